Background: an optimization exercise with open tools, aiming at small area, a short achievable clock period and few clock cycles per item. Do not read the settings as production practice. At most, simulation tests tie the RTL to the original design; equivalence was not proved. Order is by start time. A run may have started before the one above it ended, and the first run may already hold edits. Not every run is shown, and edits may drop behaviour that the tests do not exercise. Only the layout flow was run in runs 8, 9 and 14; the RTL was not checked for function there. No activity file was given, so power comes from the tool's default toggle rates.

**design/flow/config.mk**
```make
export PLATFORM = sky130hd
export DESIGN_NAME = babe_cls
export DESIGN_NICKNAME = babe_cls
export VERILOG_FILES = /design/flow/design.v
export SDC_FILE = /design/flow/constraint.sdc
export NUM_CORES = 4
export LEC_CHECK = 0
export CAP_MARGIN = 20
export CORE_MARGIN = 2
export CORE_UTILIZATION = 40
export PLACE_DENSITY = 0.6
export SLEW_MARGIN = 20
```
**design/flow/constraint.sdc**
```tcl
create_clock -name core_clock -period 11.0 [get_ports {clk}]
set_input_delay 2.2000 -clock core_clock [delete_from_list [all_inputs] [get_ports {clk}]]
set_output_delay 2.2000 -clock core_clock [all_outputs]
set_load 0.01 [all_outputs]
```
**design/flow/design.v**
```verilog
module babe_cls (
    input  wire        clk,
    input  wire        rst,
    input  wire        start,
    input  wire [7:0]  reg_w,        
    input  wire [7:0]  reg_h,        
    input  wire [15:0] maxgrad,
    output wire        busy,
    input  wire        pix_valid,
    input  wire [7:0]  pix_r,
    input  wire [7:0]  pix_g,
    input  wire [7:0]  pix_b,
    output wire        pix_ready,
    output reg  [1:0]  res_kind,     
    output reg  [7:0]  res_a1,
    output reg  [7:0]  res_a2,
    output reg  [2:0]  res_step,
    output reg  [7:0]  avg_r,
    output reg  [7:0]  avg_g,
    output reg  [7:0]  avg_b
);
    localparam S_IDLE = 2'd0;
    localparam S_PIX  = 2'd1;
    localparam S_DIV  = 2'd2;
    reg [1:0]  state;
    reg [7:0]  w, h;
    reg [15:0] mg;
    reg [7:0]  col, row;
    reg [15:0] all_min, all_max;
    reg [15:0] ring_min, ring_max;
    reg [15:0] in_min, in_max;
    reg        in_any;
    reg [23:0] sum_r, sum_g, sum_b;
    reg [15:0] npix;
    reg [4:0]  dcnt;
    reg [23:0] rem_r, rem_g, rem_b;
    wire [15:0] luma = 16'd77 * pix_r + 16'd150 * pix_g + 16'd29 * pix_b;
    wire take    = (state == S_PIX) && pix_valid;
    wire on_ring = (col == 8'd0) || (col == w - 8'd1) || (row == 8'd0) || (row == h - 8'd1);
    wire last    = (col == w - 8'd1) && (row == h - 8'd1);
    wire [15:0] e_all  = all_max - all_min;
    wire [15:0] e_ring = ring_max - ring_min;
    wire [15:0] e_in   = in_any ? (in_max - in_min) : 16'd0;
    wire edge_dom = (e_ring != 16'd0) && (e_in != 16'd0) && ({1'b0, e_ring} >= {e_in, 1'b0}) &&
                    ((w > 8'd2) || (h > 8'd2));
    wire [24:0] tr = {rem_r[22:0], sum_r[23]} - {9'd0, npix};
    wire [24:0] tg = {rem_g[22:0], sum_g[23]} - {9'd0, npix};
    wire [24:0] tb = {rem_b[22:0], sum_b[23]} - {9'd0, npix};
    always @(posedge clk) begin
        if (rst) begin
            state    <= S_IDLE;
            res_kind <= 2'd0;
            res_a1   <= 8'd0;
            res_a2   <= 8'd0;
            res_step <= 3'd0;
            avg_r    <= 8'd0;
            avg_g    <= 8'd0;
            avg_b    <= 8'd0;
        end else begin
            case (state)
            S_IDLE: begin
                if (start) begin
                    w        <= reg_w;
                    h        <= reg_h;
                    mg       <= maxgrad;
                    col      <= 8'd0;
                    row      <= 8'd0;
                    all_min  <= 16'hffff;
                    all_max  <= 16'd0;
                    ring_min <= 16'hffff;
                    ring_max <= 16'd0;
                    in_min   <= 16'hffff;
                    in_max   <= 16'd0;
                    in_any   <= 1'b0;
                    sum_r    <= 24'd0;
                    sum_g    <= 24'd0;
                    sum_b    <= 24'd0;
                    npix     <= 16'd0;
                    state    <= S_PIX;
                end
            end
            S_PIX: begin
                if (take) begin
                    if (luma < all_min) all_min <= luma;
                    if (luma > all_max) all_max <= luma;
                    if (on_ring) begin
                        if (luma < ring_min) ring_min <= luma;
                        if (luma > ring_max) ring_max <= luma;
                    end else begin
                        in_any <= 1'b1;
                        if (luma < in_min) in_min <= luma;
                        if (luma > in_max) in_max <= luma;
                    end
                    sum_r <= sum_r + {16'd0, pix_r};
                    sum_g <= sum_g + {16'd0, pix_g};
                    sum_b <= sum_b + {16'd0, pix_b};
                    npix  <= npix + 16'd1;
                    if (col == w - 8'd1) begin
                        col <= 8'd0;
                        row <= row + 8'd1;
                    end else begin
                        col <= col + 8'd1;
                    end
                    if (last) begin
                        rem_r <= 24'd0;
                        rem_g <= 24'd0;
                        rem_b <= 24'd0;
                        dcnt  <= 5'd0;
                        state <= S_DIV;
                    end
                end
            end
            S_DIV: begin
                if (tr[24]) rem_r <= {rem_r[22:0], sum_r[23]};
                else        rem_r <= tr[23:0];
                sum_r <= {sum_r[22:0], ~tr[24]};
                if (tg[24]) rem_g <= {rem_g[22:0], sum_g[23]};
                else        rem_g <= tg[23:0];
                sum_g <= {sum_g[22:0], ~tg[24]};
                if (tb[24]) rem_b <= {rem_b[22:0], sum_b[23]};
                else        rem_b <= tb[23:0];
                sum_b <= {sum_b[22:0], ~tb[24]};
                dcnt <= dcnt + 5'd1;
                if (dcnt == 5'd23) begin
                    avg_r <= {sum_r[6:0], ~tr[24]};
                    avg_g <= {sum_g[6:0], ~tg[24]};
                    avg_b <= {sum_b[6:0], ~tb[24]};
                    if (w <= 8'd1 && h <= 8'd1) begin
                        res_kind <= 2'd0; res_a1 <= 8'd0; res_a2 <= 8'd0; res_step <= 3'd1;
                    end else if (e_all == 16'd0) begin
                        res_kind <= 2'd0; res_a1 <= 8'd0; res_a2 <= 8'd0; res_step <= 3'd2;
                    end else if (!edge_dom && e_all <= mg && w <= 8'd4 && h <= 8'd4) begin
                        res_kind <= 2'd0; res_a1 <= 8'd0; res_a2 <= 8'd0; res_step <= 3'd4;
                    end else if (w >= h && w >= 8'd2) begin
                        res_kind <= 2'd1; res_a1 <= w >> 1; res_a2 <= w - (w >> 1); res_step <= 3'd5;
                    end else if (h >= 8'd2) begin
                        res_kind <= 2'd2; res_a1 <= h >> 1; res_a2 <= h - (h >> 1); res_step <= 3'd5;
                    end else begin
                        res_kind <= 2'd0; res_a1 <= 8'd0; res_a2 <= 8'd0; res_step <= 3'd6;
                    end
                    state <= S_IDLE;
                end
            end
            default: state <= S_IDLE;
            endcase
        end
    end
    assign busy      = (state != S_IDLE);
    assign pix_ready = (state == S_PIX);
endmodule
```
**design/flow/run.sh**
```bash
#!/bin/bash
# synth_recipe.tcl (not shown) runs the flow's synth.tcl, then flattens the netlist and writes it again
# the make line also repeats each setting of config.mk as NAME=value (left out here)
make -C /OpenROAD-flow-scripts/flow DESIGN_CONFIG=/design/flow/config.mk WORK_HOME=/design/flow/orfs CLKGATE_MAP_FILE= SYNTH_SCRIPT=/design/flow/synth_recipe.tcl finish
```
==> results of run 1 <==
-- stage by stage --
stage / setup slack (ps) / cell area, um^2 / instances / util
2_1_floorplan: 1070 / 28000 / 2885 / -
3_3_place_gp: 731 / 30300 / 3899 / 0.435
3_5_place_dp: 601 / 30300 / 3899 / 0.435
4_1_cts: 1160 / 31600 / 3977 / 0.454
5_1_grt: 618 / 31600 / 3977 / 0.454
6_report: 1190 / 31600 / 3977 / 0.454
-- worst min path at each step --
| stage | from | endpoint | slack, ps |
|---|---|---|---|
| 5_1_grt | res_a1[4]$_SDFFE_PP0P_ | res_a1[4]$_SDFFE_PP0P_ | 470 |
| 2_1_floorplan | avg_b[1]$_SDFFE_PP0P_ | avg_b[1]$_SDFFE_PP0P_ | 480 |
| 6_report | res_kind[1]$_SDFFE_PP0P_ | res_kind[1]$_SDFFE_PP0P_ | 460 |
| 4_1_cts | avg_b[7]$_SDFFE_PP0P_ | avg_b[7]$_SDFFE_PP0P_ | 460 |
| 3_5_place_dp | avg_b[7]$_SDFFE_PP0P_ | avg_b[7]$_SDFFE_PP0P_ | 450 |
| 3_3_place_gp | res_kind[0]$_SDFFE_PP0P_ | res_kind[0]$_SDFFE_PP0P_ | 440 |
-- flip-flops by register name (all words and copies together) (netlist names), 16 cells and up --
name,flops
sum_b,24
sum_g,24
sum_r,24
rem_b,23
rem_g,23
rem_r,23
all_max,16
all_min,16
in_max,16
in_min,16
mg,16
npix,16
ring_max,16
ring_min,16
-- cell usage in the layout, fill, tap and decap left out, drive strengths merged, types with 72 or more instances in the layout --
| master | instances |
|---|---|
| xor2 | 78 |
| nor2 | 216 |
| inv | 307 |
| edfxtp | 307 |
| nand3 | 72 |
| xnor2 | 133 |
| o21ai | 138 |
| ha | 378 |
| nand2 | 230 |
| a21oi | 178 |
| clkdlybuf4s50 | 104 |
-- logic make-up after synthesis --
family | share of synthesized area
AO/OA/AOI/OAI | 0.143
XOR/XNOR | 0.0660
adder cells (fa/ha/maj) | 0.217
buffers and inverters | 0.0506
flip-flops | 0.362
multiplexers | 0.00760
other | 0.000134
AND/OR/NAND/NOR | 0.153
-- worst max-delay path, delay by kind of cell --
family	cells	cell delay [ps]
AOI/OAI and AO/OA	7	1870
xor gates and xnor gates	2	380
adders and majority gates	11	4270
buffers and inverters	5	800
and+or+nand+nor	4	470
-- cell type report --
| class | instances | area [um^2] | area share |
|---|---|---|---|
| sequential | 353 | 10100 | 0.320 |
| clock buffer | 52 | 1110 | 0.0351 |
| tap | 940 | 1180 | 0.0372 |
| inverter | 303 | 1140 | 0.0359 |
| multi-input combinational | 2164 | 16500 | 0.522 |
| timing repair buffer | 139 | 1300 | 0.0411 |
| clock inverter | 26 | 249 | 0.00787 |
-- metal layers --
metal / GRT usage / routed length (um) / part of all wire
met5: 0 / 10 / 0.00013
met4: 0.0602 / 1890 / 0.025
met3: 0.0257 / 3740 / 0.050
met2: 0.352 / 35100 / 0.47
met1: 0.278 / 34100 / 0.46
==> impl_metrics.csv, run 1 <==
group,metric,value,unit
clocking,clock_latency,600,ps
floorplan,dieArea,72100,um^2
floorplan,pin_count,107,
logic_synthesis,yosysSeqAreaShare,0.362,
logic_synthesis,synth_edf_count,307,
critical_path,cp.required,11190,ps
sta,rsz0062_at_grt,"no",
floorplan,initial_core_util,0.402,
clocking,cts.htree.levels,2,
sta,slew_headroom,0.217,
global_routing,grt_pass1_vias,21800,
logic_synthesis,yosysMostFrequentCell,"ha_1",
critical_path,reg2reg_from,"all_max[0]$_DFFE_PP_",
status,outcome,"complete, no violations",
clocking,cts_made_buffers,43,
global_routing,grt_pass1_wl,119000,um
critical_path,reg2reg_slack,4990,ps
clocking,hold_buffers,0,
critical_path,endpoint_kind,"flip-flop",
drt,via_count,21600,
logic_synthesis,postSynthCellCount,2885,
sta,clock.fmax,102,MHz
logic_synthesis,ys_types,89,
drt,avgViaCountPerCell,5.44,
clocking,numClockSinks,353,
clocking,cts_tree,"done",
floorplan,die_w,269,um
sta,worst_pin_slew,1160,ps
critical_path,critPathMaxStageDelay,790,ps
hold_path,whs_path_depth,2,
global_routing,grt.total_usage,0.207,
sta,holdWs,458,ps
sta,min_period,9810,ps
floorplan,die_h,269,um
logic_synthesis,synth_area_per_cell,9.71,um^2
critical_path,slowest_stage,"a31oi_2",
logic_synthesis,synth_area_leader_cell,"edfxtp_1",
sta,timing.final.crit_share,0.892,
sta,drv_slew,0,
critical_path,critPathArrivalTime,10000,ps
sta,finClkSkew,36.3,ps
logic_synthesis,synthTopCellsByCount,"378 x ha_1, 307 x edfxtp_1, 303 x inv_1, 230 x nand2_1, 216 x nor2_1",
logic_synthesis,syn_area,28000,um^2
logic_synthesis,ys_warn_count,1,
critical_path,critPathCapture,"ring_max[11]$_DFFE_PP_",
clocking,post_cts_resize_count,0,
logic_synthesis,async_reset_ff_frac,0,
cells_and_area,final_net_count,3509,
clocking,clock_path_buffers,3,
drt,wl_per_cell,18.8,um
logic_synthesis,synth_ff_type,"edfxtp_1",
critical_path,cp_max_fo,16,
logic_synthesis,synth_seq_cells,353,
drt,drc,0,
hold_path,hold_class,"flip-flop to flip-flop",
clocking,cts-root-buf,"clkbuf_16",
global_routing,antenna_found_initial,1,
drt,final_antenna_net_count,0,
global_routing,overflow,0,
logic_synthesis,synth_top_area_frac,0.329,
global_routing,grt_max_degree,75,
drt,drt_iter0_markers,1346,
clocking,cts.clk_slew.worst_paths,60,ps
cells_and_area,area_growth,13.0,%
sta,timing.setup.tns,0,ps
cells_and_area,num_antenna_cells,0,
clocking,postCtsSetupBuffers,0,
sta,hold_viol_final,0,
job,maxCapViolCount,0,
placement,gp_congestion,0.950,
placement,io_buffers,105,
cells_and_area,fill_cells,6599,
critical_path,startpoint,"pix_g[4]",
critical_path,timing.rr.end,"res_a2[5]$_SDFFE_PP0P_",
drt,wirelength,74800,um
critical_path,worst_setup_path_start_kind,"input pin",
critical_path,path_common_cell,"ha_1",
floorplan,rows,97,
drt,drtPass1Iterations,5,
logic_synthesis,synth_area_leaders,"edfxtp_1 33%, ha_1 17%, fa_1 4.8%",
cells_and_area,drive_gt1_frac,0.0514,
critical_path,r2r_cells,22,
placement,hpwlAfterDp,57200,um
logic_synthesis,synth_fp_nets,3390,
sta,finalSetupViolCount,0,
floorplan,core-area,69700,um^2
critical_path,critical_path_class,"input pin to flip-flop",
Testbench counts, summed over its fixed seeds: cycles 99,323, regions 1,280.
Power of run 1 is not shown: default switching activity piles up to over one toggle a cycle in this logic, so the estimate is an artifact.
==> run 2: changes to the inputs <==
==> design/flow/design.v (replaced) <==
module babe_cls (
    input  wire        clk,
    input  wire        rst,
    input  wire        start,
    input  wire [7:0]  reg_w,        
    input  wire [7:0]  reg_h,        
    input  wire [15:0] maxgrad,
    output wire        busy,
    input  wire        pix_valid,
    input  wire [7:0]  pix_r,
    input  wire [7:0]  pix_g,
    input  wire [7:0]  pix_b,
    output wire        pix_ready,
    output reg  [1:0]  res_kind,     
    output wire [7:0]  res_a1,
    output wire [7:0]  res_a2,
    output reg  [2:0]  res_step,
    output wire [7:0]  avg_r,
    output wire [7:0]  avg_g,
    output wire [7:0]  avg_b
);
    reg        busy_r, rdy_r;
    reg [7:0]  col_left, row_left, wm1;
    reg        frow, fcol;
    reg        div;
    reg [2:0]  dcnt;
    reg [15:0] mg;
    reg [7:0]  x;             
    reg [1:0]  kpre;          
    reg        one, smallr;
    reg        v1, f1, ring1, last1;
    reg [7:0]  p1r, p1g, p1b;
    reg        v2, f2, ring2;
    reg [15:0] luma2;
    reg [15:0] rmin, rmax, imin, imax;
    reg        iempty;
    reg        edom;
    reg [23:0] sr, sg, sb;
    reg [15:0] npix;
    wire take     = pix_valid & rdy_r;
    wire col_end  = (col_left == 8'd0);
    wire row_end  = (row_left == 8'd0);
    wire on_ring  = frow | fcol | col_end | row_end;
    wire [15:0] luma1 = 16'd77 * p1r + 16'd150 * p1g + 16'd29 * p1b;
    wire [15:0] cmin = ring2 ? rmin : imin;
    wire [15:0] cmax = ring2 ? rmax : imax;
    wire lt = luma2 < cmin;
    wire gt = luma2 > cmax;
    function [23:0] dstep(input [23:0] s, input [15:0] n);
        reg [17:0] t;
        begin
            t = {1'b0, s[23:7]} - {2'b0, n};
            dstep = {t[17] ? s[22:7] : t[15:0], s[6:0], ~t[17]};
        end
    endfunction
    wire [18:0] eddiff = {3'b0, rmax} + {2'b0, imin, 1'b0} - {3'b0, rmin} - {2'b0, imax, 1'b0};
    wire        ei_pos = imax > imin;
    wire        e_zero = (rmax == rmin);
    wire [16:0] lediff = {1'b0, rmin} + {1'b0, mg} - {1'b0, rmax};
    wire        e_le   = ~lediff[16];
    wire        r4     = smallr & ~edom & e_le;
    always @(posedge clk) begin
        p1r   <= pix_r;
        p1g   <= pix_g;
        p1b   <= pix_b;
        ring1 <= on_ring;
        last1 <= col_end & row_end;
        f1    <= frow & fcol;
        f2    <= f1;
        ring2 <= ring1 | div;
        if (div && dcnt == 3'd1)      luma2 <= imin;
        else if (div && dcnt == 3'd2) luma2 <= imax;
        else                          luma2 <= luma1;
        if (rst) begin
            busy_r <= 1'b0;
            rdy_r  <= 1'b0;
            v1     <= 1'b0;
            v2     <= 1'b0;
            div    <= 1'b0;
        end else begin
            v1 <= take;
            v2 <= v1 | (div & (dcnt == 3'd1 || dcnt == 3'd2) & ~iempty);
            if (start && !busy_r) begin
                busy_r   <= 1'b1;
                rdy_r    <= 1'b1;
                col_left <= reg_w - 8'd1;
                row_left <= reg_h - 8'd1;
                wm1      <= reg_w - 8'd1;
                frow     <= 1'b1;
                fcol     <= 1'b1;
                mg       <= maxgrad;
                one      <= (reg_w <= 8'd1) && (reg_h <= 8'd1);
                smallr    <= (reg_w <= 8'd4) && (reg_h <= 8'd4);
                if (reg_w >= reg_h) begin
                    x    <= reg_w;
                    kpre <= (reg_w >= 8'd2) ? 2'd1 : 2'd0;
                end else begin
                    x    <= reg_h;
                    kpre <= 2'd2;
                end
                iempty   <= 1'b1;
            end
            if (take) begin
                if (col_end) begin
                    col_left <= wm1;
                    row_left <= row_left - 8'd1;
                    fcol     <= 1'b1;
                    frow     <= 1'b0;
                    if (row_end) rdy_r <= 1'b0;
                end else begin
                    col_left <= col_left - 8'd1;
                    fcol     <= 1'b0;
                end
            end
            if (v1) begin
                sr   <= (f1 ? 24'd0 : sr) + {16'd0, p1r};
                sg   <= (f1 ? 24'd0 : sg) + {16'd0, p1g};
                sb   <= (f1 ? 24'd0 : sb) + {16'd0, p1b};
                npix <= f1 ? 16'd1 : npix + 16'd1;
                if (last1) begin
                    div  <= 1'b1;
                    dcnt <= 3'd0;
                end
            end
            if (v2) begin
                if (ring2) begin
                    if (lt || f2) rmin <= luma2;
                    if (gt || f2) rmax <= luma2;
                end else begin
                    iempty <= 1'b0;
                    if (lt || iempty) imin <= luma2;
                    if (gt || iempty) imax <= luma2;
                end
            end
            if (div) begin
                sr   <= dstep(sr, npix);
                sg   <= dstep(sg, npix);
                sb   <= dstep(sb, npix);
                dcnt <= dcnt + 3'd1;
                if (dcnt == 3'd1)
                    edom <= ~iempty & ei_pos & ~eddiff[18];
                if (dcnt == 3'd7) begin
                    div    <= 1'b0;
                    busy_r <= 1'b0;
                    if (one) begin
                        res_kind <= 2'd0; res_step <= 3'd1;
                    end else if (e_zero) begin
                        res_kind <= 2'd0; res_step <= 3'd2;
                    end else if (r4) begin
                        res_kind <= 2'd0; res_step <= 3'd4;
                    end else begin
                        res_kind <= kpre; res_step <= 3'd5;
                    end
                end
            end
        end
    end
    assign busy      = busy_r;
    assign pix_ready = rdy_r;
    assign avg_r     = sr[7:0];
    assign avg_g     = sg[7:0];
    assign avg_b     = sb[7:0];
    wire   split     = (res_kind != 2'd0);
    assign res_a1    = split ? {1'b0, x[7:1]} : 8'd0;
    assign res_a2    = split ? ({1'b0, x[7:1]} + {7'd0, x[0]}) : 8'd0;
endmodule
==> impl_metrics.csv, run 2 <==
group,metric,value,unit
critical_path,critical_path_class,"flip-flop to flip-flop",
clocking,clock_path_buffers,3,
cells_and_area,final_cell_mix,"267 x ha_1, 260 x inv_1, 216 x edfxtp_1",
power,power.density,182,nW/um^2
sta,min_period,6400,ps
logic_synthesis,synth_edf_count,216,
drt,via_count,16200,
clocking,cts_tree,"done",
global_routing,overflow,0,
drt,drtPass1Iterations,6,
sta,finalSetupViolCount,0,
cells_and_area,ff_latch_area,7490,um^2
placement,gp_congestion,0.865,
sta,rsz0062_at_grt,"no",
sta,drv_slew,0,
global_routing,grt_pass1_vias,16400,
hold_path,hold_class,"flip-flop to flip-flop",
sta,timing.setup.tns,0,ps
clocking,numClockSinks,266,
drt,drt_iter0_markers,976,
sta,timing.final.crit_share,0.582,
placement,io_buffers,105,
logic_synthesis,synth_seq_cells,266,
clocking,cts_made_buffers,35,
logic_synthesis,synthTopCellsByCount,"267 x ha_1, 260 x inv_1, 216 x edfxtp_1, 162 x nor2_1, 147 x nand2_1",
critical_path,cp_max_fo,5,
critical_path,endpoint_kind,"flip-flop",
floorplan,core-area,54000,um^2
floorplan,pin_count,107,
critical_path,cp.required,11400,ps
critical_path,critPathArrivalTime,6800,ps
clocking,postCtsSetupBuffers,0,
logic_synthesis,ys_types,76,
power,p_leak,10.6,nW
job,maxCapViolCount,0,
drt,avgViaCountPerCell,5.36,
logic_synthesis,async_reset_ff_frac,0,
cells_and_area,instances_no_fill,3021,
logic_synthesis,yosysMostFrequentCell,"ha_1",
critical_path,path_common_cell,"fa_1",
clocking,cts.htree.levels,2,
clocking,cts.clk_slew.worst_paths,60,ps
cells_and_area,num_antenna_cells,0,
floorplan,rows,85,
sta,holdWs,406,ps
logic_synthesis,synth_area_leader_cell,"edfxtp_1",
logic_synthesis,ys_warn_count,1,
logic_synthesis,synth_area_per_cell,9.90,um^2
drt,wirelength,55200,um
cells_and_area,final_net_count,2733,
floorplan,die_h,238,um
global_routing,antenna_found_initial,0,
logic_synthesis,postSynthCellCount,2220,
clocking,post_cts_resize_count,0,
cells_and_area,final_common_cell,"ha_1",
global_routing,grt_max_degree,73,
power,peakVddDrop,0.242,mV
power,finalPower,4.50,mW
cells_and_area,reg_top3,"sb x24, sg x24, sr x24",
placement,pre_cts_ws,4640,ps
global_routing,grt.total_usage,0.195,
critical_path,critical_path.cell_chain,"ha_1, ha_1, inv_1, fa_1, fa_1, inv_1, ha_1, xnor2_1, fa_1, fa_1, inv_1, fa_1, fa_1, inv_1, ha_1, o21a_1, o311a_1, nand3_1, a31oi_1, a31oi_1, xnor2_1, a21oi_1",
drt,wl_per_cell,18.3,um
floorplan,initial_core_util,0.407,
sta,worst_pin_slew,1140,ps
logic_synthesis,synth_area_leaders,"edfxtp_1 30%, ha_1 15%, fa_1 9.7%",
placement,place_inst,2958,
placement,hpwlAfterDp,42300,um
global_routing,grt_pass1_wl,88300,um
clocking,clock_latency,560,ps
critical_path,slowest_stage,"fa_1",
clocking,hold_buffers,0,
critical_path,worst_setup_path_start_kind,"flip-flop",
floorplan,dieArea,56800,um^2
sta,slew_headroom,0.241,
status,outcome,"complete, no violations",
sta,hold_viol_final,0,
sta,finClkSkew,17.4,ps
cells_and_area,drive_gt1_frac,0.0417,
logic_synthesis,yosysSeqAreaShare,0.341,
logic_synthesis,synth_top_area_frac,0.295,
logic_synthesis,syn_area,22000,um^2
sta,clock.fmax,156,MHz
drt,final_antenna_net_count,0,
sta,layout_setup_ws,4600,ps
clocking,cts-root-buf,"clkbuf_16",
drt,drc,0,
cells_and_area,area_growth,12.8,%
critical_path,critPathMaxStageDelay,540,ps
cells_and_area,fill_cells,5092,
floorplan,die_w,238,um
logic_synthesis,synth_ff_type,"edfxtp_1",
logic_synthesis,synth_fp_nets,2653,
cells_and_area,multi_input_area,13200,um^2
-- run 2: report_power, final --
| part | internal [mW] | switching, mW |
|---|---|---|
| logic | 0.948 | 1.07 |
| clock network | 0.717 | 0.470 |
| registers | 1.21 | 0.0916 |
| total | 2.87 | 1.63 |
-- run 2: cell type report --
type | instances | share of cell area
Multi-Input combinational cell | 1623 | 0.530
Sequential cell | 266 | 0.302
Timing Repair Buffer | 113 | 0.0456
Clock buffer | 49 | 0.0408
Inverter | 261 | 0.0395
Tap cell | 696 | 0.0351
Clock inverter | 13 | 0.00676
-- run 2: cells by family (layout without fill, tap and decap cells) --
group | after synthesis | in the layout | synth area share
buf+inv | 331 | 436 | 0.0617
flops | 266 | 266 | 0.341
simple gates | 570 | 570 | 0.124
mux | 64 | 64 | 0.0296
xor+xnor | 157 | 157 | 0.0626
other cells | 1 | 1 | 0.000171
compound gates | 458 | 458 | 0.132
fa+ha+maj | 373 | 373 | 0.249
-- run 2: through the flow --
step | instance area, um^2 | utilization
after floorplan | 22000 | -
after global placement | 23600 | 0.437
after detailed placement | 23600 | 0.437
after CTS | 24800 | 0.459
after global routing | 24800 | 0.459
final | 24800 | 0.459
-- run 2: per-layer routing --
| layer | track usage | up-vias | wire length [um] |
|---|---|---|---|
| li1 | - | 7959 | - |
| met1 | 0.264 | 7927 | 25800 |
| met2 | 0.332 | 246 | 26600 |
| met3 | 0.0241 | 69 | 1650 |
| met4 | 0.0485 | 0 | 1100 |
| met5 | 0 | - | 0 |
-- run 2: worst paths after layout --
kind / from / to / slack [ps] / cells after the start
worst max-delay path: p1g[4]$_DFF_P_ / luma2[15]$_DFF_P_ / 4600 / 22
worst max register to register: p1g[4]$_DFF_P_ / luma2[15]$_DFF_P_ / 4600 / 22
worst min register to register: ring1$_DFF_P_ / ring2$_DFF_P_ / 410 / 1
worst min-delay path: ring1$_DFF_P_ / ring2$_DFF_P_ / 410 / 1
-- run 2: worst max-delay path, delay by kind of cell, from the launching register on --
family	cells	cell delay [ps]
DFF	1	470
AOI/OAI and AO/OA	5	900
adders and majority gates	10	4180
and+or+nand+nor	1	120
buffers and inverters	4	190
xor gates and xnor gates	2	380
Testbench counts for the RTL of run 2, summed over its fixed seeds: cycles 80,123, regions 1,280.
==> run 3: changes to the inputs <==
==> design/flow/design.v (replaced) <==
module babe_cls (
    input  wire        clk,
    input  wire        rst,
    input  wire        start,
    input  wire [7:0]  reg_w,        
    input  wire [7:0]  reg_h,        
    input  wire [15:0] maxgrad,
    output wire        busy,
    input  wire        pix_valid,
    input  wire [7:0]  pix_r,
    input  wire [7:0]  pix_g,
    input  wire [7:0]  pix_b,
    output wire        pix_ready,
    output reg  [1:0]  res_kind,     
    output reg  [7:0]  res_a1,
    output reg  [7:0]  res_a2,
    output reg  [2:0]  res_step,
    output wire [7:0]  avg_r,
    output wire [7:0]  avg_g,
    output wire [7:0]  avg_b
);
    reg        busy_r, rdy_r;
    reg        div;
    reg [2:0]  dcnt;
    reg [7:0]  wreg, hreg;
    reg [15:0] mg;
    reg [7:0]  col, row;
    reg        frst;          
    reg        v1;
    reg [7:0]  p1r, p1g, p1b;
    reg        v2, f2, ring2;
    reg [15:0] lx2, ly2;
    reg        v3, f3, ring3;
    reg [15:0] luma3;
    reg [15:0] rmin, rmax, imin, imax;
    reg        iempty;
    reg        edom;
    reg [23:0] sr, sg, sb;
    reg [15:0] npix;
    wire [7:0] wm1    = wreg - 8'd1;
    wire [7:0] hm1    = hreg - 8'd1;
    wire col_end = (col == wm1);
    wire row_end = (row == hm1);
    wire first   = frst;
    wire on_ring = (col == 8'd0) || (row == 8'd0) || col_end || row_end;
    function [31:0] csa(input [15:0] a, input [15:0] b, input [15:0] c);
        csa = {a ^ b ^ c, ((a & b) | (a & c) | (b & c)) << 1};
    endfunction
    wire [15:0] R = {8'd0, p1r}, G = {8'd0, p1g}, B = {8'd0, p1b};
    wire [31:0] l1a = csa(R, R << 2, R << 3);
    wire [31:0] l1b = csa(R << 6, G << 1, G << 2);
    wire [31:0] l1c = csa(G << 4, G << 7, B);
    wire [31:0] l1d = csa(B << 2, B << 3, B << 4);
    wire [31:0] l2a = csa(l1a[31:16], l1a[15:0], l1b[31:16]);
    wire [31:0] l2b = csa(l1b[15:0], l1c[31:16], l1c[15:0]);
    wire [31:0] l3a = csa(l2a[31:16], l2a[15:0], l2b[31:16]);
    wire [31:0] l3b = csa(l2b[15:0], l1d[31:16], l1d[15:0]);
    wire [31:0] l4a = csa(l3a[31:16], l3a[15:0], l3b[31:16]);
    wire [31:0] l5a = csa(l4a[31:16], l4a[15:0], l3b[15:0]);
    wire [15:0] cmin = ring3 ? rmin : imin;
    wire [15:0] cmax = ring3 ? rmax : imax;
    wire lt = luma3 < cmin;
    wire gt = luma3 > cmax;
    function [23:0] dstep(input [23:0] s, input [15:0] n);
        reg [17:0] t;
        begin
            t = {1'b0, s[23:7]} - {2'b0, n};
            dstep = {t[17] ? s[22:7] : t[15:0], s[6:0], ~t[17]};
        end
    endfunction
    wire [18:0] eddiff = {3'b0, rmax} + {2'b0, imin, 1'b0} - {3'b0, rmin} - {2'b0, imax, 1'b0};
    wire        ei_pos = imax > imin;
    wire        e_zero = (rmax == rmin);
    wire [16:0] lediff = {1'b0, rmin} + {1'b0, mg} - {1'b0, rmax};
    wire        e_le   = ~lediff[16];
    wire        one    = (wreg == 8'd1) && (hreg == 8'd1);
    wire        smallr = (wreg <= 8'd4) && (hreg <= 8'd4);
    wire        wge    = (wreg >= hreg);
    wire [7:0]  xs     = wge ? wreg : hreg;
    always @(posedge clk) begin
        p1r   <= pix_r;
        p1g   <= pix_g;
        p1b   <= pix_b;
        lx2   <= l5a[31:16];
        ly2   <= l5a[15:0];
        f2    <= first;
        ring2 <= on_ring;
        f3    <= f2;
        ring3 <= ring2 | div;
        if (div && dcnt == 3'd2)      luma3 <= imin;
        else if (div && dcnt == 3'd3) luma3 <= imax;
        else                          luma3 <= lx2 + ly2;
        if (!busy_r) begin
            wreg <= reg_w;
            hreg <= reg_h;
            mg   <= maxgrad;
        end
        if (!busy_r) begin
            col  <= 8'd0;
            row  <= 8'd0;
            frst <= 1'b1;
        end else if (v1) begin
            frst <= 1'b0;
            if (col_end) begin
                col <= 8'd0;
                row <= row + 8'd1;
            end else begin
                col <= col + 8'd1;
            end
        end
        if (v1) begin
            sr   <= (first ? 24'd0 : sr) + {16'd0, p1r};
            sg   <= (first ? 24'd0 : sg) + {16'd0, p1g};
            sb   <= (first ? 24'd0 : sb) + {16'd0, p1b};
            npix <= first ? 16'd1 : npix + 16'd1;
        end else if (div) begin
            sr   <= dstep(sr, npix);
            sg   <= dstep(sg, npix);
            sb   <= dstep(sb, npix);
        end
        if (v3) begin
            if (ring3) begin
                if (lt || f3) rmin <= luma3;
                if (gt || f3) rmax <= luma3;
            end else begin
                if (lt || iempty) imin <= luma3;
                if (gt || iempty) imax <= luma3;
            end
        end
        if (v2 && f2)
            iempty <= 1'b1;
        else if (v3 && !ring3)
            iempty <= 1'b0;
        if (div && dcnt == 3'd2)
            edom <= ~iempty & ei_pos & ~eddiff[18];
        if (div && dcnt == 3'd7) begin
            if (one) begin
                res_kind <= 2'd0; res_step <= 3'd1;
            end else if (e_zero) begin
                res_kind <= 2'd0; res_step <= 3'd2;
            end else if (smallr && !edom && e_le) begin
                res_kind <= 2'd0; res_step <= 3'd4;
            end else begin
                res_kind <= wge ? 2'd1 : 2'd2; res_step <= 3'd5;
            end
            if (one || e_zero || (smallr && !edom && e_le)) begin
                res_a1 <= 8'd0;
                res_a2 <= 8'd0;
            end else begin
                res_a1 <= {1'b0, xs[7:1]};
                res_a2 <= {1'b0, xs[7:1]} + {7'd0, xs[0]};
            end
        end
        if (rst) begin
            busy_r <= 1'b0;
            rdy_r  <= 1'b0;
            v1     <= 1'b0;
            v2     <= 1'b0;
            v3     <= 1'b0;
            div    <= 1'b0;
        end else begin
            v1 <= pix_valid & rdy_r;
            v2 <= v1;
            v3 <= v2 | (div & (dcnt == 3'd2 || dcnt == 3'd3) & ~iempty);
            if (start && !busy_r) begin
                busy_r <= 1'b1;
                rdy_r  <= 1'b1;
            end
            if (v1 && col_end && row_end) begin
                rdy_r <= 1'b0;
                div   <= 1'b1;
                dcnt  <= 3'd0;
            end
            if (div) begin
                dcnt <= dcnt + 3'd1;
                if (dcnt == 3'd7) begin
                    div    <= 1'b0;
                    busy_r <= 1'b0;
                end
            end
        end
    end
    assign busy      = busy_r;
    assign pix_ready = rdy_r;
    assign avg_r     = sr[7:0];
    assign avg_g     = sg[7:0];
    assign avg_b     = sb[7:0];
endmodule
==> impl_metrics.csv, run 3 <==
group,metric,value,unit
logic_synthesis,postSynthCellCount,2251,
power,power_frac_clock,0.347,
job,maxCapViolCount,0,
cells_and_area,final_net_count,2726,
cells_and_area,reg_top3,"sb x24, sg x24, sr x24",
logic_synthesis,synthTopCellsByCount,"278 x inv_1, 229 x ha_1, 208 x edfxtp_1, 158 x nor2_1, 150 x a21oi_1",
sta,drv_slew,0,
critical_path,critical_path.cell_chain,"ha_1, a21oi_1, o21ai_1, a311oi_2, nand2_1, a21o_1, o21ai_0, ha_1, nor4b_1, nand3_1, nor3b_1, a31oi_1, xor2_1, nor2_1",
critical_path,reg2reg_slack,7070,ps
floorplan,die_w,242,um
floorplan,core-area,56300,um^2
sta,min_period,3930,ps
logic_synthesis,synth_area_leaders,"edfxtp_1 28%, ha_1 13%, fa_1 10%",
drt,drtPass1Iterations,5,
logic_synthesis,async_reset_ff_frac,0,
hold_path,hold_class,"flip-flop to flip-flop",
critical_path,cp.required,11280,ps
hold_path,whs_path_depth,0,
critical_path,cp_top_family,"compound AO/OA/AOI/OAI gates",
logic_synthesis,synth_top_area_frac,0.275,
sta,timing.setup.tns,0,ps
global_routing,grt_pass1_vias,16700,
sta,hold_viol_final,0,
logic_synthesis,synth_edf_count,208,
drt,drt_iter0_markers,1009,
critical_path,critical_path_class,"flip-flop to flip-flop",
cells_and_area,final_common_cell,"inv_1",
status,outcome,"complete, no violations",
sta,finClkSkew,23.3,ps
floorplan,dieArea,58700,um^2
power,p_seq_frac,0.395,
hold_path,min_to,"f3$_DFF_P_",
placement,gp_congestion,0.895,
global_routing,overflow,0,
cells_and_area,drive_gt1_frac,0.0532,
critical_path,timing.rr.end,"res_a2[5]$_SDFFCE_PP0P_",
clocking,clock_path_buffers,3,
drt,drc,0,
clocking,cts_made_buffers,38,
floorplan,die_h,242,um
sta,timing.final.crit_share,0.357,
drt,wirelength,55300,um
clocking,hold_buffers,0,
cells_and_area,instances_no_fill,3107,
clocking,cts_tree,"done",
sta,finalSetupViolCount,0,
placement,hpwlAfterDp,41100,um
power,power.density,146,nW/um^2
sta,layout_setup_ws,7070,ps
logic_synthesis,synth_area_leader_cell,"edfxtp_1",
floorplan,pin_count,107,
critical_path,critPathArrivalTime,4200,ps
logic_synthesis,synth_ff_type,"edfxtp_1",
drt,avgViaCountPerCell,5.29,
drt,final_antenna_net_count,0,
critical_path,critPathMaxStageDelay,540,ps
clocking,clock_latency,560,ps
sta,worst_pin_slew,1040,ps
clocking,cts.htree.levels,2,
clocking,cts.clk_slew.worst_paths,60,ps
logic_synthesis,ys_types,86,
placement,placed_area,24300,um^2
logic_synthesis,syn_area,22700,um^2
cells_and_area,final_cell_mix,"277 x inv_1, 229 x ha_1, 208 x edfxtp_1",
logic_synthesis,yosysSeqAreaShare,0.361,
critical_path,endpoint_kind,"flip-flop",
power,p_leak,10.8,nW
hold_path,worstHoldStart,"f2$_DFF_P_",
placement,pre_cts_ws,7090,ps
global_routing,grt.total_usage,0.188,
logic_synthesis,synth_fp_nets,2656,
global_routing,grt_pass1_wl,89300,um
critical_path,reg2reg_from,"wreg[2]$_DFFE_PN_",
power,p_sw_frac,0.316,
global_routing,grt_max_degree,83,
clocking,post_cts_resize_count,0,
critical_path,path_common_cell,"ha_1",
global_routing,antenna_found_initial,0,
critical_path,slowest_stage,"edfxtp_1",
power,combPwrFrac,0.259,
critical_path,r2r_cells,14,
logic_synthesis,ys_warn_count,1,
logic_synthesis,synth_seq_cells,305,
sta,clock.fmax,255,MHz
sta,rsz0062_at_grt,"no",
logic_synthesis,synth_area_per_cell,10.1,um^2
critical_path,startpoint,"wreg[2]$_DFFE_PN_",
critical_path,cp_max_fo,17,
floorplan,rows,87,
placement,io_buffers,105,
power,p_switching,1.19,mW
clocking,cts-root-buf,"clkbuf_16",
critical_path,worst_setup_path_start_kind,"flip-flop",
clocking,numClockSinks,305,
cells_and_area,num_antenna_cells,0,
power,p_int,2.57,mW
placement,place_inst,3036,
floorplan,initial_core_util,0.403,
drt,via_count,16400,
power,peakVddDrop,0.0929,mV
critical_path,path_buf_inv,0,
drt,wl_per_cell,17.8,um
logic_synthesis,yosysMostFrequentCell,"inv_1",
cells_and_area,fin_util,0.456,
cells_and_area,final_cell_area,25700,um^2
sta,slew_headroom,0.308,
clocking,postCtsSetupBuffers,0,
cells_and_area,area_growth,13.0,%
[run 3: cell types whose count changed after synthesis, moves of 10 or more]
cell / previous run / this run
dfxtp_1: 50 / 97
mux2_2: 7 / 19
o21ai_0: 112 / 76
xnor2_1: 95 / 105
a21oi_1: 114 / 150
ha_1: 267 / 229
inv_1: 260 / 278
nand2_1: 147 / 112
o211ai_1: 17 / 5
fa_1: 106 / 116
[run 3: final cells by class]
class | count | area (um^2)
clock buffer | 50 | 1100
clock inverter | 20 | 198
fill | 5329 | 30600
inverter | 279 | 1050
multi-input combinational | 1583 | 13000
sequential | 305 | 8190
tap | 756 | 946
timing repair buffer | 114 | 1140
[run 3: cell families after synthesis]
family	count (synthesis)	share of synthesized area
simple gates	560	0.125
flops	305	0.361
mux	72	0.0328
xor+xnor	165	0.0636
fa+ha+maj	345	0.228
compound gates	440	0.124
buf+inv	363	0.0660
other cells	1	0.000165
[run 3: worst max path at each step]
stage,to,slack [ps],cells after the start
after floorplan,sb[20]$_DFFE_PP_,7460,13
after global placement,res_a2[5]$_SDFFCE_PP0P_,7100,14
after detailed placement,res_a2[5]$_SDFFCE_PP0P_,7090,14
after CTS,res_a2[5]$_SDFFCE_PP0P_,7060,15
after global routing,res_a2[5]$_SDFFCE_PP0P_,6590,14
final,res_a2[5]$_SDFFCE_PP0P_,7070,14
[run 3: power groups by stage]
stage,clock [mW],sequential [mW],combinational (mW)
2_1_floorplan,0,1.46,0.738
3_3_place_gp,0,1.50,0.958
3_5_place_dp,0,1.51,0.976
4_1_cts,1.33,1.48,0.986
5_1_grt,1.37,1.50,1.12
6_report,1.30,1.48,0.972
[run 3: layer usage]
layer	track usage	wire (um)	vias up	part of all wire
li1	-	-	7980	-
met1	0.263	26300	8008	0.48
met2	0.301	24800	376	0.45
met3	0.0310	2850	80	0.052
met4	0.0539	1310	0	0.024
met5	0	0	-	0
[run 3: metrics by stage]
step / hold slack [ps] / total power, mW
2_1_floorplan: 329 / 2.20
3_3_place_gp: 339 / 2.46
3_5_place_dp: 341 / 2.48
4_1_cts: 357 / 3.80
5_1_grt: 359 / 3.99
6_report: 354 / 3.76
[run 3: worst reg2reg max path: cells and delay by family (launching register included)]
family	cells	cell delay (ps)
compound gates	6	1450
fa+ha+maj	2	620
xor+xnor	1	160
flops	1	540
simple gates	5	870
Testbench counts for the RTL of run 3, summed over its fixed seeds: cycles 80,123, regions 1,280.
==> run 4: changes to the inputs <==
--- a/design/flow/design.v
+++ b/design/flow/design.v
@@ -73,10 +73,8 @@
     wire        e_zero = (rmax == rmin);
     wire [16:0] lediff = {1'b0, rmin} + {1'b0, mg} - {1'b0, rmax};
     wire        e_le   = ~lediff[16];
-    wire        one    = (wreg == 8'd1) && (hreg == 8'd1);
-    wire        smallr = (wreg <= 8'd4) && (hreg <= 8'd4);
-    wire        wge    = (wreg >= hreg);
-    wire [7:0]  xs     = wge ? wreg : hreg;
+    reg         one, smallr, wge;
+    reg  [7:0]  xs;
     always @(posedge clk) begin
         p1r   <= pix_r;
         p1g   <= pix_g;
@@ -90,6 +88,10 @@
         if (div && dcnt == 3'd2)      luma3 <= imin;
         else if (div && dcnt == 3'd3) luma3 <= imax;
         else                          luma3 <= lx2 + ly2;
+        one    <= (wreg == 8'd1) && (hreg == 8'd1);
+        smallr <= (wreg <= 8'd4) && (hreg <= 8'd4);
+        wge    <= (wreg >= hreg);
+        xs     <= (wreg >= hreg) ? wreg : hreg;
         if (!busy_r) begin
             wreg <= reg_w;
             hreg <= reg_h;
@@ -109,9 +111,9 @@
             end
         end
         if (v1) begin
-            sr   <= (first ? 24'd0 : sr) + {16'd0, p1r};
-            sg   <= (first ? 24'd0 : sg) + {16'd0, p1g};
-            sb   <= (first ? 24'd0 : sb) + {16'd0, p1b};
+            sr   <= first ? {16'd0, p1r} : sr + {16'd0, p1r};
+            sg   <= first ? {16'd0, p1g} : sg + {16'd0, p1g};
+            sb   <= first ? {16'd0, p1b} : sb + {16'd0, p1b};
             npix <= first ? 16'd1 : npix + 16'd1;
         end else if (div) begin
             sr   <= dstep(sr, npix);
==> impl_metrics.csv, run 4 <==
group,metric,value,unit
status,outcome,"complete, no violations",
logic_synthesis,ys_warn_count,1,
cells_and_area,reg_top3,"sb x24, sg x24, sr x24",
drt,drt_iter0_markers,916,
logic_synthesis,yosys.area_share.simple,0.118,
drt,wl_per_cell,18.0,um
clocking,cts-root-buf,"clkbuf_16",
logic_synthesis,synth_edf_count,208,
placement,gp_congestion,0.875,
drt,drc,0,
cells_and_area,fill_cells,5329,
cells_and_area,final_cell_area,25700,um^2
clocking,clock_path_buffers,3,
logic_synthesis,syn_area,22800,um^2
sta,clock.fmax,247,MHz
sta,drv_slew,0,
hold_path,hold_class,"flip-flop to flip-flop",
logic_synthesis,synth_fp_nets,2630,
sta,timing.final.crit_share,0.369,
logic_synthesis,yosysSeqAreaShare,0.369,
logic_synthesis,synth_ff_type,"edfxtp_1",
clocking,postCtsSetupBuffers,0,
drt,final_antenna_net_count,0,
drt,drtPass1Iterations,5,
logic_synthesis,synth_fa_ha_area_frac,0.228,
clocking,post_cts_resize_count,0,
critical_path,critPathMaxStageDelay,700,ps
floorplan,core-area,56400,um^2
logic_synthesis,synth_comb_area_leader,"adder cells",
clocking,cts_made_buffers,38,
clocking,hold_buffers,0,
logic_synthesis,ys_types,78,
cells_and_area,fin_util,0.456,
floorplan,pin_count,107,
logic_synthesis,synth_area_leaders,"edfxtp_1 27%, ha_1 13%, fa_1 10%",
global_routing,antenna_found_initial,0,
drt,m1WireLength,25500,um
drt,dr_wl_met2,26100,um
logic_synthesis,synth_area_per_cell,10.2,um^2
sta,finClkSkew,15.0,ps
critical_path,critical_path_class,"flip-flop to output pin",
critical_path,worst_setup_path_start_kind,"flip-flop",
job,maxCapViolCount,0,
sta,timing.setup.tns,0,ps
cells_and_area,area_growth,12.8,%
logic_synthesis,synth-xor-area-share,0.0592,
floorplan,rows,87,
logic_synthesis,synth_area_leader_cell,"edfxtp_1",
clocking,clock_latency,560,ps
critical_path,critPathArrivalTime,1850,ps
placement,io_buffers,105,
floorplan,dieArea,58800,um^2
drt,top_layer,"met4",
floorplan,die_w,243,um
cells_and_area,final_common_cell,"inv_1",
cells_and_area,final_net_count,2704,
logic_synthesis,yosys-mux-area-fraction,0.0370,
cells_and_area,num_antenna_cells,0,
sta,finalSetupViolCount,0,
power,p_leak,11.0,nW
power,peakVddDrop,0.100,mV
global_routing,overflow,0,
placement,placed_area,24500,um^2
critical_path,cp_top_family,"buffers and inverters",
drt,via_count,16500,
logic_synthesis,postSynthCellCount,2225,
critical_path,endpoint_kind,"output pin",
sta,min_period,4050,ps
global_routing,grt_pass1_wl,89400,um
logic_synthesis,synth-compound-area-share,0.124,
logic_synthesis,synth_seq_cells,316,
logic_synthesis,async_reset_ff_frac,0,
clocking,cts.htree.levels,2,
drt,wirelength,55400,um
floorplan,die_h,243,um
global_routing,grt_max_degree,73,
critical_path,path_buf_inv,1,
global_routing,grt_pass1_vias,16900,
cells_and_area,final_cell_mix,"277 x inv_1, 229 x ha_1, 208 x edfxtp_1",
critical_path,slowest_stage,"clkdlybuf4s50_1",
clocking,cts.clk_slew.worst_paths,60,ps
clocking,cts_tree,"done",
placement,hpwlAfterDp,41500,um
global_routing,grt.total_usage,0.189,
clocking,numClockSinks,316,
critical_path,critical_path.cell_chain,"clkdlybuf4s50_1",
sta,slew_headroom,0.281,
sta,rsz0062_at_grt,"no",
sta,hold_viol_final,0,
sta,worst_pin_slew,1080,ps
logic_synthesis,yosysMostFrequentCell,"inv_1",
floorplan,initial_core_util,0.404,
cells_and_area,drive_gt1_frac,0.0438,
drt,met3RoutedLength,2490,um
logic_synthesis,synthTopCellsByCount,"278 x inv_1, 229 x ha_1, 208 x edfxtp_1, 150 x nor2_1, 116 x fa_1",
logic_synthesis,synth_top_area_frac,0.274,
critical_path,cp_max_fo,12,
critical_path,cp.required,8800,ps
power,power.density,145,nW/um^2
drt,avgViaCountPerCell,5.34,
[run 4: cell count changes after synthesis, sizes merged, moves of 11 or more]
cell | before | now
dfxtp | 97 | 108
nor3 | 34 | 47
xor2 | 60 | 48
mux2i | 53 | 74
a21oi | 151 | 112
nor2b | 60 | 22
nand2 | 113 | 99
[run 4: worst paths after layout]
| path | startpoint | slack (ps) | cells after the start | end |
|---|---|---|---|---|
| max | busy_r$_SDFF_PP0_ | 6950 | 1 | busy |
| min reg2reg | f2$_DFF_P_ | 360 | 0 | f3$_DFF_P_ |
| max reg2reg | rmin[1]$_DFFE_PP_ | 7300 | 11 | res_step[0]$_SDFFCE_PP1P_ |
| min | f2$_DFF_P_ | 360 | 0 | f3$_DFF_P_ |
[run 4: metal layers]
layer / track usage / up-vias
met3: 0.0261 / 72
met1: 0.249 / 8020
li1: - / 8007
met4: 0.0536 / 0
met2: 0.322 / 374
met5: 0 / -
[run 4: layout make-up]
cell class | count | area (um^2) | share of cell area
Clock buffer | 52 | 1080 | 0.0419
Clock inverter | 16 | 138 | 0.00536
Inverter | 278 | 1040 | 0.0406
Multi-Input combinational cell | 1550 | 12900 | 0.504
Sequential cell | 316 | 8410 | 0.327
Tap cell | 756 | 946 | 0.0368
Timing Repair Buffer | 115 | 1130 | 0.0438
[run 4: logic make-up (layout without fill, tap and decap cells)]
logic type	Yosys count	count (layout)
buffers and inverters	359	461
adders and majority gates	345	345
other	1	1
DFF	316	316
and+or+nand+nor	533	533
muxes	83	83
xor gates and xnor gates	154	154
AOI/OAI and AO/OA	434	434
[run 4: metrics by stage]
| stage | setup WS (ps) | instances | power [mW] | hold slack (ps) |
|---|---|---|---|---|
| 3_3_place_gp | 7350 | 3015 | 2.48 | 356 |
| 4_1_cts | 6910 | 3083 | 3.77 | 361 |
| 3_5_place_dp | 7320 | 3015 | 2.51 | 355 |
| 6_report | 6950 | 3083 | 3.72 | 363 |
| 5_1_grt | 6860 | 3083 | 3.97 | 373 |
| 2_1_floorplan | 7250 | 2225 | 2.24 | 331 |
[run 4: where the power goes]
part           internal, mW  switching, mW
Clock                 0.733          0.508
Sequential             1.42          0.119
Combinational         0.439          0.505
Testbench counts for the RTL of run 4, summed over its fixed seeds: cycles 80,123, regions 1,280.
==> run 5: changes to the inputs <==
==> design/flow/flow/run.sh (new file) <==
#!/bin/bash
set -euo pipefail
bash standard.sh SETUP_SLACK_MARGIN=7.5 finish > std_flow.log 2>&1
==> design/flow/standard.sh (new file) <==
#!/bin/bash
# synth_recipe.tcl (not shown) runs the flow's synth.tcl, then flattens the netlist and writes it again
# the make line also repeats each setting of config.mk as NAME=value (left out here)
make -C /OpenROAD-flow-scripts/flow DESIGN_CONFIG=/design/flow/config.mk WORK_HOME=/design/flow/orfs CLKGATE_MAP_FILE= SYNTH_SCRIPT=/design/flow/synth_recipe.tcl "${@:-finish}"
removed: design/flow/run.sh
==> impl_metrics.csv, run 5 <==
group,metric,value,unit
power,p_int,2.66,mW
sta,drv_slew,0,
drt,drtPass1Iterations,5,
floorplan,pin_count,107,
hold_path,min_to,"f3$_DFF_P_",
drt,drc,0,
placement,placed_area,24400,um^2
clocking,hold_buffers,0,
logic_synthesis,synth_edf_count,208,
global_routing,grt_pass1_vias,16900,
power,p_seq_frac,0.404,
placement,hpwlAfterDp,41400,um
critical_path,cp_max_fo,12,
power,p_sw_frac,0.302,
global_routing,antenna_found_initial,1,
cells_and_area,area_growth,14.9,%
clocking,cts-root-buf,"clkbuf_16",
floorplan,die_h,243,um
logic_synthesis,synth_top_area_frac,0.274,
status,outcome,"complete, no violations",
sta,timing.final.crit_share,0.315,
critical_path,cp_top_family,"flip-flops",
logic_synthesis,postSynthCellCount,2225,
drt,wl_per_cell,18.2,um
critical_path,worst_setup_path_start_kind,"flip-flop",
logic_synthesis,synthTopCellsByCount,"278 x inv_1, 229 x ha_1, 208 x edfxtp_1, 150 x nor2_1, 116 x fa_1",
logic_synthesis,synth_seq_cells,316,
logic_synthesis,yosysSeqAreaShare,0.369,
floorplan,initial_core_util,0.404,
floorplan,rows,87,
global_routing,grt.total_usage,0.190,
sta,clock.fmax,288,MHz
global_routing,grt_pass1_wl,90200,um
hold_path,worstHoldStart,"f2$_DFF_P_",
logic_synthesis,synth_area_leader_cell,"edfxtp_1",
sta,rsz0062_at_grt,"yes",
sta,slew_headroom,0.274,
floorplan,die_w,243,um
placement,gp_congestion,0.882,
critical_path,critPathMaxStageDelay,480,ps
critical_path,reg2reg_slack,7590,ps
critical_path,critPathArrivalTime,1270,ps
logic_synthesis,synth_area_per_cell,10.2,um^2
cells_and_area,drive_gt1_frac,0.0760,
critical_path,reg2reg_from,"p1r[5]$_DFF_P_",
sta,worst_pin_slew,1090,ps
clocking,cts.htree.levels,2,
sta,min_period,3470,ps
logic_synthesis,synth_area_leaders,"edfxtp_1 27%, ha_1 13%, fa_1 10%",
logic_synthesis,yosysMostFrequentCell,"inv_1",
drt,drt_iter0_markers,906,
global_routing,overflow,0,
power,power_frac_clock,0.345,
critical_path,critical_path.cell_chain,"clkbuf_2",
hold_path,whs_path_depth,0,
power,p_leak,11.3,nW
critical_path,timing.rr.end,"lx2[7]$_DFF_P_",
drt,wirelength,56700,um
placement,io_buffers,105,
power,combPwrFrac,0.251,
cells_and_area,final_net_count,2745,
cells_and_area,reg_top3,"sb x24, sg x24, sr x24",
critical_path,slowest_stage,"dfxtp_2",
power,peakVddDrop,0.0980,mV
clocking,numClockSinks,316,
hold_path,hold_class,"flip-flop to flip-flop",
logic_synthesis,ys_types,78,
clocking,clock_latency,570,ps
critical_path,critical_path_class,"flip-flop to output pin",
clocking,cts_made_buffers,39,
floorplan,dieArea,58800,um^2
power,p_switching,1.15,mW
floorplan,core-area,56400,um^2
cells_and_area,num_antenna_cells,0,
drt,avgViaCountPerCell,5.36,
critical_path,path_buf_inv,1,
cells_and_area,final_cell_area,26200,um^2
sta,finalSetupViolCount,0,
logic_synthesis,ys_warn_count,1,
clocking,cts.clk_slew.worst_paths,60,ps
critical_path,cp.required,8800,ps
critical_path,r2r_cells,9,
sta,timing.setup.tns,0,ps
critical_path,endpoint_kind,"output pin",
power,power.density,146,nW/um^2
logic_synthesis,synth_ff_type,"edfxtp_1",
drt,final_antenna_net_count,0,
logic_synthesis,synth_fp_nets,2630,
logic_synthesis,async_reset_ff_frac,0,
clocking,clock_path_buffers,3,
logic_synthesis,syn_area,22800,um^2
drt,via_count,16700,
sta,hold_viol_final,0,
job,maxCapViolCount,0,
sta,finClkSkew,23.2,ps
clocking,cts_tree,"done",
global_routing,grt_max_degree,73,
cells_and_area,final_cell_mix,"276 x inv_1, 227 x ha_1, 208 x edfxtp_1",
cells_and_area,final_common_cell,"inv_1",
[run 5: power by group through the flow]
stage	clock, mW	sequential (mW)	combinational [mW]
2_1_floorplan	0	1.51	0.733
3_3_place_gp	0	1.56	0.923
3_5_place_dp	0	1.56	0.951
4_1_cts	1.35	1.54	0.960
5_1_grt	1.39	1.55	1.11
6_report	1.32	1.54	0.955
[run 5: metal layers]
| metal | track usage | share of wire | up-vias |
|---|---|---|---|
| li1 | - | - | 8088 |
| met1 | 0.249 | 0.45 | 8133 |
| met2 | 0.327 | 0.48 | 440 |
| met3 | 0.0311 | 0.053 | 85 |
| met4 | 0.0496 | 0.023 | 2 |
| met5 | 0 | 0.00023 | - |
[run 5: how the worst max path moves through the flow]
stage                                  from                   endpoint  slack, ps  cells past startpoint
after floorplan               ring3$_DFF_P_          imax[0]$_DFFE_PP_       7250                     10
after global placement    rmin[1]$_DFFE_PP_  res_step[0]$_SDFFCE_PP1P_       7370                     11
after detailed placement  rmin[9]$_DFFE_PP_  res_step[0]$_SDFFCE_PP1P_       7320                     10
after CTS                 busy_r$_SDFF_PP0_                       busy       7350                      1
after global routing      rmax[8]$_DFFE_PP_             edom$_DFFE_PP_       7460                     11
final                     busy_r$_SDFF_PP0_                       busy       7530                      1
[run 5: area by class of cell]
cell class                 count  area (um^2)
clock buffer                  58         1150
clock inverter                12          145
fill                        5275        30200
inverter                     278         1040
multi-input combinational   1551        13100
sequential                   316         8430
tap                          756          946
timing repair buffer         154         1380
[run 5: stage by stage]
step	setup WS, ps	power, mW	cells	hold WS [ps]	util
2_1_floorplan	7250	2.24	2225	331	-
3_3_place_gp	7370	2.48	3013	362	0.434
3_5_place_dp	7320	2.52	3013	362	0.434
4_1_cts	7350	3.85	3108	360	0.460
5_1_grt	7460	4.05	3125	369	0.464
6_report	7530	3.81	3125	361	0.464
[run 5: cells by family after synthesis]
family / Yosys count / synth area share
AO/OA/AOI/OAI: 434 / 0.124
XOR/XNOR: 154 / 0.0592
adder cells (fa/ha/maj): 345 / 0.228
buffers and inverters: 359 / 0.0646
flip-flops: 316 / 0.369
multiplexers: 83 / 0.0370
other: 1 / 0.000165
AND/OR/NAND/NOR: 533 / 0.118
[run 5: repair_timing]
item / in CTS / in global routing
pin swaps: 0 / 17
setup buffers: 25 / 16
cloned: 0 / 1
resized for setup: 87 / 27
endpoints found under the setup margin: 85 / 65
==> run 6: changes to the inputs <==
==> design/flow/flow/run.sh (replaced) <==
#!/bin/bash
set -euo pipefail
bash standard.sh SETUP_SLACK_MARGIN=8.4 finish > std_flow.log 2>&1
==> impl_metrics.csv, run 6 <==
group,metric,value,unit
power,finalPower,3.97,mW
drt,wl_per_cell,18.7,um
cells_and_area,final_cell_area,29400,um^2
global_routing,grt_max_degree,75,
sta,timing.setup.tns,0,ps
critical_path,worst_setup_path_start_kind,"flip-flop",
logic_synthesis,synth_edf_count,208,
floorplan,core-area,56400,um^2
global_routing,antenna_found_initial,0,
clocking,cts.htree.levels,2,
sta,finalSetupViolCount,0,
clocking,numClockSinks,316,
logic_synthesis,synth_area_per_cell,10.2,um^2
critical_path,path_buf_inv,1,
critical_path,critical_path_class,"flip-flop to output pin",
global_routing,grt.total_usage,0.207,
critical_path,critPathArrivalTime,1230,ps
drt,drtPass1Iterations,5,
clocking,clock_path_buffers,3,
placement,placed_area,24600,um^2
clocking,clock_latency,570,ps
clocking,cts_made_buffers,39,
drt,final_antenna_net_count,0,
sta,rsz0062_at_grt,"yes",
sta,holdWs,353,ps
sta,timing.final.crit_share,0.311,
cells_and_area,reg_top3,"sb x24, sg x24, sr x24",
placement,hpwlAfterDp,41900,um
sta,hold_viol_final,0,
global_routing,overflow,0,
cells_and_area,multi_input_area,14400,um^2
drt,drc,0,
power,p_leak,12.5,nW
critical_path,critical_path.cell_chain,"buf_2",
critical_path,cp_max_fo,2,
status,outcome,"complete, no violations",
global_routing,grt_pass1_wl,97800,um
sta,slew_headroom,0.351,
floorplan,die_w,243,um
sta,clock.fmax,292,MHz
critical_path,cp.required,8800,ps
clocking,cts_tree,"done",
placement,io_buffers,105,
drt,avgViaCountPerCell,5.38,
drt,wirelength,62400,um
global_routing,grt_pass1_vias,18200,
logic_synthesis,synth_ff_type,"edfxtp_1",
logic_synthesis,yosysSeqAreaShare,0.369,
placement,gp_congestion,0.848,
cells_and_area,num_antenna_cells,0,
floorplan,dieArea,58800,um^2
clocking,cts.clk_slew.worst_paths,60,ps
sta,finClkSkew,30.0,ps
sta,worst_pin_slew,973,ps
sta,min_period,3430,ps
job,maxCapViolCount,0,
logic_synthesis,synth_area_leader_cell,"edfxtp_1",
floorplan,pin_count,107,
critical_path,critPathMaxStageDelay,480,ps
logic_synthesis,synthTopCellsByCount,"278 x inv_1, 229 x ha_1, 208 x edfxtp_1, 150 x nor2_1, 116 x fa_1",
logic_synthesis,synth_top_area_frac,0.274,
cells_and_area,final_common_cell,"inv_1",
logic_synthesis,async_reset_ff_frac,0,
logic_synthesis,postSynthCellCount,2225,
clocking,cts-root-buf,"clkbuf_16",
logic_synthesis,synth_fp_nets,2630,
drt,via_count,18000,
cells_and_area,ff_latch_area,8480,um^2
cells_and_area,fin_util,0.522,
cells_and_area,fill_cells,4983,
critical_path,endpoint_kind,"output pin",
floorplan,rows,87,
cells_and_area,final_net_count,2954,
floorplan,die_h,243,um
logic_synthesis,synth_area_leaders,"edfxtp_1 27%, ha_1 13%, fa_1 10%",
logic_synthesis,synth_seq_cells,316,
logic_synthesis,ys_warn_count,1,
critical_path,cp_top_family,"flip-flops",
drt,drt_iter0_markers,1025,
power,power.density,135,nW/um^2
floorplan,initial_core_util,0.404,
logic_synthesis,syn_area,22800,um^2
logic_synthesis,yosysMostFrequentCell,"inv_1",
power,peakVddDrop,0.124,mV
cells_and_area,area_growth,29.2,%
sta,drv_slew,0,
cells_and_area,drive_gt1_frac,0.264,
critical_path,slowest_stage,"edfxtp_1",
logic_synthesis,ys_types,78,
hold_path,hold_class,"flip-flop to flip-flop",
cells_and_area,final_cell_mix,"224 x inv_1, 208 x edfxtp_1, 196 x ha_1",
## run 6: worst paths after layout
kind / startpoint / to / slack [ps] / depth (start not counted)
worst max-delay path: sg[7]$_DFFE_PP_ / avg_g[7] / 7570 / 1
worst min-delay path: f2$_DFF_P_ / f3$_DFF_P_ / 350 / 0
worst max register to register: rmin[7]$_DFFE_PP_ / edom$_DFFE_PP_ / 7640 / 11
worst min register to register: f2$_DFF_P_ / f3$_DFF_P_ / 350 / 0
## run 6: per-stage QoR
step,cells,setup slack [ps]
after global routing,3336,7530
after detailed placement,3013,7490
after global placement,3013,7560
final,3336,7570
after CTS,3252,7530
after floorplan,2225,7800
## run 6: per-layer routing
| layer | vias up | global-route usage | part of all wire |
|---|---|---|---|
| li1 | 8533 | - | - |
| met1 | 8797 | 0.266 | 0.44 |
| met2 | 504 | 0.354 | 0.49 |
| met3 | 127 | 0.0332 | 0.046 |
| met4 | 0 | 0.0706 | 0.032 |
| met5 | - | 0 | 0 |
## run 6: cell families after synthesis
kind of cell	synth area share
AOI/OAI and AO/OA	0.124
xor gates and xnor gates	0.0592
adders and majority gates	0.228
buffers and inverters	0.0646
DFF	0.369
muxes	0.0370
other	0.000165
and+or+nand+nor	0.118
## run 6: timing repair
action / in CTS / in global routing
cloned: 7 / 3
gates resized for setup: 402 / 172
hold buffers: 0 / 0
pin swaps: 98 / 104
endpoints found under the setup margin: 304 / 296
setup buffers: 160 / 81
## run 6: final cells by class
class	instances	area share
clock inverter	10	0.00340
clock buffer	62	0.0414
inverter	278	0.0369
sequential	316	0.288
multi-input combinational	1556	0.490
tap	756	0.0322
timing repair buffer	358	0.108
## run 6: report_power, final
| part | internal (mW) | switching, mW |
|---|---|---|
| clock | 0.788 | 0.531 |
| sequential | 1.42 | 0.112 |
| combinational | 0.539 | 0.577 |
| total | 2.75 | 1.22 |
==> run 7: changes to the inputs <==
==> design/flow/flow/run.sh (replaced) <==
#!/bin/bash
set -euo pipefail
bash standard.sh SETUP_SLACK_MARGIN=8.0 finish > std_flow.log 2>&1
==> impl_metrics.csv, run 7 <==
group,metric,value,unit
cells_and_area,final_cell_area,27600,um^2
placement,placed_area,24500,um^2
critical_path,critPathMaxStageDelay,490,ps
sta,timing.final.crit_share,0.314,
clocking,cts.htree.levels,2,
floorplan,rows,87,
power,p_leak,11.8,nW
floorplan,dieArea,58800,um^2
clocking,cts_made_buffers,40,
critical_path,critical_path_class,"flip-flop to output pin",
sta,holdWs,369,ps
logic_synthesis,synth_fp_nets,2630,
logic_synthesis,postSynthCellCount,2225,
floorplan,die_w,243,um
critical_path,critical_path.cell_chain,"buf_2",
logic_synthesis,ys_warn_count,1,
logic_synthesis,yosysMostFrequentCell,"inv_1",
cells_and_area,area_growth,21.1,%
power,p_sw_frac,0.305,
floorplan,initial_core_util,0.404,
logic_synthesis,synth_ff_type,"edfxtp_1",
drt,avgViaCountPerCell,5.34,
logic_synthesis,ys_types,78,
sta,slew_headroom,0.298,
power,p_int,2.71,mW
sta,rsz0062_at_grt,"yes",
critical_path,cp_top_family,"flip-flops",
logic_synthesis,synth_edf_count,208,
global_routing,grt_pass1_vias,17400,
placement,place_inst,3012,
power,p_switching,1.19,mW
logic_synthesis,synth_area_leader_cell,"edfxtp_1",
logic_synthesis,synth_area_leaders,"edfxtp_1 27%, ha_1 13%, fa_1 10%",
global_routing,grt_max_degree,73,
cells_and_area,final_common_cell,"inv_1",
cells_and_area,num_antenna_cells,0,
power,finalPower,3.89,mW
sta,drv_slew,0,
power,p_seq_frac,0.393,
drt,wl_per_cell,18.5,um
logic_synthesis,yosysSeqAreaShare,0.369,
cells_and_area,instances_no_fill,3227,
status,outcome,"complete, no violations",
sta,min_period,3460,ps
drt,wirelength,59600,um
clocking,hold_buffers,0,
drt,drt_iter0_markers,1127,
clocking,clock_latency,570,ps
logic_synthesis,synth_area_per_cell,10.2,um^2
sta,finalSetupViolCount,0,
logic_synthesis,async_reset_ff_frac,0,
placement,io_buffers,105,
global_routing,grt.total_usage,0.198,
power,power.density,141,nW/um^2
floorplan,pin_count,107,
clocking,clock_path_buffers,3,
drt,drtPass1Iterations,5,
cells_and_area,final_cell_mix,"244 x inv_1, 212 x ha_1, 208 x edfxtp_1",
floorplan,die_h,243,um
critical_path,slowest_stage,"edfxtp_1",
power,peakVddDrop,0.102,mV
cells_and_area,drive_gt1_frac,0.174,
clocking,cts-root-buf,"clkbuf_16",
logic_synthesis,synthTopCellsByCount,"278 x inv_1, 229 x ha_1, 208 x edfxtp_1, 150 x nor2_1, 116 x fa_1",
cells_and_area,reg_top3,"sb x24, sg x24, sr x24",
cells_and_area,final_net_count,2844,
drt,drc,0,
drt,final_antenna_net_count,0,
hold_path,hold_class,"flip-flop to flip-flop",
sta,timing.setup.tns,0,ps
sta,finClkSkew,9.72,ps
global_routing,overflow,0,
logic_synthesis,synth_seq_cells,316,
placement,hpwlAfterDp,41800,um
placement,gp_congestion,0.842,
drt,via_count,17200,
clocking,numClockSinks,316,
critical_path,cp.required,8800,ps
power,power_frac_clock,0.340,
job,maxCapViolCount,0,
critical_path,cp_max_fo,3,
logic_synthesis,synth_top_area_frac,0.274,
clocking,cts.clk_slew.worst_paths,60,ps
logic_synthesis,syn_area,22800,um^2
global_routing,grt_pass1_wl,93800,um
critical_path,worst_setup_path_start_kind,"flip-flop",
power,combPwrFrac,0.266,
clocking,cts_tree,"done",
critical_path,critPathArrivalTime,1260,ps
sta,worst_pin_slew,1050,ps
critical_path,endpoint_kind,"output pin",
floorplan,core-area,56400,um^2
global_routing,antenna_found_initial,0,
sta,hold_viol_final,0,
critical_path,path_buf_inv,1,
sta,clock.fmax,289,MHz
## run 7: cell counts after synthesis
No cell type changed its count.
## run 7: final timing paths
path / from / end / slack (ps) / cells past startpoint
worst min-delay path: f2$_DFF_P_ / f3$_DFF_P_ / 370 / 0
worst max register to register: rmin[6]$_DFFE_PP_ / edom$_DFFE_PP_ / 7640 / 11
worst min register to register: f2$_DFF_P_ / f3$_DFF_P_ / 370 / 0
worst max-delay path: sg[0]$_DFFE_PP_ / avg_g[0] / 7540 / 1
## run 7: cell type report
class / count / area (um^2)
Clock buffer: 66 / 1210
Clock inverter: 8 / 105
Fill cell: 5227 / 28800
Inverter: 278 / 1080
Multi-Input combinational cell: 1555 / 13700
Sequential cell: 316 / 8480
Tap cell: 756 / 946
Timing Repair Buffer: 248 / 2070
## run 7: power groups by stage
stage          clock network (mW)  logic (mW)  registers [mW]
2_1_floorplan                   0       0.734            1.51
3_3_place_gp                    0       0.920            1.56
3_5_place_dp                    0       0.954            1.56
4_1_cts                      1.36       0.988            1.53
5_1_grt                      1.41        1.19            1.55
6_report                     1.33        1.04            1.53
## run 7: routing by layer
| metal | vias up | share of wire | GRT usage |
|---|---|---|---|
| li1 | 8300 | - | - |
| met1 | 8401 | 0.45 | 0.263 |
| met2 | 439 | 0.48 | 0.329 |
| met3 | 95 | 0.051 | 0.0320 |
| met4 | 0 | 0.025 | 0.0689 |
| met5 | - | 0 | 0 |
## run 7: timing repair
item | in CTS | in global routing
setup buffers | 72 | 64
pin swaps | 42 | 56
endpoints found under the hold margin | 0 | 0
resized for setup | 263 | 123
cloned | 3 | 2
setup endpoints to repair | 192 | 192
## run 7: cells by family after synthesis
logic type,synth area share
simple gates,0.118
mux,0.0370
buf+inv,0.0646
compound gates,0.124
fa+ha+maj,0.228
xor+xnor,0.0592
other cells,0.000165
flops,0.369
## run 7: through the flow
stage / utilization / setup slack, ps
floorplan: - / 7800
global placement: 0.435 / 7490
detailed placement: 0.435 / 7450
CTS: 0.471 / 7510
global route: 0.489 / 7520
finish: 0.489 / 7540
==> run 8: changes to the inputs <==
--- a/design/flow/design.v
+++ b/design/flow/design.v
@@ -43,20 +43,154 @@
     wire row_end = (row == hm1);
     wire first   = frst;
     wire on_ring = (col == 8'd0) || (row == 8'd0) || col_end || row_end;
-    function [31:0] csa(input [15:0] a, input [15:0] b, input [15:0] c);
-        csa = {a ^ b ^ c, ((a & b) | (a & c) | (b & c)) << 1};
-    endfunction
-    wire [15:0] R = {8'd0, p1r}, G = {8'd0, p1g}, B = {8'd0, p1b};
-    wire [31:0] l1a = csa(R, R << 2, R << 3);
-    wire [31:0] l1b = csa(R << 6, G << 1, G << 2);
-    wire [31:0] l1c = csa(G << 4, G << 7, B);
-    wire [31:0] l1d = csa(B << 2, B << 3, B << 4);
-    wire [31:0] l2a = csa(l1a[31:16], l1a[15:0], l1b[31:16]);
-    wire [31:0] l2b = csa(l1b[15:0], l1c[31:16], l1c[15:0]);
-    wire [31:0] l3a = csa(l2a[31:16], l2a[15:0], l2b[31:16]);
-    wire [31:0] l3b = csa(l2b[15:0], l1d[31:16], l1d[15:0]);
-    wire [31:0] l4a = csa(l3a[31:16], l3a[15:0], l3b[31:16]);
-    wire [31:0] l5a = csa(l4a[31:16], l4a[15:0], l3b[15:0]);
+    wire t1 = p1r[4] ^ p1r[2];
+    wire t2 = p1r[4] & p1r[2];
+    wire t3 = p1r[5] ^ p1r[3] ^ p1r[2];
+    wire t4 = (p1r[5] & p1r[3]) | (p1r[5] & p1r[2]) | (p1r[3] & p1r[2]);
+    wire t5 = p1r[6] ^ p1r[4] ^ p1r[3];
+    wire t6 = (p1r[6] & p1r[4]) | (p1r[6] & p1r[3]) | (p1r[4] & p1r[3]);
+    wire t7 = p1r[0] ^ p1g[5];
+    wire t8 = p1r[0] & p1g[5];
+    wire t9 = p1r[7] ^ p1r[5] ^ p1r[4];
+    wire t10 = (p1r[7] & p1r[5]) | (p1r[7] & p1r[4]) | (p1r[5] & p1r[4]);
+    wire t11 = p1r[1] ^ p1g[6] ^ p1g[5];
+    wire t12 = (p1r[1] & p1g[6]) | (p1r[1] & p1g[5]) | (p1g[6] & p1g[5]);
+    wire t13 = p1g[3] ^ p1g[0];
+    wire t14 = p1g[3] & p1g[0];
+    wire t15 = p1r[6] ^ p1r[5] ^ p1r[2];
+    wire t16 = (p1r[6] & p1r[5]) | (p1r[6] & p1r[2]) | (p1r[5] & p1r[2]);
+    wire t17 = p1g[7] ^ p1g[6] ^ p1g[4];
+    wire t18 = (p1g[7] & p1g[6]) | (p1g[7] & p1g[4]) | (p1g[6] & p1g[4]);
+    wire t19 = p1r[7] ^ p1r[6] ^ p1r[3];
+    wire t20 = (p1r[7] & p1r[6]) | (p1r[7] & p1r[3]) | (p1r[6] & p1r[3]);
+    wire t21 = p1r[3] ^ p1r[1] ^ p1r[0];
+    wire t22 = (p1r[3] & p1r[1]) | (p1r[3] & p1r[0]) | (p1r[1] & p1r[0]);
+    wire t23 = p1r[1] ^ p1g[3] ^ p1g[2];
+    wire t24 = (p1r[1] & p1g[3]) | (p1r[1] & p1g[2]) | (p1g[3] & p1g[2]);
+    wire t25 = p1g[0] ^ p1b[4] ^ p1b[2];
+    wire t26 = (p1g[0] & p1b[4]) | (p1g[0] & p1b[2]) | (p1b[4] & p1b[2]);
+    wire t27 = p1g[4] ^ p1g[3] ^ p1g[1];
+    wire t28 = (p1g[4] & p1g[3]) | (p1g[4] & p1g[1]) | (p1g[3] & p1g[1]);
+    wire t29 = p1b[5] ^ p1b[3] ^ p1b[2];
+    wire t30 = (p1b[5] & p1b[3]) | (p1b[5] & p1b[2]) | (p1b[3] & p1b[2]);
+    wire t31 = p1b[1] ^ t2;
+    wire t32 = p1b[1] & t2;
+    wire t33 = p1g[4] ^ p1g[2] ^ p1b[6];
+    wire t34 = (p1g[4] & p1g[2]) | (p1g[4] & p1b[6]) | (p1g[2] & p1b[6]);
+    wire t35 = p1b[4] ^ p1b[3] ^ p1b[2];
+    wire t36 = (p1b[4] & p1b[3]) | (p1b[4] & p1b[2]) | (p1b[3] & p1b[2]);
+    wire t37 = t4 ^ t5 ^ t7;
+    wire t38 = (t4 & t5) | (t4 & t7) | (t5 & t7);
+    wire t39 = p1b[7] ^ p1b[5] ^ p1b[4];
+    wire t40 = (p1b[7] & p1b[5]) | (p1b[7] & p1b[4]) | (p1b[5] & p1b[4]);
+    wire t41 = p1b[3] ^ t6 ^ t8;
+    wire t42 = (p1b[3] & t6) | (p1b[3] & t8) | (t6 & t8);
+    wire t43 = t9 ^ t11 ^ t13;
+    wire t44 = (t9 & t11) | (t9 & t13) | (t11 & t13);
+    wire t45 = p1g[1] ^ p1b[6] ^ p1b[5];
+    wire t46 = (p1g[1] & p1b[6]) | (p1g[1] & p1b[5]) | (p1b[6] & p1b[5]);
+    wire t47 = p1b[4] ^ t10 ^ t12;
+    wire t48 = (p1b[4] & t10) | (p1b[4] & t12) | (t10 & t12);
+    wire t49 = t14 ^ t15 ^ t17;
+    wire t50 = (t14 & t15) | (t14 & t17) | (t15 & t17);
+    wire t51 = p1g[7] ^ p1g[5] ^ p1g[2];
+    wire t52 = (p1g[7] & p1g[5]) | (p1g[7] & p1g[2]) | (p1g[5] & p1g[2]);
+    wire t53 = p1b[7] ^ p1b[6] ^ p1b[5];
+    wire t54 = (p1b[7] & p1b[6]) | (p1b[7] & p1b[5]) | (p1b[6] & p1b[5]);
+    wire t55 = t16 ^ t18 ^ t19;
+    wire t56 = (t16 & t18) | (t16 & t19) | (t18 & t19);
+    wire t57 = p1r[7] ^ p1r[4] ^ p1g[6];
+    wire t58 = (p1r[7] & p1r[4]) | (p1r[7] & p1g[6]) | (p1r[4] & p1g[6]);
+    wire t59 = p1g[3] ^ p1b[7] ^ p1b[6];
+    wire t60 = (p1g[3] & p1b[7]) | (p1g[3] & p1b[6]) | (p1b[7] & p1b[6]);
+    wire t61 = p1r[2] ^ p1r[0] ^ p1g[1];
+    wire t62 = (p1r[2] & p1r[0]) | (p1r[2] & p1g[1]) | (p1r[0] & p1g[1]);
+    wire t63 = p1g[2] ^ p1g[1] ^ p1b[3];
+    wire t64 = (p1g[2] & p1g[1]) | (p1g[2] & p1b[3]) | (p1g[1] & p1b[3]);
+    wire t65 = p1b[1] ^ p1b[0];
+    wire t66 = p1b[1] & p1b[0];
+    wire t67 = p1b[1] ^ p1b[0] ^ t1;
+    wire t68 = (p1b[1] & p1b[0]) | (p1b[1] & t1) | (p1b[0] & t1);
+    wire t69 = t22 ^ t23 ^ t25;
+    wire t70 = (t22 & t23) | (t22 & t25) | (t23 & t25);
+    wire t71 = t3 ^ t24 ^ t26;
+    wire t72 = (t3 & t24) | (t3 & t26) | (t24 & t26);
+    wire t73 = t27 ^ t29 ^ t31;
+    wire t74 = (t27 & t29) | (t27 & t31) | (t29 & t31);
+    wire t75 = t28 ^ t30 ^ t32;
+    wire t76 = (t28 & t30) | (t28 & t32) | (t30 & t32);
+    wire t77 = t33 ^ t35 ^ t37;
+    wire t78 = (t33 & t35) | (t33 & t37) | (t35 & t37);
+    wire t79 = t34 ^ t36 ^ t38;
+    wire t80 = (t34 & t36) | (t34 & t38) | (t36 & t38);
+    wire t81 = t39 ^ t41 ^ t43;
+    wire t82 = (t39 & t41) | (t39 & t43) | (t41 & t43);
+    wire t83 = t40 ^ t42 ^ t44;
+    wire t84 = (t40 & t42) | (t40 & t44) | (t42 & t44);
+    wire t85 = t45 ^ t47 ^ t49;
+    wire t86 = (t45 & t47) | (t45 & t49) | (t47 & t49);
+    wire t87 = t46 ^ t48 ^ t50;
+    wire t88 = (t46 & t48) | (t46 & t50) | (t48 & t50);
+    wire t89 = t51 ^ t53 ^ t55;
+    wire t90 = (t51 & t53) | (t51 & t55) | (t53 & t55);
+    wire t91 = t20 ^ t52 ^ t54;
+    wire t92 = (t20 & t52) | (t20 & t54) | (t52 & t54);
+    wire t93 = t56 ^ t57 ^ t59;
+    wire t94 = (t56 & t57) | (t56 & t59) | (t57 & t59);
+    wire t95 = p1r[5] ^ p1g[7] ^ p1g[4];
+    wire t96 = (p1r[5] & p1g[7]) | (p1r[5] & p1g[4]) | (p1g[7] & p1g[4]);
+    wire t97 = p1b[7] ^ t58 ^ t60;
+    wire t98 = (p1b[7] & t58) | (p1b[7] & t60) | (t58 & t60);
+    wire t99 = p1g[0] ^ p1b[2];
+    wire t100 = p1g[0] & p1b[2];
+    wire t101 = t21 ^ t62 ^ t63;
+    wire t102 = (t21 & t62) | (t21 & t63) | (t62 & t63);
+    wire t103 = t64 ^ t66 ^ t67;
+    wire t104 = (t64 & t66) | (t64 & t67) | (t66 & t67);
+    wire t105 = t68 ^ t70 ^ t71;
+    wire t106 = (t68 & t70) | (t68 & t71) | (t70 & t71);
+    wire t107 = t72 ^ t74 ^ t75;
+    wire t108 = (t72 & t74) | (t72 & t75) | (t74 & t75);
+    wire t109 = t76 ^ t78 ^ t79;
+    wire t110 = (t76 & t78) | (t76 & t79) | (t78 & t79);
+    wire t111 = t80 ^ t82 ^ t83;
+    wire t112 = (t80 & t82) | (t80 & t83) | (t82 & t83);
+    wire t113 = t84 ^ t86 ^ t87;
+    wire t114 = (t84 & t86) | (t84 & t87) | (t86 & t87);
+    wire t115 = t88 ^ t90 ^ t91;
+    wire t116 = (t88 & t90) | (t88 & t91) | (t90 & t91);
+    wire t117 = t92 ^ t94 ^ t95;
+    wire t118 = (t92 & t94) | (t92 & t95) | (t94 & t95);
+    wire t119 = p1r[6] ^ p1g[5] ^ t96;
+    wire t120 = (p1r[6] & p1g[5]) | (p1r[6] & t96) | (p1g[5] & t96);
+    wire t121 = p1r[1] ^ p1g[0];
+    wire t122 = p1r[1] & p1g[0];
+    wire t123 = p1b[0] ^ t61 ^ t99;
+    wire t124 = (p1b[0] & t61) | (p1b[0] & t99) | (t61 & t99);
+    wire t125 = t65 ^ t100 ^ t101;
+    wire t126 = (t65 & t100) | (t65 & t101) | (t100 & t101);
+    wire t127 = t69 ^ t102 ^ t103;
+    wire t128 = (t69 & t102) | (t69 & t103) | (t102 & t103);
+    wire t129 = t73 ^ t104 ^ t105;
+    wire t130 = (t73 & t104) | (t73 & t105) | (t104 & t105);
+    wire t131 = t77 ^ t106 ^ t107;
+    wire t132 = (t77 & t106) | (t77 & t107) | (t106 & t107);
+    wire t133 = t81 ^ t108 ^ t109;
+    wire t134 = (t81 & t108) | (t81 & t109) | (t108 & t109);
+    wire t135 = t85 ^ t110 ^ t111;
+    wire t136 = (t85 & t110) | (t85 & t111) | (t110 & t111);
+    wire t137 = t89 ^ t112 ^ t113;
+    wire t138 = (t89 & t112) | (t89 & t113) | (t112 & t113);
+    wire t139 = t93 ^ t114 ^ t115;
+    wire t140 = (t93 & t114) | (t93 & t115) | (t114 & t115);
+    wire t141 = t97 ^ t116 ^ t117;
+    wire t142 = (t97 & t116) | (t97 & t117) | (t116 & t117);
+    wire t143 = t98 ^ t118 ^ t119;
+    wire t144 = (t98 & t118) | (t98 & t119) | (t118 & t119);
+    wire t145 = p1r[7] ^ p1g[6] ^ t120;
+    wire t146 = (p1r[7] & p1g[6]) | (p1r[7] & t120) | (p1g[6] & t120);
+    wire [15:0] lsx = {1'b0, p1g[7], t144, t142, t140, t138, t136, t134, t132, t130, t128, t126, t124, t122, p1b[1], p1r[0]};
+    wire [15:0] lsy = {1'b0, t146, t145, t143, t141, t139, t137, t135, t133, t131, t129, t127, t125, t123, t121, p1b[0]};
     wire [15:0] cmin = ring3 ? rmin : imin;
     wire [15:0] cmax = ring3 ? rmax : imax;
     wire lt = luma3 < cmin;
@@ -79,8 +213,8 @@
         p1r   <= pix_r;
         p1g   <= pix_g;
         p1b   <= pix_b;
-        lx2   <= l5a[31:16];
-        ly2   <= l5a[15:0];
+        lx2   <= lsx;
+        ly2   <= lsy;
         f2    <= first;
         ring2 <= on_ring;
         f3    <= f2;
==> design/flow/flow/run.sh (replaced) <==
#!/bin/bash
set -euo pipefail
bash standard.sh SETUP_SLACK_MARGIN=7.5 finish > std_flow.log 2>&1
==> impl_metrics.csv, run 8 <==
group,metric,value,unit
placement,gp_congestion,0.868,
critical_path,critical_path.cell_chain,"buf_2",
power,combPwrFrac,0.243,
drt,wirelength,55700,um
sta,rsz0062_at_grt,"no",
logic_synthesis,synth_area_leader_cell,"edfxtp_1",
critical_path,path_buf_inv,1,
logic_synthesis,yosysMostFrequentCell,"inv_1",
floorplan,die_h,241,um
power,p_int,2.64,mW
floorplan,rows,86,
sta,timing.final.crit_share,0.316,
critical_path,critPathMaxStageDelay,510,ps
cells_and_area,num_antenna_cells,0,
drt,drt_iter0_markers,882,
sta,timing.setup.tns,0,ps
critical_path,cp_top_family,"flip-flops",
power,peakVddDrop,0.115,mV
critical_path,critical_path_class,"flip-flop to output pin",
drt,drtPass1Iterations,5,
sta,min_period,3470,ps
critical_path,worst_setup_path_start_kind,"flip-flop",
placement,hpwlAfterDp,41500,um
logic_synthesis,synth_area_leaders,"edfxtp_1 28%, ha_1 11%, fa_1 10%",
floorplan,initial_core_util,0.406,
critical_path,cp_max_fo,3,
power,p_sw_frac,0.300,
sta,worst_pin_slew,971,ps
clocking,cts_tree,"done",
critical_path,reg2reg_slack,7650,ps
clocking,cts-root-buf,"clkbuf_16",
global_routing,grt_pass1_wl,89600,um
floorplan,pin_count,107,
placement,io_buffers,105,
sta,slew_headroom,0.351,
logic_synthesis,syn_area,22500,um^2
hold_path,whs_path_depth,0,
logic_synthesis,synth_ff_type,"edfxtp_1",
floorplan,core-area,55400,um^2
clocking,hold_buffers,0,
sta,drv_slew,0,
critical_path,r2r_cells,11,
global_routing,grt_max_degree,76,
logic_synthesis,ys_types,79,
power,p_leak,10.9,nW
sta,clock.fmax,288,MHz
logic_synthesis,async_reset_ff_frac,0,
drt,final_antenna_net_count,0,
power,p_seq_frac,0.404,
clocking,clock_latency,570,ps
critical_path,cp.required,8800,ps
logic_synthesis,ys_warn_count,1,
critical_path,slowest_stage,"edfxtp_1",
cells_and_area,drive_gt1_frac,0.0720,
floorplan,dieArea,58200,um^2
critical_path,reg2reg_from,"rmin[1]$_DFFE_PP_",
logic_synthesis,synth_edf_count,208,
clocking,cts.clk_slew.worst_paths,60,ps
clocking,numClockSinks,317,
logic_synthesis,synth_seq_cells,317,
global_routing,antenna_found_initial,0,
logic_synthesis,postSynthCellCount,2198,
floorplan,die_w,241,um
critical_path,startpoint,"sb[0]$_DFFE_PP_",
status,outcome,"complete, no violations",
critical_path,timing.rr.end,"edom$_DFFE_PP_",
hold_path,hold_class,"flip-flop to flip-flop",
cells_and_area,reg_top3,"sb x24, sg x24, sr x24",
clocking,cts.htree.levels,2,
cells_and_area,final_common_cell,"inv_1",
drt,wl_per_cell,18.1,um
sta,hold_viol_final,0,
hold_path,worstHoldStart,"f2$_DFF_P_",
critical_path,critPathArrivalTime,1270,ps
logic_synthesis,synthTopCellsByCount,"265 x inv_1, 208 x edfxtp_1, 202 x ha_1, 131 x nor2_1",
drt,via_count,16600,
critical_path,endpoint_kind,"output pin",
logic_synthesis,synth_top_area_frac,0.277,
logic_synthesis,yosysSeqAreaShare,0.374,
power,power.density,146,nW/um^2
drt,avgViaCountPerCell,5.39,
sta,finalSetupViolCount,0,
cells_and_area,final_cell_mix,"265 x inv_1, 208 x edfxtp_1, 202 x ha_1",
hold_path,min_to,"f3$_DFF_P_",
sta,finClkSkew,15.8,ps
global_routing,grt.total_usage,0.194,
cells_and_area,area_growth,14.6,%
power,p_switching,1.13,mW
global_routing,grt_pass1_vias,17000,
cells_and_area,final_net_count,2680,
global_routing,overflow,0,
clocking,clock_path_buffers,3,
logic_synthesis,synth_fp_nets,2577,
power,finalPower,3.77,mW
placement,pre_cts_ws,7250,ps
job,maxCapViolCount,0,
power,power_frac_clock,0.353,
sta,layout_setup_ws,7530,ps
drt,drc,0,
logic_synthesis,synth_area_per_cell,10.2,um^2
clocking,cts_made_buffers,39,
run 8: cell families after synthesis:
| logic type | Yosys count | synth area share |
|---|---|---|
| and+or+nand+nor | 531 | 0.122 |
| muxes | 75 | 0.0341 |
| AOI/OAI and AO/OA | 471 | 0.139 |
| DFF | 317 | 0.374 |
| adders and majority gates | 319 | 0.216 |
| other | 1 | 0.000166 |
| xor gates and xnor gates | 135 | 0.0525 |
| buffers and inverters | 349 | 0.0624 |
run 8: layer usage:
| metal | share of wire | track usage | vias up |
|---|---|---|---|
| met5 | 0 | 0 | - |
| met4 | 0.024 | 0.0600 | 0 |
| met1 | 0.45 | 0.255 | 8049 |
| li1 | - | - | 8042 |
| met3 | 0.053 | 0.0276 | 91 |
| met2 | 0.47 | 0.332 | 426 |
run 8: how the worst max path moves through the flow:
stage          cells after the start  slack, ps           endpoint
2_1_floorplan                     10       7250  imax[0]$_DFFE_PP_
3_3_place_gp                       9       7090   sg[18]$_DFFE_PP_
3_5_place_dp                      10       7250    sg[8]$_DFFE_PP_
4_1_cts                            1       7360               busy
5_1_grt                            1       7500           avg_g[4]
6_report                           1       7530           avg_b[0]
run 8: power groups by stage:
stage / Clock [mW] / Combinational, mW / Sequential, mW
3_5_place_dp: 0 / 0.909 / 1.55
5_1_grt: 1.41 / 1.06 / 1.54
6_report: 1.33 / 0.915 / 1.53
3_3_place_gp: 0 / 0.883 / 1.55
2_1_floorplan: 0 / 0.695 / 1.51
4_1_cts: 1.37 / 0.920 / 1.53
run 8: worst reg2reg max path: cells and delay by family, from the launching register on:
| kind | cells | cell delay [ps] |
|---|---|---|
| flops | 1 | 460 |
| compound gates | 7 | 1470 |
| fa+ha+maj | 3 | 1150 |
| buf+inv | 1 | 40 |
run 8: stage by stage:
| stage | cells | hold WS, ps | utilization | instance area [um^2] |
|---|---|---|---|---|
| floorplan | 2198 | 329 | - | 22500 |
| global placement | 2979 | 341 | 0.438 | 24200 |
| detailed placement | 2980 | 358 | 0.438 | 24300 |
| CTS | 3074 | 365 | 0.464 | 25700 |
| global route | 3080 | 372 | 0.466 | 25800 |
| finish | 3080 | 363 | 0.466 | 25800 |
run 8: cell type report:
class,count,area (um^2)
well taps,748,936
fillers,5176,29600
clock buffers,56,1150
flip-flops and latches,317,8440
repair buffers,142,1280
multi-input cells,1533,12800
inverters,268,1010
clock inverters,16,174
run 8: what timing repair did:
item,CTS,global route
gates cloned,0,1
endpoints found under the setup margin,89,62
setup buffers,22,3
pin swaps,1,4
gates resized for setup,90,11
==> run 9: changes to the inputs <==
--- a/design/flow/config.mk
+++ b/design/flow/config.mk
@@ -8,5 +8,7 @@
 export CAP_MARGIN = 20
 export CORE_MARGIN = 2
 export CORE_UTILIZATION = 40
+export CTS_CLUSTER_DIAMETER = 100
+export CTS_CLUSTER_SIZE = 40
 export PLACE_DENSITY = 0.6
 export SLEW_MARGIN = 20
==> impl_metrics.csv, run 9 <==
group,metric,value,unit
power,power.density,130,nW/um^2
critical_path,cp_max_fo,3,
drt,via_count,16500,
cells_and_area,reg_top3,"sb x24, sg x24, sr x24",
logic_synthesis,synth_fp_nets,2577,
logic_synthesis,synth_area_per_cell,10.2,um^2
floorplan,die_h,241,um
cells_and_area,area_growth,11.7,%
placement,gp_congestion,0.868,
drt,drc,0,
logic_synthesis,async_reset_ff_frac,0,
global_routing,grt.busiest_layer,"met2",
drt,drtPass1Iterations,5,
floorplan,pin_count,107,
critical_path,r2r_cells,11,
clocking,cts.clk_slew.worst_paths,110,ps
clocking,cts-root-buf,"clkbuf_16",
placement,place_inst,2980,
global_routing,grt_max_degree,76,
logic_synthesis,ys_types,79,
clocking,clock_latency,560,ps
floorplan,core-area,55400,um^2
critical_path,slowest_stage,"edfxtp_1",
drt,wl_per_cell,18.1,um
critical_path,endpoint_kind,"output pin",
hold_path,whs_path_depth,0,
sta,slew_headroom,0.303,
power,p_leak,10.6,nW
cells_and_area,drive_gt1_frac,0.0631,
critical_path,path_buf_inv,1,
clocking,cts.htree.levels,1,
sta,finalSetupViolCount,0,
critical_path,cp_top_family,"flip-flops",
critical_path,critPathArrivalTime,1280,ps
placement,placed_area,24300,um^2
global_routing,grt_use_met3,0.0207,
clocking,clock_path_buffers,3,
global_routing,grt_pass1_wl,88400,um
sta,finClkSkew,21.1,ps
critical_path,critPathMaxStageDelay,520,ps
cells_and_area,fin_util,0.454,
status,outcome,"complete, no violations",
floorplan,die_w,241,um
placement,io_buffers,105,
sta,drv_slew,0,
critical_path,reg2reg_slack,7600,ps
cells_and_area,final_common_cell,"inv_1",
drt,final_antenna_net_count,0,
critical_path,critical_path.cell_chain,"buf_2",
sta,min_period,3480,ps
logic_synthesis,synth_seq_cells,317,
floorplan,initial_core_util,0.406,
logic_synthesis,postSynthCellCount,2198,
critical_path,worst_setup_path_start_kind,"flip-flop",
hold_path,min_to,"f3$_DFF_P_",
sta,worst_pin_slew,1050,ps
drt,drt_iter0_markers,995,
clocking,numClockSinks,317,
drt,avgViaCountPerCell,5.42,
global_routing,overflow,0,
logic_synthesis,synth_edf_count,208,
critical_path,reg2reg_from,"rmin[1]$_DFFE_PP_",
sta,holdWs,370,ps
power,peakVddDrop,0.142,mV
floorplan,rows,86,
drt,wirelength,55000,um
power,finalPower,3.26,mW
clocking,hold_buffers,0,
global_routing,antenna_found_initial,0,
cells_and_area,ff_latch_area,8440,um^2
cells_and_area,num_antenna_cells,0,
cells_and_area,final_net_count,2666,
sta,clock.fmax,287,MHz
sta,hold_viol_final,0,
placement,hpwlAfterDp,41500,um
critical_path,cp.required,8800,ps
sta,timing.setup.tns,0,ps
global_routing,met1_usage,0.255,
global_routing,grt_util_met2,0.330,
cells_and_area,final_cell_area,25200,um^2
logic_synthesis,ys_warn_count,1,
cells_and_area,final_cell_mix,"265 x inv_1, 208 x edfxtp_1, 202 x ha_1",
global_routing,grt.total_usage,0.190,
cells_and_area,fill_cells,5231,
clocking,cts_made_buffers,18,
sta,rsz0062_at_grt,"yes",
job,maxCapViolCount,0,
hold_path,worstHoldStart,"f2$_DFF_P_",
logic_synthesis,synth_area_leader_cell,"edfxtp_1",
floorplan,dieArea,58200,um^2
critical_path,timing.rr.end,"edom$_DFFE_PP_",
logic_synthesis,synth_top_area_frac,0.277,
cells_and_area,multi_input_area,12800,um^2
cells_and_area,instances_no_fill,3047,
sta,layout_setup_ws,7520,ps
placement,pre_cts_ws,7250,ps
logic_synthesis,yosysSeqAreaShare,0.374,
hold_path,hold_class,"flip-flop to flip-flop",
logic_synthesis,synth_ff_type,"edfxtp_1",
logic_synthesis,synthTopCellsByCount,"265 x inv_1, 208 x edfxtp_1, 202 x ha_1, 131 x nor2_1",
clocking,cts_tree,"done",
global_routing,grt_pass1_vias,16800,
logic_synthesis,yosysMostFrequentCell,"inv_1",
critical_path,critical_path_class,"flip-flop to output pin",
logic_synthesis,syn_area,22500,um^2
logic_synthesis,synth_area_leaders,"edfxtp_1 28%, ha_1 11%, fa_1 10%",
sta,timing.final.crit_share,0.316,
-- run 9: changes by cell type in the layout (fill, tap and decap cells not counted), moves of 3 or more --
| cell | previous run | this run |
|---|---|---|
| clkbuf_8 | 5 | 0 |
| clkbuf_1 | 9 | 2 |
| clkbuf_16 | 42 | 19 |
| clkinv_2 | 5 | 1 |
| buf_4 | 33 | 39 |
| inv_12 | 0 | 3 |
-- run 9: how the worst max path moves through the flow --
stage / startpoint / end / slack [ps] / cells past startpoint
floorplan: ring3$_DFF_P_ / imax[0]$_DFFE_PP_ / 7250 / 10
global placement: npix[1]$_SDFFCE_PP0P_ / sg[18]$_DFFE_PP_ / 7090 / 9
detailed placement: npix[1]$_SDFFCE_PP0P_ / sg[8]$_DFFE_PP_ / 7250 / 10
CTS: busy_r$_SDFF_PP0_ / busy / 7360 / 1
global route: sb[0]$_DFFE_PP_ / avg_b[0] / 7490 / 1
finish: sb[0]$_DFFE_PP_ / avg_b[0] / 7520 / 1
-- run 9: what timing repair did --
action	in CTS	in global routing
endpoints found under the setup margin	92	69
cloned	0	1
pin swaps	1	4
resized for setup	92	15
setup buffers	22	10
-- run 9: cell families (layout without fill, tap and decap cells) --
| family | count (synthesis) | after routing | synth area share |
|---|---|---|---|
| flip-flops | 317 | 317 | 0.374 |
| other | 1 | 1 | 0.000166 |
| buffers and inverters | 349 | 449 | 0.0624 |
| XOR/XNOR | 135 | 135 | 0.0525 |
| AO/OA/AOI/OAI | 471 | 472 | 0.139 |
| AND/OR/NAND/NOR | 531 | 531 | 0.122 |
| multiplexers | 75 | 75 | 0.0341 |
| adder cells (fa/ha/maj) | 319 | 319 | 0.216 |
-- run 9: report_power, final --
group | switching, mW | total, mW | internal (mW)
Clock | 0.459 | 0.827 | 0.368
Combinational | 0.491 | 0.914 | 0.422
Sequential | 0.109 | 1.52 | 1.41
Total | 1.06 | 3.26 | 2.20
-- run 9: final cells by class --
cell class | count | share of cell area
timing repair buffer | 149 | 0.0528
multi-input combinational | 1533 | 0.509
clock inverter | 11 | 0.00651
inverter | 268 | 0.0400
sequential | 317 | 0.335
tap | 748 | 0.0372
clock buffer | 21 | 0.0192
-- run 9: per-layer routing --
metal	wire length [um]	up-vias
met2	26300	406
met3	2540	64
met1	25100	8052
li1	-	7989
met4	1130	0
met5	0	-
-- run 9: worst register-to-register path, delay by kind of cell (launching register included) --
family,cells,cell delay (ps)
flops,1,480
buf+inv,1,40
compound gates,7,1500
fa+ha+maj,3,1140
==> run 10: changes to the inputs <==
--- a/design/flow/design.v
+++ b/design/flow/design.v
@@ -208,7 +208,7 @@
     wire [16:0] lediff = {1'b0, rmin} + {1'b0, mg} - {1'b0, rmax};
     wire        e_le   = ~lediff[16];
     reg         one, smallr, wge;
-    reg  [7:0]  xs;
+    wire [7:0]  xs = wge ? wreg : hreg;    
     always @(posedge clk) begin
         p1r   <= pix_r;
         p1g   <= pix_g;
@@ -225,7 +225,6 @@
         one    <= (wreg == 8'd1) && (hreg == 8'd1);
         smallr <= (wreg <= 8'd4) && (hreg <= 8'd4);
         wge    <= (wreg >= hreg);
-        xs     <= (wreg >= hreg) ? wreg : hreg;
         if (!busy_r) begin
             wreg <= reg_w;
             hreg <= reg_h;
==> design/flow/flow/run.sh (replaced) <==
#!/bin/bash
set -euo pipefail
bash standard.sh "BUFFER_PORTS_ARGS=-buffer_cell sky130_fd_sc_hd__buf_2" \
    SETUP_SLACK_MARGIN=7.5 finish > std_flow.log 2>&1
==> impl_metrics.csv, run 10 <==
group,metric,value,unit
global_routing,grt.total_usage,0.183,
clocking,clock_latency,560,ps
logic_synthesis,synth_area_per_cell,10.3,um^2
status,outcome,"complete, no violations",
logic_synthesis,synth_edf_count,208,
global_routing,grt_pass1_vias,15600,
logic_synthesis,synth_top_area_frac,0.283,
global_routing,grt_max_degree,73,
logic_synthesis,postSynthCellCount,2142,
sta,timing.setup.tns,0,ps
floorplan,rows,86,
floorplan,pin_count,107,
critical_path,critPathArrivalTime,1260,ps
clocking,cts_made_buffers,18,
logic_synthesis,yosysMostFrequentCell,"inv_1",
drt,wirelength,52600,um
logic_synthesis,synth_area_leaders,"edfxtp_1 28%, ha_1 11%, fa_1 11%",
clocking,cts.clk_slew.worst_paths,120,ps
job,maxCapViolCount,0,
sta,hold_viol_final,0,
logic_synthesis,yosysSeqAreaShare,0.375,
critical_path,cp_top_family,"flip-flops",
logic_synthesis,synth_ff_type,"edfxtp_1",
logic_synthesis,ys_warn_count,1,
critical_path,critPathMaxStageDelay,500,ps
clocking,cts_tree,"done",
floorplan,die_w,239,um
drt,drt_iter0_markers,938,
clocking,clock_path_buffers,3,
drt,final_antenna_net_count,0,
critical_path,endpoint_kind,"output pin",
sta,min_period,3460,ps
critical_path,path_buf_inv,1,
logic_synthesis,syn_area,22100,um^2
logic_synthesis,async_reset_ff_frac,0,
logic_synthesis,yosys-mux-area-fraction,0.0341,
cells_and_area,final_common_cell,"inv_1",
critical_path,critical_path.cell_chain,"buf_2",
clocking,cts-root-buf,"clkbuf_16",
critical_path,slowest_stage,"edfxtp_1",
placement,placed_area,23100,um^2
sta,drv_slew,0,
placement,gp_congestion,0.852,
sta,finalSetupViolCount,0,
global_routing,grt_pass1_wl,83500,um
critical_path,worst_setup_path_start_kind,"flip-flop",
drt,wl_per_cell,18.0,um
placement,io_buffers,105,
cells_and_area,final_net_count,2591,
logic_synthesis,synth_comb_area_leader,"adder cells",
cells_and_area,num_antenna_cells,0,
sta,worst_pin_slew,1060,ps
clocking,hold_buffers,0,
placement,pre_cts_ws,7180,ps
logic_synthesis,synthTopCellsByCount,"262 x inv_1, 208 x edfxtp_1, 202 x ha_1, 156 x nor2_1, 130 x a21oi_1",
power,p_leak,10.3,nW
logic_synthesis,synth-xor-area-share,0.0615,
drt,via_count,15700,
cells_and_area,reg_top3,"sb x24, sg x24, sr x24",
floorplan,core-area,54800,um^2
floorplan,dieArea,57000,um^2
clocking,cts.htree.levels,1,
drt,drtPass1Iterations,5,
global_routing,antenna_found_initial,0,
logic_synthesis,synth_area_leader_cell,"edfxtp_1",
sta,finClkSkew,37.5,ps
drt,avgViaCountPerCell,5.38,
sta,timing.final.crit_share,0.314,
critical_path,cp.required,8800,ps
cells_and_area,final_cell_mix,"261 x inv_1, 208 x edfxtp_1, 202 x ha_1",
critical_path,cp_max_fo,3,
floorplan,die_h,239,um
hold_path,hold_class,"flip-flop to flip-flop",
placement,hpwlAfterDp,39900,um
power,power.density,133,nW/um^2
cells_and_area,final_cell_area,24000,um^2
global_routing,overflow,0,
sta,clock.fmax,289,MHz
logic_synthesis,synth-compound-area-share,0.129,
cells_and_area,area_growth,8.60,%
power,peakVddDrop,0.0967,mV
logic_synthesis,synth_fa_ha_area_frac,0.221,
sta,layout_setup_ws,7540,ps
critical_path,critical_path_class,"flip-flop to output pin",
cells_and_area,drive_gt1_frac,0.0949,
sta,rsz0062_at_grt,"yes",
logic_synthesis,yosys.area_share.simple,0.116,
floorplan,initial_core_util,0.403,
clocking,numClockSinks,309,
drt,drc,0,
logic_synthesis,ys_types,85,
logic_synthesis,synth_fp_nets,2521,
sta,slew_headroom,0.294,
logic_synthesis,synth_seq_cells,309,
[run 10: cell types whose count changed after synthesis, sizes merged, moves of 10 or more]
cell / previous run / this run
a211oi: 25 / 12
a21oi: 117 / 135
a31oi: 21 / 11
and2: 20 / 7
nand3: 58 / 45
nor2: 131 / 156
o21a: 35 / 24
xnor2: 90 / 100
xor2: 45 / 55
[run 10: where the power goes]
part | internal [mW] | switching [mW] | leakage (nW)
combinational | 0.407 | 0.468 | 7.19
clock | 0.345 | 0.456 | 0.307
sequential | 1.38 | 0.120 | 2.76
[run 10: final timing paths]
kind	start	to	slack, ps	cells past startpoint
max reg2reg	imax[0]$_DFFE_PP_	edom$_DFFE_PP_	7600	12
min reg2reg	f2$_DFF_P_	f3$_DFF_P_	380	0
min	f2$_DFF_P_	f3$_DFF_P_	380	0
max	sr[6]$_DFFE_PP_	avg_r[6]	7540	1
[run 10: kinds of logic (layout without fill, tap and decap cells)]
family                     Yosys count  in the layout
and+or+nand+nor                    512            512
DFF                                309            309
other                                1              1
AOI/OAI and AO/OA                  429            429
buffers and inverters              343            425
adders and majority gates          319            319
xor gates and xnor gates           155            155
muxes                               74             74
[run 10: routing by layer]
metal | wire length (um) | vias up | GRT usage
met2 | 24500 | 296 | 0.308
met3 | 2140 | 63 | 0.0237
met5 | 0 | - | 0
met1 | 24700 | 7745 | 0.250
met4 | 1210 | 0 | 0.0447
li1 | - | 7642 | -
[run 10: repair_timing]
item / 4_1_cts / 5_1_grt
endpoints found under the setup margin: 3 / 38
resized for setup: 6 / 12
pin swaps: 0 / 7
setup buffers: 3 / 9
[run 10: final cells by class]
cell class / instances / area (um^2)
multi-input cells: 1490 / 12400
clock buffers: 20 / 479
clock inverters: 12 / 156
repair buffers: 129 / 738
well taps: 704 / 881
fillers: 5184 / 30800
flip-flops and latches: 309 / 8280
inverters: 264 / 991
[run 10: metrics by stage]
step / power [mW] / cells / hold WS [ps] / utilization
2_1_floorplan: 2.16 / 2142 / 331 / -
3_3_place_gp: 2.37 / 2882 / 354 / 0.422
3_5_place_dp: 2.40 / 2882 / 353 / 0.422
4_1_cts: 3.21 / 2917 / 372 / 0.435
5_1_grt: 3.39 / 2928 / 388 / 0.437
6_report: 3.18 / 2928 / 376 / 0.437
Testbench counts for the RTL of run 10, summed over its fixed seeds: cycles 80,123, regions 1,280.
==> run 11: changes to the inputs <==
==> design/flow/flow/run.sh (replaced) <==
#!/bin/bash
set -euo pipefail
bash standard.sh "BUFFER_PORTS_ARGS=-buffer_cell sky130_fd_sc_hd__buf_2" \
    SETUP_SLACK_MARGIN=7.2 finish > std_flow.log 2>&1
==> impl_metrics.csv, run 11 <==
group,metric,value,unit
drt,wirelength,52200,um
critical_path,endpoint_kind,"output pin",
hold_path,worstHoldStart,"f2$_DFF_P_",
logic_synthesis,ys_warn_count,1,
logic_synthesis,async_reset_ff_frac,0,
global_routing,antenna_found_initial,0,
clocking,cts-root-buf,"clkbuf_16",
power,peakVddDrop,0.0972,mV
logic_synthesis,yosysMostFrequentCell,"inv_1",
sta,layout_setup_ws,7350,ps
placement,gp_congestion,0.852,
clocking,cts_tree,"done",
clocking,cts_made_buffers,18,
drt,drc,0,
placement,hpwlAfterDp,39900,um
floorplan,initial_core_util,0.403,
floorplan,die_h,239,um
logic_synthesis,synth_fp_nets,2521,
critical_path,critPathMaxStageDelay,650,ps
sta,slew_headroom,0.251,
sta,min_period,3650,ps
floorplan,die_w,239,um
drt,via_count,15700,
global_routing,overflow,0,
clocking,clock_latency,560,ps
logic_synthesis,ys_types,85,
drt,final_antenna_net_count,0,
critical_path,critical_path.cell_chain,"buf_2",
sta,drv_slew,0,
logic_synthesis,synthTopCellsByCount,"262 x inv_1, 208 x edfxtp_1, 202 x ha_1, 156 x nor2_1, 130 x a21oi_1",
critical_path,path_buf_inv,1,
cells_and_area,num_antenna_cells,0,
critical_path,critPathArrivalTime,1450,ps
floorplan,rows,86,
global_routing,grt_max_degree,73,
logic_synthesis,postSynthCellCount,2142,
sta,holdWs,376,ps
logic_synthesis,synth_seq_cells,309,
hold_path,whs_path_depth,0,
hold_path,min_to,"f3$_DFF_P_",
logic_synthesis,synth_ff_type,"edfxtp_1",
logic_synthesis,synth_area_leader_cell,"edfxtp_1",
critical_path,slowest_stage,"dfxtp_1",
critical_path,reg2reg_from,"rmin[1]$_DFFE_PP_",
global_routing,grt_pass1_vias,15600,
sta,worst_pin_slew,1110,ps
cells_and_area,instances_no_fill,2916,
status,outcome,"complete, no violations",
floorplan,pin_count,107,
drt,wl_per_cell,17.9,um
clocking,clock_path_buffers,3,
drt,avgViaCountPerCell,5.37,
logic_synthesis,synth_area_per_cell,10.3,um^2
global_routing,grt_pass1_wl,83300,um
clocking,hold_buffers,0,
logic_synthesis,synth_edf_count,208,
critical_path,critical_path_class,"flip-flop to output pin",
critical_path,reg2reg_slack,7360,ps
sta,timing.final.crit_share,0.332,
sta,clock.fmax,274,MHz
floorplan,dieArea,57000,um^2
cells_and_area,drive_gt1_frac,0.0863,
logic_synthesis,syn_area,22100,um^2
critical_path,cp_top_family,"flip-flops",
cells_and_area,final_common_cell,"inv_1",
logic_synthesis,synth_area_leaders,"edfxtp_1 28%, ha_1 11%, fa_1 11%",
cells_and_area,final_net_count,2579,
cells_and_area,final_cell_mix,"262 x inv_1, 208 x edfxtp_1, 202 x ha_1",
hold_path,hold_class,"flip-flop to flip-flop",
drt,drtPass1Iterations,5,
job,maxCapViolCount,0,
global_routing,grt.total_usage,0.183,
critical_path,r2r_cells,12,
clocking,numClockSinks,309,
clocking,cts.clk_slew.worst_paths,120,ps
cells_and_area,ff_latch_area,8270,um^2
placement,io_buffers,105,
critical_path,cp_max_fo,14,
critical_path,cp.required,8800,ps
logic_synthesis,synth_top_area_frac,0.283,
placement,place_inst,2882,
drt,drt_iter0_markers,927,
floorplan,core-area,54800,um^2
placement,pre_cts_ws,7180,ps
cells_and_area,reg_top3,"sb x24, sg x24, sr x24",
cells_and_area,fill_cells,5187,
critical_path,worst_setup_path_start_kind,"flip-flop",
cells_and_area,multi_input_area,12400,um^2
sta,finClkSkew,39.5,ps
sta,timing.setup.tns,0,ps
cells_and_area,area_growth,7.90,%
power,power.density,133,nW/um^2
sta,rsz0062_at_grt,"no",
sta,finalSetupViolCount,0,
power,p_leak,10.2,nW
clocking,cts.htree.levels,1,
logic_synthesis,yosysSeqAreaShare,0.375,
critical_path,timing.rr.end,"edom$_DFFE_PP_",
sta,hold_viol_final,0,
run 11: worst max path at each step:
stage	start	slack (ps)	endpoint	cells after the start
2_1_floorplan	ring3$_DFF_P_	7420	imax[0]$_DFFE_PP_	12
3_3_place_gp	rmin[1]$_DFFE_PP_	7210	edom$_DFFE_PP_	12
3_5_place_dp	rmin[1]$_DFFE_PP_	7180	edom$_DFFE_PP_	12
4_1_cts	rmin[1]$_DFFE_PP_	7270	edom$_DFFE_PP_	12
5_1_grt	rmin[1]$_DFFE_PP_	7200	edom$_DFFE_PP_	12
6_report	busy_r$_SDFF_PP0_	7350	busy	1
run 11: timing repair:
action	CTS	global route
setup endpoints to repair	1	2
pin swaps	0	0
setup buffers	0	0
resized for setup	1	2
run 11: final cells by class:
cell class / instances / share of cell area
Clock buffer: 20 / 0.0201
Tap cell: 704 / 0.0370
Multi-Input combinational cell: 1490 / 0.520
Sequential cell: 309 / 0.348
Timing Repair Buffer: 117 / 0.0267
Clock inverter: 12 / 0.00657
Inverter: 264 / 0.0416
run 11: through the flow:
step	utilization	power (mW)	instance area, um^2
global route	0.435	3.39	23800
CTS	0.434	3.20	23800
global placement	0.422	2.37	23100
finish	0.435	3.17	23800
floorplan	-	2.16	22100
detailed placement	0.422	2.40	23100
run 11: logic make-up (layout without fill, tap and decap cells):
| kind of cell | count (synthesis) | in the layout | synth area share |
|---|---|---|---|
| AOI/OAI and AO/OA | 429 | 429 | 0.129 |
| xor gates and xnor gates | 155 | 155 | 0.0615 |
| adders and majority gates | 319 | 319 | 0.221 |
| buffers and inverters | 343 | 413 | 0.0643 |
| DFF | 309 | 309 | 0.375 |
| muxes | 74 | 74 | 0.0341 |
| other | 1 | 1 | 0.000170 |
| and+or+nand+nor | 512 | 512 | 0.116 |
run 11: worst reg2reg max path, cell delays in order, from the launching register on:
cell,delay (ps)
edfxtp_1,480
ha_1,350
fa_1,510
inv_1,40
ha_1,280
a31o_2,240
a21o_1,170
a21o_1,180
a21o_1,180
a2111oi_2,400
o21ai_0,140
a221oi_1,330
nor4_1,90
run 11: power breakdown:
group	leakage, nW	switching, mW	internal [mW]
combinational	7.12	0.464	0.406
clock	0.307	0.458	0.345
sequential	2.76	0.121	1.38
total	10.2	1.04	2.13
run 11: routing by layer:
metal  up-vias  global-route usage  share of wire
met1      7647               0.249           0.47
met2       333               0.308           0.47
met4         0              0.0443          0.022
met5         -                   0              0
li1       7629                   -              -
met3        57              0.0237          0.042
==> run 12: changes to the inputs <==
==> design/flow/flow/run.sh (replaced) <==
#!/bin/bash
set -euo pipefail
bash standard.sh "BUFFER_PORTS_ARGS=-buffer_cell sky130_fd_sc_hd__buf_2" \
    "CTS_ARGS=-sink_clustering_enable -repair_clock_nets -sink_clustering_size 40 -sink_clustering_max_diameter 100 -distance_between_buffers 1000 -branching_point_buffers_distance 1000" \
    SETUP_SLACK_MARGIN=7.5 finish > std_flow.log 2>&1
==> impl_metrics.csv, run 12 <==
group,metric,value,unit
logic_synthesis,yosys-mux-area-fraction,0.0341,
floorplan,initial_core_util,0.403,
logic_synthesis,synth_area_leaders,"edfxtp_1 28%, ha_1 11%, fa_1 11%",
critical_path,path_buf_inv,1,
floorplan,rows,86,
drt,wl_per_cell,18.0,um
power,finalPower,3.18,mW
critical_path,critical_path.cell_chain,"buf_2",
logic_synthesis,synth_fp_nets,2521,
sta,drv_slew,0,
cells_and_area,area_growth,8.60,%
logic_synthesis,synth_comb_area_leader,"adder cells",
sta,finClkSkew,37.5,ps
logic_synthesis,postSynthCellCount,2142,
logic_synthesis,synth_seq_cells,309,
floorplan,dieArea,57000,um^2
clocking,cts-root-buf,"clkbuf_16",
global_routing,grt_max_degree,73,
sta,timing.setup.tns,0,ps
critical_path,worst_setup_path_start_kind,"flip-flop",
sta,hold_viol_final,0,
drt,wirelength,52600,um
sta,worst_pin_slew,1060,ps
drt,avgViaCountPerCell,5.38,
status,outcome,"complete, no violations",
logic_synthesis,ys_warn_count,1,
floorplan,die_h,239,um
clocking,hold_buffers,0,
logic_synthesis,synth-xor-area-share,0.0615,
critical_path,reg2reg_from,"imax[0]$_DFFE_PP_",
critical_path,endpoint_kind,"output pin",
placement,gp_congestion,0.852,
clocking,clock_path_buffers,3,
logic_synthesis,synth_edf_count,208,
critical_path,critPathMaxStageDelay,500,ps
floorplan,pin_count,107,
logic_synthesis,synth_ff_type,"edfxtp_1",
clocking,cts_tree,"done",
clocking,cts_made_buffers,18,
logic_synthesis,synth_area_per_cell,10.3,um^2
critical_path,startpoint,"sr[6]$_DFFE_PP_",
placement,io_buffers,105,
job,maxCapViolCount,0,
sta,clock.fmax,289,MHz
floorplan,core-area,54800,um^2
critical_path,slowest_stage,"edfxtp_1",
cells_and_area,instances_no_fill,2928,
cells_and_area,final_net_count,2591,
power,peakVddDrop,0.0967,mV
logic_synthesis,synth-compound-area-share,0.129,
sta,min_period,3460,ps
logic_synthesis,yosysSeqAreaShare,0.375,
cells_and_area,final_cell_mix,"261 x inv_1, 208 x edfxtp_1, 202 x ha_1",
floorplan,die_w,239,um
cells_and_area,final_common_cell,"inv_1",
power,p_leak,10.3,nW
global_routing,grt_pass1_wl,83500,um
drt,drt_iter0_markers,938,
global_routing,overflow,0,
critical_path,cp.required,8800,ps
placement,hpwlAfterDp,39900,um
sta,finalSetupViolCount,0,
critical_path,cp_max_fo,3,
placement,place_inst,2882,
global_routing,grt_pass1_vias,15600,
clocking,clock_latency,560,ps
clocking,cts.clk_slew.worst_paths,120,ps
drt,drc,0,
logic_synthesis,yosys.area_share.simple,0.116,
logic_synthesis,async_reset_ff_frac,0,
sta,slew_headroom,0.294,
sta,timing.final.crit_share,0.314,
logic_synthesis,yosysMostFrequentCell,"inv_1",
critical_path,cp_top_family,"flip-flops",
global_routing,grt.total_usage,0.183,
logic_synthesis,ys_types,85,
clocking,numClockSinks,309,
hold_path,worstHoldStart,"f2$_DFF_P_",
cells_and_area,drive_gt1_frac,0.0949,
drt,final_antenna_net_count,0,
drt,via_count,15700,
logic_synthesis,synth_area_leader_cell,"edfxtp_1",
hold_path,hold_class,"flip-flop to flip-flop",
cells_and_area,reg_top3,"sb x24, sg x24, sr x24",
sta,rsz0062_at_grt,"yes",
power,power.density,133,nW/um^2
cells_and_area,num_antenna_cells,0,
critical_path,critical_path_class,"flip-flop to output pin",
logic_synthesis,syn_area,22100,um^2
clocking,cts.htree.levels,1,
drt,drtPass1Iterations,5,
logic_synthesis,synth_fa_ha_area_frac,0.221,
critical_path,critPathArrivalTime,1260,ps
logic_synthesis,synth_top_area_frac,0.283,
logic_synthesis,synthTopCellsByCount,"262 x inv_1, 208 x edfxtp_1, 202 x ha_1, 156 x nor2_1, 130 x a21oi_1",
global_routing,antenna_found_initial,0,
-- run 12: cell counts after synthesis --
No cell type changed its count.
-- run 12: final timing paths --
| check | to | slack [ps] | cells after the start |
|---|---|---|---|
| worst max-delay path | avg_r[6] | 7540 | 1 |
| worst min register to register | f3$_DFF_P_ | 380 | 0 |
| worst min-delay path | f3$_DFF_P_ | 380 | 0 |
| worst max register to register | edom$_DFFE_PP_ | 7600 | 12 |
-- run 12: report_power, final --
group,leakage [nW],internal [mW],total [mW],switching [mW]
sequential,2.76,1.38,1.50,0.120
clock,0.307,0.345,0.801,0.456
combinational,7.19,0.407,0.875,0.468
total,10.3,2.13,3.18,1.04
-- run 12: logic make-up (layout without fill, tap and decap cells) --
kind of cell,after synthesis,after routing
AO/OA/AOI/OAI,429,429
XOR/XNOR,155,155
adder cells (fa/ha/maj),319,319
buffers and inverters,343,425
flip-flops,309,309
multiplexers,74,74
other,1,1
AND/OR/NAND/NOR,512,512
-- run 12: cell type report --
| type | count | area, um^2 |
|---|---|---|
| multi-input cells | 1490 | 12400 |
| clock buffers | 20 | 479 |
| inverters | 264 | 991 |
| well taps | 704 | 881 |
| clock inverters | 12 | 156 |
| repair buffers | 129 | 738 |
| fillers | 5184 | 30800 |
| flip-flops and latches | 309 | 8280 |
-- run 12: routing by layer --
layer | vias to the layer above | part of all wire | track usage
li1 | 7642 | - | -
met1 | 7745 | 0.47 | 0.250
met2 | 296 | 0.47 | 0.308
met3 | 63 | 0.041 | 0.0237
met4 | 0 | 0.023 | 0.0447
met5 | - | 0 | 0
-- run 12: worst reg2reg max path, delay by kind of cell (launching register included) --
family                   cells  cell delay [ps]
AO/OA/AOI/OAI                7             1470
adder cells (fa/ha/maj)      3             1140
buffers and inverters        1               40
flip-flops                   1              440
AND/OR/NAND/NOR              1               60
-- run 12: through the flow --
step / hold WS [ps] / setup WS [ps] / utilization / cell area, um^2
2_1_floorplan: 331 / 7420 / - / 22100
6_report: 376 / 7540 / 0.437 / 24000
3_3_place_gp: 354 / 7210 / 0.422 / 23100
5_1_grt: 388 / 7470 / 0.437 / 24000
3_5_place_dp: 353 / 7180 / 0.422 / 23100
4_1_cts: 372 / 7470 / 0.435 / 23800
-- run 12: what timing repair did --
action | CTS | global route
endpoints found under the setup margin | 3 | 38
resized for setup | 6 | 12
setup buffers | 3 | 9
pin swaps | 0 | 7
==> run 13: changes to the inputs <==
--- a/design/flow/design.v
+++ b/design/flow/design.v
@@ -26,7 +26,7 @@
     reg [15:0] mg;
     reg [7:0]  col, row;
     reg        frst;          
-    reg        v1;
+    reg        v1, f1, ring1, last1;
     reg [7:0]  p1r, p1g, p1b;
     reg        v2, f2, ring2;
     reg [15:0] lx2, ly2;
@@ -37,12 +37,12 @@
     reg        edom;
     reg [23:0] sr, sg, sb;
     reg [15:0] npix;
-    wire [7:0] wm1    = wreg - 8'd1;
-    wire [7:0] hm1    = hreg - 8'd1;
-    wire col_end = (col == wm1);
-    wire row_end = (row == hm1);
-    wire first   = frst;
-    wire on_ring = (col == 8'd0) || (row == 8'd0) || col_end || row_end;
+    wire       take    = pix_valid & rdy_r;
+    wire [7:0] wm1     = wreg - 8'd1;
+    wire [7:0] hm1     = hreg - 8'd1;
+    wire       col_end = (col == wm1);
+    wire       row_end = (row == hm1);
+    wire       on_ring = (col == 8'd0) || (row == 8'd0) || col_end || row_end;
     wire t1 = p1r[4] ^ p1r[2];
     wire t2 = p1r[4] & p1r[2];
     wire t3 = p1r[5] ^ p1r[3] ^ p1r[2];
@@ -208,15 +208,19 @@
     wire [16:0] lediff = {1'b0, rmin} + {1'b0, mg} - {1'b0, rmax};
     wire        e_le   = ~lediff[16];
     reg         one, smallr, wge;
-    wire [7:0]  xs = wge ? wreg : hreg;    
+    wire [7:0]  xs     = wge ? wreg : hreg;    
+    wire        leaf   = one | e_zero | (smallr & ~edom & e_le);
     always @(posedge clk) begin
         p1r   <= pix_r;
         p1g   <= pix_g;
         p1b   <= pix_b;
+        f1    <= frst;
+        ring1 <= on_ring;
+        last1 <= col_end & row_end;
         lx2   <= lsx;
         ly2   <= lsy;
-        f2    <= first;
-        ring2 <= on_ring;
+        f2    <= f1;
+        ring2 <= ring1;
         f3    <= f2;
         ring3 <= ring2 | div;
         if (div && dcnt == 3'd2)      luma3 <= imin;
@@ -234,7 +238,7 @@
             col  <= 8'd0;
             row  <= 8'd0;
             frst <= 1'b1;
-        end else if (v1) begin
+        end else if (take) begin
             frst <= 1'b0;
             if (col_end) begin
                 col <= 8'd0;
@@ -244,10 +248,10 @@
             end
         end
         if (v1) begin
-            sr   <= first ? {16'd0, p1r} : sr + {16'd0, p1r};
-            sg   <= first ? {16'd0, p1g} : sg + {16'd0, p1g};
-            sb   <= first ? {16'd0, p1b} : sb + {16'd0, p1b};
-            npix <= first ? 16'd1 : npix + 16'd1;
+            sr   <= f1 ? {16'd0, p1r} : sr + {16'd0, p1r};
+            sg   <= f1 ? {16'd0, p1g} : sg + {16'd0, p1g};
+            sb   <= f1 ? {16'd0, p1b} : sb + {16'd0, p1b};
+            npix <= f1 ? 16'd1 : npix + 16'd1;
         end else if (div) begin
             sr   <= dstep(sr, npix);
             sg   <= dstep(sg, npix);
@@ -269,22 +273,10 @@
         if (div && dcnt == 3'd2)
             edom <= ~iempty & ei_pos & ~eddiff[18];
         if (div && dcnt == 3'd7) begin
-            if (one) begin
-                res_kind <= 2'd0; res_step <= 3'd1;
-            end else if (e_zero) begin
-                res_kind <= 2'd0; res_step <= 3'd2;
-            end else if (smallr && !edom && e_le) begin
-                res_kind <= 2'd0; res_step <= 3'd4;
-            end else begin
-                res_kind <= wge ? 2'd1 : 2'd2; res_step <= 3'd5;
-            end
-            if (one || e_zero || (smallr && !edom && e_le)) begin
-                res_a1 <= 8'd0;
-                res_a2 <= 8'd0;
-            end else begin
-                res_a1 <= {1'b0, xs[7:1]};
-                res_a2 <= {1'b0, xs[7:1]} + {7'd0, xs[0]};
-            end
+            res_kind <= leaf ? 2'd0 : (wge ? 2'd1 : 2'd2);
+            res_step <= one ? 3'd1 : e_zero ? 3'd2 : leaf ? 3'd4 : 3'd5;
+            res_a1   <= leaf ? 8'd0 : {1'b0, xs[7:1]};
+            res_a2   <= leaf ? 8'd0 : {1'b0, xs[7:1]} + {7'd0, xs[0]};
         end
         if (rst) begin
             busy_r <= 1'b0;
@@ -294,17 +286,18 @@
             v3     <= 1'b0;
             div    <= 1'b0;
         end else begin
-            v1 <= pix_valid & rdy_r;
+            v1 <= take;
             v2 <= v1;
             v3 <= v2 | (div & (dcnt == 3'd2 || dcnt == 3'd3) & ~iempty);
             if (start && !busy_r) begin
                 busy_r <= 1'b1;
                 rdy_r  <= 1'b1;
             end
-            if (v1 && col_end && row_end) begin
+            if (take && col_end && row_end)
                 rdy_r <= 1'b0;
-                div   <= 1'b1;
-                dcnt  <= 3'd0;
+            if (v1 && last1) begin
+                div  <= 1'b1;
+                dcnt <= 3'd0;
             end
             if (div) begin
                 dcnt <= dcnt + 3'd1;
==> design/flow/flow/run.sh (replaced) <==
#!/bin/bash
set -euo pipefail
bash standard.sh "BUFFER_PORTS_ARGS=-buffer_cell sky130_fd_sc_hd__buf_2" \
    SETUP_SLACK_MARGIN=7.5 finish > std_flow.log 2>&1
==> impl_metrics.csv, run 13 <==
group,metric,value,unit
status,outcome,"complete, no violations",
clocking,cts_tree,"done",
sta,timing.setup.tns,0,ps
critical_path,critical_path.cell_chain,"buf_2",
clocking,cts.htree.levels,1,
critical_path,path_buf_inv,1,
global_routing,grt_max_degree,71,
logic_synthesis,synthTopCellsByCount,"250 x inv_1, 208 x edfxtp_1, 203 x ha_1, 150 x nor2_1, 129 x a21oi_1",
drt,wirelength,54100,um
power,p_int,2.22,mW
logic_synthesis,synth_fp_nets,2546,
clocking,clock_path_buffers,3,
cells_and_area,final_cell_mix,"249 x inv_1, 208 x edfxtp_1, 203 x ha_1",
logic_synthesis,synth_area_leaders,"edfxtp_1 28%, ha_1 11%, fa_1 11%",
sta,finClkSkew,32.9,ps
global_routing,antenna_found_initial,1,
sta,clock.fmax,291,MHz
power,p_seq_frac,0.453,
power,p_sw_frac,0.334,
cells_and_area,multi_input_area,12500,um^2
critical_path,critPathArrivalTime,1240,ps
floorplan,initial_core_util,0.403,
drt,avgViaCountPerCell,5.34,
cells_and_area,fin_util,0.440,
placement,placed_area,23300,um^2
critical_path,endpoint_kind,"output pin",
critical_path,critical_path_class,"flip-flop to output pin",
clocking,hold_buffers,0,
sta,rsz0062_at_grt,"yes",
sta,min_period,3440,ps
clocking,numClockSinks,312,
sta,finalSetupViolCount,0,
logic_synthesis,synth_top_area_frac,0.282,
logic_synthesis,synth_area_per_cell,10.2,um^2
cells_and_area,num_antenna_cells,0,
cells_and_area,final_common_cell,"inv_1",
drt,via_count,15900,
global_routing,grt.total_usage,0.188,
drt,drt_iter0_markers,1028,
power,p_switching,1.12,mW
clocking,cts.clk_slew.worst_paths,110,ps
critical_path,cp.required,8800,ps
sta,worst_pin_slew,1000,ps
clocking,cts-root-buf,"clkbuf_16",
clocking,cts_made_buffers,20,
drt,final_antenna_net_count,0,
sta,timing.final.crit_share,0.313,
cells_and_area,fill_cells,5284,
drt,wl_per_cell,18.1,um
logic_synthesis,synth_seq_cells,312,
critical_path,cp_top_family,"flip-flops",
power,power_frac_clock,0.280,
logic_synthesis,synth_area_leader_cell,"edfxtp_1",
cells_and_area,final_cell_area,24200,um^2
logic_synthesis,yosysMostFrequentCell,"inv_1",
critical_path,cp_max_fo,4,
critical_path,worst_setup_path_start_kind,"flip-flop",
floorplan,die_h,239,um
placement,gp_congestion,0.868,
global_routing,grt_pass1_wl,86200,um
cells_and_area,ff_latch_area,8340,um^2
critical_path,critPathMaxStageDelay,490,ps
logic_synthesis,synth_edf_count,208,
hold_path,hold_class,"flip-flop to flip-flop",
floorplan,pin_count,107,
logic_synthesis,syn_area,22200,um^2
cells_and_area,drive_gt1_frac,0.0876,
floorplan,core-area,55000,um^2
sta,hold_viol_final,0,
power,p_leak,10.4,nW
power,finalPower,3.34,mW
logic_synthesis,async_reset_ff_frac,0,
floorplan,die_w,239,um
power,power.density,138,nW/um^2
drt,drc,0,
floorplan,dieArea,57400,um^2
placement,io_buffers,105,
placement,hpwlAfterDp,40800,um
clocking,clock_latency,570,ps
power,peakVddDrop,0.104,mV
logic_synthesis,yosysSeqAreaShare,0.375,
job,maxCapViolCount,0,
power,combPwrFrac,0.267,
cells_and_area,area_growth,9.00,%
logic_synthesis,synth_ff_type,"edfxtp_1",
cells_and_area,final_net_count,2603,
logic_synthesis,ys_types,74,
cells_and_area,reg_top3,"sb x24, sg x24, sr x24",
logic_synthesis,postSynthCellCount,2166,
floorplan,rows,86,
critical_path,slowest_stage,"edfxtp_1",
sta,drv_slew,0,
global_routing,grt_pass1_vias,15900,
global_routing,overflow,0,
drt,drtPass1Iterations,5,
sta,slew_headroom,0.330,
logic_synthesis,ys_warn_count,1,
[run 13: cell types whose count changed in the layout (fill, tap and decap cells not counted), moves of 5 or more]
cell	change
a22o_1	-5
a31oi_1	+6
buf_4	-7
inv_1	-12
nand2_1	+17
nor2_1	-6
o211ai_1	+7
o21ai_0	+6
o22ai_1	+7
o31ai_1	+7
xnor2_1	-6
xor2_1	+8
[run 13: area by class of cell]
class	instances	share of cell area
Timing Repair Buffer	119	0.0261
Inverter	251	0.0390
Sequential cell	312	0.345
Clock buffer	21	0.0217
Clock inverter	15	0.0110
Tap cell	748	0.0387
Multi-Input combinational cell	1519	0.519
[run 13: cells by family after synthesis]
family,count (synthesis),share of synthesized area
AND/OR/NAND/NOR,522,0.118
buffers and inverters,335,0.0611
XOR/XNOR,158,0.0627
adder cells (fa/ha/maj),320,0.220
other,1,0.000169
AO/OA/AOI/OAI,445,0.129
flip-flops,312,0.375
multiplexers,73,0.0333
[run 13: final timing paths]
| path | slack, ps | cells after the start | startpoint | endpoint |
|---|---|---|---|---|
| max | 7560 | 1 | sg[1]$_DFFE_PP_ | avg_g[1] |
| min | 340 | 0 | ring1$_DFF_P_ | ring2$_DFF_P_ |
| max reg2reg | 7640 | 11 | rmin[5]$_DFFE_PP_ | res_a2[7]$_SDFFCE_PP0P_ |
| min reg2reg | 340 | 0 | ring1$_DFF_P_ | ring2$_DFF_P_ |
[run 13: per-stage QoR]
stage               std cells  hold slack, ps  worst slack (ps)
floorplan                2166             310              7700
global placement         2943             321              7340
detailed placement       2943             319              7300
CTS                      2980             349              7470
global route             2985             355              7460
finish                   2985             345              7560
[run 13: per-layer routing]
layer,vias to the layer above,GRT usage,part of all wire
li1,7726,-,-
met2,351,0.321,0.48
met1,7781,0.254,0.45
met3,75,0.0226,0.043
met5,-,0,0.00024
met4,2,0.0470,0.025
[run 13: worst register-to-register path, cell delays in order (launching register included)]
cell and delay (ps):
edfxtp_1 460, inv_1 90, fa_1 520, inv_1 50
ha_1 300, a21o_1 180, a221oi_1 270, o21ai_0 230
a311oi_2 320, mux2i_1 130, a211o_4 370, nor4b_2 290
[run 13: power groups by stage]
stage | Combinational (mW) | Sequential (mW) | Clock, mW
finish | 0.893 | 1.51 | 0.935
global route | 1.03 | 1.53 | 1.00
CTS | 0.902 | 1.51 | 0.961
detailed placement | 0.895 | 1.54 | 0
global placement | 0.867 | 1.54 | 0
floorplan | 0.706 | 1.48 | 0
[run 13: repair_timing]
action | in CTS | in global routing
pin swaps | 0 | 1
endpoints found under the setup margin | 84 | 53
cloned | 0 | 0
resized for setup | 4 | 9
setup buffers | 1 | 5
Testbench counts for the RTL of run 13, summed over its fixed seeds: cycles 80,123, regions 1,280.
==> run 14: changes to the inputs <==
--- a/design/flow/design.v
+++ b/design/flow/design.v
@@ -26,7 +26,7 @@
     reg [15:0] mg;
     reg [7:0]  col, row;
     reg        frst;          
-    reg        v1, f1, ring1, last1;
+    reg        v1, f1, ring1;
     reg [7:0]  p1r, p1g, p1b;
     reg        v2, f2, ring2;
     reg [15:0] lx2, ly2;
@@ -38,6 +38,7 @@
     reg [23:0] sr, sg, sb;
     reg [15:0] npix;
     wire       take    = pix_valid & rdy_r;
+    wire       inject  = div && (dcnt == 3'd3 || dcnt == 3'd4);
     wire [7:0] wm1     = wreg - 8'd1;
     wire [7:0] hm1     = hreg - 8'd1;
     wire       col_end = (col == wm1);
@@ -216,15 +217,13 @@
         p1b   <= pix_b;
         f1    <= frst;
         ring1 <= on_ring;
-        last1 <= col_end & row_end;
         lx2   <= lsx;
         ly2   <= lsy;
         f2    <= f1;
         ring2 <= ring1;
         f3    <= f2;
-        ring3 <= ring2 | div;
-        if (div && dcnt == 3'd2)      luma3 <= imin;
-        else if (div && dcnt == 3'd3) luma3 <= imax;
+        ring3 <= ring2 | inject;
+        if (inject)                   luma3 <= dcnt[0] ? imin : imax;
         else                          luma3 <= lx2 + ly2;
         one    <= (wreg == 8'd1) && (hreg == 8'd1);
         smallr <= (wreg <= 8'd4) && (hreg <= 8'd4);
@@ -247,11 +246,11 @@
                 col <= col + 8'd1;
             end
         end
-        if (v1) begin
-            sr   <= f1 ? {16'd0, p1r} : sr + {16'd0, p1r};
-            sg   <= f1 ? {16'd0, p1g} : sg + {16'd0, p1g};
-            sb   <= f1 ? {16'd0, p1b} : sb + {16'd0, p1b};
-            npix <= f1 ? 16'd1 : npix + 16'd1;
+        if (take) begin
+            sr   <= frst ? {16'd0, pix_r} : sr + {16'd0, pix_r};
+            sg   <= frst ? {16'd0, pix_g} : sg + {16'd0, pix_g};
+            sb   <= frst ? {16'd0, pix_b} : sb + {16'd0, pix_b};
+            npix <= frst ? 16'd1 : npix + 16'd1;
         end else if (div) begin
             sr   <= dstep(sr, npix);
             sg   <= dstep(sg, npix);
@@ -270,7 +269,7 @@
             iempty <= 1'b1;
         else if (v3 && !ring3)
             iempty <= 1'b0;
-        if (div && dcnt == 3'd2)
+        if (div && dcnt == 3'd3)
             edom <= ~iempty & ei_pos & ~eddiff[18];
         if (div && dcnt == 3'd7) begin
             res_kind <= leaf ? 2'd0 : (wge ? 2'd1 : 2'd2);
@@ -288,16 +287,15 @@
         end else begin
             v1 <= take;
             v2 <= v1;
-            v3 <= v2 | (div & (dcnt == 3'd2 || dcnt == 3'd3) & ~iempty);
+            v3 <= v2 | (inject & ~iempty);
             if (start && !busy_r) begin
                 busy_r <= 1'b1;
                 rdy_r  <= 1'b1;
             end
-            if (take && col_end && row_end)
+            if (take && col_end && row_end) begin
                 rdy_r <= 1'b0;
-            if (v1 && last1) begin
-                div  <= 1'b1;
-                dcnt <= 3'd0;
+                div   <= 1'b1;
+                dcnt  <= 3'd0;
             end
             if (div) begin
                 dcnt <= dcnt + 3'd1;
==> impl_metrics.csv, run 14 <==
group,metric,value,unit
sta,min_period,3790,ps
drt,drtPass1Iterations,7,
global_routing,antenna_found_initial,2,
sta,timing.setup.tns,0,ps
hold_path,whs_path_depth,0,
status,outcome,"complete, no violations",
drt,wl_per_cell,17.9,um
logic_synthesis,synth_area_per_cell,10.3,um^2
global_routing,grt.total_usage,0.184,
cells_and_area,instances_no_fill,2964,
cells_and_area,fill_cells,5004,
cells_and_area,final_cell_area,25100,um^2
job,maxCapViolCount,0,
cells_and_area,reg_top3,"sb x24, sg x24, sr x24",
cells_and_area,fin_util,0.464,
critical_path,critPathMaxStageDelay,400,ps
cells_and_area,drive_gt1_frac,0.145,
clocking,clock_latency,560,ps
sta,rsz0062_at_grt,"yes",
logic_synthesis,synthTopCellsByCount,"257 x inv_1, 208 x edfxtp_1, 202 x ha_1, 155 x nor2_1, 117 x fa_1",
sta,finClkSkew,34.5,ps
critical_path,cp_max_fo,4,
cells_and_area,final_cell_mix,"251 x inv_1, 208 x edfxtp_1, 188 x ha_1",
critical_path,cp_top_family,"compound AO/OA/AOI/OAI gates",
logic_synthesis,synth_top_area_frac,0.284,
drt,final_antenna_net_count,0,
critical_path,cp.required,11310,ps
cells_and_area,area_growth,14.1,%
drt,via_count,15800,
cells_and_area,ff_latch_area,8310,um^2
sta,worst_pin_slew,1000,ps
clocking,cts.htree.levels,1,
floorplan,dieArea,56900,um^2
critical_path,path_buf_inv,1,
logic_synthesis,synth_seq_cells,311,
placement,pre_cts_ws,6440,ps
cells_and_area,multi_input_area,13000,um^2
critical_path,path_common_cell,"a21o_1",
hold_path,min_to,"f2$_DFF_P_",
logic_synthesis,synth_fp_nets,2515,
critical_path,worst_setup_path_start_kind,"input pin",
floorplan,core-area,54100,um^2
logic_synthesis,synth_area_leaders,"edfxtp_1 28%, ha_1 11%, fa_1 11%",
power,finalPower,3.38,mW
cells_and_area,final_net_count,2633,
sta,timing.final.crit_share,0.345,
floorplan,rows,85,
global_routing,grt_pass1_wl,83400,um
global_routing,overflow,0,
floorplan,pin_count,107,
hold_path,worstHoldStart,"f1$_DFF_P_",
sta,drv_slew,0,
clocking,numClockSinks,311,
critical_path,timing.rr.end,"sr[22]$_DFFE_PP_",
logic_synthesis,postSynthCellCount,2136,
power,power.density,135,nW/um^2
placement,place_inst,2871,
critical_path,reg2reg_slack,7560,ps
global_routing,grt_pass1_vias,15600,
sta,finalSetupViolCount,0,
logic_synthesis,synth_ff_type,"edfxtp_1",
clocking,cts_tree,"done",
logic_synthesis,yosysMostFrequentCell,"inv_1",
floorplan,die_w,239,um
sta,slew_headroom,0.331,
critical_path,critical_path.cell_chain,"buf_8, ha_4, a21o_1, a21o_1, a2111o_1, a41o_4, and2_4, a22o_1, a211o_1",
drt,avgViaCountPerCell,5.33,
floorplan,die_h,239,um
power,peakVddDrop,0.101,mV
logic_synthesis,synth_edf_count,208,
sta,clock.fmax,264,MHz
drt,wirelength,53000,um
placement,io_buffers,105,
placement,gp_congestion,0.849,
critical_path,critPathArrivalTime,4110,ps
floorplan,initial_core_util,0.406,
sta,layout_setup_ws,7210,ps
sta,hold_viol_final,0,
power,p_leak,10.6,nW
logic_synthesis,synth_area_leader_cell,"edfxtp_1",
global_routing,grt_max_degree,78,
critical_path,r2r_cells,10,
clocking,cts.clk_slew.worst_paths,110,ps
logic_synthesis,ys_warn_count,1,
clocking,clock_path_buffers,3,
cells_and_area,final_common_cell,"inv_1",
critical_path,endpoint_kind,"flip-flop",
drt,drt_iter0_markers,882,
drt,drc,0,
logic_synthesis,syn_area,22000,um^2
logic_synthesis,async_reset_ff_frac,0,
clocking,cts_made_buffers,19,
critical_path,critical_path_class,"input pin to flip-flop",
clocking,hold_buffers,0,
clocking,cts-root-buf,"clkbuf_16",
hold_path,hold_class,"flip-flop to flip-flop",
critical_path,reg2reg_from,"npix[2]$_SDFFCE_PP0P_",
placement,hpwlAfterDp,39500,um
critical_path,slowest_stage,"a2111o_1",
logic_synthesis,ys_types,69,
logic_synthesis,yosysSeqAreaShare,0.378,
sta,holdWs,349,ps
placement,placed_area,23400,um^2
==> run 14: changes by cell type after synthesis, sizes merged, moves of 8 or more <==
cell	change
a21oi	-25
mux2i	+13
nor3	+12
a211oi	+11
a21o	-11
a22o	+8
o21ai	+8
==> run 14: routing by layer <==
layer	part of all wire	global-route usage	routed length, um	up-vias
met4	0.026	0.0570	1380	0
met3	0.034	0.0196	1780	71
li1	-	-	-	7708
met2	0.50	0.323	26400	242
met5	0	0	0	-
met1	0.44	0.239	23400	7791
==> run 14: cells by family after synthesis <==
family	count (synthesis)	share of synthesized area
adders and majority gates	319	0.221
AOI/OAI and AO/OA	400	0.118
buffers and inverters	333	0.0620
DFF	311	0.378
other	1	0.000170
and+or+nand+nor	521	0.116
muxes	84	0.0385
xor gates and xnor gates	167	0.0665
==> run 14: worst max path at each step <==
stage / from / to / slack [ps] / depth (start not counted)
2_1_floorplan: pix_r[1] / sr[13]$_DFFE_PP_ / 6830 / 8
3_3_place_gp: pix_g[0] / sg[22]$_DFFE_PP_ / 6500 / 12
3_5_place_dp: pix_g[0] / sg[22]$_DFFE_PP_ / 6440 / 12
4_1_cts: pix_r[1] / sr[13]$_DFFE_PP_ / 7230 / 9
5_1_grt: pix_b[0] / sb[22]$_DFFE_PP_ / 7170 / 13
6_report: pix_r[1] / sr[13]$_DFFE_PP_ / 7210 / 9
==> run 14: layout make-up <==
class / count / share of cell area
Inverter: 257 / 0.0385
Antenna cell: 2 / 0.000199
Tap cell: 696 / 0.0347
Clock buffer: 20 / 0.0199
Sequential cell: 311 / 0.331
Clock inverter: 13 / 0.00837
Multi-Input combinational cell: 1493 / 0.518
Timing Repair Buffer: 172 / 0.0492
==> run 14: timing repair <==
action,4_1_cts,5_1_grt
endpoints found under the setup margin,194,139
gates cloned,1,0
resized for setup,80,43
hold endpoints to repair,0,0
pin swaps,52,40
setup buffers,34,23
==> run 14: power by group <==
part           switching, mW  leakage, nW  internal [mW]  total [mW]
Combinational          0.543         7.50          0.469        1.01
Clock                  0.480        0.342          0.370       0.850
Sequential             0.111         2.78           1.40        1.52
==> run 15: changes to the inputs <==
==> design/flow/design.v: back to that of run 13 <==
--- a/design/flow/config.mk
+++ b/design/flow/config.mk
@@ -9,6 +9,6 @@
 export CORE_MARGIN = 2
 export CORE_UTILIZATION = 40
 export CTS_CLUSTER_DIAMETER = 100
-export CTS_CLUSTER_SIZE = 40
+export CTS_CLUSTER_SIZE = 30
 export PLACE_DENSITY = 0.6
 export SLEW_MARGIN = 20
==> impl_metrics.csv, run 15 <==
group,metric,value,unit
status,outcome,"complete, no violations",
placement,hpwlAfterDp,40800,um
hold_path,worstHoldStart,"ring1$_DFF_P_",
logic_synthesis,synth_fa_ha_area_frac,0.220,
placement,placed_area,23300,um^2
critical_path,cp_top_family,"flip-flops",
global_routing,grt_pass1_wl,86200,um
floorplan,core-area,55000,um^2
logic_synthesis,synthTopCellsByCount,"250 x inv_1, 208 x edfxtp_1, 203 x ha_1, 150 x nor2_1, 129 x a21oi_1",
global_routing,grt_max_degree,71,
clocking,cts_tree,"done",
logic_synthesis,yosysSeqAreaShare,0.375,
hold_path,whs_path_depth,0,
logic_synthesis,async_reset_ff_frac,0,
power,peakVddDrop,0.106,mV
clocking,cts_made_buffers,21,
sta,holdWs,340,ps
critical_path,endpoint_kind,"output pin",
logic_synthesis,yosys-mux-area-fraction,0.0333,
drt,drc,0,
critical_path,path_buf_inv,1,
logic_synthesis,synth_area_per_cell,10.2,um^2
sta,worst_pin_slew,999,ps
cells_and_area,multi_input_area,12500,um^2
floorplan,die_h,239,um
hold_path,min_to,"ring2$_DFF_P_",
drt,wl_per_cell,18.1,um
hold_path,hold_class,"flip-flop to flip-flop",
floorplan,rows,86,
critical_path,critical_path_class,"flip-flop to output pin",
critical_path,cp.required,8800,ps
logic_synthesis,yosysMostFrequentCell,"inv_1",
sta,min_period,3450,ps
cells_and_area,final_net_count,2604,
placement,io_buffers,105,
sta,slew_headroom,0.334,
critical_path,critPathArrivalTime,1250,ps
logic_synthesis,synth_area_leader_cell,"edfxtp_1",
floorplan,initial_core_util,0.403,
critical_path,timing.rr.end,"edom$_DFFE_PP_",
clocking,clock_path_buffers,3,
logic_synthesis,postSynthCellCount,2166,
cells_and_area,final_common_cell,"inv_1",
floorplan,pin_count,107,
global_routing,overflow,0,
logic_synthesis,ys_types,74,
sta,drv_slew,0,
critical_path,slowest_stage,"edfxtp_1",
logic_synthesis,synth_seq_cells,312,
logic_synthesis,syn_area,22200,um^2
logic_synthesis,synth_edf_count,208,
logic_synthesis,yosys.area_share.simple,0.118,
logic_synthesis,synth_top_area_frac,0.282,
critical_path,worst_setup_path_start_kind,"flip-flop",
sta,finClkSkew,28.2,ps
logic_synthesis,synth-compound-area-share,0.129,
sta,timing.final.crit_share,0.314,
cells_and_area,drive_gt1_frac,0.0871,
logic_synthesis,synth_ff_type,"edfxtp_1",
clocking,cts.htree.levels,1,
critical_path,critPathMaxStageDelay,490,ps
cells_and_area,num_antenna_cells,0,
logic_synthesis,synth_fp_nets,2546,
job,maxCapViolCount,0,
cells_and_area,final_cell_area,24200,um^2
floorplan,die_w,239,um
global_routing,grt.total_usage,0.188,
logic_synthesis,synth_comb_area_leader,"adder cells",
clocking,cts-root-buf,"clkbuf_16",
placement,gp_congestion,0.868,
global_routing,antenna_found_initial,1,
cells_and_area,ff_latch_area,8340,um^2
clocking,hold_buffers,0,
sta,clock.fmax,290,MHz
logic_synthesis,synth-xor-area-share,0.0627,
sta,rsz0062_at_grt,"yes",
logic_synthesis,synth_area_leaders,"edfxtp_1 28%, ha_1 11%, fa_1 11%",
drt,via_count,16000,
cells_and_area,area_growth,8.99,%
global_routing,grt_pass1_vias,15900,
drt,drt_iter0_markers,997,
clocking,numClockSinks,312,
sta,timing.setup.tns,0,ps
cells_and_area,final_cell_mix,"249 x inv_1, 208 x edfxtp_1, 203 x ha_1",
critical_path,reg2reg_from,"rmax[7]$_DFFE_PP_",
logic_synthesis,ys_warn_count,1,
critical_path,critical_path.cell_chain,"buf_2",
drt,drtPass1Iterations,5,
critical_path,reg2reg_slack,7640,ps
sta,finalSetupViolCount,0,
floorplan,dieArea,57400,um^2
critical_path,r2r_cells,13,
drt,avgViaCountPerCell,5.35,
cells_and_area,reg_top3,"sb x24, sg x24, sr x24",
critical_path,cp_max_fo,4,
clocking,cts.clk_slew.worst_paths,100,ps
drt,wirelength,54200,um
drt,final_antenna_net_count,0,
cells_and_area,fill_cells,5287,
power,p_leak,10.4,nW
sta,hold_viol_final,0,
clocking,clock_latency,570,ps
power,power.density,138,nW/um^2
## run 15: per-stage QoR
stage | setup slack [ps] | power, mW | instances | utilization
6_report | 7550 | 3.33 | 2987 | 0.440
5_1_grt | 7460 | 3.54 | 2987 | 0.440
4_1_cts | 7480 | 3.36 | 2982 | 0.438
3_5_place_dp | 7300 | 2.43 | 2943 | 0.424
3_3_place_gp | 7340 | 2.40 | 2943 | 0.424
2_1_floorplan | 7700 | 2.19 | 2166 | -
## run 15: what timing repair did
item	in CTS	in global routing
pin swaps	0	1
gates resized for setup	4	8
setup buffers	1	5
setup endpoints to repair	84	50
gates cloned	0	0
endpoints found under the hold margin	0	0
## run 15: cell type report
cell class | instances | share of cell area
multi-input combinational | 1519 | 0.519
sequential | 312 | 0.345
inverter | 251 | 0.0390
tap | 748 | 0.0387
timing repair buffer | 119 | 0.0261
clock buffer | 22 | 0.0219
clock inverter | 16 | 0.0108
## run 15: logic make-up (layout without fill, tap and decap cells)
group,count (synthesis),count (layout)
AND/OR/NAND/NOR,522,522
multiplexers,73,73
flip-flops,312,312
AO/OA/AOI/OAI,445,445
adder cells (fa/ha/maj),320,320
XOR/XNOR,158,158
other,1,1
buffers and inverters,335,408
## run 15: how the worst max path moves through the flow
stage	to	startpoint	cells after the start	slack, ps
floorplan	res_a1[2]$_SDFFCE_PP0P_	rmin[5]$_DFFE_PP_	13	7700
global placement	res_a2[7]$_SDFFCE_PP0P_	rmin[5]$_DFFE_PP_	11	7340
detailed placement	res_a2[7]$_SDFFCE_PP0P_	rmin[5]$_DFFE_PP_	11	7300
CTS	res_a2[7]$_SDFFCE_PP0P_	rmin[5]$_DFFE_PP_	11	7480
global route	sg[22]$_DFFE_PP_	p1g[0]$_DFF_P_	11	7460
finish	avg_g[1]	sg[1]$_DFFE_PP_	1	7550
## run 15: where the power goes
group	internal, mW	switching, mW
Clock	0.401	0.520
Sequential	1.39	0.120
Combinational	0.412	0.482
Total	2.21	1.12
## run 15: metal layers
layer / vias up / routed length, um / share of wire / GRT usage
met3: 70 / 2450 / 0.045 / 0.0248
met5: - / 13 / 0.00024 / 0
met4: 2 / 1220 / 0.022 / 0.0428
met2: 371 / 25900 / 0.48 / 0.322
met1: 7806 / 24600 / 0.45 / 0.253
li1: 7735 / - / - / -
Testbench counts for the RTL of run 15, summed over its fixed seeds: cycles 80,123, regions 1,280.
==> run 16: changes to the inputs <==
==> design/flow/flow/run.sh (replaced) <==
#!/bin/bash
set -euo pipefail
bash standard.sh "BUFFER_PORTS_ARGS=-buffer_cell sky130_fd_sc_hd__buf_2" \
    "CTS_ARGS=-sink_clustering_enable -repair_clock_nets -sink_clustering_size 30 -sink_clustering_max_diameter 100 -sink_clustering_levels 1" \
    SETUP_SLACK_MARGIN=7.5 finish > std_flow.log 2>&1
==> impl_metrics.csv, run 16 <==
group,metric,value,unit
status,outcome,"complete, no violations",
clocking,cts_tree,"done",
placement,gp_congestion,0.868,
logic_synthesis,synth_seq_cells,312,
global_routing,antenna_found_initial,1,
cells_and_area,final_common_cell,"inv_1",
cells_and_area,final_cell_area,24200,um^2
critical_path,critPathArrivalTime,1250,ps
logic_synthesis,synth_edf_count,208,
drt,via_count,16000,
power,p_int,2.21,mW
drt,avgViaCountPerCell,5.35,
clocking,cts.clk_slew.worst_paths,100,ps
floorplan,die_w,239,um
floorplan,core-area,55000,um^2
sta,rsz0062_at_grt,"yes",
global_routing,overflow,0,
logic_synthesis,synthTopCellsByCount,"250 x inv_1, 208 x edfxtp_1, 203 x ha_1, 150 x nor2_1, 129 x a21oi_1",
cells_and_area,final_net_count,2604,
cells_and_area,num_antenna_cells,0,
placement,place_inst,2943,
placement,placed_area,23300,um^2
logic_synthesis,synth_area_per_cell,10.2,um^2
logic_synthesis,synth_area_leader_cell,"edfxtp_1",
sta,clock.fmax,290,MHz
global_routing,grt.total_usage,0.188,
critical_path,path_buf_inv,1,
logic_synthesis,synth_fa_ha_area_frac,0.220,
cells_and_area,fin_util,0.440,
sta,finClkSkew,28.2,ps
clocking,clock_latency,570,ps
floorplan,rows,86,
clocking,cts.htree.levels,1,
critical_path,worst_setup_path_start_kind,"flip-flop",
power,p_switching,1.12,mW
critical_path,critPathMaxStageDelay,490,ps
critical_path,endpoint_kind,"output pin",
logic_synthesis,synth_fp_nets,2546,
floorplan,pin_count,107,
critical_path,critical_path.cell_chain,"buf_2",
logic_synthesis,postSynthCellCount,2166,
job,maxCapViolCount,0,
critical_path,r2r_cells,13,
clocking,cts_made_buffers,21,
power,p_seq_frac,0.454,
global_routing,grt_pass1_vias,15900,
global_routing,grt_pass1_wl,86200,um
sta,timing.setup.tns,0,ps
critical_path,cp_max_fo,4,
clocking,numClockSinks,312,
sta,holdWs,340,ps
logic_synthesis,async_reset_ff_frac,0,
sta,min_period,3450,ps
logic_synthesis,syn_area,22200,um^2
power,peakVddDrop,0.106,mV
logic_synthesis,synth-compound-area-share,0.129,
placement,io_buffers,105,
critical_path,slowest_stage,"edfxtp_1",
logic_synthesis,yosysSeqAreaShare,0.375,
floorplan,initial_core_util,0.403,
cells_and_area,area_growth,8.99,%
power,power.density,138,nW/um^2
clocking,clock_path_buffers,3,
drt,wirelength,54200,um
logic_synthesis,synth-xor-area-share,0.0627,
sta,worst_pin_slew,999,ps
sta,drv_slew,0,
drt,wl_per_cell,18.1,um
drt,drt_iter0_markers,997,
drt,final_antenna_net_count,0,
drt,drtPass1Iterations,5,
critical_path,cp.required,8800,ps
sta,finalSetupViolCount,0,
power,power_frac_clock,0.277,
logic_synthesis,synth_ff_type,"edfxtp_1",
cells_and_area,final_cell_mix,"249 x inv_1, 208 x edfxtp_1, 203 x ha_1",
critical_path,critical_path_class,"flip-flop to output pin",
cells_and_area,drive_gt1_frac,0.0871,
power,p_leak,10.4,nW
logic_synthesis,synth_area_leaders,"edfxtp_1 28%, ha_1 11%, fa_1 11%",
sta,timing.final.crit_share,0.314,
sta,slew_headroom,0.334,
drt,drc,0,
cells_and_area,instances_no_fill,2987,
global_routing,grt_max_degree,71,
hold_path,hold_class,"flip-flop to flip-flop",
logic_synthesis,yosys-mux-area-fraction,0.0333,
floorplan,dieArea,57400,um^2
logic_synthesis,synth_comb_area_leader,"adder cells",
logic_synthesis,ys_types,74,
logic_synthesis,synth_top_area_frac,0.282,
hold_path,whs_path_depth,0,
power,p_sw_frac,0.337,
cells_and_area,reg_top3,"sb x24, sg x24, sr x24",
critical_path,cp_top_family,"flip-flops",
power,combPwrFrac,0.269,
clocking,cts-root-buf,"clkbuf_16",
critical_path,cp_num_cells,1,
floorplan,die_h,239,um
logic_synthesis,yosys.area_share.simple,0.118,
logic_synthesis,ys_warn_count,1,
sta,hold_viol_final,0,
placement,hpwlAfterDp,40800,um
logic_synthesis,yosysMostFrequentCell,"inv_1",
-- run 16: cell counts after synthesis --
No cell type changed its count.
-- run 16: what timing repair did --
item	in CTS	in global routing
setup buffers	1	5
hold buffers	0	0
setup endpoints to repair	84	50
pin swaps	0	1
gates resized for setup	4	8
-- run 16: layout make-up --
type,count,area (um^2)
fill,5287,30800
multi-input combinational,1519,12500
sequential,312,8340
inverter,251,942
tap,748,936
timing repair buffer,119,631
clock buffer,22,529
clock inverter,16,262
-- run 16: path summary, 6_finish.rpt --
kind / to / from / slack, ps
hold / removal: ring2$_DFF_P_ / ring1$_DFF_P_ / 340
setup / recovery: avg_g[1] / sg[1]$_DFFE_PP_ / 7550
setup reg to reg: edom$_DFFE_PP_ / rmax[7]$_DFFE_PP_ / 7640
hold reg to reg: ring2$_DFF_P_ / ring1$_DFF_P_ / 340
-- run 16: logic make-up (layout without fill, tap and decap cells) --
group / Yosys count / count (layout)
AND/OR/NAND/NOR: 522 / 522
adder cells (fa/ha/maj): 320 / 320
buffers and inverters: 335 / 408
XOR/XNOR: 158 / 158
multiplexers: 73 / 73
flip-flops: 312 / 312
AO/OA/AOI/OAI: 445 / 445
other: 1 / 1
-- run 16: per-layer routing --
metal | vias to the layer above | part of all wire | track usage
met3 | 70 | 0.045 | 0.0248
li1 | 7735 | - | -
met4 | 2 | 0.022 | 0.0428
met1 | 7806 | 0.45 | 0.253
met2 | 371 | 0.48 | 0.322
met5 | - | 0.00024 | 0
-- run 16: stage by stage --
| stage | setup WS (ps) | power [mW] |
|---|---|---|
| final | 7550 | 3.33 |
| after global routing | 7460 | 3.54 |
| after CTS | 7480 | 3.36 |
| after detailed placement | 7300 | 2.43 |
| after global placement | 7340 | 2.40 |
| after floorplan | 7700 | 2.19 |
-- run 16: power by group through the flow --
stage | registers [mW] | logic (mW) | clock network [mW]
detailed placement | 1.54 | 0.895 | 0
global placement | 1.54 | 0.867 | 0
global route | 1.53 | 1.03 | 0.987
CTS | 1.51 | 0.901 | 0.947
floorplan | 1.48 | 0.706 | 0
finish | 1.51 | 0.895 | 0.920
==> run 17: changes to the inputs <==
==> design/flow/flow/run.sh (replaced) <==
#!/bin/bash
set -euo pipefail
bash standard.sh "BUFFER_PORTS_ARGS=-buffer_cell sky130_fd_sc_hd__buf_2" \
    SETUP_SLACK_MARGIN=7.6 finish > std_flow.log 2>&1
==> impl_metrics.csv, run 17 <==
group,metric,value,unit
status,outcome,"complete, no violations",
cells_and_area,fill_cells,5259,
critical_path,timing.rr.end,"res_a2[7]$_SDFFCE_PP0P_",
power,p_leak,10.6,nW
sta,clock.fmax,291,MHz
critical_path,cp.required,8800,ps
floorplan,die_h,239,um
drt,drc,0,
clocking,clock_latency,580,ps
logic_synthesis,ys_types,74,
global_routing,grt_pass1_wl,86600,um
critical_path,critical_path_class,"flip-flop to output pin",
global_routing,grt_max_degree,71,
cells_and_area,final_net_count,2649,
drt,drtPass1Iterations,5,
drt,wirelength,54700,um
critical_path,critical_path.cell_chain,"buf_2",
critical_path,reg2reg_from,"rmin[5]$_DFFE_PP_",
logic_synthesis,synth_ff_type,"edfxtp_1",
clocking,numClockSinks,312,
sta,slew_headroom,0.332,
clocking,clock_path_buffers,3,
hold_path,min_to,"ring2$_DFF_P_",
logic_synthesis,async_reset_ff_frac,0,
logic_synthesis,synth_top_area_frac,0.282,
floorplan,core-area,55000,um^2
cells_and_area,final_cell_mix,"247 x inv_1, 208 x edfxtp_1, 202 x ha_1",
cells_and_area,num_antenna_cells,0,
sta,timing.setup.tns,0,ps
global_routing,overflow,0,
logic_synthesis,yosysSeqAreaShare,0.375,
hold_path,hold_class,"flip-flop to flip-flop",
floorplan,rows,86,
clocking,cts.htree.levels,1,
logic_synthesis,synth_fp_nets,2546,
clocking,cts.clk_slew.worst_paths,100,ps
sta,timing.final.crit_share,0.312,
floorplan,initial_core_util,0.403,
sta,finClkSkew,29.4,ps
critical_path,slowest_stage,"edfxtp_1",
sta,finalSetupViolCount,0,
floorplan,die_w,239,um
sta,hold_viol_final,0,
global_routing,grt.total_usage,0.189,
power,power.density,136,nW/um^2
critical_path,critPathMaxStageDelay,490,ps
critical_path,worst_setup_path_start_kind,"flip-flop",
cells_and_area,instances_no_fill,3032,
critical_path,reg2reg_slack,7720,ps
logic_synthesis,synth_area_per_cell,10.2,um^2
critical_path,critPathArrivalTime,1230,ps
placement,place_inst,2943,
logic_synthesis,syn_area,22200,um^2
placement,gp_congestion,0.868,
logic_synthesis,synth_edf_count,208,
logic_synthesis,synthTopCellsByCount,"250 x inv_1, 208 x edfxtp_1, 203 x ha_1, 150 x nor2_1, 129 x a21oi_1",
logic_synthesis,synth_area_leader_cell,"edfxtp_1",
hold_path,whs_path_depth,0,
drt,final_antenna_net_count,0,
critical_path,cp_top_family,"flip-flops",
global_routing,grt_pass1_vias,16000,
logic_synthesis,postSynthCellCount,2166,
cells_and_area,area_growth,10.9,%
floorplan,pin_count,107,
cells_and_area,final_common_cell,"inv_1",
cells_and_area,drive_gt1_frac,0.112,
clocking,cts_made_buffers,21,
critical_path,r2r_cells,11,
hold_path,worstHoldStart,"ring1$_DFF_P_",
clocking,cts-root-buf,"clkbuf_16",
clocking,hold_buffers,0,
critical_path,path_buf_inv,1,
sta,drv_slew,0,
clocking,cts_tree,"done",
drt,avgViaCountPerCell,5.32,
power,peakVddDrop,0.106,mV
logic_synthesis,ys_warn_count,1,
cells_and_area,reg_top3,"sb x24, sg x24, sr x24",
drt,via_count,16100,
logic_synthesis,synth_area_leaders,"edfxtp_1 28%, ha_1 11%, fa_1 11%",
job,maxCapViolCount,0,
critical_path,cp_max_fo,2,
drt,drt_iter0_markers,1056,
sta,min_period,3430,ps
drt,wl_per_cell,18.1,um
sta,rsz0062_at_grt,"yes",
logic_synthesis,yosysMostFrequentCell,"inv_1",
critical_path,endpoint_kind,"output pin",
sta,worst_pin_slew,1000,ps
floorplan,dieArea,57400,um^2
placement,io_buffers,105,
placement,hpwlAfterDp,40800,um
global_routing,antenna_found_initial,1,
logic_synthesis,synth_seq_cells,312,
==> run 17: cell counts after synthesis <==
No cell type changed its count.
==> run 17: area by class of cell <==
cell class | instances | area [um^2] | area share
clock buffer | 22 | 529 | 0.0215
clock inverter | 16 | 262 | 0.0106
inverter | 251 | 942 | 0.0383
multi-input combinational | 1519 | 12600 | 0.512
sequential | 312 | 8340 | 0.339
tap | 748 | 936 | 0.0381
timing repair buffer | 164 | 987 | 0.0401
==> run 17: cells by family after synthesis <==
kind of cell	synth area share
fa+ha+maj	0.220
other cells	0.000169
mux	0.0333
buf+inv	0.0611
xor+xnor	0.0627
compound gates	0.129
simple gates	0.118
flops	0.375
==> run 17: worst max path at each step <==
stage	start	to	slack (ps)	cells after the start
5_1_grt	sr[4]$_DFFE_PP_	avg_r[4]	7540	1
3_5_place_dp	rmin[5]$_DFFE_PP_	res_a2[7]$_SDFFCE_PP0P_	7300	11
4_1_cts	rmin[5]$_DFFE_PP_	res_a2[7]$_SDFFCE_PP0P_	7480	11
2_1_floorplan	rmin[5]$_DFFE_PP_	res_a1[2]$_SDFFCE_PP0P_	7700	13
6_report	sr[4]$_DFFE_PP_	avg_r[4]	7570	1
3_3_place_gp	rmin[5]$_DFFE_PP_	res_a2[7]$_SDFFCE_PP0P_	7340	11
==> run 17: power breakdown <==
group	internal, mW	switching (mW)
Combinational	0.417	0.485
Clock	0.401	0.522
Sequential	1.39	0.119
Total	2.21	1.13
==> run 17: what timing repair did <==
| item | 4_1_cts | 5_1_grt |
|---|---|---|
| setup buffers | 23 | 28 |
| gates resized for setup | 7 | 32 |
| pin swaps | 0 | 8 |
| endpoints found under the setup margin | 108 | 134 |
==> run 17: layer usage <==
metal,wire [um],GRT usage
met1,25000,0.253
met2,26200,0.324
met3,2270,0.0250
met4,1280,0.0441
met5,13,0
==> run 17: per-stage QoR <==
stage | area (um^2) | worst slack (ps) | hold slack [ps] | util | total power [mW]
floorplan | 22200 | 7700 | 310 | - | 2.19
global placement | 23300 | 7340 | 321 | 0.424 | 2.40
detailed placement | 23300 | 7300 | 319 | 0.424 | 2.43
CTS | 24300 | 7480 | 347 | 0.442 | 3.36
global route | 24600 | 7540 | 353 | 0.447 | 3.55
finish | 24600 | 7570 | 340 | 0.447 | 3.34
==> run 18: changes to the inputs <==
==> design/flow/flow/run.sh (replaced) <==
#!/bin/bash
set -euo pipefail
bash standard.sh "BUFFER_PORTS_ARGS=-buffer_cell sky130_fd_sc_hd__buf_1" \
    SETUP_SLACK_MARGIN=7.5 finish > std_flow.log 2>&1
==> impl_metrics.csv, run 18 <==
group,metric,value,unit
sta,slew_headroom,0.311,
global_routing,grt_pass1_wl,86300,um
floorplan,die_w,239,um
drt,via_count,15900,
power,finalPower,3.30,mW
cells_and_area,final_cell_area,24100,um^2
logic_synthesis,ys_warn_count,1,
logic_synthesis,synth_area_leaders,"edfxtp_1 28%, ha_1 11%, fa_1 11%",
drt,wirelength,54000,um
critical_path,critical_path.cell_chain,"buf_1",
power,p_leak,10.1,nW
critical_path,slowest_stage,"edfxtp_1",
power,power_frac_clock,0.273,
power,p_sw_frac,0.330,
drt,drtPass1Iterations,5,
clocking,numClockSinks,312,
drt,avgViaCountPerCell,5.32,
sta,min_period,3430,ps
sta,finClkSkew,24.9,ps
cells_and_area,ff_latch_area,8340,um^2
logic_synthesis,synth_area_per_cell,10.2,um^2
sta,timing.final.crit_share,0.312,
critical_path,endpoint_kind,"output pin",
global_routing,grt.total_usage,0.189,
logic_synthesis,postSynthCellCount,2166,
placement,io_buffers,105,
cells_and_area,num_antenna_cells,0,
sta,finalSetupViolCount,0,
cells_and_area,final_common_cell,"inv_1",
power,combPwrFrac,0.269,
floorplan,initial_core_util,0.403,
logic_synthesis,yosysMostFrequentCell,"inv_1",
sta,rsz0062_at_grt,"yes",
sta,hold_viol_final,0,
clocking,cts.htree.levels,1,
power,p_int,2.21,mW
clocking,cts.clk_slew.worst_paths,100,ps
floorplan,die_h,239,um
placement,hpwlAfterDp,40700,um
floorplan,rows,86,
floorplan,pin_count,107,
logic_synthesis,syn_area,22200,um^2
clocking,clock_path_buffers,3,
drt,drc,0,
status,outcome,"complete, no violations",
hold_path,hold_class,"flip-flop to flip-flop",
logic_synthesis,synth_seq_cells,312,
cells_and_area,final_net_count,2609,
logic_synthesis,yosysSeqAreaShare,0.375,
cells_and_area,reg_top3,"sb x24, sg x24, sr x24",
sta,drv_slew,0,
logic_synthesis,ys_types,74,
drt,final_antenna_net_count,0,
clocking,hold_buffers,0,
drt,wl_per_cell,18.0,um
critical_path,cp_top_family,"flip-flops",
global_routing,overflow,0,
global_routing,antenna_found_initial,1,
placement,gp_congestion,0.869,
critical_path,path_buf_inv,1,
global_routing,grt_pass1_vias,15900,
cells_and_area,final_cell_mix,"249 x inv_1, 208 x edfxtp_1, 202 x ha_1",
power,power.density,137,nW/um^2
cells_and_area,fin_util,0.438,
cells_and_area,fill_cells,5248,
critical_path,critPathArrivalTime,1230,ps
critical_path,critPathMaxStageDelay,490,ps
sta,clock.fmax,292,MHz
logic_synthesis,synthTopCellsByCount,"250 x inv_1, 208 x edfxtp_1, 203 x ha_1, 150 x nor2_1, 129 x a21oi_1",
critical_path,critical_path_class,"flip-flop to output pin",
clocking,cts-root-buf,"clkbuf_16",
logic_synthesis,synth_top_area_frac,0.282,
critical_path,cp_max_fo,3,
placement,placed_area,23200,um^2
global_routing,grt_max_degree,78,
critical_path,worst_setup_path_start_kind,"flip-flop",
cells_and_area,area_growth,8.61,%
clocking,cts_made_buffers,20,
power,p_switching,1.09,mW
sta,timing.setup.tns,0,ps
cells_and_area,multi_input_area,12600,um^2
drt,drt_iter0_markers,1033,
logic_synthesis,synth_area_leader_cell,"edfxtp_1",
clocking,clock_latency,560,ps
job,maxCapViolCount,0,
critical_path,cp.required,8800,ps
sta,worst_pin_slew,1030,ps
cells_and_area,drive_gt1_frac,0.0446,
logic_synthesis,async_reset_ff_frac,0,
floorplan,core-area,55000,um^2
power,p_seq_frac,0.458,
logic_synthesis,synth_ff_type,"edfxtp_1",
power,peakVddDrop,0.110,mV
logic_synthesis,synth_edf_count,208,
logic_synthesis,synth_fp_nets,2546,
floorplan,dieArea,57400,um^2
clocking,cts_tree,"done",
## run 18: changes by cell type in the layout (fill, tap and decap cells not counted), moves of 3 or more
| cell | previous run | this run |
|---|---|---|
| a21oi_1 | 125 | 128 |
| nor3_1 | 36 | 39 |
| a21oi_2 | 4 | 1 |
| clkinv_16 | 3 | 0 |
| buf_4 | 59 | 19 |
| clkbuf_2 | 0 | 3 |
| buf_6 | 3 | 0 |
| buf_1 | 0 | 101 |
| buf_2 | 102 | 1 |
| nor3_2 | 4 | 1 |
## run 18: area by class of cell
class | count | share of cell area
Multi-Input combinational cell | 1519 | 0.521
Inverter | 251 | 0.0391
Timing Repair Buffer | 125 | 0.0236
Sequential cell | 312 | 0.346
Clock buffer | 25 | 0.0242
Clock inverter | 11 | 0.00696
Tap cell | 748 | 0.0388
## run 18: cells by family (layout without fill, tap and decap cells)
kind of cell / Yosys count / in the layout / share of synthesized area
AO/OA/AOI/OAI: 445 / 445 / 0.129
XOR/XNOR: 158 / 158 / 0.0627
adder cells (fa/ha/maj): 320 / 320 / 0.220
buffers and inverters: 335 / 412 / 0.0611
flip-flops: 312 / 312 / 0.375
multiplexers: 73 / 73 / 0.0333
other: 1 / 1 / 0.000169
AND/OR/NAND/NOR: 522 / 522 / 0.118
## run 18: final timing paths
check,start,endpoint,slack (ps),cells after the start
max,sr[4]$_DFFE_PP_,avg_r[4],7570,1
min,ring1$_DFF_P_,ring2$_DFF_P_,340,0
max reg2reg,rmin[5]$_DFFE_PP_,res_a2[7]$_SDFFCE_PP0P_,7590,11
min reg2reg,ring1$_DFF_P_,ring2$_DFF_P_,340,0
## run 18: power by group through the flow
stage / clock (mW) / sequential [mW] / combinational, mW
after floorplan: 0 / 1.48 / 0.706
after global placement: 0 / 1.54 / 0.861
after detailed placement: 0 / 1.54 / 0.885
after CTS: 0.932 / 1.51 / 0.891
after global routing: 0.970 / 1.53 / 1.03
final: 0.900 / 1.51 / 0.886
## run 18: stage by stage
| stage | setup WS (ps) | std cells | hold slack [ps] |
|---|---|---|---|
| after floorplan | 7700 | 2166 | 310 |
| after detailed placement | 7190 | 2941 | 312 |
| final | 7570 | 2991 | 336 |
| after global placement | 7350 | 2941 | 320 |
| after CTS | 7350 | 2978 | 337 |
| after global routing | 7380 | 2991 | 345 |
## run 18: timing repair
action | 4_1_cts | 5_1_grt
setup endpoints to repair | 85 | 93
pin swaps | 0 | 6
gates resized for setup | 5 | 15
setup buffers | 1 | 12
## run 18: metal layers
metal | up-vias | track usage | part of all wire
met2 | 310 | 0.322 | 0.48
li1 | 7747 | - | -
met3 | 55 | 0.0241 | 0.044
met4 | 2 | 0.0443 | 0.020
met1 | 7796 | 0.255 | 0.46
met5 | - | 0 | 0.00024
==> run 19: changes to the inputs <==
--- a/design/flow/config.mk
+++ b/design/flow/config.mk
@@ -7,8 +7,8 @@
 export LEC_CHECK = 0
 export CAP_MARGIN = 20
 export CORE_MARGIN = 2
-export CORE_UTILIZATION = 40
+export CORE_UTILIZATION = 50
 export CTS_CLUSTER_DIAMETER = 100
 export CTS_CLUSTER_SIZE = 30
-export PLACE_DENSITY = 0.6
+export PLACE_DENSITY = 0.65
 export SLEW_MARGIN = 20
==> impl_metrics.csv, run 19 <==
group,metric,value,unit
drt,wl_per_cell,18.4,um
sta,finClkSkew,26.6,ps
global_routing,grt.total_usage,0.224,
logic_synthesis,ys_types,74,
critical_path,path_buf_inv,1,
clocking,numClockSinks,312,
logic_synthesis,synth_seq_cells,312,
critical_path,worst_setup_path_start_kind,"flip-flop",
placement,placed_area,23000,um^2
drt,final_antenna_net_count,0,
clocking,cts_made_buffers,16,
sta,timing.setup.tns,0,ps
cells_and_area,reg_top3,"sb x24, sg x24, sr x24",
power,p_switching,1.03,mW
job,maxCapViolCount,0,
cells_and_area,final_net_count,2597,
drt,drtPass1Iterations,5,
power,p_leak,9.97,nW
logic_synthesis,synth_top_area_frac,0.282,
hold_path,whs_path_depth,0,
logic_synthesis,postSynthCellCount,2166,
sta,worst_pin_slew,1080,ps
logic_synthesis,synth_fp_nets,2546,
cells_and_area,fill_cells,3905,
power,power.density,134,nW/um^2
critical_path,startpoint,"sb[7]$_DFFE_PP_",
logic_synthesis,yosys.area_share.simple,0.118,
placement,hpwlAfterDp,39200,um
logic_synthesis,yosys-mux-area-fraction,0.0333,
critical_path,critPathCapture,"avg_b[7]",
clocking,cts.htree.levels,1,
global_routing,antenna_found_initial,0,
critical_path,r2r_cells,11,
logic_synthesis,ys_warn_count,1,
drt,drc,0,
logic_synthesis,yosysSeqAreaShare,0.375,
sta,min_period,3430,ps
sta,finalSetupViolCount,0,
critical_path,cp_num_cells,1,
critical_path,critPathMaxStageDelay,460,ps
global_routing,grt_pass1_wl,83800,um
clocking,cts_tree,"done",
sta,slew_headroom,0.281,
placement,gp_congestion,0.888,
cells_and_area,drive_gt1_frac,0.0319,
clocking,cts-root-buf,"clkbuf_16",
power,finalPower,3.15,mW
cells_and_area,final_cell_mix,"249 x inv_1, 208 x edfxtp_1, 203 x ha_1",
cells_and_area,final_cell_area,23600,um^2
logic_synthesis,synth_area_per_cell,10.2,um^2
placement,io_buffers,105,
drt,wirelength,52000,um
cells_and_area,num_antenna_cells,0,
critical_path,slowest_stage,"edfxtp_1",
drt,via_count,15900,
logic_synthesis,synth_comb_area_leader,"adder cells",
critical_path,reg2reg_from,"rmin[5]$_DFFE_PP_",
status,outcome,"complete, no violations",
floorplan,core-area,44000,um^2
floorplan,pin_count,107,
cells_and_area,area_growth,6.33,%
power,combPwrFrac,0.286,
logic_synthesis,async_reset_ff_frac,0,
logic_synthesis,synth_area_leaders,"edfxtp_1 28%, ha_1 11%, fa_1 11%",
floorplan,dieArea,46100,um^2
clocking,clock_path_buffers,3,
cells_and_area,ff_latch_area,8340,um^2
sta,timing.final.crit_share,0.311,
logic_synthesis,syn_area,22200,um^2
logic_synthesis,synth_area_leader_cell,"edfxtp_1",
power,peakVddDrop,0.115,mV
global_routing,grt_max_degree,73,
logic_synthesis,synth-compound-area-share,0.129,
critical_path,endpoint_kind,"output pin",
critical_path,cp_max_fo,4,
critical_path,timing.rr.end,"res_a2[7]$_SDFFCE_PP0P_",
clocking,cts.clk_slew.worst_paths,120,ps
power,p_sw_frac,0.326,
power,p_seq_frac,0.480,
power,power_frac_clock,0.234,
critical_path,critPathArrivalTime,1230,ps
global_routing,overflow,0,
cells_and_area,fin_util,0.536,
sta,clock.fmax,292,MHz
sta,drv_slew,0,
floorplan,die_w,215,um
logic_synthesis,synth_ff_type,"edfxtp_1",
sta,hold_viol_final,0,
logic_synthesis,yosysMostFrequentCell,"inv_1",
hold_path,hold_class,"flip-flop to flip-flop",
clocking,clock_latency,550,ps
critical_path,critical_path.cell_chain,"buf_1",
critical_path,cp_top_family,"flip-flops",
logic_synthesis,synth_fa_ha_area_frac,0.220,
global_routing,grt_pass1_vias,15900,
cells_and_area,final_common_cell,"inv_1",
critical_path,cp.required,8800,ps
logic_synthesis,synth-xor-area-share,0.0627,
critical_path,critical_path_class,"flip-flop to output pin",
critical_path,reg2reg_slack,7610,ps
cells_and_area,multi_input_area,12500,um^2
clocking,hold_buffers,0,
sta,rsz0062_at_grt,"yes",
logic_synthesis,synthTopCellsByCount,"250 x inv_1, 208 x edfxtp_1, 203 x ha_1, 150 x nor2_1, 129 x a21oi_1",
drt,drt_iter0_markers,1009,
power,p_int,2.12,mW
floorplan,rows,77,
floorplan,initial_core_util,0.504,
drt,avgViaCountPerCell,5.63,
logic_synthesis,synth_edf_count,208,
floorplan,die_h,215,um
## run 19: per-layer routing
metal	vias up	global-route usage	share of wire
met4	0	0.0442	0.018
met3	52	0.0245	0.044
met5	-	0	0
met2	347	0.383	0.48
li1	7720	-	-
met1	7747	0.309	0.46
## run 19: worst min-delay path by stage
stage             startpoint             to  slack [ps]
2_1_floorplan  ring1$_DFF_P_  ring2$_DFF_P_         310
3_3_place_gp   ring1$_DFF_P_  ring2$_DFF_P_         330
3_5_place_dp   ring1$_DFF_P_  ring2$_DFF_P_         320
4_1_cts        ring1$_DFF_P_  ring2$_DFF_P_         340
5_1_grt        ring1$_DFF_P_  ring2$_DFF_P_         350
6_report       ring1$_DFF_P_  ring2$_DFF_P_         340
## run 19: cells by family (layout without fill, tap and decap cells)
| group | count (synthesis) | after routing |
|---|---|---|
| XOR/XNOR | 158 | 158 |
| buffers and inverters | 335 | 396 |
| AND/OR/NAND/NOR | 522 | 522 |
| AO/OA/AOI/OAI | 445 | 445 |
| multiplexers | 73 | 73 |
| flip-flops | 312 | 312 |
| other | 1 | 1 |
| adder cells (fa/ha/maj) | 320 | 320 |
## run 19: area by class of cell
cell class                      instances  area share
Multi-Input combinational cell       1519       0.531
Sequential cell                       312       0.354
Inverter                              251      0.0399
Tap cell                              592      0.0314
Timing Repair Buffer                  117      0.0205
Clock buffer                           21      0.0196
Clock inverter                          7     0.00382
## run 19: what timing repair did
action / in CTS / in global routing
setup buffers: 0 / 2
endpoints found under the setup margin: 78 / 50
resized for setup: 3 / 6
pin swaps: 0 / 1
## run 19: metrics by stage
step / instances / setup WS, ps / hold WS, ps
final: 2819 / 7570 / 340
after CTS: 2817 / 7470 / 343
after floorplan: 2166 / 7700 / 310
after global placement: 2789 / 7470 / 332
after global routing: 2819 / 7400 / 345
after detailed placement: 2789 / 7420 / 320
## run 19: power by group through the flow
| stage | clock [mW] | combinational, mW | sequential (mW) |
|---|---|---|---|
| 2_1_floorplan | 0 | 0.706 | 1.48 |
| 3_3_place_gp | 0 | 0.869 | 1.54 |
| 3_5_place_dp | 0 | 0.907 | 1.54 |
| 4_1_cts | 0.761 | 0.910 | 1.51 |
| 5_1_grt | 0.793 | 1.04 | 1.53 |
| 6_report | 0.737 | 0.903 | 1.51 |
==> run 20: changes to the inputs <==
--- a/design/flow/config.mk
+++ b/design/flow/config.mk
@@ -7,8 +7,8 @@
 export LEC_CHECK = 0
 export CAP_MARGIN = 20
 export CORE_MARGIN = 2
-export CORE_UTILIZATION = 50
+export CORE_UTILIZATION = 60
 export CTS_CLUSTER_DIAMETER = 100
-export CTS_CLUSTER_SIZE = 30
-export PLACE_DENSITY = 0.65
+export CTS_CLUSTER_SIZE = 25
+export PLACE_DENSITY = 0.72
 export SLEW_MARGIN = 20
==> impl_metrics.csv, run 20 <==
group,metric,value,unit
critical_path,worst_setup_path_start_kind,"flip-flop",
sta,finalSetupViolCount,0,
logic_synthesis,postSynthCellCount,2166,
power,p_leak,9.92,nW
logic_synthesis,ys_types,74,
global_routing,antenna_found_initial,0,
cells_and_area,num_antenna_cells,0,
logic_synthesis,synth_top_area_frac,0.282,
sta,worst_pin_slew,1030,ps
clocking,clock_latency,530,ps
sta,hold_viol_final,0,
placement,io_buffers,105,
global_routing,grt.total_usage,0.267,
floorplan,initial_core_util,0.607,
sta,drv_slew,0,
cells_and_area,final_net_count,2594,
sta,slew_headroom,0.316,
logic_synthesis,async_reset_ff_frac,0,
power,peakVddDrop,0.146,mV
drt,avgViaCountPerCell,5.88,
drt,drtPass1Iterations,5,
floorplan,die_h,196,um
placement,gp_congestion,0.884,
logic_synthesis,synth_area_per_cell,10.2,um^2
clocking,numClockSinks,312,
cells_and_area,area_growth,5.18,%
status,outcome,"complete, no violations",
drt,drc,0,
clocking,cts-root-buf,"clkbuf_16",
logic_synthesis,synth_fp_nets,2546,
cells_and_area,reg_top3,"sb x24, sg x24, sr x24",
logic_synthesis,yosysSeqAreaShare,0.375,
cells_and_area,instances_no_fill,2692,
critical_path,critPathArrivalTime,3790,ps
global_routing,grt_pass1_wl,82600,um
critical_path,critical_path_class,"flip-flop to flip-flop",
hold_path,whs_path_depth,0,
logic_synthesis,synthTopCellsByCount,"250 x inv_1, 208 x edfxtp_1, 203 x ha_1, 150 x nor2_1, 129 x a21oi_1",
floorplan,pin_count,107,
drt,wl_per_cell,18.8,um
drt,drt_iter0_markers,996,
clocking,cts.htree.levels,1,
global_routing,grt_max_degree,73,
clocking,cts_made_buffers,16,
global_routing,grt_pass1_vias,16100,
logic_synthesis,yosysMostFrequentCell,"inv_1",
logic_synthesis,synth_ff_type,"edfxtp_1",
floorplan,dieArea,38500,um^2
cells_and_area,final_common_cell,"inv_1",
cells_and_area,final_cell_mix,"249 x inv_1, 208 x edfxtp_1, 203 x ha_1",
global_routing,overflow,0,
clocking,cts.clk_slew.worst_paths,100,ps
logic_synthesis,synth_area_leader_cell,"edfxtp_1",
critical_path,cp_max_fo,18,
clocking,hold_buffers,0,
critical_path,endpoint_kind,"flip-flop",
sta,clock.fmax,290,MHz
drt,final_antenna_net_count,0,
floorplan,die_w,196,um
logic_synthesis,synth_seq_cells,312,
clocking,cts_tree,"done",
floorplan,rows,70,
power,power.density,133,nW/um^2
critical_path,cp.required,11340,ps
sta,min_period,3440,ps
clocking,clock_path_buffers,3,
floorplan,core-area,36500,um^2
sta,timing.final.crit_share,0.313,
logic_synthesis,synth_edf_count,208,
sta,finClkSkew,25.9,ps
sta,timing.setup.tns,0,ps
logic_synthesis,ys_warn_count,1,
logic_synthesis,synth_area_leaders,"edfxtp_1 28%, ha_1 11%, fa_1 11%",
placement,place_inst,2662,
sta,rsz0062_at_grt,"yes",
critical_path,r2r_cells,11,
placement,hpwlAfterDp,38400,um
cells_and_area,drive_gt1_frac,0.0301,
drt,wirelength,50700,um
job,maxCapViolCount,0,
logic_synthesis,syn_area,22200,um^2
drt,via_count,15800,
sta,holdWs,339,ps
hold_path,hold_class,"flip-flop to flip-flop",
==> run 20: kinds of logic after synthesis <==
kind of cell | after synthesis | synth area share
adders and majority gates | 320 | 0.220
other | 1 | 0.000169
AOI/OAI and AO/OA | 445 | 0.129
and+or+nand+nor | 522 | 0.118
muxes | 73 | 0.0333
buffers and inverters | 335 | 0.0611
DFF | 312 | 0.375
xor gates and xnor gates | 158 | 0.0627
==> run 20: per-layer routing <==
metal	up-vias	global-route usage	part of all wire
met5	-	0	0
met4	0	0.0598	0.020
met3	57	0.0375	0.055
met2	396	0.448	0.47
met1	7669	0.370	0.45
li1	7703	-	-
==> run 20: power by group <==
group | switching, mW | internal [mW]
logic | 0.493 | 0.411
registers | 0.121 | 1.39
clock network | 0.389 | 0.294
total | 1.00 | 2.10
==> run 20: timing repair <==
item | 4_1_cts | 5_1_grt
resized for setup | 4 | 10
hold endpoints to repair | 0 | 0
pin swaps | 0 | 1
cloned | 0 | 0
setup buffers | 0 | 2
endpoints found under the setup margin | 83 | 85
==> run 20: area by class of cell <==
class                           instances  area [um^2]
Clock buffer                           26          459
Sequential cell                       312         8340
Clock inverter                          2         16.3
Fill cell                            2936        13200
Multi-Input combinational cell       1519        12500
Inverter                              251          942
Tap cell                              468          586
Timing Repair Buffer                  114          462
==> run 20: final timing paths <==
kind | startpoint | endpoint | slack [ps]
worst max register to register | rmin[5]$_DFFE_PP_ | res_a2[7]$_SDFFCE_PP0P_ | 7560
worst max-delay path | rmin[5]$_DFFE_PP_ | res_a2[7]$_SDFFCE_PP0P_ | 7560
worst min register to register | ring1$_DFF_P_ | ring2$_DFF_P_ | 340
worst min-delay path | ring1$_DFF_P_ | ring2$_DFF_P_ | 340
==> run 20: per-stage QoR <==
stage                     utilization  cell area (um^2)  total power [mW]  setup WS (ps)
after global placement          0.624             22800              2.40           7340
final                           0.639             23300              3.10           7560
after CTS                       0.638             23300              3.12           7390
after floorplan                     -             22200              2.19           7700
after global routing            0.639             23300              3.30           7390
after detailed placement        0.624             22800              2.44           7190
==> run 20: worst max-delay path, stage by stage (launching register included) <==
cell and delay [ps]:
edfxtp_1 440, inv_1 80, fa_1 500, inv_1 50
ha_1 300, a21o_1 180, a221oi_1 350, o21ai_1 150
a311oi_2 370, mux2i_1 150, a211o_4 380, nor4b_1 310
==> run 21: changes to the inputs <==
--- a/design/flow/config.mk
+++ b/design/flow/config.mk
@@ -7,8 +7,8 @@
 export LEC_CHECK = 0
 export CAP_MARGIN = 20
 export CORE_MARGIN = 2
-export CORE_UTILIZATION = 60
+export CORE_UTILIZATION = 50
 export CTS_CLUSTER_DIAMETER = 100
 export CTS_CLUSTER_SIZE = 25
-export PLACE_DENSITY = 0.72
+export PLACE_DENSITY = 0.65
 export SLEW_MARGIN = 20
==> impl_metrics.csv, run 21 <==
group,metric,value,unit
global_routing,grt_max_degree,73,
global_routing,grt_pass1_wl,84000,um
floorplan,die_w,215,um
clocking,cts.clk_slew.worst_paths,100,ps
clocking,clock_latency,560,ps
critical_path,critPathArrivalTime,1210,ps
sta,clock.fmax,293,MHz
floorplan,dieArea,46100,um^2
critical_path,cp.required,8800,ps
placement,hpwlAfterDp,39200,um
power,peakVddDrop,0.138,mV
floorplan,core-area,44000,um^2
global_routing,overflow,0,
logic_synthesis,synth_fp_nets,2546,
drt,final_antenna_net_count,0,
logic_synthesis,yosysSeqAreaShare,0.375,
clocking,hold_buffers,0,
drt,drtPass1Iterations,5,
power,power.density,133,nW/um^2
placement,io_buffers,105,
drt,via_count,15800,
drt,drt_iter0_markers,993,
logic_synthesis,ys_warn_count,1,
sta,drv_slew,0,
placement,pre_cts_ws,7420,ps
cells_and_area,reg_top3,"sb x24, sg x24, sr x24",
critical_path,worst_setup_path_start_kind,"flip-flop",
critical_path,slowest_stage,"edfxtp_1",
sta,min_period,3410,ps
drt,wirelength,52500,um
clocking,cts_tree,"done",
clocking,cts-root-buf,"clkbuf_16",
sta,layout_setup_ws,7590,ps
critical_path,cp_top_family,"flip-flops",
global_routing,antenna_found_initial,0,
logic_synthesis,synth_area_leaders,"edfxtp_1 28%, ha_1 11%, fa_1 11%",
sta,timing.final.crit_share,0.310,
sta,finalSetupViolCount,0,
cells_and_area,final_cell_mix,"249 x inv_1, 208 x edfxtp_1, 203 x ha_1",
logic_synthesis,postSynthCellCount,2166,
power,power_frac_clock,0.230,
floorplan,die_h,215,um
drt,drc,0,
logic_synthesis,synth_seq_cells,312,
power,p_sw_frac,0.325,
cells_and_area,num_antenna_cells,0,
sta,worst_pin_slew,1090,ps
logic_synthesis,syn_area,22200,um^2
sta,hold_viol_final,0,
sta,rsz0062_at_grt,"yes",
clocking,clock_path_buffers,3,
clocking,cts.htree.levels,1,
global_routing,grt_pass1_vias,16000,
logic_synthesis,synth_area_leader_cell,"edfxtp_1",
power,p_seq_frac,0.482,
power,finalPower,3.14,mW
logic_synthesis,synth_area_per_cell,10.2,um^2
global_routing,grt.total_usage,0.225,
sta,timing.setup.tns,0,ps
cells_and_area,area_growth,6.29,%
logic_synthesis,yosysMostFrequentCell,"inv_1",
power,p_int,2.12,mW
logic_synthesis,async_reset_ff_frac,0,
critical_path,critPathMaxStageDelay,440,ps
floorplan,pin_count,107,
drt,avgViaCountPerCell,5.61,
sta,holdWs,337,ps
critical_path,critical_path_class,"flip-flop to output pin",
logic_synthesis,synthTopCellsByCount,"250 x inv_1, 208 x edfxtp_1, 203 x ha_1, 150 x nor2_1, 129 x a21oi_1",
logic_synthesis,synth_edf_count,208,
hold_path,hold_class,"flip-flop to flip-flop",
logic_synthesis,ys_types,74,
cells_and_area,final_common_cell,"inv_1",
logic_synthesis,synth_ff_type,"edfxtp_1",
clocking,cts_made_buffers,17,
clocking,numClockSinks,312,
logic_synthesis,synth_top_area_frac,0.282,
floorplan,rows,77,
sta,finClkSkew,30.6,ps
job,maxCapViolCount,0,
floorplan,initial_core_util,0.504,
critical_path,critical_path.cell_chain,"buf_1",
placement,place_inst,2789,
placement,gp_congestion,0.888,
cells_and_area,drive_gt1_frac,0.0323,
power,combPwrFrac,0.288,
sta,slew_headroom,0.276,
critical_path,path_buf_inv,1,
critical_path,cp_max_fo,4,
drt,wl_per_cell,18.6,um
cells_and_area,instances_no_fill,2821,
critical_path,endpoint_kind,"output pin",
status,outcome,"complete, no violations",
power,p_switching,1.02,mW
cells_and_area,final_net_count,2599,
power,p_leak,9.96,nW
## run 21: path summary, 6_finish.rpt
check,endpoint,slack (ps),startpoint,cells past startpoint
setup / recovery,avg_b[7],7590,sb[7]$_DFFE_PP_,1
setup reg to reg,res_a2[7]$_SDFFCE_PP0P_,7620,rmin[5]$_DFFE_PP_,11
hold / removal,ring2$_DFF_P_,340,ring1$_DFF_P_,0
hold reg to reg,ring2$_DFF_P_,340,ring1$_DFF_P_,0
## run 21: repair_timing
| item | CTS | global route |
|---|---|---|
| pin swaps | 0 | 1 |
| setup buffers | 0 | 3 |
| resized for setup | 3 | 9 |
| endpoints found under the hold margin | 0 | 0 |
| endpoints found under the setup margin | 63 | 36 |
## run 21: power groups by stage
stage	Combinational, mW	Clock (mW)	Sequential (mW)
after detailed placement	0.907	0	1.54
after global routing	1.04	0.776	1.53
after floorplan	0.706	0	1.48
after global placement	0.869	0	1.54
final	0.904	0.722	1.51
after CTS	0.910	0.743	1.51
## run 21: kinds of logic (layout without fill, tap and decap cells)
logic type                 after synthesis  count (layout)  share of synthesized area
AOI/OAI and AO/OA                      445             445                      0.129
xor gates and xnor gates               158             158                     0.0627
adders and majority gates              320             320                      0.220
buffers and inverters                  335             398                     0.0611
DFF                                    312             312                      0.375
muxes                                   73              73                     0.0333
other                                    1               1                   0.000169
and+or+nand+nor                        522             522                      0.118
## run 21: area by class of cell
type                            count  area, um^2
Clock inverter                      6        75.1
Clock buffer                       23         448
Tap cell                          592         741
Fill cell                        3925       20500
Inverter                          251         942
Multi-Input combinational cell   1519       12500
Timing Repair Buffer              118         492
Sequential cell                   312        8340
## run 21: layer usage
| metal | GRT usage | wire [um] | vias to the layer above |
|---|---|---|---|
| li1 | - | - | 7726 |
| met1 | 0.308 | 24100 | 7691 |
| met2 | 0.384 | 24800 | 333 |
| met3 | 0.0282 | 2290 | 72 |
| met4 | 0.0509 | 1180 | 0 |
| met5 | 0 | 0 | - |
## run 21: stage by stage
step / util / instance area (um^2)
CTS: 0.534 / 23500
finish: 0.535 / 23600
global route: 0.535 / 23600
floorplan: - / 22200
global placement: 0.522 / 23000
detailed placement: 0.522 / 23000
==> run 22: changes to the inputs <==
--- a/design/flow/config.mk
+++ b/design/flow/config.mk
@@ -10,5 +10,6 @@
 export CORE_UTILIZATION = 50
 export CTS_CLUSTER_DIAMETER = 100
 export CTS_CLUSTER_SIZE = 25
+export GPL_TIMING_DRIVEN = 1
 export PLACE_DENSITY = 0.65
 export SLEW_MARGIN = 20
==> impl_metrics.csv, run 22 <==
group,metric,value,unit
sta,drv_slew,0,
cells_and_area,num_antenna_cells,0,
logic_synthesis,synth_edf_count,208,
drt,final_antenna_net_count,0,
floorplan,dieArea,46100,um^2
job,maxCapViolCount,0,
sta,slew_headroom,0.276,
cells_and_area,final_cell_area,23600,um^2
logic_synthesis,async_reset_ff_frac,0,
global_routing,grt_max_degree,73,
sta,rsz0062_at_grt,"yes",
critical_path,slowest_stage,"edfxtp_1",
cells_and_area,final_cell_mix,"249 x inv_1, 208 x edfxtp_1, 203 x ha_1",
critical_path,cp.required,8800,ps
sta,clock.fmax,293,MHz
logic_synthesis,yosysMostFrequentCell,"inv_1",
power,power.density,133,nW/um^2
clocking,numClockSinks,312,
drt,wirelength,52500,um
critical_path,cp_num_cells,1,
clocking,clock_path_buffers,3,
critical_path,critical_path.cell_chain,"buf_1",
cells_and_area,final_net_count,2599,
cells_and_area,reg_top3,"sb x24, sg x24, sr x24",
logic_synthesis,synth_area_leader_cell,"edfxtp_1",
critical_path,startpoint,"sb[7]$_DFFE_PP_",
critical_path,timing.rr.end,"res_a2[7]$_SDFFCE_PP0P_",
global_routing,met1_usage,0.308,
drt,via_count,15800,
critical_path,r2r_cells,11,
logic_synthesis,postSynthCellCount,2166,
logic_synthesis,synth_area_leaders,"edfxtp_1 28%, ha_1 11%, fa_1 11%",
sta,finClkSkew,30.6,ps
cells_and_area,fill_cells,3925,
power,peakVddDrop,0.138,mV
sta,hold_viol_final,0,
critical_path,critPathArrivalTime,1210,ps
global_routing,antenna_found_initial,0,
sta,timing.setup.tns,0,ps
sta,timing.final.crit_share,0.310,
placement,io_buffers,105,
clocking,cts-root-buf,"clkbuf_16",
floorplan,initial_core_util,0.504,
hold_path,hold_class,"flip-flop to flip-flop",
critical_path,reg2reg_slack,7620,ps
critical_path,critical_path_class,"flip-flop to output pin",
logic_synthesis,ys_types,74,
logic_synthesis,synthTopCellsByCount,"250 x inv_1, 208 x edfxtp_1, 203 x ha_1, 150 x nor2_1, 129 x a21oi_1",
hold_path,worstHoldStart,"ring1$_DFF_P_",
placement,placed_area,23000,um^2
clocking,cts.clk_slew.worst_paths,100,ps
cells_and_area,multi_input_area,12500,um^2
global_routing,grt.busiest_layer,"met2",
logic_synthesis,ys_warn_count,1,
placement,gp_congestion,0.888,
cells_and_area,fin_util,0.535,
critical_path,endpoint_kind,"output pin",
clocking,cts_tree,"done",
logic_synthesis,syn_area,22200,um^2
drt,drc,0,
cells_and_area,area_growth,6.29,%
logic_synthesis,synth_area_per_cell,10.2,um^2
cells_and_area,final_common_cell,"inv_1",
floorplan,die_w,215,um
global_routing,grt_pass1_wl,84000,um
global_routing,grt_use_met3,0.0282,
logic_synthesis,synth_ff_type,"edfxtp_1",
power,p_leak,9.96,nW
floorplan,die_h,215,um
sta,worst_pin_slew,1090,ps
drt,avgViaCountPerCell,5.61,
clocking,cts.htree.levels,1,
placement,hpwlAfterDp,39200,um
drt,wl_per_cell,18.6,um
critical_path,critPathCapture,"avg_b[7]",
drt,drt_iter0_markers,993,
logic_synthesis,synth_top_area_frac,0.282,
clocking,hold_buffers,0,
sta,min_period,3410,ps
logic_synthesis,yosysSeqAreaShare,0.375,
cells_and_area,ff_latch_area,8340,um^2
cells_and_area,instances_no_fill,2821,
global_routing,grt_pass1_vias,16000,
clocking,cts_made_buffers,17,
floorplan,pin_count,107,
cells_and_area,drive_gt1_frac,0.0323,
critical_path,reg2reg_from,"rmin[5]$_DFFE_PP_",
global_routing,grt.total_usage,0.225,
floorplan,rows,77,
drt,drtPass1Iterations,5,
critical_path,worst_setup_path_start_kind,"flip-flop",
critical_path,cp_top_family,"flip-flops",
clocking,clock_latency,560,ps
logic_synthesis,synth_fp_nets,2546,
global_routing,grt_util_met2,0.384,
logic_synthesis,synth_seq_cells,312,
status,outcome,"complete, no violations",
floorplan,core-area,44000,um^2
sta,finalSetupViolCount,0,
critical_path,critPathMaxStageDelay,440,ps
placement,place_inst,2789,
global_routing,overflow,0,
critical_path,path_buf_inv,1,
critical_path,cp_max_fo,4,
run 22: cell type report:
class / count / share of cell area
Tap cell: 592 / 0.0314
Clock inverter: 6 / 0.00318
Clock buffer: 23 / 0.0190
Timing Repair Buffer: 118 / 0.0209
Inverter: 251 / 0.0400
Sequential cell: 312 / 0.354
Multi-Input combinational cell: 1519 / 0.532
run 22: layer usage:
layer  wire length (um)  up-vias
li1                   -     7726
met1              24100     7691
met2              24800      333
met3               2290       72
met4               1180        0
met5                  0        -
run 22: worst min path at each step:
| stage | endpoint | cells after the start | slack (ps) |
|---|---|---|---|
| final | ring2$_DFF_P_ | 0 | 340 |
| after global placement | ring2$_DFF_P_ | 0 | 330 |
| after global routing | ring2$_DFF_P_ | 0 | 340 |
| after CTS | ring2$_DFF_P_ | 0 | 340 |
| after detailed placement | ring2$_DFF_P_ | 0 | 320 |
| after floorplan | ring2$_DFF_P_ | 0 | 310 |
run 22: kinds of logic (layout without fill, tap and decap cells):
group,count (synthesis),in the layout,synth area share
compound gates,445,445,0.129
mux,73,73,0.0333
buf+inv,335,398,0.0611
simple gates,522,522,0.118
xor+xnor,158,158,0.0627
other cells,1,1,0.000169
fa+ha+maj,320,320,0.220
flops,312,312,0.375
run 22: per-stage QoR:
| stage | hold slack (ps) | power [mW] | setup slack [ps] |
|---|---|---|---|
| floorplan | 310 | 2.19 | 7700 |
| global placement | 332 | 2.40 | 7470 |
| detailed placement | 320 | 2.44 | 7420 |
| CTS | 339 | 3.16 | 7470 |
| global route | 342 | 3.34 | 7410 |
| finish | 337 | 3.14 | 7590 |
run 22: report_power, final:
group | total, mW | internal (mW) | switching, mW
Sequential | 1.51 | 1.39 | 0.120
Combinational | 0.904 | 0.416 | 0.488
Clock | 0.722 | 0.310 | 0.412
Total | 3.14 | 2.12 | 1.02
run 22: repair_timing:
item | CTS | global route
setup buffers | 0 | 3
setup endpoints to repair | 63 | 36
pin swaps | 0 | 1
gates resized for setup | 3 | 9
==> run 23: changes to the inputs <==
--- a/design/flow/design.v
+++ b/design/flow/design.v
@@ -32,6 +32,7 @@
     reg [15:0] lx2, ly2;
     reg        v3, f3, ring3;
     reg [15:0] luma3;
+    reg        lc3;           
     reg [15:0] rmin, rmax, imin, imax;
     reg        iempty;
     reg        edom;
@@ -205,8 +206,9 @@
     wire [18:0] eddiff = {3'b0, rmax} + {2'b0, imin, 1'b0} - {3'b0, rmin} - {2'b0, imax, 1'b0};
     wire        ei_pos = imax > imin;
     wire        e_zero = (rmax == rmin);
-    wire [16:0] lediff = {1'b0, rmin} + {1'b0, mg} - {1'b0, rmax};
-    wire        e_le   = ~lediff[16];
+    wire        e_le   = gt | lc3;
+    wire        ld_le  = div && dcnt == 3'd5;
+    wire [16:0] lsum   = {1'b0, lx2} + {1'b0, ly2} + {16'd0, div && dcnt == 3'd6};
     reg         one, smallr, wge;
     wire [7:0]  xs     = wge ? wreg : hreg;    
     wire        leaf   = one | e_zero | (smallr & ~edom & e_le);
@@ -217,15 +219,16 @@
         f1    <= frst;
         ring1 <= on_ring;
         last1 <= col_end & row_end;
-        lx2   <= lsx;
-        ly2   <= lsy;
+        lx2   <= ld_le ? rmin : lsx;
+        ly2   <= ld_le ? mg   : lsy;
         f2    <= f1;
         ring2 <= ring1;
         f3    <= f2;
         ring3 <= ring2 | div;
         if (div && dcnt == 3'd2)      luma3 <= imin;
         else if (div && dcnt == 3'd3) luma3 <= imax;
-        else                          luma3 <= lx2 + ly2;
+        else                          luma3 <= lsum[15:0];
+        lc3   <= lsum[16];
         one    <= (wreg == 8'd1) && (hreg == 8'd1);
         smallr <= (wreg <= 8'd4) && (hreg <= 8'd4);
         wge    <= (wreg >= hreg);
--- a/design/flow/config.mk
+++ b/design/flow/config.mk
@@ -10,6 +10,5 @@
 export CORE_UTILIZATION = 50
 export CTS_CLUSTER_DIAMETER = 100
 export CTS_CLUSTER_SIZE = 25
-export GPL_TIMING_DRIVEN = 1
 export PLACE_DENSITY = 0.65
 export SLEW_MARGIN = 20
==> impl_metrics.csv, run 23 <==
group,metric,value,unit
floorplan,initial_core_util,0.505,
drt,via_count,15700,
critical_path,cp_top_family,"flip-flops",
clocking,cts_tree,"done",
sta,worst_pin_slew,1070,ps
logic_synthesis,synthTopCellsByCount,"219 x inv_1, 208 x edfxtp_1, 188 x ha_1, 167 x nor2_1, 113 x a21oi_1",
placement,io_buffers,105,
floorplan,pin_count,107,
sta,slew_headroom,0.286,
cells_and_area,fill_cells,3876,
sta,finClkSkew,29.5,ps
power,p_int,2.18,mW
clocking,cts.clk_slew.worst_paths,100,ps
critical_path,critical_path_class,"flip-flop to output pin",
logic_synthesis,postSynthCellCount,2103,
critical_path,critical_path.cell_chain,"buf_1",
logic_synthesis,synth_ff_type,"edfxtp_1",
sta,drv_slew,0,
drt,drc,0,
power,power_frac_clock,0.228,
critical_path,cp.required,8800,ps
sta,min_period,3460,ps
sta,timing.setup.tns,0,ps
logic_synthesis,yosysMostFrequentCell,"inv_1",
logic_synthesis,synth_area_leader_cell,"edfxtp_1",
cells_and_area,fin_util,0.543,
global_routing,grt_pass1_vias,15700,
logic_synthesis,synth_fp_nets,2454,
clocking,cts.htree.levels,1,
placement,pre_cts_ws,7090,ps
clocking,clock_latency,540,ps
critical_path,critPathMaxStageDelay,540,ps
sta,timing.final.crit_share,0.315,
power,p_sw_frac,0.322,
power,p_seq_frac,0.476,
placement,hpwlAfterDp,39600,um
critical_path,endpoint_kind,"output pin",
hold_path,hold_class,"flip-flop to flip-flop",
sta,hold_viol_final,0,
logic_synthesis,yosysSeqAreaShare,0.387,
drt,drtPass1Iterations,6,
power,peakVddDrop,0.111,mV
floorplan,die_h,212,um
drt,avgViaCountPerCell,5.68,
logic_synthesis,synth_seq_cells,315,
logic_synthesis,syn_area,21700,um^2
sta,rsz0062_at_grt,"yes",
clocking,cts_made_buffers,17,
logic_synthesis,synth_edf_count,208,
clocking,hold_buffers,0,
clocking,clock_path_buffers,3,
cells_and_area,final_cell_mix,"217 x inv_1, 208 x edfxtp_1, 188 x ha_1",
critical_path,worst_setup_path_start_kind,"flip-flop",
cells_and_area,drive_gt1_frac,0.0633,
global_routing,grt_max_degree,73,
cells_and_area,final_net_count,2523,
drt,wirelength,52900,um
drt,final_antenna_net_count,0,
clocking,cts-root-buf,"clkbuf_16",
status,outcome,"complete, no violations",
drt,drt_iter0_markers,1276,
global_routing,grt.total_usage,0.238,
critical_path,reg2reg_slack,7580,ps
floorplan,die_w,212,um
logic_synthesis,ys_warn_count,1,
drt,wl_per_cell,19.1,um
power,p_leak,9.65,nW
global_routing,overflow,0,
logic_synthesis,synth_area_leaders,"edfxtp_1 29%, ha_1 11%, dfxtp_1 9.9%",
floorplan,rows,76,
sta,clock.fmax,289,MHz
sta,finalSetupViolCount,0,
cells_and_area,area_growth,7.50,%
cells_and_area,num_antenna_cells,0,
logic_synthesis,synth_top_area_frac,0.288,
clocking,numClockSinks,315,
job,maxCapViolCount,0,
global_routing,grt_pass1_wl,84600,um
cells_and_area,final_common_cell,"inv_1",
floorplan,core-area,43000,um^2
sta,layout_setup_ws,7540,ps
power,power.density,138,nW/um^2
critical_path,slowest_stage,"edfxtp_1",
placement,place_inst,2723,
power,p_switching,1.03,mW
placement,gp_congestion,0.902,
floorplan,dieArea,45100,um^2
critical_path,cp_max_fo,3,
critical_path,path_buf_inv,1,
logic_synthesis,ys_types,73,
logic_synthesis,synth_area_per_cell,10.3,um^2
cells_and_area,reg_top3,"sb x24, sg x24, sr x24",
global_routing,antenna_found_initial,0,
cells_and_area,instances_no_fill,2766,
critical_path,critPathArrivalTime,1260,ps
logic_synthesis,async_reset_ff_frac,0,
power,combPwrFrac,0.297,
[run 23: cell count changes after synthesis, moves of 8 or more]
cell      delta
a21o_1      -14
a21oi_1     -16
and4_1       -8
fa_1        -14
ha_1        -15
inv_1       -31
mux2_2      +32
nand2_1      -9
nand2b_1    -10
nor2_1      +17
o211ai_1    -12
o21ai_1     +10
[run 23: path summary, 6_finish.rpt]
path / startpoint / to / cells after the start
min reg2reg: ring1$_DFF_P_ / ring2$_DFF_P_ / 0
max: sb[0]$_DFFE_PP_ / avg_b[0] / 1
max reg2reg: p1b[0]$_DFF_P_ / sb[22]$_DFFE_PP_ / 11
min: ring1$_DFF_P_ / ring2$_DFF_P_ / 0
[run 23: kinds of logic (layout without fill, tap and decap cells)]
kind of cell | Yosys count | in the layout | share of synthesized area
simple gates | 533 | 533 | 0.121
fa+ha+maj | 291 | 291 | 0.203
mux | 105 | 105 | 0.0506
xor+xnor | 157 | 157 | 0.0634
compound gates | 403 | 403 | 0.119
flops | 315 | 315 | 0.387
buf+inv | 298 | 376 | 0.0561
other cells | 1 | 1 | 0.000173
[run 23: through the flow]
step	hold slack, ps	instance area [um^2]	total power [mW]
floorplan	310	21700	2.24
global placement	318	22500	2.47
detailed placement	326	22500	2.50
CTS	350	23200	3.24
global route	352	23300	3.43
finish	350	23300	3.21
[run 23: layer usage]
| metal | GRT usage | wire (um) | up-vias |
|---|---|---|---|
| li1 | - | - | 7545 |
| met1 | 0.331 | 24200 | 7771 |
| met2 | 0.407 | 25500 | 357 |
| met3 | 0.0219 | 2350 | 45 |
| met4 | 0.0468 | 844 | 0 |
| met5 | 0 | 0 | - |
[run 23: power by group through the flow]
stage	registers (mW)	logic (mW)	clock network, mW
detailed placement	1.55	0.947	0
global placement	1.55	0.918	0
floorplan	1.49	0.743	0
finish	1.53	0.954	0.731
global route	1.54	1.10	0.785
CTS	1.53	0.958	0.750
[run 23: final cells by class]
cell class | count | area, um^2 | area share
multi-input combinational | 1490 | 12200 | 0.524
sequential | 315 | 8410 | 0.361
inverter | 219 | 826 | 0.0354
tap | 585 | 732 | 0.0314
timing repair buffer | 129 | 612 | 0.0262
clock buffer | 24 | 492 | 0.0211
clock inverter | 4 | 33.8 | 0.00145
[run 23: what timing repair did]
action / 4_1_cts / 5_1_grt
setup endpoints to repair: 98 / 73
setup buffers: 9 / 6
hold endpoints to repair: 0 / 0
pin swaps: 4 / 5
resized for setup: 13 / 15
Testbench counts for the RTL of run 23, summed over its fixed seeds: cycles 80,123, regions 1,280.
==> run 24: changes to the inputs <==
==> design/flow/flow/run.sh (replaced) <==
#!/bin/bash
set -euo pipefail
bash standard.sh "BUFFER_PORTS_ARGS=-buffer_cell sky130_fd_sc_hd__buf_1" \
    SETUP_SLACK_MARGIN=7.6 finish > std_flow.log 2>&1
==> impl_metrics.csv, run 24 <==
group,metric,value,unit
placement,pre_cts_ws,7090,ps
critical_path,cp.required,8800,ps
cells_and_area,drive_gt1_frac,0.0804,
cells_and_area,instances_no_fill,2786,
logic_synthesis,synth_top_area_frac,0.288,
logic_synthesis,synth_area_leader_cell,"edfxtp_1",
clocking,cts_made_buffers,17,
logic_synthesis,async_reset_ff_frac,0,
global_routing,grt_pass1_wl,85100,um
power,finalPower,3.22,mW
global_routing,grt.total_usage,0.239,
logic_synthesis,ys_types,73,
global_routing,antenna_found_initial,0,
sta,drv_slew,0,
critical_path,slowest_stage,"edfxtp_1",
drt,m1WireLength,24200,um
cells_and_area,reg_top3,"sb x24, sg x24, sr x24",
sta,finClkSkew,32.6,ps
hold_path,hold_class,"flip-flop to flip-flop",
cells_and_area,final_cell_area,23500,um^2
logic_synthesis,yosysSeqAreaShare,0.387,
floorplan,rows,76,
floorplan,core-area,43000,um^2
sta,layout_setup_ws,7540,ps
drt,wl_per_cell,19.1,um
sta,hold_viol_final,0,
clocking,cts.htree.levels,1,
logic_synthesis,synth_edf_count,208,
drt,drt_iter0_markers,1262,
job,maxCapViolCount,0,
clocking,clock_path_buffers,3,
sta,timing.final.crit_share,0.314,
placement,gp_congestion,0.902,
drt,via_count,15800,
clocking,clock_latency,550,ps
drt,final_antenna_net_count,0,
logic_synthesis,synth_area_leaders,"edfxtp_1 29%, ha_1 11%, dfxtp_1 9.9%",
global_routing,overflow,0,
logic_synthesis,synth_seq_cells,315,
clocking,cts-root-buf,"clkbuf_16",
floorplan,die_h,212,um
clocking,hold_buffers,0,
logic_synthesis,syn_area,21700,um^2
logic_synthesis,synth_ff_type,"edfxtp_1",
logic_synthesis,yosysMostFrequentCell,"inv_1",
power,p_leak,9.76,nW
cells_and_area,num_antenna_cells,0,
floorplan,pin_count,107,
logic_synthesis,synth_area_per_cell,10.3,um^2
floorplan,die_w,212,um
global_routing,grt_max_degree,73,
drt,top_layer,"met4",
placement,placed_area,22500,um^2
drt,met3RoutedLength,2540,um
drt,dr_wl_met2,25600,um
sta,rsz0062_at_grt,"yes",
drt,avgViaCountPerCell,5.67,
global_routing,grt_pass1_vias,15800,
floorplan,dieArea,45100,um^2
critical_path,critPathMaxStageDelay,530,ps
drt,drtPass1Iterations,6,
status,outcome,"complete, no violations",
cells_and_area,final_cell_mix,"214 x inv_1, 208 x edfxtp_1, 188 x ha_1",
critical_path,cp_top_family,"flip-flops",
cells_and_area,area_growth,8.47,%
logic_synthesis,synth_fp_nets,2454,
logic_synthesis,postSynthCellCount,2103,
placement,hpwlAfterDp,39600,um
critical_path,worst_setup_path_start_kind,"flip-flop",
sta,timing.setup.tns,0,ps
placement,io_buffers,105,
clocking,cts_tree,"done",
critical_path,critPathArrivalTime,1260,ps
sta,clock.fmax,289,MHz
sta,slew_headroom,0.301,
cells_and_area,final_common_cell,"inv_1",
floorplan,initial_core_util,0.505,
power,peakVddDrop,0.112,mV
drt,wirelength,53300,um
critical_path,critical_path_class,"flip-flop to output pin",
critical_path,cp_max_fo,3,
placement,place_inst,2723,
clocking,numClockSinks,315,
logic_synthesis,synthTopCellsByCount,"219 x inv_1, 208 x edfxtp_1, 188 x ha_1, 167 x nor2_1, 113 x a21oi_1",
clocking,cts.clk_slew.worst_paths,100,ps
sta,worst_pin_slew,1050,ps
critical_path,path_buf_inv,1,
critical_path,endpoint_kind,"output pin",
cells_and_area,final_net_count,2543,
drt,drc,0,
power,power.density,137,nW/um^2
critical_path,reg2reg_slack,7690,ps
critical_path,critical_path.cell_chain,"clkbuf_2",
logic_synthesis,ys_warn_count,1,
sta,finalSetupViolCount,0,
sta,min_period,3460,ps
run 24: cell counts after synthesis:
No cell type changed its count.
run 24: logic make-up after synthesis:
group	synth area share
muxes	0.0506
adders and majority gates	0.203
DFF	0.387
other	0.000173
AOI/OAI and AO/OA	0.119
buffers and inverters	0.0561
xor gates and xnor gates	0.0634
and+or+nand+nor	0.121
run 24: report_power, final:
| part | internal [mW] | switching [mW] |
|---|---|---|
| clock network | 0.321 | 0.411 |
| registers | 1.40 | 0.121 |
| logic | 0.457 | 0.506 |
run 24: routing by layer:
layer  GRT usage  vias to the layer above
met4      0.0499                        0
met1       0.333                     7788
met3      0.0235                       49
met2       0.407                      392
met5           0                        -
li1            -                     7581
run 24: through the flow:
stage                util  hold slack [ps]
global placement    0.525              318
global route        0.547              352
floorplan               -              310
detailed placement  0.525              326
finish              0.547              350
CTS                 0.543              350
run 24: worst reg2reg max path: cells and delay by family, from the launching register on:
family | cells | cell delay [ps]
buffers and inverters | 1 | 70
XOR/XNOR | 1 | 150
AND/OR/NAND/NOR | 3 | 750
flip-flops | 1 | 580
adder cells (fa/ha/maj) | 2 | 680
AO/OA/AOI/OAI | 4 | 820
run 24: repair_timing:
action | in CTS | in global routing
setup endpoints to repair | 122 | 77
pin swaps | 8 | 4
gates resized for setup | 23 | 30
setup buffers | 22 | 13
run 24: final timing paths:
check | startpoint | end | cells past startpoint
setup / recovery | sb[0]$_DFFE_PP_ | avg_b[0] | 1
hold / removal | ring1$_DFF_P_ | ring2$_DFF_P_ | 0
setup reg to reg | p1b[0]$_DFF_P_ | sb[22]$_DFFE_PP_ | 11
hold reg to reg | ring1$_DFF_P_ | ring2$_DFF_P_ | 0
run 24: final cells by class:
class / count / area, um^2
clock inverters: 4 / 33.8
fillers: 3871 / 19400
flip-flops and latches: 315 / 8430
clock buffers: 24 / 492
multi-input cells: 1490 / 12200
well taps: 585 / 732
inverters: 219 / 822
repair buffers: 149 / 774

-- what the ideal ports hide --
How much do the figures lean on ideal ports? The routed layouts below were timed once more, with nothing changed but the port constraints. Step 1, drivers: a clkbuf_16 drives clk and a buf_2 each remaining input, both assumed. Step 2 moves the port delays by t, midway between the first and last clock arrival at a register: inputs arrive t later, outputs are due t later. That takes back most of the time a late clock gives input paths. a / b / c = no drivers / after step 1 / after step 2; a / b = the first two.
| run | t, ns | setup slack, ns | worst setup path at the end |
|---|---|---|---|
| run 1 | 0.639 | 1.189 / 1.224 / 0.586 | input to register |
| run 2 | 0.613 | 4.599 / 4.599 / 4.599 | register to register |
| run 3 | 0.610 | 7.072 / 7.072 / 7.072 | register to register |
| run 4 | 0.605 | 6.945 / 6.892 / 7.301 | register to register |
| run 5 | 0.609 | 7.533 / 7.482 / 7.516 | input to register |
| run 6 | 0.621 | 7.574 / 7.512 / 7.643 | register to register |
| run 7 | 0.615 | 7.544 / 7.494 / 7.452 | input to register |
| run 8 | 0.620 | 7.526 / 7.471 / 7.477 | input to register |
| run 9 | 0.599 | 7.521 / 7.468 / 7.491 | input to register |
| run 10 | 0.597 | 7.544 / 7.488 / 7.602 | register to register |
| run 11 | 0.599 | 7.353 / 7.297 / 7.358 | register to register |
| run 12 | 0.597 | 7.544 / 7.488 / 7.602 | register to register |
| run 13 | 0.617 | 7.562 / 7.502 / 7.437 | input to register |
| run 14 | 0.599 | 7.208 / 7.211 / 6.612 | input to register |
| run 15 | 0.619 | 7.551 / 7.491 / 7.431 | input to register |
| run 16 | 0.619 | 7.551 / 7.491 / 7.431 | input to register |
| run 17 | 0.618 | 7.569 / 7.510 / 7.432 | input to register |
| run 18 | 0.605 | 7.571 / 7.515 / 7.359 | input to register |
| run 19 | 0.587 | 7.575 / 7.523 / 7.445 | input to register |
| run 20 | 0.576 | 7.555 / 7.544 / 7.476 | input to register |
| run 21 | 0.601 | 7.587 / 7.529 / 7.432 | input to register |
| run 22 | 0.601 | 7.587 / 7.529 / 7.432 | input to register |
| run 23 | 0.581 | 7.539 / 7.485 / 7.582 | register to register |
| run 24 | 0.583 | 7.545 / 7.491 / 7.591 | input to register |
After both steps every run listed still meets setup and hold. The setup slack of run 1, which loses most, moves by +0.035 ns with the drivers and by -0.603 ns with both steps.
